What follows belongs to an exercise in optimizing a design on an open flow for small area, a short achievable clock period and few clock cycles per item; a production flow would make more cautious choices. At most, simulation tests tie the RTL to the original design; equivalence was not proved. Order is by start time. A run may have started before the one above it ended, and the first run may already hold edits. Not every run is shown, and edits may drop behaviour that the tests do not exercise. No functional check of the RTL was part of runs 2 to 12, 17 to 20 and 25.

--- constraint.sdc ---
create_clock -name core_clock -period 10.0 [get_ports {clk}]
set_input_delay 2.0000 -clock core_clock [delete_from_list [all_inputs] [get_ports {clk}]]
set_output_delay 2.0000 -clock core_clock [all_outputs]
set_load 0.01 [all_outputs]
--- run.sh ---
#!/bin/bash
# synth_recipe.tcl (not shown) runs the flow's synth.tcl, then flattens the netlist and writes it again
# the make line also repeats each setting of config.mk as NAME=value (left out here)
make -C /OpenROAD-flow-scripts/flow DESIGN_CONFIG=/design/flow/config.mk WORK_HOME=/design/flow/orfs CLKGATE_MAP_FILE= SYNTH_SCRIPT=/design/flow/synth_recipe.tcl finish
--- config.mk ---
export PLATFORM = sky130hd
export DESIGN_NAME = fds_decoder
export DESIGN_NICKNAME = fds_decoder
export VERILOG_FILES = /design/flow/design.v
export SDC_FILE = /design/flow/constraint.sdc
export NUM_CORES = 4
export LEC_CHECK = 0
export CAP_MARGIN = 20
export CORE_MARGIN = 2
export CORE_UTILIZATION = 40
export SLEW_MARGIN = 20
--- design.v ---
module fds_decoder (
    input  wire        clk,
    input  wire        rst,           
    input  wire [7:0]  cfg_q_t0,      
    input  wire [7:0]  cfg_q_t1,      
    input  wire [7:0]  cfg_q_t2,      
    input  wire [7:0]  cfg_q_t3,      
    input  wire [15:0] cfg_min_gap,   
    input  wire        in_valid,
    output wire        in_ready,
    input  wire [7:0]  in_data,
    output reg         out_valid,
    input  wire        out_ready,
    output reg  [1:0]  out_kind,
    output reg  [31:0] out_data,
    output reg  [31:0] out_pos
);
    localparam [1:0] K_DATA     = 2'd0;
    localparam [1:0] K_BLOCK_OK = 2'd1;
    localparam [1:0] K_BAD_CRC  = 2'd2;
    localparam [1:0] K_MISMATCH = 2'd3;
    localparam [15:0] CRC_START = 16'h8080;
    function [15:0] crc_bit;
        input [15:0] reg_in;
        input        b;
        reg   [16:0] r;
        begin
            r = {b, reg_in};
            if (r[0]) r = r ^ 17'h10810;
            crc_bit = r[16:1];
        end
    endfunction
    reg        in_block;      
    reg [15:0] zeros;         
    reg        prev;          
    reg [19:0] nb;            
    reg [7:0]  byte_sr;       
    reg [15:0] crc;
    reg [7:0]  stored_lo;     
    reg        mismatch;      
    reg [1:0]  stage;         
    reg [15:0] size;          
    reg [31:0] pos;           
    reg [31:0] e_pos;         
    wire fire = in_valid && in_ready;
    assign in_ready = !out_valid || out_ready;
    reg [1:0] sym;
    always @* begin
        if      (in_data < cfg_q_t0) sym = 2'd3;
        else if (in_data < cfg_q_t1) sym = 2'd0;
        else if (in_data < cfg_q_t2) sym = 2'd1;
        else if (in_data < cfg_q_t3) sym = 2'd2;
        else                         sym = 2'd3;
    end
    reg       nbits2;         
    reg       bit0, bit1;
    reg       new_prev;
    always @* begin
        nbits2 = 1'b0; bit0 = 1'b0; bit1 = 1'b0;
        case ({prev, sym})
            {1'b0, 2'd0}: begin bit0 = 1'b0; end
            {1'b0, 2'd1}: begin bit0 = 1'b1; end
            {1'b1, 2'd0}: begin bit0 = 1'b1; end
            {1'b1, 2'd1}: begin nbits2 = 1'b1; bit0 = 1'b0; bit1 = 1'b0; end
            {1'b1, 2'd2}: begin nbits2 = 1'b1; bit0 = 1'b0; bit1 = 1'b1; end
            default:      begin bit0 = 1'b0; end    
        endcase
        new_prev = nbits2 ? bit1 : bit0;
    end
    reg [7:0]  exp_type;
    reg [16:0] exp_len;       
    always @* begin
        case (stage)
            2'd0: begin exp_type = 8'd1; exp_len = 17'd56; end
            2'd1: begin exp_type = 8'd2; exp_len = 17'd2;  end
            2'd2: begin exp_type = 8'd3; exp_len = 17'd16; end
            default: begin exp_type = 8'd4; exp_len = {1'b0, size} + 17'd1; end
        endcase
    end
    wire [19:0] total_bits   = {exp_len + 17'd2, 3'b000};
    wire [19:0] payload_bits = {exp_len, 3'b000};
    reg [19:0] nb_n;
    reg [7:0]  sr_n;
    reg [15:0] crc_n;
    reg        byte_done;
    reg [16:0] byte_idx;
    reg [7:0]  byte_val;      
    reg        b;
    integer    k;
    always @* begin
        nb_n      = nb;
        sr_n      = byte_sr;
        crc_n     = crc;
        byte_done = 1'b0;
        byte_idx  = 17'd0;
        byte_val  = 8'd0;
        for (k = 0; k < 2; k = k + 1) begin
            if ((k == 0 || nbits2) && nb_n != total_bits) begin
                b = (k == 0) ? bit0 : bit1;
                sr_n = {b, sr_n[7:1]};
                crc_n = crc_bit(crc_n, (nb_n < payload_bits) ? b : 1'b0);
                nb_n = nb_n + 20'd1;
                if (nb_n[2:0] == 3'd0) begin
                    byte_done = 1'b1;
                    byte_idx  = nb_n[19:3] - 17'd1;
                    byte_val  = sr_n;
                end
            end
        end
    end
    wire block_end = (nb_n == total_bits);
    always @(posedge clk) begin
        if (rst) begin
            in_block  <= 1'b0;
            zeros     <= 16'd0;
            prev      <= 1'b0;
            nb        <= 20'd0;
            byte_sr   <= 8'd0;
            crc       <= 16'd0;
            stored_lo <= 8'd0;
            mismatch  <= 1'b0;
            stage     <= 2'd0;
            size      <= 16'd0;
            pos       <= 32'd0;
            e_pos     <= 32'd0;
            out_valid <= 1'b0;
            out_kind  <= 2'd0;
            out_data  <= 32'd0;
            out_pos   <= 32'd0;
        end else begin
            if (out_valid && out_ready)
                out_valid <= 1'b0;
            if (fire) begin
                pos <= pos + 32'd1;
                if (!in_block) begin
                    if (sym == 2'd1 && zeros >= cfg_min_gap) begin
                        in_block <= 1'b1;
                        prev     <= 1'b1;
                        nb       <= 20'd0;
                        crc      <= CRC_START;
                        mismatch <= 1'b0;
                        e_pos    <= pos;
                    end else if (sym == 2'd0) begin
                        if (zeros != 16'hFFFF)
                            zeros <= zeros + 16'd1;
                    end else begin
                        zeros <= 16'd0;
                    end
                end else begin
                    prev    <= new_prev;
                    nb      <= nb_n;
                    byte_sr <= sr_n;
                    crc     <= crc_n;
                    if (byte_done) begin
                        if (byte_idx == 17'd0) begin
                            out_valid <= 1'b1;
                            out_pos   <= e_pos;
                            if (byte_val != exp_type) begin
                                mismatch <= 1'b1;
                                out_kind <= K_MISMATCH;
                                out_data <= {16'd0, exp_type, byte_val};
                            end else begin
                                out_kind <= K_DATA;
                                out_data <= {24'd0, byte_val};
                            end
                        end else if (byte_idx < exp_len) begin
                            if (!mismatch) begin
                                out_valid <= 1'b1;
                                out_pos   <= e_pos;
                                out_kind  <= K_DATA;
                                out_data  <= {24'd0, byte_val};
                                if (stage == 2'd2 && byte_idx == 17'd13)
                                    size[7:0] <= byte_val;
                                if (stage == 2'd2 && byte_idx == 17'd14)
                                    size[15:8] <= byte_val;
                            end
                        end else if (byte_idx == exp_len) begin
                            stored_lo <= byte_val;
                        end
                    end
                    if (block_end) begin
                        in_block <= 1'b0;
                        zeros    <= 16'd0;
                        if (!mismatch) begin
                            out_valid <= 1'b1;
                            out_pos   <= e_pos;
                            out_kind  <= ({byte_val, stored_lo} == crc_n) ? K_BLOCK_OK : K_BAD_CRC;
                            out_data  <= {byte_val, stored_lo, crc_n};
                            stage     <= (stage == 2'd3) ? 2'd2 : stage + 2'd1;
                        end
                    end
                end
            end
        end
    end
endmodule
==> results.py, run 1 <==
metrics = {
    "outcome": {
        "status": "complete, no violations",
    },
    "finish": {
        "mostFrequentLayoutCells": "281 x nor2_1, 218 x dfxtp_1, 130 x xnor2_1, 130 x nand2_1, 126 x clkdlybuf4s50_1",
        "area_growth_pct": 18.0,
        "utilization_pct": 47.8,
        "stdcell_area_sq_um": 19000,
        "layout_commonest_cell": "nor2_1",
        "drive_above_1_share_pct": 7.15,
        "nNetsFinal": 2323,
        "diodes": 0,
        "n_fill_cell": 3954,
    },
    "global_routing": {
        "grt_max_degree": 77,
        "met3_usage_pct": 4.34,
        "gr-usage-all-layers_pct": 27.4,
        "grt_overflow": 0,
        "antenna_found_initial": 0,
        "grt_pass1_vias": 15030,
        "grt.busiest_layer": "met2",
        "grt_first_pass_wirelength_microns": 89300,
        "use_met2_pct": 43.4,
        "met1_usage_pct": 36.9,
    },
    "clocking": {
        "numCtsBuffers": 24,
        "cts_tree": "built",
        "path_clk_slew_ns": 0.06,
        "h-tree-depth": 1,
        "clockBufferDepth": 3,
        "holdBufCountCts": 0,
        "clock-sinks": 219,
        "insertion_delay_ns": 0.55,
        "ctsRootBufferMaster": "clkbuf_16",
    },
    "synthesis": {
        "synth_top_area_share_pct": 27.3,
        "synth_comb_area_leader": "simple AND/OR/NAND/NOR gates",
        "yosys-top-cells-area": "dfxtp_1 27%, ha_1 8.7%, xnor2_1 7.1%, nor2_1 6.6%, mux2i_1 5.6%",
        "seq_area_frac_synth_pct": 27.3,
        "synthCells": 2035,
        "synth.distinct_cells": 87,
        "synth-main-ff-cell": "dfxtp_1",
        "ys_warn_count": 1,
        "synth_compound_area_share_pct": 18.0,
        "syn-num-nets": 2207,
        "syn_area_per_cell_sq_um": 7.90,
        "yosysTopAreaCell": "dfxtp_1",
        "synth-simple-area-share_pct": 23.7,
        "synth_async_sr_flop_share_pct": 0,
        "synth_xor_area_share_pct": 11.0,
        "synth_edf_count": 0,
        "ys_seq_elements": 219,
        "syn-cell-area_sq_um": 16100,
        "yosys.area_share.adder_pct": 8.72,
        "synthMuxAreaShare_pct": 5.81,
    },
    "place": {
        "place_hpwl_microns": 44500,
        "post_dp_cell_area_sq_um": 18100,
        "port-buffer-count": 127,
        "gp_congestion": 1.03,
    },
    "floorplan": {
        "die-area_sq_um": 41800,
        "rows": 73,
        "core-area_sq_um": 39700,
        "die_w_microns": 204,
        "start_util_pct": 40.5,
        "dieHeight_microns": 204,
        "io_pins": 128,
    },
    "detailed_routing": {
        "drt_iter0_drc": 1169,
        "wl_microns": 58100,
        "routed-via-count": 15532,
        "detail-route-antenna-nets": 0,
        "post_drt_wl_per_cell_microns": 21.6,
        "dr.pass1.iters": 6,
        "avgViaCountPerCell": 5.77,
        "drc": 0,
    },
    "timing": {
        "hold_slack_ns": 0.473,
        "worst_slew_pin_slew_ns": 1.13,
        "hold_viol_final": 0,
        "post-route-period-util_pct": 94.4,
        "min_period_ns": 9.44,
        "fin_skew_ns": 0.0311,
        "relSlewSlack_pct": 24.2,
        "fmax_mhz": 106,
        "tns_ns": 0,
        "maxSlewViolCount": 0,
        "finalSetupViolCount": 0,
    },
    "critical_path": {
        "critical-path-slowest-cell": "or4_1",
        "crit_top_cell": "a21o_1",
        "crit_required_ns": 10.41,
        "critPathMaxStageDelay_ns": 0.70,
        "start_kind": "flop",
        "path_max_fanout": 12,
        "crit_arrival_ns": 9.85,
        "endpoint_kind": "flop",
        "crit_type": "reg -> reg",
    },
    "min_path": {
        "hold_class": "reg -> reg",
    },
    "job": {
        "maxCapViolations": 0,
    },
}
==> timing repair <==
action	in CTS	in global routing
pin swaps	0	2
setup endpoints to repair	11	91
hold endpoints to repair	0	0
gates resized for setup	1	12
setup buffers	0	5
==> final timing paths <==
kind | end | slack [ns] | depth (start not counted) | start
max | size[14] | 0.56 | 38 | size[1]
min | out_data[6] | 0.47 | 1 | out_data[6]
max reg2reg | size[14] | 0.56 | 38 | size[1]
min reg2reg | out_data[6] | 0.47 | 1 | out_data[6]
==> worst max-delay path, delay by kind of cell, from the launching register on <==
family          cells  cell delay [ns]
flops               1             0.47
buf+inv             2             0.32
fa+ha+maj           4             1.09
simple gates       13             3.65
compound gates     14             2.92
xor+xnor            4             0.71
mux                 1             0.16
==> cell families after synthesis <==
| group | after synthesis |
|---|---|
| simple gates | 782 |
| compound gates | 418 |
| buf+inv | 223 |
| flops | 219 |
| xor+xnor | 188 |
| fa+ha+maj | 112 |
| mux | 93 |
==> synth_stat cells (13+ instances only) <==
library cell	n
a211o_1	13
a211oi_1	21
a21o_1	40
a21oi_1	105
a22o_1	21
a31oi_1	15
and2_1	16
and3_1	27
buf_2	13
clkbuf_1	76
dfxtp_1	219
ha_1	112
inv_1	116
mux2i_1	90
nand2_1	130
nand2b_1	16
nand3_1	93
nand4_1	31
nor2_1	283
nor2b_1	15
nor3_1	59
nor4_1	32
o211ai_1	13
o21ai_0	60
or3_1	25
xnor2_1	130
xor2_1	49
==> final cells by class <==
type | count | area (sq um) | area share, %
clock buffers | 34 | 698 | 3.68
clock inverters | 8 | 109 | 0.574
multi-input cells | 1593 | 10900 | 57.4
repair buffers | 194 | 1770 | 9.35
inverters | 119 | 450 | 2.37
flip-flops and latches | 219 | 4390 | 23.1
well taps | 525 | 657 | 3.46
==> metrics by stage <==
step	worst slack [ns]	cells
3_3_place_gp	-0.0510	2644
4_1_cts	0.0722	2686
6_report	0.557	2692
3_5_place_dp	-0.0212	2644
5_1_grt	-0.0284	2692
2_1_floorplan	0.391	2035
==> flip-flops by register name, indices dropped and copies added (netlist names) <==
name / count
nb: 20
out_valid: 1
pos: 32
out_kind: 2
out_data: 32
size: 16
e_pos: 32
in_block: 1
stage: 2
mismatch: 1
crc: 16
out_pos: 32
zeros: 16
stored_lo: 8
byte_sr: 7
prev: 1
==> per-layer routing <==
layer | part of all wire [%] | vias to the layer above | wire, microns
li1 | - | 7480 | -
met1 | 45 | 7373 | 26200
met2 | 44 | 552 | 25600
met3 | 6.3 | 127 | 3650
met4 | 4.5 | 0 | 2610
met5 | 0 | - | 0
Testbench counts, summed over its fixed seeds: cycles 728,725, items 728,725.
Power of run 1 is not shown: the default activity estimate is doubtful for this run.
==> inputs of run 2 (changes only) <==
==> design.v (replaced) <==
module fds_decoder (
    input  wire        clk,
    input  wire        rst,           
    input  wire [7:0]  cfg_q_t0,      
    input  wire [7:0]  cfg_q_t1,      
    input  wire [7:0]  cfg_q_t2,      
    input  wire [7:0]  cfg_q_t3,      
    input  wire [15:0] cfg_min_gap,   
    input  wire        in_valid,
    output wire        in_ready,
    input  wire [7:0]  in_data,
    output reg         out_valid,
    input  wire        out_ready,
    output reg  [1:0]  out_kind,
    output wire [31:0] out_data,
    output wire [31:0] out_pos
);
    localparam [1:0] K_DATA     = 2'd0;
    localparam [1:0] K_BLOCK_OK = 2'd1;
    localparam [1:0] K_BAD_CRC  = 2'd2;
    localparam [1:0] K_MISMATCH = 2'd3;
    localparam [1:0] P_TYPE = 2'd0, P_DATA = 2'd1, P_CRCLO = 2'd2, P_CRCHI = 2'd3;
    localparam [15:0] CRC_START = 16'h8080;
    function [15:0] crc_bit;
        input [15:0] reg_in;
        input        b;
        reg   [16:0] r;
        begin
            r = {b, reg_in};
            if (r[0]) r = r ^ 17'h10810;
            crc_bit = r[16:1];
        end
    endfunction
    reg [1:0] sym_in;
    always @* begin
        if      (in_data < cfg_q_t0) sym_in = 2'd3;
        else if (in_data < cfg_q_t1) sym_in = 2'd0;
        else if (in_data < cfg_q_t2) sym_in = 2'd1;
        else if (in_data < cfg_q_t3) sym_in = 2'd2;
        else                         sym_in = 2'd3;
    end
    reg       q_v0, q_v1;     
    reg [1:0] q_s0, q_s1;     
    assign in_ready = !q_v1;
    wire push = in_valid && !q_v1;
    wire can  = !out_valid || out_ready;
    wire pop  = q_v0 && can;
    wire [1:0] s = q_s0;
    always @(posedge clk) begin
        if (!q_v0 || (pop && !q_v1)) q_s0 <= sym_in;
        else if (pop)                q_s0 <= q_s1;
        if (!q_v1)                   q_s1 <= sym_in;
        if (rst) begin
            q_v0 <= 1'b0;
            q_v1 <= 1'b0;
        end else begin
            q_v0 <= push || q_v1 || (q_v0 && !pop);
            q_v1 <= (q_v1 && !pop) || (q_v0 && push && !pop);
        end
    end
    reg        in_block;
    reg        prev;          
    reg [1:0]  phase;         
    reg [2:0]  bitcnt;        
    reg [15:0] cnt;           
    reg [16:0] sr;            
    reg [15:0] crc;
    reg        mismatch;
    reg [1:0]  stage;         
    reg [15:0] size;
    reg [31:0] pos;           
    reg [31:0] e_pos;         
    reg        xtra;          
    wire two  = prev && (s == 2'd1 || s == 2'd2);
    wire b0   = prev ? (s == 2'd0) : (s == 2'd1);
    wire b1   = (s == 2'd2);
    wire npr  = two ? b1 : b0;
    wire cnt_z = (cnt == 16'd0);
    wire cnt_1 = (cnt == 16'd1);
    wire last_bit = (phase == P_CRCHI) && (bitcnt == 3'd7);
    wire take2 = two && !last_bit;
    wire done0 = (bitcnt == 3'd7);
    wire done1 = take2 && (bitcnt == 3'd6);
    wire bdone = done0 || done1;
    wire g0 = !phase[1];
    wire g1 = done0 ? ((phase == P_TYPE && !cnt_z) || (phase == P_DATA && !cnt_1)) : !phase[1];
    wire [15:0] crc1 = crc_bit(crc, b0 & g0);
    wire [15:0] crc2 = crc_bit(crc1, b1 & g1);
    wire [15:0] crc_n = take2 ? crc2 : crc1;
    wire [16:0] sr_n = take2 ? {b1, b0, sr[16:2]} : {b0, sr[16:1]};
    wire [7:0]  byte_n = done1 ? sr_n[16:9] : {b0, sr[16:10]};
    wire [2:0]  exp_type = {1'b0, stage} + 3'd1;
    wire        mis_n = (byte_n != {5'd0, exp_type});
    wire        ok_n  = (sr_n[16:1] == crc_n);
    reg [15:0] blk_cnt;
    always @* begin
        case (stage)
            2'd0: blk_cnt = 16'd55;
            2'd1: blk_cnt = 16'd1;
            2'd2: blk_cnt = 16'd15;
            default: blk_cnt = size;
        endcase
    end
    wire [15:0] cnt_dec = cnt - 16'd1;
    always @(posedge clk) begin
        if (pop) begin
            if (!in_block) begin
                if (s == 2'd1 && cnt_z) begin
                    in_block <= 1'b1;
                    prev     <= 1'b1;
                    phase    <= P_TYPE;
                    bitcnt   <= 3'd0;
                    crc      <= CRC_START;
                    e_pos    <= pos;
                    cnt      <= blk_cnt;
                end else if (s == 2'd0) begin
                    if (!cnt_z) cnt <= cnt_dec;
                end else begin
                    cnt <= cfg_min_gap;
                end
            end else begin
                prev   <= npr;
                sr     <= sr_n;
                crc    <= crc_n;
                bitcnt <= bitcnt + (take2 ? 3'd2 : 3'd1);
                if (bdone) begin
                    xtra <= take2 && done0;
                    case (phase)
                        P_TYPE: begin
                            mismatch <= mis_n;
                            phase    <= cnt_z ? P_CRCLO : P_DATA;
                        end
                        P_DATA: begin
                            cnt <= cnt_dec;
                            if (cnt_1) phase <= P_CRCLO;
                            if (!mismatch && stage == 2'd2 && cnt[15:2] == 14'd0 && cnt[1])
                                size <= {byte_n, size[15:8]};
                        end
                        P_CRCLO: phase <= P_CRCHI;
                        default: begin
                            in_block <= 1'b0;
                            cnt      <= cfg_min_gap;
                            if (!mismatch)
                                stage <= (stage == 2'd3) ? 2'd2 : stage + 2'd1;
                        end
                    endcase
                end
            end
        end
        if (rst) begin
            in_block <= 1'b0;
            cnt      <= cfg_min_gap;
            stage    <= 2'd0;
        end
    end
    always @(posedge clk) begin
        if (rst)
            pos <= 32'd0;
        else if (pop)
            pos <= pos + 32'd1;
    end
    wire rec_n = pop && in_block && bdone &&
                 (phase == P_TYPE || (phase == P_DATA && !mismatch) ||
                  (phase == P_CRCHI && !mismatch));
    always @(posedge clk) begin
        if (rst)
            out_valid <= 1'b0;
        else if (rec_n)
            out_valid <= 1'b1;
        else if (out_ready)
            out_valid <= 1'b0;
        if (rec_n) begin
            case (phase)
                P_TYPE:  out_kind <= mis_n ? K_MISMATCH : K_DATA;
                P_DATA:  out_kind <= K_DATA;
                default: out_kind <= ok_n ? K_BLOCK_OK : K_BAD_CRC;
            endcase
        end
    end
    wire       is_end  = out_kind[0] ^ out_kind[1];
    wire       is_mis  = out_kind[0] & out_kind[1];
    wire [7:0] out_byte = xtra ? sr[15:8] : sr[16:9];
    assign out_data[7:0]   = is_end ? crc[7:0] : out_byte;
    assign out_data[15:8]  = is_end ? crc[15:8] : (is_mis ? {5'd0, exp_type} : 8'd0);
    assign out_data[31:16] = is_end ? sr[16:1] : 16'd0;
    assign out_pos = e_pos;
endmodule
==> run 2 against run 1 <==
Compared with the run above: still clean on timing, DRC and antenna; worst hold slack got worse by 0.0060 ns; first-iteration DRC count is 63% lower; global-route usage decreased by 9.1 points; sequential share of layout area is 16 points higher; critical path depth is 35 lower.
==> results.py, run 2 <==
metrics = {
    "synthesis": {
        "yosys-top-cells-area": "edfxtp_1 40%, dfxtp_1 9.2%, ha_1 6.8%, nand2_1 5.2%, xor2_1 4.6%",
        "syn-num-nets": 938,
        "synth_top_area_share_pct": 40.1,
        "yosysTopAreaCell": "edfxtp_1",
        "ys_seq_elements": 148,
        "synth_most_common_cell": "nand2_1",
        "syn-cell-area_sq_um": 8240,
        "seq_area_frac_synth_pct": 49.3,
        "syn_area_per_cell_sq_um": 9.90,
        "synth-main-ff-cell": "edfxtp_1",
        "ys_top_cells_by_count": "115 x nand2_1, 110 x edfxtp_1, 78 x nor2_1",
        "synthCells": 832,
        "synth.distinct_cells": 66,
        "synth_async_sr_flop_share_pct": 0,
        "ys_warn_count": 1,
        "synth_edf_count": 110,
    },
    "floorplan": {
        "core-area_sq_um": 20200,
        "start_util_pct": 40.7,
        "io_pins": 128,
        "die_w_microns": 147,
        "rows": 52,
        "die-area_sq_um": 21800,
        "dieHeight_microns": 147,
    },
    "global_routing": {
        "grt_pass1_vias": 6011,
        "gr-usage-all-layers_pct": 18.3,
        "grt_overflow": 0,
        "grt_max_degree": 45,
        "grt_first_pass_wirelength_microns": 31400,
        "antenna_found_initial": 0,
    },
    "critical_path": {
        "path_max_fanout": 43,
        "r2r_setup_slack_ns": 6.55,
        "crit_type": "reg -> out",
        "start_kind": "flop",
        "endpoint": "out_data[4]",
        "crit_arrival_ns": 2.70,
        "crit_path_start": "out_kind[1]",
        "reg2reg_to": "cnt[10]",
        "endpoint_kind": "output pin",
        "reg2reg_from": "cnt[4]",
        "crit_required_ns": 8.00,
        "ff2ff_path_depth": 6,
    },
    "timing": {
        "maxSlewViolCount": 0,
        "finalSetupViolCount": 0,
        "setup_ws_ns": 5.30,
        "worst_slew_pin_slew_ns": 0.960,
        "fin_skew_ns": 0.0121,
        "grt_setup_unrepaired": "false",
        "hold_viol_final": 0,
        "min_period_ns": 4.70,
        "tns_ns": 0,
        "post-route-period-util_pct": 47.0,
        "fmax_mhz": 213,
        "relSlewSlack_pct": 36.0,
    },
    "clocking": {
        "holdBufCountCts": 0,
        "cts_resized": 0,
        "ctsRootBufferMaster": "clkbuf_16",
        "h-tree-depth": 4,
        "cts_tree": "built",
        "clockBufferDepth": 2,
        "numCtsBuffers": 17,
        "cts_setup_buffers": 0,
        "clock-sinks": 148,
        "insertion_delay_ns": 0.43,
        "path_clk_slew_ns": 0.06,
    },
    "place": {
        "placed_cells": 1191,
        "gp_congestion": 0.801,
        "port-buffer-count": 127,
        "pre_cts_slack_ns": 5.30,
        "place_hpwl_microns": 13800,
    },
    "finish": {
        "drive_above_1_share_pct": 5.98,
        "reg_top3": "e_pos (32), pos (32)",
        "area_growth_pct": 25.4,
        "fin_cells": 1223,
        "nNetsFinal": 1046,
        "mostFrequentLayoutCells": "126 x clkdlybuf4s50_1, 115 x nand2_1, 110 x edfxtp_1",
        "diodes": 0,
        "layout_commonest_cell": "clkdlybuf4s50_1",
    },
    "outcome": {
        "status": "complete, no violations",
    },
    "detailed_routing": {
        "drt_iter0_drc": 427,
        "drc": 0,
        "wl_microns": 19300,
        "dr.pass1.iters": 4,
        "routed-via-count": 6257,
        "avgViaCountPerCell": 5.12,
        "post_drt_wl_per_cell_microns": 15.7,
        "detail-route-antenna-nets": 0,
    },
    "min_path": {
        "hold_class": "reg -> reg",
        "hp-start": "size[8]",
    },
    "job": {
        "maxCapViolations": 0,
    },
}
-- run 2: worst max-delay path, stage by stage, from the launching register on --
cell             delay (ns)
edfxtp_1               0.45
ha_1                   0.95
o21ai_0                0.32
clkdlybuf4s50_1        0.55
-- run 2: layout make-up --
type,count,area [sq um]
sequential,148,4060
multi-input combinational,592,3830
timing repair buffer,132,1300
fill,1866,9910
clock buffer,17,425
tap,270,338
clock inverter,15,179
inverter,49,184
-- run 2: worst min path at each step --
stage | endpoint | slack, ns | cells past startpoint
finish | size[0] | 0.47 | 0
global route | e_pos[31] | 0.48 | 0
CTS | e_pos[31] | 0.47 | 0
detailed placement | e_pos[31] | 0.45 | 0
global placement | e_pos[31] | 0.45 | 0
floorplan | size[7] | 0.43 | 0
-- run 2: metal layers --
layer	routed length (microns)	GRT usage [%]	vias up
li1	-	-	3153
met5	0	0	-
met2	8900	28.5	154
met3	917	3.95	39
met1	9010	25.4	2911
met4	430	6.54	0
-- run 2: cells by family after synthesis --
logic type	after synthesis	share of synthesized area, %
xor+xnor	66	7.02
compound gates	139	11.0
simple gates	318	18.3
flops	148	49.3
buf+inv	92	4.41
mux	23	2.93
fa+ha+maj	46	7.08
-- run 2: stage by stage --
step | hold WS, ns | utilization (%) | cell area, sq um
6_report | 0.467 | 51.0 | 10300
5_1_grt | 0.478 | 51.0 | 10300
4_1_cts | 0.468 | 51.0 | 10300
3_5_place_dp | 0.453 | 48.0 | 9720
3_3_place_gp | 0.447 | 48.0 | 9710
2_1_floorplan | 0.427 | - | 8240
Power of run 2 is not shown: the default activity estimate is doubtful for this run.
==> inputs of run 3 (changes only) <==
--- a/design.v
+++ b/design.v
@@ -41,6 +41,7 @@
     end
-    reg       q_v0, q_v1;     
+    reg       q_v0;           
+    reg       q_nf;           
     reg [1:0] q_s0, q_s1;     
-    assign in_ready = !q_v1;
-    wire push = in_valid && !q_v1;
+    assign in_ready = q_nf;
+    wire push = in_valid && q_nf;
     wire can  = !out_valid || out_ready;
@@ -49,11 +50,11 @@
     always @(posedge clk) begin
-        if (!q_v0 || (pop && !q_v1)) q_s0 <= sym_in;
-        else if (pop)                q_s0 <= q_s1;
-        if (!q_v1)                   q_s1 <= sym_in;
+        if (!q_v0 || (pop && q_nf)) q_s0 <= sym_in;
+        else if (pop)               q_s0 <= q_s1;
+        if (q_nf)                   q_s1 <= sym_in;
         if (rst) begin
             q_v0 <= 1'b0;
-            q_v1 <= 1'b0;
+            q_nf <= 1'b1;
         end else begin
-            q_v0 <= push || q_v1 || (q_v0 && !pop);
-            q_v1 <= (q_v1 && !pop) || (q_v0 && push && !pop);
+            q_v0 <= push || !q_nf || (q_v0 && !pop);
+            q_nf <= !((!q_nf && !pop) || (q_v0 && push && !pop));
         end
@@ -72,6 +73,5 @@
     reg [31:0] e_pos;         
-    reg        xtra;          
-    wire two  = prev && (s == 2'd1 || s == 2'd2);
+    wire two  = prev && (s[0] ^ s[1]);
     wire b0   = prev ? (s == 2'd0) : (s == 2'd1);
-    wire b1   = (s == 2'd2);
+    wire b1   = s[1] && !s[0];
     wire npr  = two ? b1 : b0;
@@ -90,6 +90,12 @@
     wire [16:0] sr_n = take2 ? {b1, b0, sr[16:2]} : {b0, sr[16:1]};
-    wire [7:0]  byte_n = done1 ? sr_n[16:9] : {b0, sr[16:10]};
-    wire [2:0]  exp_type = {1'b0, stage} + 3'd1;
-    wire        mis_n = (byte_n != {5'd0, exp_type});
-    wire        ok_n  = (sr_n[16:1] == crc_n);
+    wire [7:0]  byte_n = done1 ? {b1, b0, sr[16:11]} : {b0, sr[16:10]};
+    wire [7:0]  exp_type = {5'd0, stage == 2'd3, stage[0] ^ stage[1], !stage[0]};
+    wire        mis1 = ({b1, b0, sr[16:11]} != exp_type);
+    wire        mis0 = ({b0, sr[16:10]} != exp_type);
+    wire        mis_n = done1 ? mis1 : mis0;
+    wire [15:0] z1 = crc_bit(crc, 1'b0);
+    wire [15:0] z2 = crc_bit(z1, 1'b0);
+    wire        ok1 = ({b0, sr[16:2]} == z1);
+    wire        ok2 = ({b1, b0, sr[16:3]} == z2);
+    wire        ok_n = take2 ? ok2 : ok1;
     reg [15:0] blk_cnt;
@@ -107,8 +113,8 @@
             if (!in_block) begin
+                prev   <= 1'b1;
+                phase  <= P_TYPE;
+                bitcnt <= 3'd0;
+                crc    <= CRC_START;
                 if (s == 2'd1 && cnt_z) begin
                     in_block <= 1'b1;
-                    prev     <= 1'b1;
-                    phase    <= P_TYPE;
-                    bitcnt   <= 3'd0;
-                    crc      <= CRC_START;
                     e_pos    <= pos;
@@ -124,5 +130,4 @@
                 crc    <= crc_n;
-                bitcnt <= bitcnt + (take2 ? 3'd2 : 3'd1);
+                bitcnt <= bitcnt + {1'b0, take2, !take2};
                 if (bdone) begin
-                    xtra <= take2 && done0;
                     case (phase)
@@ -164,2 +169,6 @@
                   (phase == P_CRCHI && !mismatch));
+    reg r_end;                
+    reg r_b0;                 
+    reg r_b1;                 
+    reg r_mis;                
     always @(posedge clk) begin
@@ -172,2 +181,6 @@
         if (rec_n) begin
+            r_end <= (phase == P_CRCHI);
+            r_b0  <= (phase != P_CRCHI) && !(take2 && done0);
+            r_b1  <= (phase != P_CRCHI) && (take2 && done0);
+            r_mis <= (phase == P_TYPE) && mis_n;
             case (phase)
@@ -179,8 +192,5 @@
     end
-    wire       is_end  = out_kind[0] ^ out_kind[1];
-    wire       is_mis  = out_kind[0] & out_kind[1];
-    wire [7:0] out_byte = xtra ? sr[15:8] : sr[16:9];
-    assign out_data[7:0]   = is_end ? crc[7:0] : out_byte;
-    assign out_data[15:8]  = is_end ? crc[15:8] : (is_mis ? {5'd0, exp_type} : 8'd0);
-    assign out_data[31:16] = is_end ? sr[16:1] : 16'd0;
+    assign out_data[7:0]   = ({8{r_end}} & crc[7:0]) | ({8{r_b0}} & sr[16:9]) | ({8{r_b1}} & sr[15:8]);
+    assign out_data[15:8]  = ({8{r_end}} & crc[15:8]) | ({8{r_mis}} & exp_type);
+    assign out_data[31:16] = {16{r_end}} & sr[16:1];
     assign out_pos = e_pos;
==> run 3 against run 2 <==
Compared with the run above: still clean; routed wire length grew 10%; final cell count grew 3.5%; sequential share of layout area shrank 0.57 points; core utilization shrank 0.25 points; critical path type unchanged; critical endpoint is now out_data[10].
==> results.py, run 3 <==
metrics = {
    "critical_path": {
        "path_max_fanout": 22,
        "start_kind": "flop",
        "crit_type": "reg -> out",
        "crit_arrival_ns": 2.43,
        "endpoint_kind": "output pin",
        "critPathMaxStageDelay_ns": 0.76,
        "path_cells": "ha_1, a22o_1, clkdlybuf4s50_1",
        "cp_top_family": "adder cells",
        "r2r_setup_slack_ns": 6.85,
        "ff2ff_path_depth": 6,
        "cp.depth": 3,
        "crit_required_ns": 8.00,
        "critical-path-slowest-cell": "ha_1",
        "crit_buf_inv": 1,
    },
    "synthesis": {
        "syn-cell-area_sq_um": 8640,
        "ys_seq_elements": 151,
        "synth_async_sr_flop_share_pct": 0,
        "yosys-top-cells-area": "edfxtp_1 39%, dfxtp_1 8.8%, ha_1 6.5%, nand2_1 4.6%, xnor2_1 3.8%",
        "synth_most_common_cell": "edfxtp_1",
        "syn_area_per_cell_sq_um": 9.89,
        "synth_top_area_share_pct": 39.3,
        "syn-num-nets": 980,
        "synth-main-ff-cell": "edfxtp_1",
        "seq_area_frac_synth_pct": 48.1,
        "ys_warn_count": 1,
        "ys_top_cells_by_count": "113 x edfxtp_1, 105 x nand2_1, 81 x nor2_1",
        "synth_edf_count": 113,
        "yosysTopAreaCell": "edfxtp_1",
        "synth.distinct_cells": 70,
        "synthCells": 874,
    },
    "job": {
        "maxCapViolations": 0,
    },
    "floorplan": {
        "core-area_sq_um": 21100,
        "io_pins": 128,
        "start_util_pct": 41.0,
        "die-area_sq_um": 22800,
        "rows": 53,
        "dieHeight_microns": 151,
        "die_w_microns": 151,
    },
    "timing": {
        "hold_viol_final": 0,
        "fin_skew_ns": 0.00901,
        "maxSlewViolCount": 0,
        "relSlewSlack_pct": 27.2,
        "finalSetupViolCount": 0,
        "min_period_ns": 4.43,
        "grt_setup_unrepaired": "false",
        "post-route-period-util_pct": 44.3,
        "tns_ns": 0,
        "fmax_mhz": 226,
        "worst_slew_pin_slew_ns": 1.09,
    },
    "detailed_routing": {
        "avgViaCountPerCell": 5.31,
        "routed-via-count": 6720,
        "drc": 0,
        "drt_iter0_drc": 506,
        "dr.pass1.iters": 7,
        "detail-route-antenna-nets": 0,
        "wl_microns": 21200,
        "post_drt_wl_per_cell_microns": 16.7,
    },
    "clocking": {
        "cts_setup_buffers": 0,
        "cts_tree": "built",
        "cts_resized": 0,
        "ctsRootBufferMaster": "clkbuf_16",
        "clockBufferDepth": 2,
        "holdBufCountCts": 0,
        "path_clk_slew_ns": 0.06,
        "clock-sinks": 151,
        "h-tree-depth": 4,
        "numCtsBuffers": 17,
        "insertion_delay_ns": 0.42,
    },
    "finish": {
        "area_growth_pct": 24.0,
        "nNetsFinal": 1084,
        "mostFrequentLayoutCells": "126 x clkdlybuf4s50_1, 113 x edfxtp_1, 105 x nand2_1",
        "reg_top3": "e_pos (32), pos (32)",
        "layout_commonest_cell": "clkdlybuf4s50_1",
        "drive_above_1_share_pct": 6.26,
        "diodes": 0,
    },
    "outcome": {
        "status": "complete, no violations",
    },
    "global_routing": {
        "gr-usage-all-layers_pct": 19.0,
        "grt_pass1_vias": 6342,
        "grt_first_pass_wirelength_microns": 33700,
        "grt_max_degree": 63,
        "antenna_found_initial": 0,
        "grt_overflow": 0,
    },
    "place": {
        "port-buffer-count": 127,
        "place_hpwl_microns": 15200,
        "gp_congestion": 0.829,
    },
    "min_path": {
        "hold_path_depth": 0,
        "hold_class": "reg -> reg",
    },
}
-- run 3: cell types whose count changed in the layout (fill, tap and decap cells not counted), sizes merged, moves of 5 or more --
| cell | change |
|---|---|
| mux2i | -10 |
| a31oi | +7 |
| a221o | -8 |
| clkbuf | +8 |
| nand2 | -10 |
| a21boi | +7 |
| o21bai | +5 |
| o21a | -6 |
| a21oi | -10 |
| nand4 | +10 |
| xnor2 | +14 |
| xor2 | -17 |
| nor3 | -9 |
| a222oi | +8 |
-- run 3: cells by family (layout without fill, tap and decap cells) --
kind of cell / Yosys count / in the layout / synth area share [%]
AND/OR/NAND/NOR: 323 / 323 / 18.5
flip-flops: 151 / 151 / 48.1
buffers and inverters: 111 / 228 / 5.23
XOR/XNOR: 63 / 63 / 6.39
AO/OA/AOI/OAI: 167 / 167 / 13.4
adder cells (fa/ha/maj): 46 / 46 / 6.75
multiplexers: 13 / 13 / 1.64
-- run 3: final timing paths --
path,startpoint,endpoint
max,stage[0],out_data[10]
min,size[14],size[6]
min reg2reg,size[14],size[6]
max reg2reg,cnt[6],cnt[0]
-- run 3: worst register-to-register path, stage by stage, from the launching register on --
cell	delay (ns)
edfxtp_1	0.47
or4_4	0.58
nor3b_4	0.33
and4_1	0.98
nand3b_1	0.29
o21ai_1	0.16
o21ai_1	0.08
-- run 3: per-layer routing --
metal  routed length, microns  GRT usage (%)
met1                     9610           25.5
met2                    10100           31.4
met3                     1210           3.98
met4                      279           5.37
met5                        0              0
-- run 3: through the flow --
step                      utilization [%]  cells  setup slack, ns  hold slack (ns)  instance area [sq um]
final                                50.8   1266             5.57            0.457                  10700
after global routing                 50.8   1266             5.41            0.466                  10700
after CTS                            50.8   1266             5.56            0.451                  10700
after detailed placement             47.9   1234             5.32            0.439                  10100
after global placement               47.9   1234             5.36            0.433                  10100
after floorplan                         -    874             5.00            0.422                   8640
-- run 3: area by class of cell --
type	instances	area, sq um
flip-flops and latches	151	4150
multi-input cells	612	4040
clock buffers	25	528
inverters	62	233
well taps	275	344
fillers	1954	10400
repair buffers	134	1320
clock inverters	7	88.8
Power of run 3 is not shown: the default activity estimate is doubtful for this run.
==> inputs of run 4 (changes only) <==
--- a/config.mk
+++ b/config.mk
@@ -10,2 +10,5 @@
 export CORE_UTILIZATION = 40
+export CTS_BUF_LIST = sky130_fd_sc_hd__clkbuf_4 sky130_fd_sc_hd__clkbuf_8
+export CTS_CLUSTER_DIAMETER = 60
+export CTS_CLUSTER_SIZE = 30
 export SLEW_MARGIN = 20
==> run 4 against run 3 <==
Compared with the run above: non-clock buffer count is the same; worst hold slack gained 0.0011 ns; first-iteration DRC count grew 3.2%; fmax shrank 0.86%; synthesized cell count is the same; count of clock-buffer cells in the layout shrank 2; sequential cell count is the same; routed wire length shrank 0.55%; highest routed layer unchanged.
==> results.py, run 4 <==
metrics = {
    "outcome": {
        "status": "complete, no violations",
    },
    "detailed_routing": {
        "dr.pass1.iters": 7,
        "avgViaCountPerCell": 5.30,
        "routed-via-count": 6707,
        "detail-route-antenna-nets": 0,
        "drc": 0,
        "wl_microns": 21100,
        "drt_iter0_drc": 522,
        "post_drt_wl_per_cell_microns": 16.7,
    },
    "synthesis": {
        "synth-main-ff-cell": "edfxtp_1",
        "synth.distinct_cells": 70,
        "ys_top_cells_by_count": "113 x edfxtp_1, 105 x nand2_1, 81 x nor2_1",
        "synthCells": 874,
        "ys_warn_count": 1,
        "synth_edf_count": 113,
        "yosysTopAreaCell": "edfxtp_1",
        "seq_area_frac_synth_pct": 48.1,
        "syn_area_per_cell_sq_um": 9.89,
        "yosys-top-cells-area": "edfxtp_1 39%, dfxtp_1 8.8%, ha_1 6.5%, nand2_1 4.6%, xnor2_1 3.8%",
        "syn-cell-area_sq_um": 8640,
        "synth_async_sr_flop_share_pct": 0,
        "syn-num-nets": 980,
        "ys_seq_elements": 151,
        "synth_most_common_cell": "edfxtp_1",
        "synth_top_area_share_pct": 39.3,
    },
    "global_routing": {
        "met1_usage_pct": 25.4,
        "met3_usage_pct": 3.61,
        "grt.busiest_layer": "met2",
        "use_met2_pct": 31.2,
        "grt_overflow": 0,
        "gr-usage-all-layers_pct": 18.9,
        "grt_max_degree": 63,
        "antenna_found_initial": 0,
        "grt_pass1_vias": 6317,
        "grt_first_pass_wirelength_microns": 33500,
    },
    "floorplan": {
        "core-area_sq_um": 21100,
        "dieHeight_microns": 151,
        "die_w_microns": 151,
        "start_util_pct": 41.0,
        "rows": 53,
        "die-area_sq_um": 22800,
        "io_pins": 128,
    },
    "finish": {
        "reg_top3": "e_pos (32), pos (32)",
        "nNetsFinal": 1084,
        "mostFrequentLayoutCells": "126 x clkdlybuf4s50_1, 113 x edfxtp_1, 105 x nand2_1",
        "diodes": 0,
        "stdcell_area_sq_um": 10500,
        "drive_above_1_share_pct": 6.56,
        "area_growth_pct": 22.0,
        "layout_commonest_cell": "clkdlybuf4s50_1",
    },
    "timing": {
        "hold_slack_ns": 0.458,
        "tns_ns": 0,
        "fmax_mhz": 224,
        "min_period_ns": 4.47,
        "grt_setup_unrepaired": "false",
        "maxSlewViolCount": 0,
        "relSlewSlack_pct": 27.4,
        "post-route-period-util_pct": 44.7,
        "finalSetupViolCount": 0,
        "worst_slew_pin_slew_ns": 1.09,
        "hold_viol_final": 0,
        "fin_skew_ns": 0.0118,
    },
    "critical_path": {
        "crit_type": "reg -> out",
        "start_kind": "flop",
        "path_max_fanout": 22,
        "crit_arrival_ns": 2.47,
        "ff2ff_path_depth": 6,
        "endpoint_kind": "output pin",
        "crit_required_ns": 8.00,
    },
    "clocking": {
        "holdBufCountCts": 0,
        "clockBufferDepth": 2,
        "clock-sinks": 151,
        "path_clk_slew_ns": 0.07,
        "numCtsBuffers": 17,
        "ctsRootBufferMaster": "clkbuf_8",
        "cts_resized": 0,
        "cts_tree": "built",
        "cts_setup_buffers": 0,
        "insertion_delay_ns": 0.45,
        "h-tree-depth": 4,
    },
    "place": {
        "place_hpwl_microns": 15200,
        "port-buffer-count": 127,
        "gp_congestion": 0.829,
        "post_dp_cell_area_sq_um": 10100,
    },
    "min_path": {
        "hold_class": "reg -> reg",
        "hold_path_depth": 0,
    },
    "job": {
        "maxCapViolations": 0,
    },
}
run 4: cell counts after synthesis:
No cell type changed its count.
run 4: final cells by class:
type                            count  area (sq um)
Multi-Input combinational cell    612          4040
Clock inverter                      9           149
Fill cell                        1972         10500
Sequential cell                   151          4150
Clock buffer                       23           298
Tap cell                          275           344
Timing Repair Buffer              134          1320
Inverter                           62           233
run 4: through the flow:
step,util (%),setup slack (ns),instances
after global placement,47.9,5.36,1234
after detailed placement,47.9,5.32,1234
final,50.0,5.53,1266
after CTS,50.0,5.52,1266
after global routing,50.0,5.37,1266
after floorplan,-,5.00,874
run 4: logic make-up after synthesis:
kind of cell | share of synthesized area, %
DFF | 48.1
and+or+nand+nor | 18.5
adders and majority gates | 6.75
AOI/OAI and AO/OA | 13.4
xor gates and xnor gates | 6.39
buffers and inverters | 5.23
muxes | 1.64
run 4: worst paths after layout:
kind | start | end | slack [ns]
setup / recovery | stage[0] | out_data[10] | 5.53
hold / removal | size[14] | size[6] | 0.46
setup reg to reg | cnt[6] | cnt[0] | 6.85
hold reg to reg | size[14] | size[6] | 0.46
run 4: routing by layer:
layer	vias to the layer above	share of wire, %
li1	3335	-
met1	3159	46
met2	191	48
met3	22	5.4
met4	0	1.5
met5	-	0
run 4: critical path, stage by stage (launching register included):
cell	delay, ns
dfxtp_1	0.46
ha_1	0.76
a22o_1	0.26
clkdlybuf4s50_1	0.54
Power of run 4 is not shown: the default activity estimate is doubtful for this run.
==> inputs of run 5 (changes only) <==
--- a/config.mk
+++ b/config.mk
@@ -7,2 +7,3 @@
 export LEC_CHECK = 0
+export ABC_CLOCK_PERIOD_IN_PS = 2500
 export CAP_MARGIN = 20
==> run 5 against run 4 <==
Compared with the run above: sequential share of layout area is the same; worst setup slack is the same; synthesized area is the same; still clean.
==> results.py, run 5 <==
metrics = {
    "global_routing": {
        "grt_max_degree": 63,
        "antenna_found_initial": 0,
        "grt_pass1_vias": 6317,
        "grt_first_pass_wirelength_microns": 33500,
        "grt_overflow": 0,
        "gr-usage-all-layers_pct": 18.9,
    },
    "place": {
        "place_hpwl_microns": 15200,
        "gp_congestion": 0.829,
        "port-buffer-count": 127,
        "placed_cells": 1234,
        "pre_cts_slack_ns": 5.32,
    },
    "synthesis": {
        "syn_area_per_cell_sq_um": 9.89,
        "synth_async_sr_flop_share_pct": 0,
        "synth_most_common_cell": "edfxtp_1",
        "synthCells": 874,
        "syn-num-nets": 980,
        "yosysTopAreaCell": "edfxtp_1",
        "synth_edf_count": 113,
        "ys_warn_count": 1,
        "synth.distinct_cells": 70,
        "ys_top_cells_by_count": "113 x edfxtp_1, 105 x nand2_1, 81 x nor2_1",
        "synth-main-ff-cell": "edfxtp_1",
        "syn-cell-area_sq_um": 8640,
        "ys_seq_elements": 151,
        "seq_area_frac_synth_pct": 48.1,
        "synth_top_area_share_pct": 39.3,
        "yosys-top-cells-area": "edfxtp_1 39%, dfxtp_1 8.8%, ha_1 6.5%, nand2_1 4.6%, xnor2_1 3.8%",
    },
    "finish": {
        "fin_cells": 1266,
        "reg_top3": "e_pos (32), pos (32)",
        "area_growth_pct": 22.0,
        "layout_commonest_cell": "clkdlybuf4s50_1",
        "diodes": 0,
        "drive_above_1_share_pct": 6.56,
        "nNetsFinal": 1084,
        "mostFrequentLayoutCells": "126 x clkdlybuf4s50_1, 113 x edfxtp_1, 105 x nand2_1",
    },
    "critical_path": {
        "crit_type": "reg -> out",
        "r2r_setup_slack_ns": 6.85,
        "path_max_fanout": 22,
        "crit_required_ns": 8.00,
        "endpoint_kind": "output pin",
        "crit_path_start": "stage[0]",
        "crit_arrival_ns": 2.47,
        "start_kind": "flop",
        "reg2reg_from": "cnt[6]",
    },
    "timing": {
        "tns_ns": 0,
        "hold_viol_final": 0,
        "min_period_ns": 4.47,
        "finalSetupViolCount": 0,
        "fin_skew_ns": 0.0118,
        "grt_setup_unrepaired": "false",
        "setup_ws_ns": 5.53,
        "maxSlewViolCount": 0,
        "relSlewSlack_pct": 27.4,
        "post-route-period-util_pct": 44.7,
        "fmax_mhz": 224,
        "worst_slew_pin_slew_ns": 1.09,
    },
    "detailed_routing": {
        "drc": 0,
        "post_drt_wl_per_cell_microns": 16.7,
        "detail-route-antenna-nets": 0,
        "routed-via-count": 6707,
        "dr.pass1.iters": 7,
        "drt_iter0_drc": 522,
        "avgViaCountPerCell": 5.30,
        "wl_microns": 21100,
    },
    "clocking": {
        "cts_tree": "built",
        "ctsRootBufferMaster": "clkbuf_8",
        "h-tree-depth": 4,
        "clock-sinks": 151,
        "insertion_delay_ns": 0.45,
        "numCtsBuffers": 17,
        "path_clk_slew_ns": 0.07,
        "clockBufferDepth": 2,
        "cts_setup_buffers": 0,
        "holdBufCountCts": 0,
        "cts_resized": 0,
    },
    "floorplan": {
        "io_pins": 128,
        "rows": 53,
        "start_util_pct": 41.0,
        "dieHeight_microns": 151,
        "die-area_sq_um": 22800,
        "die_w_microns": 151,
        "core-area_sq_um": 21100,
    },
    "min_path": {
        "hp-start": "size[14]",
        "hold_class": "reg -> reg",
    },
    "outcome": {
        "status": "complete, no violations",
    },
    "job": {
        "maxCapViolations": 0,
    },
}
## run 5: cell counts after synthesis
Identical to the previous run, type by type.
## run 5: worst max-delay path, cell delays in order (launching register included)
cell and delay, ns:
dfxtp_1 0.46, ha_1 0.76, a22o_1 0.26, clkdlybuf4s50_1 0.54
## run 5: logic make-up (layout without fill, tap and decap cells)
logic type                 count (synthesis)  in the layout  share of synthesized area [%]
and+or+nand+nor                          323            323                           18.5
AOI/OAI and AO/OA                        167            167                           13.4
DFF                                      151            151                           48.1
buffers and inverters                    111            228                           5.23
xor gates and xnor gates                  63             63                           6.39
adders and majority gates                 46             46                           6.75
muxes                                     13             13                           1.64
## run 5: final timing paths
check	endpoint	depth (start not counted)
setup / recovery	out_data[10]	3
hold / removal	size[6]	0
setup reg to reg	cnt[0]	6
hold reg to reg	size[6]	0
## run 5: stage by stage
| step | hold WS, ns | cell area [sq um] | util (%) |
|---|---|---|---|
| 2_1_floorplan | 0.422 | 8640 | - |
| 3_3_place_gp | 0.433 | 10100 | 47.9 |
| 3_5_place_dp | 0.439 | 10100 | 47.9 |
| 4_1_cts | 0.455 | 10500 | 50.0 |
| 5_1_grt | 0.471 | 10500 | 50.0 |
| 6_report | 0.458 | 10500 | 50.0 |
## run 5: layout make-up
class / count / area (sq um)
Timing Repair Buffer: 134 / 1320
Multi-Input combinational cell: 612 / 4040
Fill cell: 1972 / 10500
Clock buffer: 23 / 298
Clock inverter: 9 / 149
Inverter: 62 / 233
Tap cell: 275 / 344
Sequential cell: 151 / 4150
## run 5: per-layer routing
metal / GRT usage (%) / share of wire (%)
met1: 25.4 / 46
met2: 31.2 / 48
met3: 3.61 / 5.4
met4: 5.89 / 1.5
met5: 0 / 0
Power of run 5 is not shown: the default activity estimate is doubtful for this run.
==> inputs of run 6 (changes only) <==
--- a/config.mk
+++ b/config.mk
@@ -7,3 +7,3 @@
 export LEC_CHECK = 0
-export ABC_CLOCK_PERIOD_IN_PS = 2500
+export ABC_AREA = 1
 export CAP_MARGIN = 20
==> run 6 against run 5 <==
Compared with the run above: synthesized cell count rose by 36%; core utilization down 0.36 points; sequential cell count stayed put.
==> results.py, run 6 <==
metrics = {
    "clocking": {
        "path_clk_slew_ns": 0.09,
        "clockBufferDepth": 2,
        "cts_resized": 0,
        "cts_tree": "built",
        "holdBufCountCts": 0,
        "clock-sinks": 151,
        "ctsRootBufferMaster": "clkbuf_8",
        "h-tree-depth": 4,
        "cts_setup_buffers": 0,
        "insertion_delay_ns": 0.47,
        "numCtsBuffers": 17,
    },
    "critical_path": {
        "crit_type": "reg -> out",
        "critical-path-slowest-cell": "edfxtp_1",
        "path_cells": "inv_1, o211ai_1, clkdlybuf4s50_1",
        "cp_top_family": "flip-flops",
        "endpoint_kind": "output pin",
        "crit_required_ns": 8.00,
        "critPathMaxStageDelay_ns": 0.98,
        "start_kind": "flop",
        "path_max_fanout": 28,
        "crit_arrival_ns": 2.50,
        "crit_buf_inv": 2,
    },
    "synthesis": {
        "ys_top_cells_by_count": "338 x nand2_1, 164 x inv_1, 113 x edfxtp_1",
        "syn_area_per_cell_sq_um": 7.83,
        "synth.distinct_cells": 48,
        "yosysTopAreaCell": "edfxtp_1",
        "syn-num-nets": 1297,
        "synthMuxAreaShare_pct": 0,
        "yosys-top-cells-area": "edfxtp_1 36%, nand2_1 14%, dfxtp_1 8.2%, inv_1 6.6%, ha_1 6.0%",
        "synth-main-ff-cell": "edfxtp_1",
        "synth_comb_area_leader": "simple AND/OR/NAND/NOR gates",
        "synth_compound_area_share_pct": 10.3,
        "synth-simple-area-share_pct": 28.0,
        "ys_seq_elements": 151,
        "syn-cell-area_sq_um": 9330,
        "seq_area_frac_synth_pct": 44.5,
        "synth_top_area_share_pct": 36.4,
        "synth_xor_area_share_pct": 2.35,
        "synth_async_sr_flop_share_pct": 0,
        "ys_warn_count": 1,
        "synthCells": 1191,
        "yosys.area_share.adder_pct": 6.25,
        "synth_most_common_cell": "nand2_1",
        "synth_edf_count": 113,
    },
    "timing": {
        "grt_setup_unrepaired": "false",
        "tns_ns": 0,
        "finalSetupViolCount": 0,
        "worst_slew_pin_slew_ns": 0.956,
        "hold_viol_final": 0,
        "maxSlewViolCount": 0,
        "post-route-period-util_pct": 45.0,
        "min_period_ns": 4.50,
        "fin_skew_ns": 0.0221,
        "relSlewSlack_pct": 36.3,
        "fmax_mhz": 222,
    },
    "place": {
        "place_hpwl_microns": 17600,
        "gp_congestion": 0.874,
        "port-buffer-count": 127,
    },
    "detailed_routing": {
        "routed-via-count": 7983,
        "drc": 0,
        "detail-route-antenna-nets": 0,
        "wl_microns": 23700,
        "dr.pass1.iters": 5,
        "avgViaCountPerCell": 4.87,
        "post_drt_wl_per_cell_microns": 14.4,
        "drt_iter0_drc": 530,
    },
    "finish": {
        "drive_above_1_share_pct": 6.79,
        "multiInputGateArea_sq_um": 4400,
        "reg_top3": "e_pos (32), pos (32)",
        "utilization_pct": 49.6,
        "ff_latch_area_sq_um": 4150,
        "area_growth_pct": 21.2,
        "layout_commonest_cell": "nand2_1",
        "n_fill_cell": 2213,
        "nNetsFinal": 1419,
        "mostFrequentLayoutCells": "338 x nand2_1, 164 x inv_1, 127 x clkdlybuf4s50_1",
        "diodes": 0,
    },
    "outcome": {
        "status": "complete, no violations",
    },
    "floorplan": {
        "io_pins": 128,
        "dieHeight_microns": 157,
        "die-area_sq_um": 24600,
        "rows": 55,
        "die_w_microns": 157,
        "start_util_pct": 40.9,
        "core-area_sq_um": 22800,
    },
    "global_routing": {
        "grt_overflow": 0,
        "grt_first_pass_wirelength_microns": 38600,
        "gr-usage-all-layers_pct": 19.8,
        "antenna_found_initial": 0,
        "grt_max_degree": 45,
        "grt_pass1_vias": 7520,
    },
    "min_path": {
        "hold_class": "reg -> reg",
    },
    "job": {
        "maxCapViolations": 0,
    },
}
run 6: cell types whose count changed in the layout (fill, tap and decap cells not counted), sizes merged, moves of 35 or more:
cell / change
nand2: +240
a21oi: +41
inv: +114
nand3: +51
o21ai: +35
nor2: +40
run 6: kinds of logic (layout without fill, tap and decap cells):
family          Yosys count  in the layout
compound gates          172            172
xor+xnor                 25             25
simple gates            590            590
flops                   151            151
buf+inv                 207            342
fa+ha+maj                46             46
run 6: worst paths after layout:
path	slack, ns	from	end	cells after the start
worst min register to register	0.45	size[11]	size[3]	0
worst max register to register	7.18	phase[1]	bitcnt[2]	8
worst max-delay path	5.50	r_end	out_data[1]	3
worst min-delay path	0.45	size[11]	size[3]	0
run 6: area by class of cell:
| cell class | count | area share (%) |
|---|---|---|
| multi-input cells | 833 | 38.9 |
| repair buffers | 136 | 11.8 |
| inverters | 174 | 5.80 |
| flip-flops and latches | 151 | 36.8 |
| clock buffers | 22 | 2.40 |
| clock inverters | 10 | 0.852 |
| well taps | 313 | 3.46 |
run 6: per-layer routing:
layer	vias up	wire (microns)	track usage (%)
met3	18	1310	3.60
met5	-	0	0
met4	0	302	5.07
li1	4133	-	-
met2	224	10600	31.7
met1	3608	11400	27.8
run 6: metrics by stage:
step           hold WS (ns)  area [sq um]  std cells  worst slack, ns
4_1_cts               0.458         11300       1639             5.45
5_1_grt               0.467         11300       1639             5.24
3_5_place_dp          0.437         10900       1607             5.54
6_report              0.452         11300       1639             5.50
2_1_floorplan         0.427          9330       1191             4.64
3_3_place_gp          0.434         10900       1607             5.54
Power of run 6 is not shown: the default activity estimate is doubtful for this run.
==> inputs of run 7 (changes only) <==
==> flow/run.sh (new file) <==
#!/bin/bash
set -euo pipefail
bash standard.sh \
  "BUFFER_PORTS_ARGS=-buffer_cell sky130_fd_sc_hd__buf_1" \
  "SETUP_SLACK_MARGIN=${FLOW_SETUP_MARGIN:-6.5}" \
  finish > standard_finish.log 2>&1
==> standard.sh (new file) <==
#!/bin/bash
# synth_recipe.tcl (not shown) runs the flow's synth.tcl, then flattens the netlist and writes it again
# the make line also repeats each setting of config.mk as NAME=value (left out here)
make -C /OpenROAD-flow-scripts/flow DESIGN_CONFIG=/design/flow/config.mk WORK_HOME=/design/flow/orfs CLKGATE_MAP_FILE= SYNTH_SCRIPT=/design/flow/synth_recipe.tcl "${@:-finish}"
--- a/config.mk
+++ b/config.mk
@@ -7,3 +7,2 @@
 export LEC_CHECK = 0
-export ABC_AREA = 1
 export CAP_MARGIN = 20
removed: run.sh
==> run 7 against run 6 <==
Compared with the run above: cell area fell by 11%; clock skew fell by 0.0041 ns; first-iteration DRC count rose by 25%; synthesized cell count fell by 27%; fmax rose by 23%; core utilization fell by 2.2 points; count of clock-buffer cells in the layout fell by 5; critical path depth did not move; register-to-register slack got worse by 0.25 ns; largest cell class is now sequential cells; highest routed layer unchanged.
==> results.py, run 7 <==
metrics = {
    "outcome": {
        "status": "complete, no violations",
    },
    "global_routing": {
        "antenna_found_initial": 0,
        "grt_first_pass_wirelength_microns": 34700,
        "gr-usage-all-layers_pct": 19.6,
        "grt_pass1_vias": 6484,
        "grt_overflow": 0,
        "grt_max_degree": 63,
    },
    "job": {
        "maxCapViolations": 0,
    },
    "synthesis": {
        "synth_edf_count": 113,
        "ys_seq_elements": 151,
        "syn-cell-area_sq_um": 8640,
        "yosys-top-cells-area": "edfxtp_1 39%, dfxtp_1 8.8%, ha_1 6.5%, nand2_1 4.6%, xnor2_1 3.8%",
        "syn_area_per_cell_sq_um": 9.89,
        "synth_async_sr_flop_share_pct": 0,
        "ys_warn_count": 1,
        "syn-num-nets": 980,
        "seq_area_frac_synth_pct": 48.1,
        "ys_top_cells_by_count": "113 x edfxtp_1, 105 x nand2_1, 81 x nor2_1",
        "synth-main-ff-cell": "edfxtp_1",
        "synth_top_area_share_pct": 39.3,
        "synth.distinct_cells": 70,
        "synthCells": 874,
        "yosysTopAreaCell": "edfxtp_1",
        "synth_most_common_cell": "edfxtp_1",
    },
    "finish": {
        "reg_top3": "e_pos (32), pos (32)",
        "mostFrequentLayoutCells": "122 x buf_1, 113 x edfxtp_1, 103 x nand2_1",
        "drive_above_1_share_pct": 10.5,
        "diodes": 0,
        "layout_commonest_cell": "buf_1",
        "area_growth_pct": 15.8,
        "nNetsFinal": 1108,
    },
    "clocking": {
        "insertion_delay_ns": 0.47,
        "numCtsBuffers": 17,
        "clockBufferDepth": 2,
        "path_clk_slew_ns": 0.10,
        "cts_tree": "built",
        "clock-sinks": 151,
        "h-tree-depth": 4,
        "ctsRootBufferMaster": "clkbuf_8",
    },
    "min_path": {
        "whs_endpoint": "size[6]",
        "hold_class": "reg -> reg",
        "hold_path_depth": 0,
        "hp-start": "size[14]",
    },
    "timing": {
        "tns_ns": 0,
        "maxSlewViolCount": 0,
        "worst_slew_pin_slew_ns": 0.827,
        "grt_setup_unrepaired": "true",
        "post-route-period-util_pct": 36.5,
        "fin_skew_ns": 0.0181,
        "finalSetupViolCount": 0,
        "hold_viol_final": 0,
        "fmax_mhz": 274,
        "relSlewSlack_pct": 44.3,
        "min_period_ns": 3.65,
    },
    "critical_path": {
        "r2r_setup_slack_ns": 6.93,
        "critical-path-slowest-cell": "edfxtp_1",
        "ff2ff_path_depth": 10,
        "reg2reg_from": "q_s0[1]",
        "start_kind": "flop",
        "crit_type": "reg -> out",
        "reg2reg_to": "out_kind[1]",
        "path_max_fanout": 6,
        "critPathMaxStageDelay_ns": 0.52,
        "path_cells": "a222oi_1, inv_1, clkbuf_2",
        "crit_required_ns": 8.00,
        "crit_arrival_ns": 1.65,
        "endpoint_kind": "output pin",
    },
    "place": {
        "port-buffer-count": 127,
        "place_hpwl_microns": 14700,
        "gp_congestion": 0.818,
    },
    "detailed_routing": {
        "drc": 0,
        "avgViaCountPerCell": 5.34,
        "post_drt_wl_per_cell_microns": 17.0,
        "detail-route-antenna-nets": 0,
        "drt_iter0_drc": 664,
        "wl_microns": 21900,
        "routed-via-count": 6893,
        "dr.pass1.iters": 6,
    },
    "floorplan": {
        "start_util_pct": 41.0,
        "io_pins": 128,
        "die-area_sq_um": 22800,
        "rows": 53,
        "die_w_microns": 151,
        "core-area_sq_um": 21100,
        "dieHeight_microns": 151,
    },
}
run 7: area by class of cell:
type	count	area (sq um)
timing repair buffer	157	722
clock inverter	15	174
clock buffer	17	234
inverter	62	238
fill	2009	11100
sequential	151	4160
multi-input combinational	613	4140
tap	275	344
run 7: critical path, delay by kind of cell, from the launching register on:
| kind | cells | cell delay, ns |
|---|---|---|
| flops | 1 | 0.52 |
| compound gates | 1 | 0.45 |
| buf+inv | 2 | 0.20 |
run 7: what timing repair did:
action	4_1_cts	5_1_grt
setup buffers	22	3
pin swaps	2	7
resized for setup	9	6
cloned	0	1
hold buffers	0	0
setup endpoints to repair	32	75
run 7: worst max path at each step:
| stage | endpoint | slack (ns) | cells after the start | from |
|---|---|---|---|---|
| floorplan | size[0] | 6.51 | 4 | out_ready |
| global placement | size[10] | 6.11 | 5 | out_ready |
| detailed placement | size[9] | 6.04 | 5 | out_ready |
| CTS | out_data[5] | 6.39 | 4 | r_end |
| global route | out_data[1] | 6.31 | 4 | r_end |
| finish | out_data[0] | 6.35 | 3 | sr[9] |
run 7: kinds of logic (layout without fill, tap and decap cells):
group,after synthesis,in the layout,synth area share (%)
adder cells (fa/ha/maj),46,46,6.75
flip-flops,151,151,48.1
XOR/XNOR,63,63,6.39
AND/OR/NAND/NOR,323,324,18.5
buffers and inverters,111,251,5.23
AO/OA/AOI/OAI,167,167,13.4
multiplexers,13,13,1.64
run 7: per-stage QoR:
step                      hold slack (ns)  utilization, %  worst slack [ns]  instances  instance area (sq um)
after floorplan                     0.422               -              6.51        874                   8700
after global placement              0.434            44.3              6.11       1232                   9340
after detailed placement            0.442            44.3              6.04       1232                   9340
after CTS                           0.465            47.2              6.39       1286                   9950
after global routing                0.476            47.5              6.31       1290                  10000
final                               0.463            47.5              6.35       1290                  10000
run 7: routing by layer:
layer | GRT usage [%] | vias to the layer above | wire, microns
li1 | - | 3390 | -
met1 | 26.2 | 3237 | 9540
met2 | 31.4 | 237 | 10500
met3 | 4.85 | 29 | 1480
met4 | 6.26 | 0 | 404
met5 | 0 | - | 0
Power of run 7 is not shown: the default activity estimate is doubtful for this run.
==> inputs of run 8 (changes only) <==
--- a/design.v
+++ b/design.v
@@ -33,10 +33,19 @@
     endfunction
-    reg [1:0] sym_in;
-    always @* begin
-        if      (in_data < cfg_q_t0) sym_in = 2'd3;
-        else if (in_data < cfg_q_t1) sym_in = 2'd0;
-        else if (in_data < cfg_q_t2) sym_in = 2'd1;
-        else if (in_data < cfg_q_t3) sym_in = 2'd2;
-        else                         sym_in = 2'd3;
-    end
+    function lt8;
+        input [7:0] a;
+        input [7:0] b;
+        integer i;
+        reg r;
+        begin
+            r = 1'b0;
+            for (i = 0; i < 8; i = i + 1)
+                r = (!a[i] && b[i]) || (!(a[i] ^ b[i]) && r);
+            lt8 = r;
+        end
+    endfunction
+    wire lt0 = lt8(in_data, cfg_q_t0);
+    wire lt1 = lt8(in_data, cfg_q_t1);
+    wire lt2 = lt8(in_data, cfg_q_t2);
+    wire lt3 = lt8(in_data, cfg_q_t3);
+    wire [1:0] sym_in = {lt0 || (!lt1 && !lt2), lt0 || (!lt1 && (lt2 || !lt3))};
     reg       q_v0;           
@@ -45,4 +54,5 @@
     assign in_ready = q_nf;
+    reg  end_p;               
     wire push = in_valid && q_nf;
-    wire can  = !out_valid || out_ready;
+    wire can  = !end_p && (!out_valid || out_ready);
     wire pop  = q_v0 && can;
@@ -66,5 +76,4 @@
     reg [15:0] cnt;           
-    reg [16:0] sr;            
+    reg [15:0] sr;            
     reg [15:0] crc;
-    reg        mismatch;
     reg [1:0]  stage;         
@@ -73,2 +82,7 @@
     reg [31:0] e_pos;         
+    reg r_end;                
+    reg r_b0;                 
+    reg r_b1;                 
+    reg r_mis;
+    wire mismatch = r_mis;
     wire two  = prev && (s[0] ^ s[1]);
@@ -89,13 +103,8 @@
     wire [15:0] crc_n = take2 ? crc2 : crc1;
-    wire [16:0] sr_n = take2 ? {b1, b0, sr[16:2]} : {b0, sr[16:1]};
-    wire [7:0]  byte_n = done1 ? {b1, b0, sr[16:11]} : {b0, sr[16:10]};
+    wire [15:0] sr_n = take2 ? {b1, b0, sr[15:2]} : {b0, sr[15:1]};
+    wire [7:0]  byte_n = done1 ? {b1, b0, sr[15:10]} : {b0, sr[15:9]};
     wire [7:0]  exp_type = {5'd0, stage == 2'd3, stage[0] ^ stage[1], !stage[0]};
-    wire        mis1 = ({b1, b0, sr[16:11]} != exp_type);
-    wire        mis0 = ({b0, sr[16:10]} != exp_type);
+    wire        mis1 = ({b1, b0, sr[15:10]} != exp_type);
+    wire        mis0 = ({b0, sr[15:9]} != exp_type);
     wire        mis_n = done1 ? mis1 : mis0;
-    wire [15:0] z1 = crc_bit(crc, 1'b0);
-    wire [15:0] z2 = crc_bit(z1, 1'b0);
-    wire        ok1 = ({b0, sr[16:2]} == z1);
-    wire        ok2 = ({b1, b0, sr[16:3]} == z2);
-    wire        ok_n = take2 ? ok2 : ok1;
     reg [15:0] blk_cnt;
@@ -133,6 +142,3 @@
                     case (phase)
-                        P_TYPE: begin
-                            mismatch <= mis_n;
-                            phase    <= cnt_z ? P_CRCLO : P_DATA;
-                        end
+                        P_TYPE: phase <= cnt_z ? P_CRCLO : P_DATA;
                         P_DATA: begin
@@ -169,28 +175,27 @@
                   (phase == P_CRCHI && !mismatch));
-    reg r_end;                
-    reg r_b0;                 
-    reg r_b1;                 
-    reg r_mis;                
-    always @(posedge clk) begin
-        if (rst)
+    wire end_n = rec_n && (phase == P_CRCHI);
+    always @(posedge clk) begin
+        if (rst) begin
             out_valid <= 1'b0;
-        else if (rec_n)
-            out_valid <= 1'b1;
-        else if (out_ready)
-            out_valid <= 1'b0;
+            end_p     <= 1'b0;
+        end else begin
+            end_p <= end_n;
+            if ((rec_n && !end_n) || end_p)
+                out_valid <= 1'b1;
+            else if (out_ready)
+                out_valid <= 1'b0;
+        end
         if (rec_n) begin
-            r_end <= (phase == P_CRCHI);
-            r_b0  <= (phase != P_CRCHI) && !(take2 && done0);
-            r_b1  <= (phase != P_CRCHI) && (take2 && done0);
+            r_end <= end_n;
+            r_b0  <= !end_n && !(take2 && done0);
+            r_b1  <= !end_n && (take2 && done0);
             r_mis <= (phase == P_TYPE) && mis_n;
-            case (phase)
-                P_TYPE:  out_kind <= mis_n ? K_MISMATCH : K_DATA;
-                P_DATA:  out_kind <= K_DATA;
-                default: out_kind <= ok_n ? K_BLOCK_OK : K_BAD_CRC;
-            endcase
-        end
-    end
-    assign out_data[7:0]   = ({8{r_end}} & crc[7:0]) | ({8{r_b0}} & sr[16:9]) | ({8{r_b1}} & sr[15:8]);
+            out_kind <= (phase == P_TYPE && mis_n) ? K_MISMATCH : K_DATA;
+        end
+        if (end_p)
+            out_kind <= (sr == crc) ? K_BLOCK_OK : K_BAD_CRC;
+    end
+    assign out_data[7:0]   = ({8{r_end}} & crc[7:0]) | ({8{r_b0}} & sr[15:8]) | ({8{r_b1}} & sr[14:7]);
     assign out_data[15:8]  = ({8{r_end}} & crc[15:8]) | ({8{r_mis}} & exp_type);
-    assign out_data[31:16] = {16{r_end}} & sr[16:1];
+    assign out_data[31:16] = {16{r_end}} & sr;
     assign out_pos = e_pos;
==> run 8 against run 7 <==
Compared with the run above: critical path depth grew 1; core utilization is 0.37 points higher; sequential cell count did not move; critical endpoint is now out_data[7].
==> results.py, run 8 <==
metrics = {
    "floorplan": {
        "io_pins": 128,
        "rows": 53,
        "start_util_pct": 40.8,
        "core-area_sq_um": 21100,
        "dieHeight_microns": 151,
        "die-area_sq_um": 22700,
        "die_w_microns": 151,
    },
    "global_routing": {
        "gr-usage-all-layers_pct": 19.3,
        "antenna_found_initial": 0,
        "grt_overflow": 0,
        "grt_first_pass_wirelength_microns": 34000,
        "grt_max_degree": 56,
        "grt_pass1_vias": 6332,
    },
    "synthesis": {
        "seq_area_frac_synth_pct": 48.1,
        "synth_most_common_cell": "edfxtp_1",
        "ys_warn_count": 1,
        "synth_edf_count": 112,
        "ys_top_cells_by_count": "112 x edfxtp_1, 105 x nand2_1, 77 x nor2_1",
        "synth.distinct_cells": 75,
        "synth_async_sr_flop_share_pct": 0,
        "syn-num-nets": 958,
        "synth_top_area_share_pct": 39.1,
        "syn_area_per_cell_sq_um": 10.1,
        "syn-cell-area_sq_um": 8610,
        "yosys-top-cells-area": "edfxtp_1 39%, dfxtp_1 9.1%, ha_1 6.4%, nand2_1 4.6%, xor2_1 3.6%",
        "synth-main-ff-cell": "edfxtp_1",
        "yosysTopAreaCell": "edfxtp_1",
        "ys_seq_elements": 151,
        "synthCells": 853,
    },
    "detailed_routing": {
        "routed-via-count": 6817,
        "post_drt_wl_per_cell_microns": 16.8,
        "drc": 0,
        "avgViaCountPerCell": 5.36,
        "dr.pass1.iters": 5,
        "detail-route-antenna-nets": 0,
        "drt_iter0_drc": 380,
        "wl_microns": 21400,
    },
    "finish": {
        "layout_commonest_cell": "buf_1",
        "multiInputGateArea_sq_um": 4190,
        "ff_latch_area_sq_um": 4150,
        "nNetsFinal": 1090,
        "diodes": 0,
        "reg_top3": "e_pos (32), pos (32)",
        "area_growth_pct": 17.1,
        "drive_above_1_share_pct": 13.7,
        "n_fill_cell": 2009,
        "mostFrequentLayoutCells": "120 x buf_1, 112 x edfxtp_1, 103 x nand2_1",
    },
    "timing": {
        "fmax_mhz": 276,
        "tns_ns": 0,
        "relSlewSlack_pct": 36.0,
        "post-route-period-util_pct": 36.3,
        "grt_setup_unrepaired": "true",
        "finalSetupViolCount": 0,
        "min_period_ns": 3.63,
        "fin_skew_ns": 0.0167,
        "hold_viol_final": 0,
        "maxSlewViolCount": 0,
        "worst_slew_pin_slew_ns": 0.954,
        "hold_slack_ns": 0.479,
    },
    "clocking": {
        "cts_tree": "built",
        "clockBufferDepth": 2,
        "h-tree-depth": 4,
        "clock-sinks": 151,
        "insertion_delay_ns": 0.47,
        "ctsRootBufferMaster": "clkbuf_8",
        "numCtsBuffers": 17,
        "path_clk_slew_ns": 0.10,
    },
    "place": {
        "port-buffer-count": 127,
        "gp_congestion": 0.806,
        "place_hpwl_microns": 14400,
    },
    "critical_path": {
        "cp.depth": 4,
        "crit_required_ns": 8.00,
        "path_cells": "buf_6, a222oi_1, inv_1, buf_2",
        "crit_buf_inv": 3,
        "critical-path-slowest-cell": "edfxtp_1",
        "critPathMaxStageDelay_ns": 0.40,
        "start_kind": "flop",
        "crit_arrival_ns": 1.63,
        "cp_top_family": "flip-flops",
        "path_max_fanout": 6,
        "endpoint_kind": "output pin",
        "ff2ff_path_depth": 6,
        "crit_type": "reg -> out",
    },
    "job": {
        "maxCapViolations": 0,
    },
    "min_path": {
        "hold_class": "reg -> reg",
        "hold_path_depth": 0,
    },
    "outcome": {
        "status": "complete, no violations",
    },
}
run 8: worst reg2reg max path, delay by kind of cell, from the launching register on:
family / cells / cell delay, ns
flops: 1 / 0.53
simple gates: 4 / 1.74
fa+ha+maj: 1 / 0.41
buf+inv: 1 / 0.10
run 8: timing repair:
item / in CTS / in global routing
pin swaps: 11 / 5
setup buffers: 26 / 2
hold buffers: 0 / 0
gates resized for setup: 22 / 4
setup endpoints to repair: 53 / 66
run 8: final timing paths:
check                           slack [ns]     from           to
worst max-delay path                  6.37    r_end  out_data[7]
worst min register to register        0.48  pos[31]    e_pos[31]
worst max register to register        6.85   cnt[0]    e_pos[12]
worst min-delay path                  0.48  pos[31]    e_pos[31]
run 8: area by class of cell:
type | count | area share, %
clock buffer | 17 | 2.32
clock inverter | 15 | 1.81
inverter | 53 | 2.17
multi-input combinational | 601 | 41.5
sequential | 151 | 41.2
tap | 275 | 3.41
timing repair buffer | 161 | 7.59
run 8: logic make-up after synthesis:
logic type / synth area share [%]
AOI/OAI and AO/OA: 12.8
xor gates and xnor gates: 6.51
adders and majority gates: 6.63
buffers and inverters: 4.68
DFF: 48.1
muxes: 1.63
and+or+nand+nor: 19.6
run 8: metrics by stage:
step | area (sq um) | util (%) | setup slack [ns] | cells
6_report | 10100 | 47.8 | 6.37 | 1273
5_1_grt | 10100 | 47.8 | 6.30 | 1273
4_1_cts | 10000 | 47.6 | 6.38 | 1271
3_5_place_dp | 9380 | 44.5 | 5.95 | 1213
3_3_place_gp | 9380 | 44.5 | 5.92 | 1213
2_1_floorplan | 8710 | - | 6.31 | 853
run 8: routing by layer:
| metal | up-vias | track usage, % | wire (microns) |
|---|---|---|---|
| li1 | 3316 | - | - |
| met1 | 3268 | 26.9 | 9820 |
| met2 | 208 | 30.9 | 10100 |
| met3 | 25 | 3.30 | 1150 |
| met4 | 0 | 5.61 | 318 |
| met5 | - | 0 | 0 |
Power of run 8 is not shown: the default activity estimate is doubtful for this run.
==> inputs of run 9 (changes only) <==
==> flow/run.sh (replaced) <==
#!/bin/bash
set -euo pipefail
bash standard.sh \
  "BUFFER_PORTS_ARGS=-buffer_cell sky130_fd_sc_hd__buf_1" \
  "SETUP_SLACK_MARGIN=${FLOW_SETUP_MARGIN:-7.0}" \
  finish > standard_finish.log 2>&1
==> run 9 against run 8 <==
Compared with the run above: largest cell class unchanged; die area unchanged; worst hold slack worse by 0.0032 ns; count of clock-buffer cells in the layout unchanged; first-iteration DRC count up 41%; synthesized area unchanged; critical path depth unchanged; routed wire length up 7.9%; via count up 2.8%; non-clock buffer count up 28; final cell count up 2.4%.
==> results.py, run 9 <==
metrics = {
    "min_path": {
        "hold_class": "reg -> reg",
        "whs_endpoint": "size[4]",
        "hold_path_depth": 0,
        "hp-start": "size[12]",
    },
    "place": {
        "post_dp_cell_area_sq_um": 9530,
        "port-buffer-count": 127,
        "placed_cells": 1213,
        "gp_congestion": 0.802,
        "place_hpwl_microns": 14500,
    },
    "synthesis": {
        "seq_area_frac_synth_pct": 48.1,
        "syn_area_per_cell_sq_um": 10.1,
        "yosys-top-cells-area": "edfxtp_1 39%, dfxtp_1 9.1%, ha_1 6.4%, nand2_1 4.6%, xor2_1 3.6%",
        "synth_most_common_cell": "edfxtp_1",
        "synth-main-ff-cell": "edfxtp_1",
        "yosysTopAreaCell": "edfxtp_1",
        "syn-num-nets": 958,
        "synth_edf_count": 112,
        "synthCells": 853,
        "synth.distinct_cells": 75,
        "ys_warn_count": 1,
        "synth_top_area_share_pct": 39.1,
        "ys_seq_elements": 151,
        "ys_top_cells_by_count": "112 x edfxtp_1, 105 x nand2_1, 77 x nor2_1",
        "syn-cell-area_sq_um": 8610,
        "synth_async_sr_flop_share_pct": 0,
    },
    "timing": {
        "post-route-period-util_pct": 36.8,
        "relSlewSlack_pct": 26.5,
        "finalSetupViolCount": 0,
        "fin_skew_ns": 0.0210,
        "tns_ns": 0,
        "worst_slew_pin_slew_ns": 1.10,
        "min_period_ns": 3.68,
        "maxSlewViolCount": 0,
        "hold_viol_final": 0,
        "grt_setup_unrepaired": "true",
        "fmax_mhz": 272,
    },
    "critical_path": {
        "reg2reg_from": "cnt[0]",
        "endpoint_kind": "output pin",
        "start_kind": "flop",
        "crit_type": "reg -> out",
        "crit_arrival_ns": 1.68,
        "path_max_fanout": 6,
        "ff2ff_path_depth": 6,
        "crit_required_ns": 8.00,
        "r2r_setup_slack_ns": 7.19,
        "reg2reg_to": "e_pos[0]",
    },
    "finish": {
        "mostFrequentLayoutCells": "112 x edfxtp_1, 101 x nand2_1, 73 x nor2_1",
        "utilization_pct": 52.0,
        "layout_commonest_cell": "edfxtp_1",
        "n_fill_cell": 1940,
        "drive_above_1_share_pct": 26.4,
        "area_growth_pct": 27.3,
        "reg_top3": "e_pos (32), pos (32)",
        "diodes": 0,
        "stdcell_area_sq_um": 11000,
        "fin_cells": 1304,
        "nNetsFinal": 1121,
    },
    "global_routing": {
        "grt_overflow": 0,
        "gr-usage-all-layers_pct": 20.1,
        "grt_max_degree": 56,
        "grt_first_pass_wirelength_microns": 35500,
        "antenna_found_initial": 0,
        "grt_pass1_vias": 6684,
    },
    "clocking": {
        "clockBufferDepth": 2,
        "numCtsBuffers": 17,
        "h-tree-depth": 4,
        "insertion_delay_ns": 0.46,
        "ctsRootBufferMaster": "clkbuf_8",
        "path_clk_slew_ns": 0.09,
        "holdBufCountCts": 0,
        "cts_tree": "built",
        "clock-sinks": 151,
    },
    "detailed_routing": {
        "drc": 0,
        "dr.pass1.iters": 7,
        "drt_iter0_drc": 534,
        "routed-via-count": 7009,
        "avgViaCountPerCell": 5.38,
        "post_drt_wl_per_cell_microns": 17.7,
        "wl_microns": 23100,
        "detail-route-antenna-nets": 0,
    },
    "floorplan": {
        "start_util_pct": 40.8,
        "die_w_microns": 151,
        "io_pins": 128,
        "die-area_sq_um": 22700,
        "core-area_sq_um": 21100,
        "dieHeight_microns": 151,
        "rows": 53,
    },
    "outcome": {
        "status": "complete, no violations",
    },
    "job": {
        "maxCapViolations": 0,
    },
}
## run 9: cell counts after synthesis
No cell type changed its count.
## run 9: metrics by stage
stage	setup WS (ns)	hold slack [ns]
after floorplan	6.31	0.426
after global routing	6.23	0.481
after global placement	5.72	0.450
after detailed placement	5.66	0.454
after CTS	6.25	0.477
final	6.32	0.476
## run 9: final cells by class
cell class | count | area (sq um) | share of cell area [%]
clock buffer | 17 | 234 | 2.13
clock inverter | 15 | 149 | 1.36
inverter | 53 | 224 | 2.04
multi-input combinational | 603 | 4500 | 41.1
sequential | 151 | 4160 | 37.9
tap | 275 | 344 | 3.14
timing repair buffer | 189 | 1350 | 12.3
timing repair inverter | 1 | 8.76 | 0.0799
## run 9: layer usage
metal  track usage [%]  routed length [microns]  part of all wire, %
met5                 0                        0                    0
met4              6.45                      446                  1.9
met3              3.82                     1020                  4.4
met2              33.7                    11300                   49
met1              26.2                    10300                   44
## run 9: kinds of logic after synthesis
family / after synthesis / share of synthesized area (%)
fa+ha+maj: 45 / 6.63
buf+inv: 101 / 4.68
simple gates: 316 / 19.6
flops: 151 / 48.1
mux: 13 / 1.63
xor+xnor: 64 / 6.51
compound gates: 163 / 12.8
## run 9: critical path, cell delays in order (launching register included)
cell and delay [ns]:
edfxtp_1 0.43, buf_6 0.16, a222oi_1 0.42, inv_1 0.08
clkbuf_2 0.14
## run 9: worst max path at each step
| stage | endpoint | start | slack (ns) | depth (start not counted) |
|---|---|---|---|---|
| 4_1_cts | out_data[5] | sr[13] | 6.25 | 3 |
| 5_1_grt | out_data[5] | r_end | 6.23 | 4 |
| 3_3_place_gp | pos[15] | out_ready | 5.72 | 6 |
| 6_report | out_data[3] | r_end | 6.32 | 4 |
| 3_5_place_dp | pos[21] | out_ready | 5.66 | 6 |
| 2_1_floorplan | q_s0[0] | in_data[5] | 6.31 | 8 |
## run 9: timing repair
item	in CTS	in global routing
pin swaps	23	21
resized for setup	97	71
gates cloned	3	4
endpoints found under the setup margin	167	137
setup buffers	43	9
Power of run 9 is not shown: the default activity estimate is doubtful for this run.
==> inputs of run 10 (changes only) <==
--- a/design.v
+++ b/design.v
@@ -76,3 +76,4 @@
     reg [15:0] cnt;           
-    reg [15:0] sr;            
+    reg [7:0]  sr;            
+    reg [7:0]  ob;            
     reg [15:0] crc;
@@ -83,4 +84,2 @@
     reg r_end;                
-    reg r_b0;                 
-    reg r_b1;                 
     reg r_mis;
@@ -103,7 +102,7 @@
     wire [15:0] crc_n = take2 ? crc2 : crc1;
-    wire [15:0] sr_n = take2 ? {b1, b0, sr[15:2]} : {b0, sr[15:1]};
-    wire [7:0]  byte_n = done1 ? {b1, b0, sr[15:10]} : {b0, sr[15:9]};
+    wire [7:0]  sr_n = take2 ? {b1, b0, sr[7:2]} : {b0, sr[7:1]};
+    wire [7:0]  byte_n = done1 ? {b1, b0, sr[7:2]} : {b0, sr[7:1]};
     wire [7:0]  exp_type = {5'd0, stage == 2'd3, stage[0] ^ stage[1], !stage[0]};
-    wire        mis1 = ({b1, b0, sr[15:10]} != exp_type);
-    wire        mis0 = ({b0, sr[15:9]} != exp_type);
+    wire        mis1 = ({b1, b0, sr[7:2]} != exp_type);
+    wire        mis0 = ({b0, sr[7:1]} != exp_type);
     wire        mis_n = done1 ? mis1 : mis0;
@@ -126,5 +125,5 @@
                 crc    <= CRC_START;
+                e_pos  <= pos;
                 if (s == 2'd1 && cnt_z) begin
                     in_block <= 1'b1;
-                    e_pos    <= pos;
                     cnt      <= blk_cnt;
@@ -141,2 +140,3 @@
                 if (bdone) begin
+                    if (phase != P_CRCHI) ob <= byte_n;
                     case (phase)
@@ -189,4 +189,2 @@
             r_end <= end_n;
-            r_b0  <= !end_n && !(take2 && done0);
-            r_b1  <= !end_n && (take2 && done0);
             r_mis <= (phase == P_TYPE) && mis_n;
@@ -195,7 +193,7 @@
         if (end_p)
-            out_kind <= (sr == crc) ? K_BLOCK_OK : K_BAD_CRC;
-    end
-    assign out_data[7:0]   = ({8{r_end}} & crc[7:0]) | ({8{r_b0}} & sr[15:8]) | ({8{r_b1}} & sr[14:7]);
+            out_kind <= ({sr, ob} == crc) ? K_BLOCK_OK : K_BAD_CRC;
+    end
+    assign out_data[7:0]   = r_end ? crc[7:0] : ob;
     assign out_data[15:8]  = ({8{r_end}} & crc[15:8]) | ({8{r_mis}} & exp_type);
-    assign out_data[31:16] = {16{r_end}} & sr;
+    assign out_data[31:16] = {16{r_end}} & {sr, ob};
     assign out_pos = e_pos;
==> flow/run.sh (replaced) <==
#!/bin/bash
set -euo pipefail
bash standard.sh \
  "BUFFER_PORTS_ARGS=-buffer_cell sky130_fd_sc_hd__buf_1" \
  "SETUP_SLACK_MARGIN=${FLOW_SETUP_MARGIN:-6.5}" \
  finish > standard_finish.log 2>&1
==> run 10 against run 9 <==
Compared with the run above: count of clock-buffer cells in the layout is the same; core utilization down 4.3 points; synthesized cell count is 9.8% lower; worst setup slack improved by 0.034 ns; synthesized area down 6.1%; critical path depth rose by 1; via count down 11%; sequential cell count decreased by 2; first-iteration DRC count increased by 14%; sequential share of layout area up 4.9 points.
==> results.py, run 10 <==
metrics = {
    "outcome": {
        "status": "complete, no violations",
    },
    "job": {
        "maxCapViolations": 0,
    },
    "timing": {
        "tns_ns": 0,
        "worst_slew_pin_slew_ns": 0.996,
        "maxSlewViolCount": 0,
        "post-route-period-util_pct": 36.5,
        "fin_skew_ns": 0.0208,
        "hold_viol_final": 0,
        "relSlewSlack_pct": 33.6,
        "min_period_ns": 3.65,
        "grt_setup_unrepaired": "true",
        "fmax_mhz": 274,
        "finalSetupViolCount": 0,
    },
    "finish": {
        "mostFrequentLayoutCells": "121 x buf_1, 110 x edfxtp_1, 84 x nand2_1",
        "drive_above_1_share_pct": 11.2,
        "utilization_pct": 47.7,
        "stdcell_area_sq_um": 9560,
        "diodes": 0,
        "area_growth_pct": 18.1,
        "nNetsFinal": 1008,
        "layout_commonest_cell": "buf_1",
        "reg_top3": "e_pos (32), pos (32)",
    },
    "detailed_routing": {
        "drc": 0,
        "post_drt_wl_per_cell_microns": 16.4,
        "wl_microns": 19500,
        "detail-route-antenna-nets": 0,
        "dr.pass1.iters": 5,
        "drt_iter0_drc": 609,
        "avgViaCountPerCell": 5.23,
        "routed-via-count": 6203,
    },
    "synthesis": {
        "synth-main-ff-cell": "edfxtp_1",
        "yosys-top-cells-area": "edfxtp_1 41%, dfxtp_1 9.7%, ha_1 6.8%, xor2_1 4.1%, nand2_1 3.9%",
        "synth_most_common_cell": "edfxtp_1",
        "ys_top_cells_by_count": "110 x edfxtp_1, 85 x nand2_1, 70 x nor2_1",
        "syn-cell-area_sq_um": 8090,
        "seq_area_frac_synth_pct": 50.5,
        "syn_area_per_cell_sq_um": 10.5,
        "syn-num-nets": 874,
        "synth_edf_count": 110,
        "ys_seq_elements": 149,
        "synthCells": 769,
        "synth_top_area_share_pct": 40.8,
        "ys_warn_count": 1,
        "yosysTopAreaCell": "edfxtp_1",
        "synth.distinct_cells": 67,
        "synth_async_sr_flop_share_pct": 0,
    },
    "floorplan": {
        "die_w_microns": 146,
        "rows": 52,
        "start_util_pct": 40.4,
        "core-area_sq_um": 20000,
        "dieHeight_microns": 146,
        "io_pins": 128,
        "die-area_sq_um": 21400,
    },
    "clocking": {
        "cts_tree": "built",
        "numCtsBuffers": 17,
        "h-tree-depth": 4,
        "clockBufferDepth": 2,
        "insertion_delay_ns": 0.46,
        "ctsRootBufferMaster": "clkbuf_8",
        "holdBufCountCts": 0,
        "clock-sinks": 149,
        "path_clk_slew_ns": 0.09,
    },
    "global_routing": {
        "grt_first_pass_wirelength_microns": 30400,
        "antenna_found_initial": 0,
        "grt_pass1_vias": 5755,
        "grt_max_degree": 45,
        "gr-usage-all-layers_pct": 18.1,
        "grt_overflow": 0,
    },
    "critical_path": {
        "start_kind": "flop",
        "endpoint_kind": "output pin",
        "critPathMaxStageDelay_ns": 0.37,
        "crit_arrival_ns": 1.65,
        "crit_type": "reg -> out",
        "crit_buf_inv": 3,
        "cp_top_family": "flip-flops",
        "path_max_fanout": 4,
        "crit_required_ns": 8.00,
        "path_cells": "buf_6, clkinvlp_4, ha_4, a22o_1, buf_2",
        "critical-path-slowest-cell": "dfxtp_4",
    },
    "min_path": {
        "hold_class": "reg -> reg",
    },
    "place": {
        "gp_congestion": 0.821,
        "port-buffer-count": 127,
        "post_dp_cell_area_sq_um": 8930,
        "place_hpwl_microns": 13700,
    },
}
## run 10: through the flow
| step | setup WS, ns | cells | hold slack [ns] |
|---|---|---|---|
| after floorplan | 6.30 | 769 | 0.426 |
| after global placement | 5.80 | 1142 | 0.445 |
| after detailed placement | 5.75 | 1142 | 0.448 |
| after CTS | 6.30 | 1182 | 0.472 |
| after global routing | 6.29 | 1186 | 0.478 |
| final | 6.35 | 1186 | 0.469 |
## run 10: worst paths after layout
path / from / endpoint / slack, ns / cells after the start
setup reg to reg: cnt[0] / crc[15] / 7.00 / 8
hold reg to reg: pos[31] / e_pos[31] / 0.47 / 0
setup / recovery: stage[0] / out_data[9] / 6.35 / 5
hold / removal: pos[31] / e_pos[31] / 0.47 / 0
## run 10: what timing repair did
action                                 CTS  global route
pin swaps                                3             7
endpoints found under the hold margin    0             0
setup buffers                            7             3
setup endpoints to repair               62            26
gates resized for setup                 12            11
cloned                                   1             1
## run 10: layer usage
metal  vias up  routed length [microns]  global-route usage [%]
li1       3069                        -                       -
met5         -                        0                       0
met3        20                      976                    3.50
met1      2940                     9050                    25.2
met2       174                     9190                    28.8
met4         0                      272                    5.29
## run 10: cell type report
cell class | count | area (sq um)
fillers | 1919 | 10500
flip-flops and latches | 149 | 4090
multi-input cells | 556 | 3910
repair buffers | 142 | 656
well taps | 270 | 338
clock buffers | 17 | 234
clock inverters | 15 | 180
inverters | 36 | 146
repair inverters | 1 | 5.00
## run 10: cells by family (layout without fill, tap and decap cells)
kind of cell    after synthesis  count (layout)  synth area share (%)
compound gates              142             142                  11.6
buf+inv                      64             211                  3.02
mux                          24              24                  3.22
flops                       149             149                  50.5
xor+xnor                     61              61                  6.60
fa+ha+maj                    45              45                  7.05
simple gates                284             284                  18.0
Power of run 10 is not shown: the default activity estimate is doubtful for this run.
==> inputs of run 11 (changes only) <==
==> flow/run.sh (replaced) <==
#!/bin/bash
set -euo pipefail
bash standard.sh \
  "BUFFER_PORTS_ARGS=-buffer_cell sky130_fd_sc_hd__buf_1" \
  "SETUP_SLACK_MARGIN=${FLOW_SETUP_MARGIN:-7.0}" \
  finish > standard_finish.log 2>&1
==> run 11 against run 10 <==
Compared with the run above: via count up 0.87%; cell area up 4.2%; non-clock buffer count up 17; clock skew down 0.0064 ns; still clean; synthesized area unchanged; global-route usage up 0.49 points; synthesized cell count unchanged; worst hold slack worse by 0.0070 ns; count of clock-buffer cells in the layout unchanged.
==> results.py, run 11 <==
metrics = {
    "outcome": {
        "status": "complete, no violations",
    },
    "clocking": {
        "clockBufferDepth": 2,
        "path_clk_slew_ns": 0.09,
        "ctsRootBufferMaster": "clkbuf_8",
        "insertion_delay_ns": 0.47,
        "numCtsBuffers": 17,
        "holdBufCountCts": 0,
        "cts_tree": "built",
        "clock-sinks": 149,
        "h-tree-depth": 4,
    },
    "timing": {
        "finalSetupViolCount": 0,
        "hold_viol_final": 0,
        "fmax_mhz": 282,
        "fin_skew_ns": 0.0144,
        "hold_slack_ns": 0.462,
        "maxSlewViolCount": 0,
        "worst_slew_pin_slew_ns": 0.604,
        "tns_ns": 0,
        "min_period_ns": 3.55,
        "post-route-period-util_pct": 35.5,
        "grt_setup_unrepaired": "true",
        "relSlewSlack_pct": 59.6,
    },
    "floorplan": {
        "dieHeight_microns": 146,
        "core-area_sq_um": 20000,
        "rows": 52,
        "die_w_microns": 146,
        "die-area_sq_um": 21400,
        "start_util_pct": 40.4,
        "io_pins": 128,
    },
    "synthesis": {
        "synth_top_area_share_pct": 40.8,
        "synth.distinct_cells": 67,
        "synthCells": 769,
        "synth_most_common_cell": "edfxtp_1",
        "syn-cell-area_sq_um": 8090,
        "ys_warn_count": 1,
        "yosysTopAreaCell": "edfxtp_1",
        "synth-main-ff-cell": "edfxtp_1",
        "syn_area_per_cell_sq_um": 10.5,
        "synth_edf_count": 110,
        "ys_top_cells_by_count": "110 x edfxtp_1, 85 x nand2_1, 70 x nor2_1",
        "syn-num-nets": 874,
        "seq_area_frac_synth_pct": 50.5,
        "ys_seq_elements": 149,
        "synth_async_sr_flop_share_pct": 0,
        "yosys-top-cells-area": "edfxtp_1 41%, dfxtp_1 9.7%, ha_1 6.8%, xor2_1 4.1%, nand2_1 3.9%",
    },
    "detailed_routing": {
        "detail-route-antenna-nets": 0,
        "wl_microns": 19800,
        "dr.pass1.iters": 5,
        "post_drt_wl_per_cell_microns": 16.4,
        "routed-via-count": 6257,
        "avgViaCountPerCell": 5.20,
        "drt_iter0_drc": 436,
        "drc": 0,
    },
    "finish": {
        "diodes": 0,
        "nNetsFinal": 1025,
        "mostFrequentLayoutCells": "110 x edfxtp_1, 83 x nand2_1, 82 x buf_1",
        "n_fill_cell": 1926,
        "drive_above_1_share_pct": 20.5,
        "layout_commonest_cell": "edfxtp_1",
        "area_growth_pct": 23.1,
        "reg_top3": "e_pos (32), pos (32)",
    },
    "place": {
        "place_hpwl_microns": 13800,
        "port-buffer-count": 127,
        "gp_congestion": 0.822,
    },
    "critical_path": {
        "crit_arrival_ns": 1.55,
        "start_kind": "flop",
        "path_max_fanout": 13,
        "crit_type": "reg -> out",
        "ff2ff_path_depth": 9,
        "crit_required_ns": 8.00,
        "endpoint_kind": "output pin",
    },
    "global_routing": {
        "gr-usage-all-layers_pct": 18.6,
        "grt_pass1_vias": 6008,
        "grt_overflow": 0,
        "grt_first_pass_wirelength_microns": 31200,
        "grt_max_degree": 45,
        "antenna_found_initial": 0,
    },
    "min_path": {
        "hold_path_depth": 0,
        "hold_class": "reg -> reg",
    },
    "job": {
        "maxCapViolations": 0,
    },
}
## run 11: layer usage
metal	wire, microns	share of wire, %	vias to the layer above	track usage (%)
met2	9330	47	159	29.6
met1	9250	47	2978	25.3
met4	359	1.8	0	6.50
li1	-	-	3090	-
met5	0	0	-	0
met3	832	4.2	30	3.88
## run 11: cell families after synthesis
group	after synthesis	share of synthesized area (%)
mux	24	3.22
fa+ha+maj	45	7.05
flops	149	50.5
xor+xnor	61	6.60
buf+inv	64	3.02
compound gates	142	11.6
simple gates	284	18.0
## run 11: worst paths after layout
path             from           to  slack (ns)
max             r_end  out_data[0]        6.45
min          size[12]      size[4]        0.46
max reg2reg  phase[0]    bitcnt[2]        7.20
min reg2reg  size[12]      size[4]        0.46
## run 11: cell type report
| type | count | area (sq um) | area share, % |
|---|---|---|---|
| Clock inverter | 15 | 203 | 2.04 |
| Tap cell | 270 | 338 | 3.39 |
| Timing Repair inverter | 1 | 7.51 | 0.0754 |
| Timing Repair Buffer | 159 | 822 | 8.26 |
| Clock buffer | 17 | 234 | 2.35 |
| Inverter | 36 | 155 | 1.56 |
| Multi-Input combinational cell | 556 | 4100 | 41.2 |
| Sequential cell | 149 | 4100 | 41.1 |
## run 11: repair_timing
item / 4_1_cts / 5_1_grt
gates cloned: 1 / 1
pin swaps: 14 / 9
setup buffers: 20 / 5
gates resized for setup: 40 / 55
setup endpoints to repair: 139 / 119
## run 11: metrics by stage
stage	setup slack, ns	instances	utilization (%)	instance area (sq um)
floorplan	6.30	769	-	8310
global placement	5.81	1144	45.0	9030
detailed placement	5.73	1144	45.0	9030
CTS	6.45	1197	48.8	9780
global route	6.41	1203	49.7	9960
finish	6.45	1203	49.7	9960
## run 11: critical path, stage by stage (launching register included)
cell	delay, ns
edfxtp_1	0.41
buf_12	0.17
mux2_2	0.36
buf_1	0.14
Power of run 11 is not shown: the default activity estimate is doubtful for this run.
==> inputs of run 12 (changes only) <==
--- a/design.v
+++ b/design.v
@@ -52,3 +52,4 @@
     reg       q_nf;           
-    reg [1:0] q_s0, q_s1;     
+    reg [1:0] q_e0, q_e1;     
+    reg       q_wp, q_rp;     
     assign in_ready = q_nf;
@@ -58,7 +59,6 @@
     wire pop  = q_v0 && can;
-    wire [1:0] s = q_s0;
-    always @(posedge clk) begin
-        if (!q_v0 || (pop && q_nf)) q_s0 <= sym_in;
-        else if (pop)               q_s0 <= q_s1;
-        if (q_nf)                   q_s1 <= sym_in;
+    wire [1:0] s = q_rp ? q_e1 : q_e0;
+    always @(posedge clk) begin
+        if (push && !q_wp) q_e0 <= sym_in;
+        if (push &&  q_wp) q_e1 <= sym_in;
         if (rst) begin
@@ -66,2 +66,4 @@
             q_nf <= 1'b1;
+            q_wp <= 1'b0;
+            q_rp <= 1'b0;
         end else begin
@@ -69,2 +71,4 @@
             q_nf <= !((!q_nf && !pop) || (q_v0 && push && !pop));
+            if (push) q_wp <= !q_wp;
+            if (pop)  q_rp <= !q_rp;
         end
@@ -79,3 +83,3 @@
     reg [15:0] crc;
-    reg [1:0]  stage;         
+    reg [2:0]  exp_type;      
     reg [15:0] size;
@@ -104,5 +108,4 @@
     wire [7:0]  byte_n = done1 ? {b1, b0, sr[7:2]} : {b0, sr[7:1]};
-    wire [7:0]  exp_type = {5'd0, stage == 2'd3, stage[0] ^ stage[1], !stage[0]};
-    wire        mis1 = ({b1, b0, sr[7:2]} != exp_type);
-    wire        mis0 = ({b0, sr[7:1]} != exp_type);
+    wire        mis1 = ({b1, b0, sr[7:2]} != {5'd0, exp_type});
+    wire        mis0 = ({b0, sr[7:1]} != {5'd0, exp_type});
     wire        mis_n = done1 ? mis1 : mis0;
@@ -110,6 +113,6 @@
     always @* begin
-        case (stage)
-            2'd0: blk_cnt = 16'd55;
-            2'd1: blk_cnt = 16'd1;
-            2'd2: blk_cnt = 16'd15;
+        case (exp_type[1:0])
+            2'd1: blk_cnt = 16'd55;
+            2'd2: blk_cnt = 16'd1;
+            2'd3: blk_cnt = 16'd15;
             default: blk_cnt = size;
@@ -146,3 +149,3 @@
                             if (cnt_1) phase <= P_CRCLO;
-                            if (!mismatch && stage == 2'd2 && cnt[15:2] == 14'd0 && cnt[1])
+                            if (!mismatch && exp_type[1:0] == 2'd3 && cnt[15:2] == 14'd0 && cnt[1])
                                 size <= {byte_n, size[15:8]};
@@ -154,3 +157,3 @@
                             if (!mismatch)
-                                stage <= (stage == 2'd3) ? 2'd2 : stage + 2'd1;
+                                exp_type <= exp_type[2] ? 3'd3 : exp_type + 3'd1;
                         end
@@ -163,3 +166,3 @@
             cnt      <= cfg_min_gap;
-            stage    <= 2'd0;
+            exp_type <= 3'd1;
         end
@@ -196,3 +199,3 @@
     assign out_data[7:0]   = r_end ? crc[7:0] : ob;
-    assign out_data[15:8]  = ({8{r_end}} & crc[15:8]) | ({8{r_mis}} & exp_type);
+    assign out_data[15:8]  = ({8{r_end}} & crc[15:8]) | ({8{r_mis}} & {5'd0, exp_type});
     assign out_data[31:16] = {16{r_end}} & {sr, ob};
==> flow/run.sh (replaced) <==
#!/bin/bash
set -euo pipefail
bash standard.sh \
  "BUFFER_PORTS_ARGS=-buffer_cell sky130_fd_sc_hd__buf_1" \
  "SETUP_SLACK_MARGIN=${FLOW_SETUP_MARGIN:-6.5}" \
  finish > standard_finish.log 2>&1
==> run 12 against run 11 <==
Compared with the run above: synthesized cell count increased by 6.6%; first-iteration DRC count up 6.2%; largest cell class is now sequential cells; routed wire length increased by 2.4%; final cell count is 1.3% higher; clock skew is 0.0015 ns lower; core utilization shrank 2.5 points; die area up 3.7%; count of clock-buffer cells in the layout rose by 1; sequential cell count is 3 higher; cell area decreased by 3.2%; worst setup slack improved by 0.059 ns; fmax is 1.7% higher.
==> results.py, run 12 <==
metrics = {
    "floorplan": {
        "rows": 52,
        "core-area_sq_um": 20400,
        "die_w_microns": 149,
        "start_util_pct": 41.1,
        "die-area_sq_um": 22200,
        "dieHeight_microns": 149,
        "io_pins": 128,
    },
    "critical_path": {
        "crit_type": "reg -> out",
        "reg2reg_from": "cnt[2]",
        "r2r_setup_slack_ns": 6.98,
        "reg2reg_to": "cnt[8]",
        "critPathMaxStageDelay_ns": 0.40,
        "endpoint_kind": "output pin",
        "crit_arrival_ns": 1.49,
        "path_max_fanout": 16,
        "crit_required_ns": 8.00,
        "critical-path-slowest-cell": "edfxtp_1",
        "endpoint": "out_data[1]",
        "start_kind": "flop",
        "ff2ff_path_depth": 6,
        "path_cells": "buf_12, mux2_2, buf_1",
        "crit_path_start": "r_end",
    },
    "timing": {
        "tns_ns": 0,
        "relSlewSlack_pct": 37.7,
        "worst_slew_pin_slew_ns": 0.932,
        "hold_viol_final": 0,
        "min_period_ns": 3.49,
        "maxSlewViolCount": 0,
        "grt_setup_unrepaired": "true",
        "fin_skew_ns": 0.0128,
        "fmax_mhz": 287,
        "post-route-period-util_pct": 34.9,
        "finalSetupViolCount": 0,
    },
    "finish": {
        "utilization_pct": 47.2,
        "area_growth_pct": 14.9,
        "reg_top3": "e_pos (32), pos (32)",
        "layout_commonest_cell": "buf_1",
        "ff_latch_area_sq_um": 4140,
        "nNetsFinal": 1040,
        "drive_above_1_share_pct": 8.85,
        "multiInputGateArea_sq_um": 3990,
        "n_fill_cell": 1950,
        "diodes": 0,
        "mostFrequentLayoutCells": "126 x buf_1, 110 x edfxtp_1, 84 x nand2_1",
    },
    "place": {
        "gp_congestion": 0.840,
        "port-buffer-count": 127,
        "place_hpwl_microns": 14400,
    },
    "synthesis": {
        "synth_most_common_cell": "edfxtp_1",
        "ys_seq_elements": 152,
        "synth_edf_count": 110,
        "synth-main-ff-cell": "edfxtp_1",
        "syn-num-nets": 924,
        "syn_area_per_cell_sq_um": 10.2,
        "seq_area_frac_synth_pct": 49.4,
        "syn-cell-area_sq_um": 8390,
        "synth.distinct_cells": 68,
        "synth_async_sr_flop_share_pct": 0,
        "yosysTopAreaCell": "edfxtp_1",
        "ys_top_cells_by_count": "110 x edfxtp_1, 85 x nand2_1, 69 x nor2_1",
        "yosys-top-cells-area": "edfxtp_1 39%, dfxtp_1 10%, ha_1 6.4%, nand2_1 3.8%, xor2_1 3.8%",
        "synthCells": 820,
        "ys_warn_count": 1,
        "synth_top_area_share_pct": 39.4,
    },
    "detailed_routing": {
        "routed-via-count": 6435,
        "avgViaCountPerCell": 5.28,
        "route.met3.wl_microns": 1030,
        "detail-route-antenna-nets": 0,
        "dr.pass1.iters": 6,
        "met2_length_microns": 9560,
        "wl_microns": 20300,
        "post_drt_wl_per_cell_microns": 16.6,
        "wl_met1_microns": 9480,
        "drc": 0,
        "highest_layer": "met4",
        "drt_iter0_drc": 463,
    },
    "global_routing": {
        "grt_overflow": 0,
        "grt_pass1_vias": 6042,
        "antenna_found_initial": 0,
        "gr-usage-all-layers_pct": 18.6,
        "grt_max_degree": 61,
        "grt_first_pass_wirelength_microns": 32300,
    },
    "clocking": {
        "ctsRootBufferMaster": "clkbuf_8",
        "cts_tree": "built",
        "clockBufferDepth": 2,
        "holdBufCountCts": 0,
        "insertion_delay_ns": 0.46,
        "path_clk_slew_ns": 0.09,
        "clock-sinks": 152,
        "numCtsBuffers": 17,
        "h-tree-depth": 4,
    },
    "job": {
        "maxCapViolations": 0,
    },
    "outcome": {
        "status": "complete, no violations",
    },
    "min_path": {
        "hold_class": "reg -> reg",
    },
}
run 12: routing by layer:
metal / global-route usage, % / vias up
met1: 26.1 / 3053
met3: 3.85 / 14
li1: - / 3180
met4: 4.71 / 0
met2: 29.7 / 188
met5: 0 / -
run 12: cell families after synthesis:
logic type               share of synthesized area [%]
AO/OA/AOI/OAI                                     12.2
XOR/XNOR                                          6.99
adder cells (fa/ha/maj)                           6.65
buffers and inverters                             3.68
flip-flops                                        49.4
multiplexers                                      2.68
AND/OR/NAND/NOR                                   18.4
run 12: how the worst min path moves through the flow:
stage                  start        end  slack [ns]  cells past startpoint
global route         pos[31]  e_pos[31]        0.49                      0
floorplan           size[12]    size[4]        0.42                      0
CTS                  pos[31]  e_pos[31]        0.48                      0
finish               pos[31]  e_pos[31]        0.48                      0
detailed placement   pos[31]  e_pos[31]        0.44                      0
global placement     pos[31]  e_pos[31]        0.45                      0
run 12: critical path, delay by kind of cell (launching register included):
kind | cells | cell delay (ns)
flip-flops | 1 | 0.40
multiplexers | 1 | 0.34
buffers and inverters | 2 | 0.29
run 12: timing repair:
item,in CTS,in global routing
gates resized for setup,0,4
pin swaps,0,1
endpoints found under the hold margin,0,0
setup endpoints to repair,32,53
setup buffers,2,1
run 12: final cells by class:
type                            instances  area share [%]
Clock buffer                           18            2.50
Clock inverter                         14            2.05
Timing Repair Buffer                  136            6.00
Tap cell                              270            3.50
Sequential cell                       152            43.0
Inverter                               41            1.64
Multi-Input combinational cell        588            41.3
run 12: stage by stage:
| stage | instances | area [sq um] | hold WS [ns] | setup WS [ns] |
|---|---|---|---|---|
| finish | 1219 | 9640 | 0.477 | 6.51 |
| global route | 1219 | 9640 | 0.487 | 6.44 |
| CTS | 1218 | 9600 | 0.475 | 6.49 |
| detailed placement | 1184 | 9130 | 0.439 | 6.08 |
| global placement | 1184 | 9130 | 0.446 | 6.09 |
| floorplan | 820 | 8430 | 0.418 | 6.51 |
Power of run 12 is not shown: the default activity estimate is doubtful for this run.
==> inputs of run 13 (changes only) <==
--- a/design.v
+++ b/design.v
@@ -52,4 +52,3 @@
     reg       q_nf;           
-    reg [1:0] q_e0, q_e1;     
-    reg       q_wp, q_rp;     
+    reg [1:0] q_s0, q_s1;     
     assign in_ready = q_nf;
@@ -59,6 +58,7 @@
     wire pop  = q_v0 && can;
-    wire [1:0] s = q_rp ? q_e1 : q_e0;
+    wire [1:0] s = q_s0;
     always @(posedge clk) begin
-        if (push && !q_wp) q_e0 <= sym_in;
-        if (push &&  q_wp) q_e1 <= sym_in;
+        if (!q_v0 || (pop && q_nf)) q_s0 <= sym_in;
+        else if (pop)               q_s0 <= q_s1;
+        if (q_nf)                   q_s1 <= sym_in;
         if (rst) begin
@@ -66,4 +66,2 @@
             q_nf <= 1'b1;
-            q_wp <= 1'b0;
-            q_rp <= 1'b0;
         end else begin
@@ -71,4 +69,2 @@
             q_nf <= !((!q_nf && !pop) || (q_v0 && push && !pop));
-            if (push) q_wp <= !q_wp;
-            if (pop)  q_rp <= !q_rp;
         end
==> run 13 against run 12 <==
Compared with the run above: still clean on timing, DRC and antenna; synthesized cell count shrank 4.5%; final cell count shrank 2.5%; routed wire length down 4.3%; sequential share of layout area up 0.56 points; largest cell class unchanged.
==> results.py, run 13 <==
metrics = {
    "outcome": {
        "status": "complete, no violations",
    },
    "clocking": {
        "h-tree-depth": 4,
        "ctsRootBufferMaster": "clkbuf_8",
        "insertion_delay_ns": 0.45,
        "path_clk_slew_ns": 0.08,
        "numCtsBuffers": 17,
        "clockBufferDepth": 2,
        "holdBufCountCts": 0,
        "clock-sinks": 150,
        "cts_tree": "built",
    },
    "global_routing": {
        "antenna_found_initial": 0,
        "grt_pass1_vias": 6165,
        "grt_first_pass_wirelength_microns": 31900,
        "gr-usage-all-layers_pct": 18.6,
        "grt_max_degree": 50,
        "grt_overflow": 0,
    },
    "place": {
        "place_hpwl_microns": 14000,
        "port-buffer-count": 127,
        "gp_congestion": 0.845,
    },
    "finish": {
        "layout_commonest_cell": "buf_1",
        "nNetsFinal": 1014,
        "area_growth_pct": 16.9,
        "diodes": 0,
        "drive_above_1_share_pct": 9.53,
        "mostFrequentLayoutCells": "125 x buf_1, 110 x edfxtp_1, 86 x nor2_1",
        "reg_top3": "e_pos (32), pos (32)",
    },
    "floorplan": {
        "start_util_pct": 41.0,
        "die-area_sq_um": 21300,
        "core-area_sq_um": 19700,
        "die_w_microns": 146,
        "rows": 51,
        "io_pins": 128,
        "dieHeight_microns": 146,
    },
    "synthesis": {
        "yosys-top-cells-area": "edfxtp_1 41%, dfxtp_1 9.9%, ha_1 6.7%, xor2_1 4.7%, nor2_1 4.1%",
        "syn-num-nets": 887,
        "synth_top_area_share_pct": 40.9,
        "ys_warn_count": 1,
        "synth.distinct_cells": 61,
        "syn_area_per_cell_sq_um": 10.3,
        "syn-cell-area_sq_um": 8070,
        "ys_seq_elements": 150,
        "synth_most_common_cell": "edfxtp_1",
        "synth_async_sr_flop_share_pct": 0,
        "ys_top_cells_by_count": "110 x edfxtp_1, 88 x nor2_1, 84 x nand2_1",
        "seq_area_frac_synth_pct": 50.9,
        "synthCells": 783,
        "synth_edf_count": 110,
        "yosysTopAreaCell": "edfxtp_1",
        "synth-main-ff-cell": "edfxtp_1",
    },
    "timing": {
        "min_period_ns": 3.47,
        "maxSlewViolCount": 0,
        "worst_slew_pin_slew_ns": 0.994,
        "finalSetupViolCount": 0,
        "tns_ns": 0,
        "hold_viol_final": 0,
        "grt_setup_unrepaired": "true",
        "fmax_mhz": 288,
        "fin_skew_ns": 0.0110,
        "post-route-period-util_pct": 34.7,
        "relSlewSlack_pct": 33.7,
    },
    "detailed_routing": {
        "avgViaCountPerCell": 5.26,
        "post_drt_wl_per_cell_microns": 16.3,
        "drc": 0,
        "routed-via-count": 6243,
        "drt_iter0_drc": 413,
        "wl_microns": 19400,
        "detail-route-antenna-nets": 0,
        "dr.pass1.iters": 4,
    },
    "critical_path": {
        "crit_required_ns": 8.00,
        "path_max_fanout": 15,
        "crit_type": "reg -> out",
        "crit_arrival_ns": 1.47,
        "endpoint_kind": "output pin",
        "start_kind": "flop",
    },
    "min_path": {
        "hold_class": "reg -> reg",
    },
    "job": {
        "maxCapViolations": 0,
    },
}
run 13: changes by cell type in the layout (fill, tap and decap cells not counted), moves of 7 or more:
cell	previous run	this run
inv_1	40	33
xor2_1	36	43
o21ai_0	35	21
a21oi_1	35	47
xnor2_1	31	22
nor2_1	68	86
a21boi_0	10	3
run 13: cell type report:
class | instances | area, sq um
fillers | 1905 | 10200
flip-flops and latches | 150 | 4100
multi-input cells | 566 | 3830
repair buffers | 138 | 599
well taps | 265 | 332
clock buffers | 23 | 285
inverters | 37 | 150
clock inverters | 9 | 128
run 13: logic make-up (layout without fill, tap and decap cells):
family                     after synthesis  in the layout  synth area share (%)
adders and majority gates               44             44                  6.92
buffers and inverters                   67            207                  3.18
xor gates and xnor gates                65             65                  7.06
DFF                                    150            150                  50.9
AOI/OAI and AO/OA                      143            143                  11.6
muxes                                   21             21                  2.84
and+or+nand+nor                        293            293                  17.5
run 13: worst max-delay path, stage by stage, from the launching register on:
cell and delay [ns]:
edfxtp_1 0.40, buf_12 0.16, mux2_2 0.34, buf_1 0.13
run 13: metal layers:
metal / part of all wire, % / track usage, % / up-vias / wire length, microns
li1: - / - / 3077 / -
met4: 2.6 / 7.23 / 0 / 500
met5: 0 / 0 / - / 0
met3: 5.6 / 3.92 / 33 / 1080
met1: 45 / 25.2 / 2934 / 8750
met2: 47 / 29.3 / 199 / 9070
run 13: path summary, 6_finish.rpt:
| path | startpoint | endpoint | slack [ns] | depth (start not counted) |
|---|---|---|---|---|
| max reg2reg | phase[0] | bitcnt[2] | 6.79 | 7 |
| min reg2reg | pos[26] | e_pos[26] | 0.43 | 0 |
| max | r_end | out_data[2] | 6.53 | 3 |
| min | pos[26] | e_pos[26] | 0.43 | 0 |
run 13: stage by stage:
step	std cells	utilization, %	hold slack [ns]	area [sq um]	worst slack (ns)
finish	1188	48.0	0.434	9430	6.53
global route	1188	48.0	0.471	9430	6.46
CTS	1184	47.5	0.438	9340	6.50
detailed placement	1148	45.2	0.417	8890	6.00
global placement	1148	45.2	0.413	8890	6.05
floorplan	783	-	0.408	8160	6.31
run 13: what timing repair did:
action	4_1_cts	5_1_grt
pin swaps	0	7
setup endpoints to repair	34	37
setup buffers	4	4
gates resized for setup	0	13
Testbench counts for the RTL of run 13, summed over its fixed seeds: cycles 728,934, items 728,725.
Power of run 13 is not shown: the default activity estimate is doubtful for this run.
==> inputs of run 14 (changes only) <==
--- a/config.mk
+++ b/config.mk
@@ -9,3 +9,3 @@
 export CORE_MARGIN = 2
-export CORE_UTILIZATION = 40
+export CORE_UTILIZATION = 60
 export CTS_BUF_LIST = sky130_fd_sc_hd__clkbuf_4 sky130_fd_sc_hd__clkbuf_8
==> run 14 against run 13 <==
Compared with the run above: critical endpoint is now out_data[7]; critical path depth unchanged; register-to-register slack got worse by 0.05 ns; sequential cell count unchanged; worst setup slack got worse by 0.023 ns; via count increased by 3.5%; routed wire length about the same; non-clock buffer count decreased by 1; count of clock-buffer cells in the layout decreased by 5; clock skew increased by 0.0058 ns.
==> results.py, run 14 <==
metrics = {
    "timing": {
        "hold_viol_final": 0,
        "post-route-period-util_pct": 35.0,
        "tns_ns": 0,
        "grt_setup_unrepaired": "true",
        "hold_slack_ns": 0.467,
        "fmax_mhz": 286,
        "fin_skew_ns": 0.0168,
        "worst_slew_pin_slew_ns": 0.987,
        "maxSlewViolCount": 0,
        "relSlewSlack_pct": 34.2,
        "finalSetupViolCount": 0,
        "min_period_ns": 3.50,
    },
    "synthesis": {
        "syn_area_per_cell_sq_um": 10.3,
        "syn-cell-area_sq_um": 8070,
        "ys_warn_count": 1,
        "synth_top_area_share_pct": 40.9,
        "ys_seq_elements": 150,
        "synth-main-ff-cell": "edfxtp_1",
        "synth.distinct_cells": 61,
        "ys_top_cells_by_count": "110 x edfxtp_1, 88 x nor2_1, 84 x nand2_1",
        "seq_area_frac_synth_pct": 50.9,
        "yosys-top-cells-area": "edfxtp_1 41%, dfxtp_1 9.9%, ha_1 6.7%, xor2_1 4.7%, nor2_1 4.1%",
        "synth_async_sr_flop_share_pct": 0,
        "yosysTopAreaCell": "edfxtp_1",
        "synthCells": 783,
        "synth_most_common_cell": "edfxtp_1",
        "synth_edf_count": 110,
        "syn-num-nets": 887,
    },
    "job": {
        "maxCapViolations": 0,
    },
    "finish": {
        "drive_above_1_share_pct": 9.33,
        "area_growth_pct": 14.5,
        "reg_top3": "e_pos (32), pos (32)",
        "nNetsFinal": 1013,
        "n_fill_cell": 1063,
        "utilization_pct": 70.0,
        "mostFrequentLayoutCells": "125 x buf_1, 110 x edfxtp_1, 85 x nor2_1",
        "layout_commonest_cell": "buf_1",
        "diodes": 0,
    },
    "detailed_routing": {
        "drt_iter0_drc": 585,
        "wl_microns": 19400,
        "routed-via-count": 6461,
        "detail-route-antenna-nets": 0,
        "avgViaCountPerCell": 5.88,
        "dr.pass1.iters": 6,
        "post_drt_wl_per_cell_microns": 17.7,
        "drc": 0,
    },
    "floorplan": {
        "core-area_sq_um": 13200,
        "rows": 42,
        "die_w_microns": 120,
        "die-area_sq_um": 14400,
        "dieHeight_microns": 120,
        "start_util_pct": 61.2,
        "io_pins": 128,
    },
    "critical_path": {
        "r2r_setup_slack_ns": 6.74,
        "crit_type": "reg -> out",
        "start_kind": "flop",
        "endpoint_kind": "output pin",
        "path_cells": "buf_12, mux2_2, buf_1",
        "path_max_fanout": 13,
        "critical-path-slowest-cell": "edfxtp_1",
        "critPathMaxStageDelay_ns": 0.40,
        "crit_required_ns": 8.00,
        "crit_arrival_ns": 1.50,
    },
    "clocking": {
        "holdBufCountCts": 0,
        "insertion_delay_ns": 0.47,
        "path_clk_slew_ns": 0.09,
        "numCtsBuffers": 17,
        "ctsRootBufferMaster": "clkbuf_8",
        "cts_tree": "built",
        "clock-sinks": 150,
        "h-tree-depth": 4,
        "clockBufferDepth": 2,
    },
    "place": {
        "place_hpwl_microns": 13700,
        "gp_congestion": 0.894,
        "port-buffer-count": 127,
    },
    "min_path": {
        "hold_class": "reg -> reg",
    },
    "global_routing": {
        "antenna_found_initial": 0,
        "gr-usage-all-layers_pct": 27.9,
        "grt_overflow": 0,
        "grt_pass1_vias": 6424,
        "grt_first_pass_wirelength_microns": 31500,
        "grt_max_degree": 50,
    },
    "outcome": {
        "status": "complete, no violations",
    },
}
## run 14: cell type report
class,instances,area (sq um),area share [%]
Sequential cell,150,4100,44.4
Inverter,37,150,1.63
Tap cell,176,220,2.38
Timing Repair Buffer,137,586,6.34
Clock inverter,14,115,1.25
Clock buffer,18,241,2.62
Multi-Input combinational cell,566,3820,41.3
## run 14: path summary, 6_finish.rpt
check	startpoint	end	cells past startpoint
setup / recovery	r_end	out_data[7]	3
setup reg to reg	phase[0]	bitcnt[1]	8
hold reg to reg	size[14]	size[6]	0
hold / removal	size[14]	size[6]	0
## run 14: timing repair
item                                    4_1_cts  5_1_grt
endpoints found under the setup margin       45       53
setup buffers                                 4        4
pin swaps                                     2        3
gates resized for setup                       1        9
## run 14: kinds of logic (layout without fill, tap and decap cells)
group,Yosys count,in the layout,share of synthesized area [%]
simple gates,293,293,17.5
flops,150,150,50.9
compound gates,143,143,11.6
buf+inv,67,206,3.18
xor+xnor,65,65,7.06
fa+ha+maj,44,44,6.92
mux,21,21,2.84
## run 14: metrics by stage
step / instances / setup WS [ns] / instance area, sq um
2_1_floorplan: 783 / 6.31 / 8160
5_1_grt: 1098 / 6.46 / 9230
3_3_place_gp: 1058 / 5.73 / 8760
4_1_cts: 1094 / 6.50 / 9160
6_report: 1098 / 6.50 / 9230
3_5_place_dp: 1058 / 5.66 / 8760
## run 14: worst max-delay path: cells and delay by family, from the launching register on
kind / cells / cell delay, ns
buffers and inverters: 2 / 0.30
DFF: 1 / 0.40
muxes: 1 / 0.34
## run 14: metal layers
metal	GRT usage (%)	share of wire, %	wire length, microns
met3	6.70	6.4	1250
met2	45.5	49	9440
met5	0	0	0
met4	10.1	2.1	408
met1	36.4	43	8300
Power of run 14 is not shown: the default activity estimate is doubtful for this run.
==> inputs of run 15 (changes only) <==
==> flow/run.sh (replaced) <==
#!/bin/bash
set -euo pipefail
bash standard.sh \
  "BUFFER_PORTS_ARGS=-buffer_cell sky130_fd_sc_hd__buf_1" \
  "SETUP_SLACK_MARGIN=${FLOW_SETUP_MARGIN:-6.7}" \
  finish > standard_finish.log 2>&1
==> run 15 against run 14 <==
Compared with the run above: via count fell by 0.76%; worst hold slack got worse by 0.040 ns; clock skew decreased by 0.0057 ns; critical endpoint is now out_data[24]; critical path type unchanged; count of clock-buffer cells in the layout up 2; global-route usage decreased by 1.1 points; synthesized area unchanged.
==> results.py, run 15 <==
metrics = {
    "outcome": {
        "status": "complete, no violations",
    },
    "timing": {
        "grt_setup_unrepaired": "true",
        "post-route-period-util_pct": 35.0,
        "relSlewSlack_pct": 34.8,
        "min_period_ns": 3.50,
        "hold_viol_final": 0,
        "fin_skew_ns": 0.0111,
        "worst_slew_pin_slew_ns": 0.979,
        "finalSetupViolCount": 0,
        "fmax_mhz": 286,
        "tns_ns": 0,
        "maxSlewViolCount": 0,
        "setup_ws_ns": 6.50,
        "hold_slack_ns": 0.427,
    },
    "synthesis": {
        "synth_async_sr_flop_share_pct": 0,
        "ys_seq_elements": 150,
        "synth.distinct_cells": 61,
        "ys_top_cells_by_count": "110 x edfxtp_1, 88 x nor2_1, 84 x nand2_1",
        "synth_edf_count": 110,
        "synth_most_common_cell": "edfxtp_1",
        "synth-main-ff-cell": "edfxtp_1",
        "synthMuxAreaShare_pct": 2.84,
        "synthCells": 783,
        "yosys.area_share.adder_pct": 6.92,
        "ys_warn_count": 1,
        "syn-num-nets": 887,
        "syn-cell-area_sq_um": 8070,
        "seq_area_frac_synth_pct": 50.9,
        "yosys-top-cells-area": "edfxtp_1 41%, dfxtp_1 9.9%, ha_1 6.7%, xor2_1 4.7%, nor2_1 4.1%",
        "synth_xor_area_share_pct": 7.06,
        "synth_compound_area_share_pct": 11.6,
        "syn_area_per_cell_sq_um": 10.3,
        "synth_top_area_share_pct": 40.9,
        "synth-simple-area-share_pct": 17.5,
        "yosysTopAreaCell": "edfxtp_1",
        "synth_comb_area_leader": "simple AND/OR/NAND/NOR gates",
    },
    "detailed_routing": {
        "wl_met1_microns": 8270,
        "avgViaCountPerCell": 5.85,
        "drc": 0,
        "route.met3.wl_microns": 1100,
        "post_drt_wl_per_cell_microns": 17.3,
        "routed-via-count": 6412,
        "dr.pass1.iters": 6,
        "detail-route-antenna-nets": 0,
        "met2_length_microns": 9330,
        "wl_microns": 19000,
        "highest_layer": "met4",
        "drt_iter0_drc": 596,
    },
    "global_routing": {
        "gr-usage-all-layers_pct": 26.8,
        "grt_first_pass_wirelength_microns": 30200,
        "grt_max_degree": 50,
        "grt_overflow": 0,
        "grt_pass1_vias": 6098,
        "antenna_found_initial": 0,
    },
    "finish": {
        "nNetsFinal": 1012,
        "layout_commonest_cell": "buf_1",
        "utilization_pct": 71.3,
        "diodes": 0,
        "mostFrequentLayoutCells": "125 x buf_1, 110 x edfxtp_1, 85 x nor2_1",
        "n_fill_cell": 1028,
        "reg_top3": "e_pos (32), pos (32)",
        "drive_above_1_share_pct": 10.2,
        "area_growth_pct": 16.6,
    },
    "critical_path": {
        "cp_top_family": "buffers and inverters",
        "critPathMaxStageDelay_ns": 0.44,
        "path_cells": "buf_12, buf_4, and2_1, buf_1",
        "critical-path-slowest-cell": "edfxtp_1",
        "crit_arrival_ns": 1.50,
        "start_kind": "flop",
        "path_max_fanout": 14,
        "endpoint_kind": "output pin",
        "crit_required_ns": 8.00,
        "crit_buf_inv": 3,
        "crit_type": "reg -> out",
    },
    "floorplan": {
        "die_w_microns": 120,
        "io_pins": 128,
        "die-area_sq_um": 14400,
        "core-area_sq_um": 13200,
        "rows": 42,
        "start_util_pct": 61.2,
        "dieHeight_microns": 120,
    },
    "min_path": {
        "hold_class": "reg -> reg",
    },
    "place": {
        "gp_congestion": 0.923,
        "port-buffer-count": 127,
        "pre_cts_slack_ns": 5.72,
        "place_hpwl_microns": 13600,
    },
    "clocking": {
        "clock-sinks": 150,
        "insertion_delay_ns": 0.45,
        "path_clk_slew_ns": 0.09,
        "h-tree-depth": 4,
        "ctsRootBufferMaster": "clkbuf_8",
        "clockBufferDepth": 2,
        "holdBufCountCts": 0,
        "cts_tree": "built",
        "numCtsBuffers": 17,
    },
    "job": {
        "maxCapViolations": 0,
    },
}
==> run 15: cell counts after synthesis <==
No cell type changed its count.
==> run 15: area by class of cell <==
type / instances / area (sq um) / area share [%]
Sequential cell: 150 / 4100 / 43.6
Multi-Input combinational cell: 566 / 3920 / 41.7
Timing Repair Buffer: 136 / 594 / 6.32
Clock buffer: 20 / 263 / 2.79
Tap cell: 176 / 220 / 2.34
Inverter: 37 / 159 / 1.69
Clock inverter: 12 / 143 / 1.52
==> run 15: final timing paths <==
kind / to / slack, ns / start / cells past startpoint
worst min-delay path: e_pos[26] / 0.43 / pos[26] / 0
worst max register to register: bitcnt[1] / 7.08 / phase[0] / 8
worst max-delay path: out_data[24] / 6.50 / r_end / 4
worst min register to register: e_pos[26] / 0.43 / pos[26] / 0
==> run 15: stage by stage <==
stage,cell area [sq um],instances
4_1_cts,9290,1095
3_3_place_gp,8800,1058
5_1_grt,9400,1097
6_report,9400,1097
2_1_floorplan,8200,783
3_5_place_dp,8800,1058
==> run 15: logic make-up after synthesis <==
kind of cell               count (synthesis)
AOI/OAI and AO/OA                        143
muxes                                     21
buffers and inverters                     67
xor gates and xnor gates                  65
and+or+nand+nor                          293
adders and majority gates                 44
DFF                                      150
==> run 15: repair_timing <==
action | CTS | global route
gates resized for setup | 6 | 16
pin swaps | 5 | 8
endpoints found under the setup margin | 66 | 46
setup buffers | 5 | 2
==> run 15: worst reg2reg max path, stage by stage (launching register included) <==
cell and delay, ns:
edfxtp_1 0.51, ha_1 0.35, a41oi_1 0.24, buf_4 0.30, clkinvlp_4 0.46, ha_1 0.35
inv_1 0.06, fa_1 0.41, nor2_1 0.09
==> run 15: per-layer routing <==
layer  up-vias  global-route usage, %
met5         -                      0
met4         0                   9.71
met3        29                   4.56
met2       260                   43.4
met1      3041                   36.5
li1       3082                      -
Power of run 15 is not shown: the default activity estimate is doubtful for this run.
==> inputs of run 16 (changes only) <==
==> flow/run.sh (replaced) <==
#!/bin/bash
set -euo pipefail
bash standard.sh \
  "BUFFER_PORTS_ARGS=-buffer_cell sky130_fd_sc_hd__buf_1" \
  "SETUP_SLACK_MARGIN=${FLOW_SETUP_MARGIN:-6.9}" \
  finish > standard_finish.log 2>&1
==> run 16 against run 15 <==
Compared with the run above: first-iteration DRC count up 37%; sequential cell count stayed put; global-route usage is 1.3 points higher; register-to-register slack improved by 0.03 ns; non-clock buffer count grew 14; worst hold slack better by 0.024 ns; synthesized area unchanged; sequential share of layout area shrank 1.2 points; critical path depth unchanged; synthesized cell count did not move; routed wire length increased by 4.8%; critical path type unchanged; critical endpoint is now out_data[8].
==> results.py, run 16 <==
metrics = {
    "place": {
        "port-buffer-count": 127,
        "place_hpwl_microns": 13400,
        "placed_cells": 1058,
        "gp_congestion": 0.920,
    },
    "synthesis": {
        "syn_area_per_cell_sq_um": 10.3,
        "ys_seq_elements": 150,
        "syn-num-nets": 887,
        "synth_async_sr_flop_share_pct": 0,
        "syn-cell-area_sq_um": 8070,
        "yosysTopAreaCell": "edfxtp_1",
        "synth.distinct_cells": 61,
        "seq_area_frac_synth_pct": 50.9,
        "synth_top_area_share_pct": 40.9,
        "synthCells": 783,
        "ys_warn_count": 1,
        "synth_edf_count": 110,
        "synth-main-ff-cell": "edfxtp_1",
        "synth_most_common_cell": "edfxtp_1",
        "yosys-top-cells-area": "edfxtp_1 41%, dfxtp_1 9.9%, ha_1 6.7%, xor2_1 4.7%, nor2_1 4.1%",
        "ys_top_cells_by_count": "110 x edfxtp_1, 88 x nor2_1, 84 x nand2_1",
    },
    "clocking": {
        "path_clk_slew_ns": 0.09,
        "clockBufferDepth": 2,
        "h-tree-depth": 4,
        "numCtsBuffers": 17,
        "insertion_delay_ns": 0.47,
        "ctsRootBufferMaster": "clkbuf_8",
        "cts_tree": "built",
        "clock-sinks": 150,
    },
    "finish": {
        "n_fill_cell": 969,
        "drive_above_1_share_pct": 15.3,
        "diodes": 0,
        "reg_top3": "e_pos (32), pos (32)",
        "nNetsFinal": 1028,
        "mostFrequentLayoutCells": "110 x edfxtp_1, 110 x buf_1, 85 x nor2_1",
        "area_growth_pct": 19.9,
        "fin_cells": 1113,
    },
    "critical_path": {
        "critical-path-slowest-cell": "edfxtp_1",
        "path_cells": "buf_12, buf_4, a22o_1, buf_1",
        "endpoint_kind": "output pin",
        "start_kind": "flop",
        "crit_required_ns": 8.00,
        "crit_type": "reg -> out",
        "critPathMaxStageDelay_ns": 0.44,
        "path_max_fanout": 13,
        "crit_arrival_ns": 1.56,
    },
    "floorplan": {
        "die-area_sq_um": 14400,
        "die_w_microns": 120,
        "core-area_sq_um": 13200,
        "io_pins": 128,
        "dieHeight_microns": 120,
        "start_util_pct": 61.2,
        "rows": 42,
    },
    "timing": {
        "grt_setup_unrepaired": "true",
        "fmax_mhz": 281,
        "fin_skew_ns": 0.0111,
        "hold_viol_final": 0,
        "post-route-period-util_pct": 35.6,
        "maxSlewViolCount": 0,
        "relSlewSlack_pct": 34.7,
        "tns_ns": 0,
        "min_period_ns": 3.56,
        "worst_slew_pin_slew_ns": 0.980,
        "finalSetupViolCount": 0,
        "hold_slack_ns": 0.450,
    },
    "detailed_routing": {
        "detail-route-antenna-nets": 0,
        "routed-via-count": 6630,
        "dr.pass1.iters": 6,
        "met2_length_microns": 9530,
        "wl_microns": 19900,
        "post_drt_wl_per_cell_microns": 17.9,
        "route.met3.wl_microns": 1320,
        "drt_iter0_drc": 818,
        "wl_met1_microns": 8650,
        "drc": 0,
        "highest_layer": "met4",
        "avgViaCountPerCell": 5.96,
    },
    "global_routing": {
        "grt_max_degree": 50,
        "antenna_found_initial": 0,
        "grt_pass1_vias": 6212,
        "grt_overflow": 0,
        "grt_first_pass_wirelength_microns": 31600,
        "gr-usage-all-layers_pct": 28.1,
    },
    "outcome": {
        "status": "complete, no violations",
    },
    "job": {
        "maxCapViolations": 0,
    },
    "min_path": {
        "hold_class": "reg -> reg",
    },
}
## run 16: cell count changes in the layout (fill, tap and decap cells not counted), moves of 4 or more
cell and delta:
nand2_2 +4, buf_1 -15, ha_1 -4, buf_4 +13, clkbuf_2 +15, nand2_1 -5
## run 16: final cells by class
class	instances	area, sq um	area share, %
Sequential cell	150	4110	42.4
Multi-Input combinational cell	567	4030	41.6
Timing Repair Buffer	150	733	7.58
Clock buffer	17	234	2.42
Tap cell	176	220	2.28
Clock inverter	15	188	1.94
Inverter	37	156	1.62
Timing Repair inverter	1	8.76	0.0905
## run 16: metrics by stage
| step | instance area [sq um] | utilization [%] | setup slack (ns) |
|---|---|---|---|
| final | 9670 | 73.3 | 6.44 |
| after global routing | 9670 | 73.3 | 6.41 |
| after CTS | 9570 | 72.5 | 6.43 |
| after detailed placement | 8850 | 67.1 | 5.68 |
| after global placement | 8850 | 67.1 | 5.78 |
| after floorplan | 8270 | - | 6.31 |
## run 16: critical path: cells and delay by family (launching register included)
| kind | cells | cell delay, ns |
|---|---|---|
| buffers and inverters | 3 | 0.45 |
| DFF | 1 | 0.44 |
| AOI/OAI and AO/OA | 1 | 0.22 |
## run 16: timing repair
action / in CTS / in global routing
setup buffers: 13 / 8
pin swaps: 18 / 3
resized for setup: 32 / 21
setup endpoints to repair: 96 / 63
gates cloned: 2 / 0
hold buffers: 0 / 0
## run 16: routing by layer
layer	GRT usage [%]	vias up
met4	9.71	0
met3	5.32	45
met5	0	-
li1	-	3117
met2	45.2	309
met1	38.4	3159
## run 16: path summary, 6_finish.rpt
check / startpoint / endpoint / slack [ns] / depth (start not counted)
min reg2reg: pos[26] / e_pos[26] / 0.45 / 0
max reg2reg: cnt[10] / cnt[13] / 7.11 / 5
min: pos[26] / e_pos[26] / 0.45 / 0
max: r_end / out_data[8] / 6.44 / 4
## run 16: kinds of logic after synthesis
| group | synth area share (%) |
|---|---|
| compound gates | 11.6 |
| fa+ha+maj | 6.92 |
| flops | 50.9 |
| xor+xnor | 7.06 |
| buf+inv | 3.18 |
| simple gates | 17.5 |
| mux | 2.84 |
Power of run 16 is not shown: the default activity estimate is doubtful for this run.
==> inputs of run 17 (changes only) <==
--- a/design.v
+++ b/design.v
@@ -45,10 +45,8 @@
     endfunction
-    wire lt0 = lt8(in_data, cfg_q_t0);
-    wire lt1 = lt8(in_data, cfg_q_t1);
-    wire lt2 = lt8(in_data, cfg_q_t2);
-    wire lt3 = lt8(in_data, cfg_q_t3);
-    wire [1:0] sym_in = {lt0 || (!lt1 && !lt2), lt0 || (!lt1 && (lt2 || !lt3))};
+    wire [3:0] lt_in = {lt8(in_data, cfg_q_t3), lt8(in_data, cfg_q_t2),
+                        lt8(in_data, cfg_q_t1), lt8(in_data, cfg_q_t0)};
     reg       q_v0;           
     reg       q_nf;           
-    reg [1:0] q_s0, q_s1;     
+    reg [3:0] q_e0, q_e1;     
+    reg       q_wp, q_rp;     
     assign in_ready = q_nf;
@@ -58,7 +56,7 @@
     wire pop  = q_v0 && can;
-    wire [1:0] s = q_s0;
-    always @(posedge clk) begin
-        if (!q_v0 || (pop && q_nf)) q_s0 <= sym_in;
-        else if (pop)               q_s0 <= q_s1;
-        if (q_nf)                   q_s1 <= sym_in;
+    wire [3:0] lt = q_rp ? q_e1 : q_e0;
+    wire [1:0] s = {lt[0] || (!lt[1] && !lt[2]), lt[0] || (!lt[1] && (lt[2] || !lt[3]))};
+    always @(posedge clk) begin
+        if (push && !q_wp) q_e0 <= lt_in;
+        if (push &&  q_wp) q_e1 <= lt_in;
         if (rst) begin
@@ -66,2 +64,4 @@
             q_nf <= 1'b1;
+            q_wp <= 1'b0;
+            q_rp <= 1'b0;
         end else begin
@@ -69,2 +69,4 @@
             q_nf <= !((!q_nf && !pop) || (q_v0 && push && !pop));
+            if (push) q_wp <= !q_wp;
+            if (pop)  q_rp <= !q_rp;
         end
@@ -77,3 +79,3 @@
     reg [7:0]  sr;            
-    reg [7:0]  ob;            
+    reg [7:0]  ob;
     reg [15:0] crc;
@@ -136,6 +138,8 @@
                 sr     <= sr_n;
-                crc    <= crc_n;
-                bitcnt <= bitcnt + {1'b0, take2, !take2};
+                crc[15:8] <= crc_n[15:8];
+                crc[7:0]  <= (bdone && phase == P_CRCHI) ? ob : crc_n[7:0];
+                bitcnt <= {bitcnt[2] ^ (bitcnt[1] && (take2 || bitcnt[0])),
+                           bitcnt[1] ^ (take2 || bitcnt[0]), bitcnt[0] ^ !take2};
                 if (bdone) begin
-                    if (phase != P_CRCHI) ob <= byte_n;
+                    ob <= (phase == P_CRCHI) ? crc_n[7:0] : byte_n;
                     case (phase)
@@ -192,7 +196,7 @@
         if (end_p)
-            out_kind <= ({sr, ob} == crc) ? K_BLOCK_OK : K_BAD_CRC;
-    end
-    assign out_data[7:0]   = r_end ? crc[7:0] : ob;
+            out_kind <= ({sr, crc[7:0]} == {crc[15:8], ob}) ? K_BLOCK_OK : K_BAD_CRC;
+    end
+    assign out_data[7:0]   = ob;
     assign out_data[15:8]  = ({8{r_end}} & crc[15:8]) | ({8{r_mis}} & {5'd0, exp_type});
-    assign out_data[31:16] = {16{r_end}} & {sr, ob};
+    assign out_data[31:16] = {16{r_end}} & {sr, crc[7:0]};
     assign out_pos = e_pos;
==> flow/run.sh (replaced) <==
#!/bin/bash
set -euo pipefail
bash standard.sh \
  "BUFFER_PORTS_ARGS=-buffer_cell sky130_fd_sc_hd__buf_1" \
  "SETUP_SLACK_MARGIN=${FLOW_SETUP_MARGIN:-6.5}" \
  finish > standard_finish.log 2>&1
==> run 17 against run 16 <==
Compared with the run above: core utilization fell by 2.9 points; worst hold slack improved by 0.030 ns; die area grew 6.4%; first-iteration DRC count is 15% lower; clock skew is 0.0033 ns higher; critical path depth is 1 lower; critical path type unchanged; highest routed layer unchanged.
==> results.py, run 17 <==
metrics = {
    "global_routing": {
        "gr-usage-all-layers_pct": 28.7,
        "grt_first_pass_wirelength_microns": 33500,
        "antenna_found_initial": 0,
        "grt_pass1_vias": 6600,
        "grt_max_degree": 53,
        "grt_overflow": 0,
    },
    "floorplan": {
        "start_util_pct": 61.7,
        "die_w_microns": 124,
        "die-area_sq_um": 15300,
        "core-area_sq_um": 13900,
        "io_pins": 128,
        "rows": 43,
        "dieHeight_microns": 124,
    },
    "synthesis": {
        "synth_xor_area_share_pct": 6.21,
        "ys_top_cells_by_count": "114 x edfxtp_1, 87 x nor2_1, 74 x nand2_1",
        "synth_comb_area_leader": "simple AND/OR/NAND/NOR gates",
        "synth-simple-area-share_pct": 19.2,
        "synth_most_common_cell": "edfxtp_1",
        "syn_area_per_cell_sq_um": 10.3,
        "yosys-top-cells-area": "edfxtp_1 40%, dfxtp_1 9.8%, ha_1 6.1%, xor2_1 4.7%, nor2_1 3.8%",
        "ys_seq_elements": 156,
        "syn-cell-area_sq_um": 8600,
        "ys_warn_count": 1,
        "synth_top_area_share_pct": 39.8,
        "synth_async_sr_flop_share_pct": 0,
        "synth-main-ff-cell": "edfxtp_1",
        "yosysTopAreaCell": "edfxtp_1",
        "synth_compound_area_share_pct": 12.4,
        "yosys.area_share.adder_pct": 6.11,
        "syn-num-nets": 937,
        "synthCells": 835,
        "synth_edf_count": 114,
        "synth.distinct_cells": 69,
        "seq_area_frac_synth_pct": 49.6,
        "synthMuxAreaShare_pct": 3.17,
    },
    "critical_path": {
        "r2r_setup_slack_ns": 6.67,
        "crit_arrival_ns": 1.47,
        "endpoint_kind": "output pin",
        "endpoint": "out_data[10]",
        "crit_type": "reg -> out",
        "path_max_fanout": 12,
        "crit_required_ns": 8.00,
        "ff2ff_path_depth": 7,
        "crit_path_start": "r_end",
        "reg2reg_to": "cnt[3]",
        "reg2reg_from": "cnt[0]",
        "start_kind": "flop",
    },
    "place": {
        "place_hpwl_microns": 15200,
        "gp_congestion": 0.898,
        "port-buffer-count": 127,
        "placed_cells": 1110,
    },
    "finish": {
        "nNetsFinal": 1059,
        "diodes": 0,
        "area_growth_pct": 14.1,
        "drive_above_1_share_pct": 8.87,
        "reg_top3": "e_pos (32), pos (32)",
        "fin_cells": 1150,
        "mostFrequentLayoutCells": "126 x buf_1, 114 x edfxtp_1, 84 x nor2_1",
        "layout_commonest_cell": "buf_1",
    },
    "detailed_routing": {
        "detail-route-antenna-nets": 0,
        "drc": 0,
        "post_drt_wl_per_cell_microns": 18.7,
        "routed-via-count": 7113,
        "dr.pass1.iters": 5,
        "avgViaCountPerCell": 6.19,
        "wl_microns": 21500,
        "drt_iter0_drc": 692,
    },
    "clocking": {
        "holdBufCountCts": 0,
        "clock-sinks": 156,
        "insertion_delay_ns": 0.47,
        "h-tree-depth": 4,
        "clockBufferDepth": 2,
        "path_clk_slew_ns": 0.09,
        "numCtsBuffers": 17,
        "ctsRootBufferMaster": "clkbuf_8",
        "cts_tree": "built",
    },
    "timing": {
        "tns_ns": 0,
        "fmax_mhz": 288,
        "finalSetupViolCount": 0,
        "worst_slew_pin_slew_ns": 0.900,
        "hold_viol_final": 0,
        "grt_setup_unrepaired": "true",
        "maxSlewViolCount": 0,
        "relSlewSlack_pct": 39.8,
        "post-route-period-util_pct": 34.7,
        "min_period_ns": 3.47,
        "fin_skew_ns": 0.0144,
    },
    "outcome": {
        "status": "complete, no violations",
    },
    "job": {
        "maxCapViolations": 0,
    },
    "min_path": {
        "hold_class": "reg -> reg",
    },
}
-- run 17: cell count changes after synthesis, moves of 5 or more --
cell	previous run	this run
xnor2_1	22	15
clkbuf_1	25	33
nor4_1	6	12
o21ai_0	22	29
and3_1	6	11
a21oi_1	47	38
mux2_2	15	10
a2111oi_0	5	0
mux2i_1	6	16
nand2b_1	1	7
nand2_1	84	74
-- run 17: cells by family after synthesis --
group,Yosys count
fa+ha+maj,42
flops,156
compound gates,155
mux,26
xor+xnor,61
simple gates,323
buf+inv,72
-- run 17: worst max-delay path, stage by stage (launching register included) --
cell,delay [ns]
edfxtp_1,0.44
buf_12,0.18
a22o_1,0.25
buf_1,0.13
-- run 17: cell type report --
class                      instances  area [sq um]
multi-input combinational        608          4160
clock inverter                    15           218
fill                            1067          4120
clock buffer                      17           234
timing repair buffer             139           584
sequential                       156          4260
inverter                          35           134
tap                              180           225
-- run 17: how the worst min path moves through the flow --
stage          startpoint        end  slack (ns)  depth (start not counted)
2_1_floorplan     pos[31]  e_pos[31]        0.42                          0
3_3_place_gp     size[12]    size[4]        0.44                          0
3_5_place_dp      size[8]    size[0]        0.46                          0
4_1_cts           pos[30]  e_pos[30]        0.48                          0
5_1_grt          size[12]    size[4]        0.49                          0
6_report          size[8]    size[0]        0.48                          0
-- run 17: through the flow --
stage / util (%) / setup slack, ns / instance area, sq um / hold slack [ns]
floorplan: - / 6.26 / 8660 / 0.417
global placement: 66.5 / 5.78 / 9260 / 0.444
detailed placement: 66.5 / 5.70 / 9260 / 0.458
CTS: 70.2 / 6.52 / 9780 / 0.482
global route: 70.4 / 6.49 / 9820 / 0.493
finish: 70.4 / 6.53 / 9820 / 0.480
-- run 17: what timing repair did --
| action | 4_1_cts | 5_1_grt |
|---|---|---|
| cloned | 1 | 0 |
| setup endpoints to repair | 102 | 50 |
| pin swaps | 0 | 2 |
| setup buffers | 5 | 2 |
| resized for setup | 4 | 4 |
-- run 17: metal layers --
| metal | global-route usage, % | part of all wire [%] |
|---|---|---|
| met3 | 6.04 | 8.0 |
| met1 | 38.7 | 41 |
| met5 | 0 | 0 |
| met4 | 8.81 | 1.8 |
| met2 | 46.6 | 49 |
Power of run 17 is not shown: the default activity estimate is doubtful for this run.
==> inputs of run 18 (changes only) <==
--- a/design.v
+++ b/design.v
@@ -45,8 +45,10 @@
     endfunction
-    wire [3:0] lt_in = {lt8(in_data, cfg_q_t3), lt8(in_data, cfg_q_t2),
-                        lt8(in_data, cfg_q_t1), lt8(in_data, cfg_q_t0)};
+    wire lt0 = lt8(in_data, cfg_q_t0);
+    wire lt1 = lt8(in_data, cfg_q_t1);
+    wire lt2 = lt8(in_data, cfg_q_t2);
+    wire lt3 = lt8(in_data, cfg_q_t3);
+    wire [1:0] sym_in = {lt0 || (!lt1 && !lt2), lt0 || (!lt1 && (lt2 || !lt3))};
     reg       q_v0;           
     reg       q_nf;           
-    reg [3:0] q_e0, q_e1;     
-    reg       q_wp, q_rp;     
+    reg [1:0] q_s0, q_s1;     
     assign in_ready = q_nf;
@@ -56,7 +58,7 @@
     wire pop  = q_v0 && can;
-    wire [3:0] lt = q_rp ? q_e1 : q_e0;
-    wire [1:0] s = {lt[0] || (!lt[1] && !lt[2]), lt[0] || (!lt[1] && (lt[2] || !lt[3]))};
-    always @(posedge clk) begin
-        if (push && !q_wp) q_e0 <= lt_in;
-        if (push &&  q_wp) q_e1 <= lt_in;
+    wire [1:0] s = q_s0;
+    always @(posedge clk) begin
+        if (!q_v0 || (pop && q_nf)) q_s0 <= sym_in;
+        else if (pop)               q_s0 <= q_s1;
+        if (q_nf)                   q_s1 <= sym_in;
         if (rst) begin
@@ -64,4 +66,2 @@
             q_nf <= 1'b1;
-            q_wp <= 1'b0;
-            q_rp <= 1'b0;
         end else begin
@@ -69,4 +69,2 @@
             q_nf <= !((!q_nf && !pop) || (q_v0 && push && !pop));
-            if (push) q_wp <= !q_wp;
-            if (pop)  q_rp <= !q_rp;
         end
@@ -140,4 +138,3 @@
                 crc[7:0]  <= (bdone && phase == P_CRCHI) ? ob : crc_n[7:0];
-                bitcnt <= {bitcnt[2] ^ (bitcnt[1] && (take2 || bitcnt[0])),
-                           bitcnt[1] ^ (take2 || bitcnt[0]), bitcnt[0] ^ !take2};
+                bitcnt <= bitcnt + {1'b0, take2, !take2};
                 if (bdone) begin
==> run 18 against run 17 <==
Compared with the run above: register-to-register slack improved by 0.15 ns; global-route usage decreased by 1.3 points; first-iteration DRC count decreased by 1.3%; die area decreased by 4.5%; worst hold slack got worse by 0.0074 ns; count of clock-buffer cells in the layout increased by 1; non-clock buffer count increased by 4; fmax decreased by 0.35%; critical path type is now in -> reg; sequential cell count decreased by 6; synthesized area decreased by 4.6%; sequential share of layout area increased by 0.083 points; routed wire length decreased by 8.9%.
==> results.py, run 18 <==
metrics = {
    "outcome": {
        "status": "complete, no violations",
    },
    "min_path": {
        "hold_class": "reg -> reg",
    },
    "timing": {
        "fmax_mhz": 287,
        "finalSetupViolCount": 0,
        "relSlewSlack_pct": 33.5,
        "post-route-period-util_pct": 34.8,
        "setup_ws_ns": 6.52,
        "worst_slew_pin_slew_ns": 0.997,
        "grt_setup_unrepaired": "true",
        "tns_ns": 0,
        "hold_viol_final": 0,
        "fin_skew_ns": 0.0171,
        "maxSlewViolCount": 0,
        "min_period_ns": 3.48,
    },
    "synthesis": {
        "synth_xor_area_share_pct": 6.41,
        "synthCells": 808,
        "syn-cell-area_sq_um": 8200,
        "synth-simple-area-share_pct": 17.6,
        "yosys.area_share.adder_pct": 6.80,
        "synth_compound_area_share_pct": 12.6,
        "ys_seq_elements": 150,
        "synthMuxAreaShare_pct": 2.94,
        "synth_top_area_share_pct": 40.3,
        "synth-main-ff-cell": "edfxtp_1",
        "syn-num-nets": 912,
        "ys_top_cells_by_count": "110 x edfxtp_1, 92 x nor2_1, 74 x nand2_1",
        "yosys-top-cells-area": "edfxtp_1 40%, dfxtp_1 9.8%, ha_1 6.6%, nor2_1 4.2%, xor2_1 3.8%",
        "ys_warn_count": 1,
        "synth_comb_area_leader": "simple AND/OR/NAND/NOR gates",
        "synth.distinct_cells": 62,
        "synth_async_sr_flop_share_pct": 0,
        "synth_most_common_cell": "edfxtp_1",
        "syn_area_per_cell_sq_um": 10.2,
        "yosysTopAreaCell": "edfxtp_1",
        "seq_area_frac_synth_pct": 50.0,
        "synth_edf_count": 110,
    },
    "floorplan": {
        "dieHeight_microns": 121,
        "core-area_sq_um": 13300,
        "start_util_pct": 61.7,
        "io_pins": 128,
        "die_w_microns": 121,
        "die-area_sq_um": 14600,
        "rows": 42,
    },
    "place": {
        "pre_cts_slack_ns": 5.53,
        "port-buffer-count": 127,
        "gp_congestion": 0.843,
        "place_hpwl_microns": 13700,
    },
    "critical_path": {
        "cp_top_family": "compound AO/OA/AOI/OAI gates",
        "critPathMaxStageDelay_ns": 0.34,
        "endpoint_kind": "flop",
        "crit_type": "in -> reg",
        "path_cells": "buf_6, clkinvlp_4, ha_4, a2111oi_4, nand2_1, o22a_1, a221oi_2, o21ai_1, mux2_4",
        "crit_required_ns": 10.23,
        "start_kind": "input pin",
        "crit_buf_inv": 2,
        "path_max_fanout": 3,
        "crit_arrival_ns": 3.71,
        "critical-path-slowest-cell": "a2111oi_4",
    },
    "global_routing": {
        "grt_max_degree": 56,
        "grt_overflow": 0,
        "gr-usage-all-layers_pct": 27.4,
        "grt_first_pass_wirelength_microns": 31000,
        "antenna_found_initial": 0,
        "grt_pass1_vias": 6217,
    },
    "detailed_routing": {
        "avgViaCountPerCell": 5.87,
        "dr.pass1.iters": 6,
        "wl_microns": 19600,
        "routed-via-count": 6595,
        "detail-route-antenna-nets": 0,
        "post_drt_wl_per_cell_microns": 17.5,
        "drt_iter0_drc": 683,
        "drc": 0,
    },
    "finish": {
        "area_growth_pct": 14.9,
        "diodes": 0,
        "mostFrequentLayoutCells": "125 x buf_1, 110 x edfxtp_1, 90 x nor2_1",
        "drive_above_1_share_pct": 9.19,
        "layout_commonest_cell": "buf_1",
        "reg_top3": "e_pos (32), pos (32)",
        "n_fill_cell": 1035,
        "nNetsFinal": 1038,
    },
    "clocking": {
        "path_clk_slew_ns": 0.09,
        "insertion_delay_ns": 0.47,
        "clock-sinks": 150,
        "h-tree-depth": 4,
        "ctsRootBufferMaster": "clkbuf_8",
        "cts_tree": "built",
        "holdBufCountCts": 0,
        "numCtsBuffers": 17,
        "clockBufferDepth": 2,
    },
    "job": {
        "maxCapViolations": 0,
    },
}
run 18: cell count changes in the layout (fill, tap and decap cells not counted), moves of 5 or more:
| cell | delta |
|---|---|
| inv_1 | +5 |
| o21ai_0 | -5 |
| a21oi_1 | +15 |
| xor2_1 | -10 |
| o2bb2ai_1 | +5 |
| o21ai_1 | +7 |
| nand4_1 | -7 |
| nor2_1 | +6 |
| and3_1 | -7 |
| xnor2_1 | +9 |
| nor4_1 | -5 |
run 18: final timing paths:
check,start,endpoint,slack [ns],depth (start not counted)
setup reg to reg,phase[0],bitcnt[2],6.82,9
setup / recovery,in_data[5],q_s0[0],6.52,9
hold / removal,size[15],size[7],0.47,0
hold reg to reg,size[15],size[7],0.47,0
run 18: area by class of cell:
| cell class | count | area, sq um | share of cell area (%) |
|---|---|---|---|
| tap | 176 | 220 | 2.34 |
| inverter | 41 | 160 | 1.70 |
| multi-input combinational | 581 | 3930 | 41.7 |
| clock inverter | 14 | 135 | 1.43 |
| timing repair buffer | 143 | 634 | 6.73 |
| clock buffer | 18 | 241 | 2.56 |
| sequential | 150 | 4100 | 43.5 |
run 18: per-layer routing:
metal	global-route usage, %	vias up	wire (microns)
li1	-	3166	-
met1	37.3	3134	8600
met2	42.9	257	9250
met3	5.59	38	1320
met4	11.2	0	451
met5	0	-	0
run 18: through the flow:
step | hold slack (ns) | cells | instance area [sq um] | util [%]
finish | 0.473 | 1123 | 9430 | 70.9
global route | 0.478 | 1123 | 9430 | 70.9
CTS | 0.466 | 1116 | 9330 | 70.2
detailed placement | 0.443 | 1081 | 8880 | 66.8
global placement | 0.441 | 1081 | 8870 | 66.7
floorplan | 0.417 | 808 | 8260 | -
run 18: cell families after synthesis:
group,count (synthesis)
AND/OR/NAND/NOR,292
AO/OA/AOI/OAI,161
flip-flops,150
buffers and inverters,78
XOR/XNOR,60
adder cells (fa/ha/maj),44
multiplexers,23
run 18: what timing repair did:
action | in CTS | in global routing
hold endpoints to repair | 0 | 0
resized for setup | 11 | 11
gates cloned | 1 | 0
setup endpoints to repair | 59 | 30
setup buffers | 2 | 7
pin swaps | 2 | 6
Power of run 18 is not shown: the default activity estimate is doubtful for this run.
==> inputs of run 19 (changes only) <==
--- a/design.v
+++ b/design.v
@@ -83,3 +83,3 @@
     reg [31:0] e_pos;         
-    reg r_end;                
+    reg r_end;
     reg r_mis;
@@ -188,3 +188,2 @@
         if (rec_n) begin
-            r_end <= end_n;
             r_mis <= (phase == P_TYPE) && mis_n;
@@ -192,2 +191,3 @@
         end
+        r_end <= end_p || (r_end && out_valid && !out_ready);
         if (end_p)
==> run 19 against run 18 <==
Compared with the run above: fmax rose by 0.23%; sequential cell count is the same; core utilization fell by 1.6 points; routed wire length is 1.7% higher; critical path depth decreased by 1; final cell count barely moved; largest cell class unchanged; global-route usage increased by 0.12 points; register-to-register slack better by 0.08 ns; count of clock-buffer cells in the layout fell by 1; synthesized cell count grew 0.87%; non-clock buffer count decreased by 3; cell area up 1.3%.
==> results.py, run 19 <==
metrics = {
    "outcome": {
        "status": "complete, no violations",
    },
    "global_routing": {
        "antenna_found_initial": 0,
        "grt_overflow": 0,
        "grt_first_pass_wirelength_microns": 31500,
        "grt_max_degree": 65,
        "grt_pass1_vias": 6315,
        "gr-usage-all-layers_pct": 27.5,
    },
    "finish": {
        "fin_cells": 1124,
        "layout_commonest_cell": "buf_1",
        "area_growth_pct": 14.1,
        "utilization_pct": 69.4,
        "mostFrequentLayoutCells": "125 x buf_1, 109 x edfxtp_1, 82 x nand2_1",
        "n_fill_cell": 1130,
        "drive_above_1_share_pct": 9.53,
        "diodes": 0,
        "reg_top3": "e_pos (32), pos (32)",
        "nNetsFinal": 1035,
    },
    "detailed_routing": {
        "routed-via-count": 6570,
        "detail-route-antenna-nets": 0,
        "drc": 0,
        "avgViaCountPerCell": 5.85,
        "post_drt_wl_per_cell_microns": 17.8,
        "dr.pass1.iters": 5,
        "wl_microns": 20000,
        "drt_iter0_drc": 543,
    },
    "critical_path": {
        "endpoint_kind": "flop",
        "crit_type": "in -> reg",
        "critPathMaxStageDelay_ns": 0.56,
        "crit_arrival_ns": 3.81,
        "start_kind": "input pin",
        "path_cells": "buf_1, nor2b_4, or4b_4, or4_4, buf_4, nor3_4, xnor2_1, nor2_1",
        "critical-path-slowest-cell": "or4_4",
        "path_max_fanout": 7,
        "crit_required_ns": 10.34,
    },
    "synthesis": {
        "ys_top_cells_by_count": "109 x edfxtp_1, 83 x nand2_1, 77 x nor2_1",
        "synth_most_common_cell": "edfxtp_1",
        "yosysTopAreaCell": "edfxtp_1",
        "ys_seq_elements": 150,
        "seq_area_frac_synth_pct": 48.9,
        "syn-cell-area_sq_um": 8380,
        "synthCells": 815,
        "syn-num-nets": 919,
        "synth_edf_count": 109,
        "yosys-top-cells-area": "edfxtp_1 39%, dfxtp_1 9.8%, ha_1 6.4%, xor2_1 5.0%, nand2_1 3.7%",
        "ys_warn_count": 1,
        "synth.distinct_cells": 73,
        "synth-main-ff-cell": "edfxtp_1",
        "synth_async_sr_flop_share_pct": 0,
        "synth_top_area_share_pct": 39.1,
        "syn_area_per_cell_sq_um": 10.3,
    },
    "clocking": {
        "path_clk_slew_ns": 0.09,
        "insertion_delay_ns": 0.47,
        "clockBufferDepth": 2,
        "cts_tree": "built",
        "clock-sinks": 150,
        "numCtsBuffers": 17,
        "holdBufCountCts": 0,
        "ctsRootBufferMaster": "clkbuf_8",
        "h-tree-depth": 4,
    },
    "timing": {
        "worst_slew_pin_slew_ns": 0.852,
        "relSlewSlack_pct": 43.2,
        "post-route-period-util_pct": 34.7,
        "fmax_mhz": 288,
        "maxSlewViolCount": 0,
        "tns_ns": 0,
        "grt_setup_unrepaired": "true",
        "finalSetupViolCount": 0,
        "min_period_ns": 3.47,
        "fin_skew_ns": 0.0165,
        "hold_viol_final": 0,
    },
    "floorplan": {
        "die_w_microns": 122,
        "dieHeight_microns": 122,
        "rows": 43,
        "io_pins": 128,
        "die-area_sq_um": 14900,
        "core-area_sq_um": 13800,
        "start_util_pct": 60.8,
    },
    "min_path": {
        "hold_class": "reg -> reg",
    },
    "job": {
        "maxCapViolations": 0,
    },
    "place": {
        "placed_cells": 1086,
        "place_hpwl_microns": 14000,
        "port-buffer-count": 127,
        "gp_congestion": 0.841,
    },
}
-- run 19: logic make-up (layout without fill, tap and decap cells) --
logic type	Yosys count	count (layout)	share of synthesized area [%]
buffers and inverters	86	215	4.20
xor gates and xnor gates	67	67	7.01
DFF	150	150	48.9
adders and majority gates	44	44	6.66
and+or+nand+nor	292	292	17.8
muxes	25	25	3.14
AOI/OAI and AO/OA	151	151	12.3
-- run 19: through the flow --
step	instance area, sq um	hold WS [ns]	worst slack [ns]
6_report	9550	0.465	6.53
3_5_place_dp	9070	0.443	5.83
2_1_floorplan	8520	0.427	6.19
4_1_cts	9530	0.466	6.50
5_1_grt	9550	0.475	6.49
3_3_place_gp	9070	0.442	5.92
-- run 19: worst paths after layout --
check	startpoint	end	slack, ns	cells after the start
max	out_ready	pos[20]	6.53	8
min	pos[31]	e_pos[31]	0.46	0
max reg2reg	phase[0]	bitcnt[2]	6.90	9
min reg2reg	pos[31]	e_pos[31]	0.46	0
-- run 19: layout make-up --
| cell class | count | area, sq um | area share (%) |
|---|---|---|---|
| sequential | 150 | 4100 | 42.9 |
| multi-input combinational | 579 | 4070 | 42.5 |
| timing repair buffer | 140 | 602 | 6.30 |
| clock buffer | 17 | 234 | 2.45 |
| tap | 180 | 225 | 2.36 |
| inverter | 43 | 169 | 1.77 |
| clock inverter | 15 | 161 | 1.69 |
-- run 19: worst max-delay path, delay by kind of cell --
family	cells	cell delay, ns
buffers and inverters	2	0.34
and+or+nand+nor	5	1.33
xor gates and xnor gates	1	0.13
-- run 19: layer usage --
metal	share of wire (%)	vias to the layer above	wire (microns)	track usage [%]
met2	49	213	9740	45.1
met5	0	-	0	0
li1	-	3166	-	-
met1	44	3164	8810	36.5
met4	1.3	0	269	8.69
met3	5.7	27	1140	6.04
-- run 19: what timing repair did --
action | 4_1_cts | 5_1_grt
setup buffers | 5 | 1
setup endpoints to repair | 45 | 28
pin swaps | 2 | 3
resized for setup | 2 | 6
Power of run 19 is not shown: the default activity estimate is doubtful for this run.
==> inputs of run 20 (changes only) <==
--- a/design.v
+++ b/design.v
@@ -45,10 +45,7 @@
     endfunction
-    wire lt0 = lt8(in_data, cfg_q_t0);
-    wire lt1 = lt8(in_data, cfg_q_t1);
-    wire lt2 = lt8(in_data, cfg_q_t2);
-    wire lt3 = lt8(in_data, cfg_q_t3);
-    wire [1:0] sym_in = {lt0 || (!lt1 && !lt2), lt0 || (!lt1 && (lt2 || !lt3))};
+    wire [3:0] lt_in = {lt8(in_data, cfg_q_t3), lt8(in_data, cfg_q_t2),
+                        lt8(in_data, cfg_q_t1), lt8(in_data, cfg_q_t0)};
     reg       q_v0;           
     reg       q_nf;           
-    reg [1:0] q_s0, q_s1;     
+    reg [3:0] q_s0, q_s1;     
     assign in_ready = q_nf;
@@ -58,7 +55,8 @@
     wire pop  = q_v0 && can;
-    wire [1:0] s = q_s0;
+    wire [3:0] lt = q_s0;
+    wire [1:0] s = {lt[0] || (!lt[1] && !lt[2]), lt[0] || (!lt[1] && (lt[2] || !lt[3]))};
     always @(posedge clk) begin
-        if (!q_v0 || (pop && q_nf)) q_s0 <= sym_in;
+        if (!q_v0 || (pop && q_nf)) q_s0 <= lt_in;
         else if (pop)               q_s0 <= q_s1;
-        if (q_nf)                   q_s1 <= sym_in;
+        if (q_nf)                   q_s1 <= lt_in;
         if (rst) begin
==> run 20 against run 19 <==
Compared with the run above: critical path depth decreased by 4; worst hold slack got worse by 0.00089 ns; via count increased by 6.8%; cell area increased by 1.3%; fmax decreased by 0.28%; first-iteration DRC count increased by 23%; synthesized area increased by 2.5%; sequential share of layout area increased by 0.69 points; critical path type unchanged; highest routed layer unchanged.
==> results.py, run 20 <==
metrics = {
    "timing": {
        "hold_viol_final": 0,
        "grt_setup_unrepaired": "true",
        "finalSetupViolCount": 0,
        "fmax_mhz": 287,
        "relSlewSlack_pct": 29.7,
        "post-route-period-util_pct": 34.8,
        "setup_ws_ns": 6.52,
        "tns_ns": 0,
        "fin_skew_ns": 0.0101,
        "min_period_ns": 3.48,
        "maxSlewViolCount": 0,
        "worst_slew_pin_slew_ns": 1.05,
    },
    "synthesis": {
        "synth-main-ff-cell": "edfxtp_1",
        "ys_top_cells_by_count": "113 x edfxtp_1, 84 x nand2_1, 67 x nor2_1",
        "seq_area_frac_synth_pct": 49.1,
        "synth_async_sr_flop_share_pct": 0,
        "ys_warn_count": 1,
        "synthMuxAreaShare_pct": 3.21,
        "syn-num-nets": 937,
        "yosysTopAreaCell": "edfxtp_1",
        "synth_most_common_cell": "edfxtp_1",
        "syn_area_per_cell_sq_um": 10.3,
        "syn-cell-area_sq_um": 8590,
        "synth_compound_area_share_pct": 13.1,
        "synth.distinct_cells": 72,
        "yosys-top-cells-area": "edfxtp_1 40%, dfxtp_1 9.6%, ha_1 6.3%, nand2_1 3.7%, xnor2_1 3.6%",
        "ys_seq_elements": 154,
        "synth-simple-area-share_pct": 19.3,
        "synth_xor_area_share_pct": 5.20,
        "yosys.area_share.adder_pct": 6.50,
        "synth_top_area_share_pct": 39.5,
        "synthCells": 833,
        "synth_edf_count": 113,
        "synth_comb_area_leader": "simple AND/OR/NAND/NOR gates",
    },
    "critical_path": {
        "endpoint_kind": "flop",
        "path_cells": "clkbuf_4, nor3b_1, o21ai_0, o211a_1",
        "critPathMaxStageDelay_ns": 0.96,
        "crit_path_start": "rst",
        "cp_top_family": "simple AND/OR/NAND/NOR gates",
        "path_max_fanout": 56,
        "crit_required_ns": 10.24,
        "critical-path-slowest-cell": "nor3b_1",
        "start_kind": "input pin",
        "crit_buf_inv": 1,
        "crit_type": "in -> reg",
        "reg2reg_from": "phase[1]",
        "crit_arrival_ns": 3.72,
    },
    "min_path": {
        "hold_class": "reg -> reg",
        "hp-start": "size[15]",
    },
    "global_routing": {
        "grt_max_degree": 57,
        "grt_overflow": 0,
        "gr-usage-all-layers_pct": 28.4,
        "grt_first_pass_wirelength_microns": 33300,
        "antenna_found_initial": 0,
        "grt_pass1_vias": 6601,
    },
    "floorplan": {
        "die_w_microns": 124,
        "rows": 43,
        "core-area_sq_um": 13900,
        "dieHeight_microns": 124,
        "io_pins": 128,
        "die-area_sq_um": 15300,
        "start_util_pct": 61.6,
    },
    "finish": {
        "drive_above_1_share_pct": 8.49,
        "stdcell_area_sq_um": 9680,
        "ff_latch_area_sq_um": 4220,
        "nNetsFinal": 1057,
        "n_fill_cell": 1078,
        "mostFrequentLayoutCells": "126 x buf_1, 113 x edfxtp_1, 84 x nand2_1",
        "fin_cells": 1146,
        "multiInputGateArea_sq_um": 4110,
        "diodes": 0,
        "layout_commonest_cell": "buf_1",
        "area_growth_pct": 12.7,
        "reg_top3": "e_pos (32), pos (32)",
    },
    "clocking": {
        "clockBufferDepth": 2,
        "path_clk_slew_ns": 0.09,
        "h-tree-depth": 4,
        "clock-sinks": 154,
        "insertion_delay_ns": 0.47,
        "numCtsBuffers": 17,
        "ctsRootBufferMaster": "clkbuf_8",
        "holdBufCountCts": 0,
        "cts_tree": "built",
    },
    "place": {
        "gp_congestion": 0.961,
        "post_dp_cell_area_sq_um": 9200,
        "place_hpwl_microns": 14900,
        "pre_cts_slack_ns": 5.61,
        "placed_cells": 1109,
        "port-buffer-count": 127,
    },
    "detailed_routing": {
        "post_drt_wl_per_cell_microns": 18.3,
        "drt_iter0_drc": 670,
        "wl_microns": 20900,
        "routed-via-count": 7015,
        "detail-route-antenna-nets": 0,
        "dr.pass1.iters": 6,
        "avgViaCountPerCell": 6.12,
        "drc": 0,
    },
    "job": {
        "maxCapViolations": 0,
    },
    "outcome": {
        "status": "complete, no violations",
    },
}
## run 20: cell count changes after synthesis, sizes merged, moves of 7 or more
| cell | delta |
|---|---|
| xor2 | -32 |
| xnor2 | +16 |
| o21ai | +15 |
| nand3 | +10 |
| nor2 | -10 |
| clkbuf | -7 |
| nor2b | +7 |
| nor4 | +7 |
| o22ai | -7 |
## run 20: worst paths after layout
path / to / slack (ns) / cells after the start
hold reg to reg: size[7] / 0.46 / 0
setup / recovery: cnt[5] / 6.52 / 4
hold / removal: size[7] / 0.46 / 0
setup reg to reg: bitcnt[2] / 6.80 / 9
## run 20: metal layers
metal | vias to the layer above | share of wire [%] | wire length, microns | GRT usage (%)
li1 | 3300 | - | - | -
met1 | 3341 | 43 | 8980 | 38.9
met2 | 327 | 48 | 9970 | 45.0
met3 | 47 | 7.3 | 1530 | 5.72
met4 | 0 | 2.2 | 452 | 10.1
met5 | - | 0 | 0 | 0
## run 20: cell type report
| class | instances | area share [%] |
|---|---|---|
| Inverter | 45 | 1.78 |
| Clock inverter | 14 | 1.59 |
| Tap cell | 180 | 2.33 |
| Timing Repair inverter | 1 | 0.0776 |
| Multi-Input combinational cell | 600 | 42.5 |
| Sequential cell | 154 | 43.6 |
| Clock buffer | 18 | 2.56 |
| Timing Repair Buffer | 134 | 5.64 |
## run 20: cells by family (layout without fill, tap and decap cells)
family | Yosys count | in the layout
DFF | 154 | 154
xor gates and xnor gates | 51 | 51
adders and majority gates | 44 | 44
AOI/OAI and AO/OA | 167 | 167
buffers and inverters | 79 | 212
and+or+nand+nor | 312 | 312
muxes | 26 | 26
## run 20: repair_timing
action / 4_1_cts / 5_1_grt
cloned: 1 / 0
endpoints found under the setup margin: 38 / 73
pin swaps: 0 / 1
gates resized for setup: 3 / 5
setup buffers: 0 / 4
## run 20: stage by stage
| stage | hold slack [ns] | util, % |
|---|---|---|
| 2_1_floorplan | 0.426 | - |
| 3_3_place_gp | 0.439 | 66.0 |
| 3_5_place_dp | 0.449 | 66.0 |
| 4_1_cts | 0.466 | 69.0 |
| 5_1_grt | 0.477 | 69.5 |
| 6_report | 0.464 | 69.5 |
Power of run 20 is not shown: the default activity estimate is doubtful for this run.
==> inputs of run 21 (changes only) <==
==> design.v: back to that of run 13 <==
==> flow/run.sh (replaced) <==
#!/bin/bash
set -euo pipefail
here=$(pwd)
RS_SLACK=6.6 RS_DEPTH=4 bash standard.sh \
  "BUFFER_PORTS_ARGS=-buffer_cell sky130_fd_sc_hd__buf_1" \
  "SETUP_SLACK_MARGIN=6.5" \
  "POST_FLOORPLAN_TCL=$here/flow/restructure.tcl" \
  finish > standard_finish.log 2>&1
==> flow/restructure.tcl (new file) <==
# Run after floorplan: re-map the logic cones of the slowest paths for delay
# with OpenROAD's restructure (ABC on the cones, with real timing).
set lib [lindex $::env(LIB_FILES) 0]
set lo [join $::env(TIELO_CELL_AND_PORT) /]
set hi [join $::env(TIEHI_CELL_AND_PORT) /]
file mkdir $::env(OBJECTS_DIR)/rmp
restructure -target timing -slack_threshold $::env(RS_SLACK) -depth_threshold $::env(RS_DEPTH) \
  -liberty_file $lib -tielo_port $lo -tiehi_port $hi \
  -work_dir $::env(OBJECTS_DIR)/rmp -abc_logfile $::env(LOG_DIR)/rmp_abc.log
report_design_area
==> run 21 against run 20 <==
Compared with the run above: still clean on timing, DRC and antenna; fmax fell by 0.37%; core utilization rose by 0.54 points; synthesized cell count is 6.0% lower; sequential share of layout area grew 0.87 points; non-clock buffer count is 3 higher; final cell count shrank 4.2%; global-route usage shrank 0.50 points; register-to-register slack got worse by 0.06 ns; die area down 5.8%; critical path type is now reg -> out; highest routed layer unchanged.
==> results.py, run 21 <==
metrics = {
    "critical_path": {
        "start_kind": "flop",
        "endpoint_kind": "output pin",
        "r2r_setup_slack_ns": 6.74,
        "crit_type": "reg -> out",
        "path_max_fanout": 13,
        "reg2reg_to": "bitcnt[1]",
        "reg2reg_from": "phase[0]",
        "crit_arrival_ns": 1.50,
        "crit_required_ns": 8.00,
        "ff2ff_path_depth": 8,
    },
    "synthesis": {
        "seq_area_frac_synth_pct": 50.9,
        "yosys-top-cells-area": "edfxtp_1 41%, dfxtp_1 9.9%, ha_1 6.7%, xor2_1 4.7%, nor2_1 4.1%",
        "synth_edf_count": 110,
        "syn-num-nets": 887,
        "ys_warn_count": 1,
        "synthCells": 783,
        "syn_area_per_cell_sq_um": 10.3,
        "synth.distinct_cells": 61,
        "synth_async_sr_flop_share_pct": 0,
        "synth_most_common_cell": "edfxtp_1",
        "ys_top_cells_by_count": "110 x edfxtp_1, 88 x nor2_1, 84 x nand2_1",
        "syn-cell-area_sq_um": 8070,
        "synth_top_area_share_pct": 40.9,
        "synth-main-ff-cell": "edfxtp_1",
        "ys_seq_elements": 150,
        "yosysTopAreaCell": "edfxtp_1",
    },
    "finish": {
        "utilization_pct": 70.0,
        "drive_above_1_share_pct": 9.33,
        "n_fill_cell": 1063,
        "diodes": 0,
        "layout_commonest_cell": "buf_1",
        "mostFrequentLayoutCells": "125 x buf_1, 110 x edfxtp_1, 85 x nor2_1",
        "reg_top3": "e_pos (32), pos (32)",
        "area_growth_pct": 14.5,
        "stdcell_area_sq_um": 9230,
        "nNetsFinal": 1013,
    },
    "floorplan": {
        "die_w_microns": 120,
        "rows": 42,
        "die-area_sq_um": 14400,
        "dieHeight_microns": 120,
        "start_util_pct": 61.2,
        "io_pins": 128,
        "core-area_sq_um": 13200,
    },
    "clocking": {
        "ctsRootBufferMaster": "clkbuf_8",
        "numCtsBuffers": 17,
        "h-tree-depth": 4,
        "clockBufferDepth": 2,
        "path_clk_slew_ns": 0.09,
        "cts_tree": "built",
        "insertion_delay_ns": 0.47,
        "holdBufCountCts": 0,
        "clock-sinks": 150,
    },
    "detailed_routing": {
        "wl_microns": 19400,
        "highest_layer": "met4",
        "drc": 0,
        "route.met3.wl_microns": 1250,
        "post_drt_wl_per_cell_microns": 17.7,
        "wl_met1_microns": 8300,
        "detail-route-antenna-nets": 0,
        "drt_iter0_drc": 585,
        "met2_length_microns": 9440,
        "dr.pass1.iters": 6,
        "avgViaCountPerCell": 5.88,
        "routed-via-count": 6461,
    },
    "place": {
        "gp_congestion": 0.894,
        "place_hpwl_microns": 13700,
        "port-buffer-count": 127,
        "pre_cts_slack_ns": 5.66,
        "post_dp_cell_area_sq_um": 8760,
    },
    "global_routing": {
        "gr-usage-all-layers_pct": 27.9,
        "antenna_found_initial": 0,
        "grt_first_pass_wirelength_microns": 31500,
        "grt_overflow": 0,
        "grt_pass1_vias": 6424,
        "grt_max_degree": 50,
    },
    "min_path": {
        "whs_endpoint": "size[6]",
        "hp-start": "size[14]",
        "hold_path_depth": 0,
        "hold_class": "reg -> reg",
    },
    "timing": {
        "finalSetupViolCount": 0,
        "hold_viol_final": 0,
        "grt_setup_unrepaired": "true",
        "min_period_ns": 3.50,
        "fmax_mhz": 286,
        "relSlewSlack_pct": 34.2,
        "fin_skew_ns": 0.0168,
        "worst_slew_pin_slew_ns": 0.987,
        "post-route-period-util_pct": 35.0,
        "tns_ns": 0,
        "setup_ws_ns": 6.50,
        "maxSlewViolCount": 0,
    },
    "outcome": {
        "status": "complete, no violations",
    },
    "job": {
        "maxCapViolations": 0,
    },
}
==> run 21: cell count changes in the layout (fill, tap and decap cells not counted), sizes merged, moves of 8 or more <==
cell   before  now
nor2       67   88
mux2i      14    6
o21ai      42   22
inv        52   44
nor4       15    7
a21oi      36   47
xor2       16   43
xnor2      35   22
nor2b      13    5
o211a       8    0
nand3      34   20
==> run 21: kinds of logic after synthesis <==
kind of cell,count (synthesis),synth area share [%]
muxes,21,2.84
AOI/OAI and AO/OA,143,11.6
buffers and inverters,67,3.18
adders and majority gates,44,6.92
DFF,150,50.9
xor gates and xnor gates,65,7.06
and+or+nand+nor,293,17.5
==> run 21: repair_timing <==
action / CTS / global route
resized for setup: 1 / 9
setup buffers: 4 / 4
pin swaps: 2 / 3
setup endpoints to repair: 45 / 53
==> run 21: per-stage QoR <==
stage	instances	hold WS, ns
floorplan	783	0.408
global placement	1058	0.427
detailed placement	1058	0.446
CTS	1094	0.467
global route	1098	0.476
finish	1098	0.467
==> run 21: layer usage <==
metal / track usage, % / up-vias
met4: 10.1 / 0
met1: 36.4 / 3095
li1: - / 3081
met2: 45.5 / 244
met5: 0 / -
met3: 6.70 / 41
==> run 21: layout make-up <==
type | count | area (sq um) | share of cell area (%)
timing repair buffer | 137 | 586 | 6.34
inverter | 37 | 150 | 1.63
tap | 176 | 220 | 2.38
clock buffer | 18 | 241 | 2.62
multi-input combinational | 566 | 3820 | 41.3
clock inverter | 14 | 115 | 1.25
sequential | 150 | 4100 | 44.4
==> run 21: how the worst max path moves through the flow <==
stage	start	end	depth (start not counted)	slack, ns
2_1_floorplan	in_data[5]	q_s0[0]	8	6.31
3_3_place_gp	rst	cnt[12]	7	5.73
3_5_place_dp	rst	cnt[13]	7	5.66
4_1_cts	r_end	out_data[29]	4	6.50
5_1_grt	r_end	out_data[29]	4	6.46
6_report	r_end	out_data[7]	3	6.50
==> run 21: critical path, cell delays in order (launching register included) <==
cell and delay [ns]:
edfxtp_1 0.40, buf_12 0.16, mux2_2 0.34, buf_1 0.14
Testbench counts for the RTL of run 21, summed over its fixed seeds: cycles 728,934, items 728,725.
Power of run 21 is not shown: the default activity estimate is doubtful for this run.
==> inputs of run 22 (changes only) <==
==> flow/run.sh (replaced) <==
#!/bin/bash
set -euo pipefail
bash standard.sh \
  "BUFFER_PORTS_ARGS=-buffer_cell sky130_fd_sc_hd__buf_1" \
  "SETUP_SLACK_MARGIN=${FLOW_SETUP_MARGIN:-6.3}" \
  finish > standard_finish.log 2>&1
removed: flow/restructure.tcl
==> run 22 against run 21 <==
Compared with the run above: still clean; core utilization down 0.39 points; die area is the same; non-clock buffer count down 1; count of clock-buffer cells in the layout decreased by 1; highest routed layer unchanged.
==> results.py, run 22 <==
metrics = {
    "outcome": {
        "status": "complete, no violations",
    },
    "timing": {
        "relSlewSlack_pct": 32.8,
        "maxSlewViolCount": 0,
        "worst_slew_pin_slew_ns": 1.01,
        "grt_setup_unrepaired": "false",
        "setup_ws_ns": 6.42,
        "fin_skew_ns": 0.0169,
        "tns_ns": 0,
        "fmax_mhz": 279,
        "hold_viol_final": 0,
        "post-route-period-util_pct": 35.8,
        "min_period_ns": 3.58,
        "finalSetupViolCount": 0,
        "hold_slack_ns": 0.462,
    },
    "synthesis": {
        "synth_comb_area_leader": "simple AND/OR/NAND/NOR gates",
        "yosys.area_share.adder_pct": 6.92,
        "synth-simple-area-share_pct": 17.5,
        "ys_warn_count": 1,
        "syn-num-nets": 887,
        "seq_area_frac_synth_pct": 50.9,
        "yosysTopAreaCell": "edfxtp_1",
        "ys_seq_elements": 150,
        "synth_xor_area_share_pct": 7.06,
        "synthMuxAreaShare_pct": 2.84,
        "synth_top_area_share_pct": 40.9,
        "synth_edf_count": 110,
        "synth_most_common_cell": "edfxtp_1",
        "synth-main-ff-cell": "edfxtp_1",
        "ys_top_cells_by_count": "110 x edfxtp_1, 88 x nor2_1, 84 x nand2_1",
        "synth_compound_area_share_pct": 11.6,
        "synth_async_sr_flop_share_pct": 0,
        "synthCells": 783,
        "synth.distinct_cells": 61,
        "yosys-top-cells-area": "edfxtp_1 41%, dfxtp_1 9.9%, ha_1 6.7%, xor2_1 4.7%, nor2_1 4.1%",
        "syn-cell-area_sq_um": 8070,
        "syn_area_per_cell_sq_um": 10.3,
    },
    "critical_path": {
        "crit_type": "in -> reg",
        "critical-path-slowest-cell": "a211oi_4",
        "ff2ff_path_depth": 8,
        "endpoint_kind": "flop",
        "path_cells": "buf_1, nor2b_1, nor2_1, nand2_1, inv_6, nand3_2, a211oi_4, or2_2",
        "crit_buf_inv": 2,
        "crit_arrival_ns": 3.75,
        "cp_top_family": "simple AND/OR/NAND/NOR gates",
        "crit_required_ns": 10.17,
        "reg2reg_to": "bitcnt[1]",
        "crit_path_start": "out_ready",
        "r2r_setup_slack_ns": 6.74,
        "reg2reg_from": "phase[0]",
        "path_max_fanout": 29,
        "critPathMaxStageDelay_ns": 0.41,
        "start_kind": "input pin",
    },
    "finish": {
        "layout_commonest_cell": "buf_1",
        "reg_top3": "e_pos (32), pos (32)",
        "diodes": 0,
        "area_growth_pct": 13.8,
        "drive_above_1_share_pct": 8.47,
        "utilization_pct": 69.6,
        "mostFrequentLayoutCells": "126 x buf_1, 110 x edfxtp_1, 86 x nor2_1",
        "nNetsFinal": 1012,
    },
    "detailed_routing": {
        "post_drt_wl_per_cell_microns": 17.4,
        "routed-via-count": 6414,
        "wl_microns": 19100,
        "dr.pass1.iters": 5,
        "detail-route-antenna-nets": 0,
        "avgViaCountPerCell": 5.85,
        "drc": 0,
        "drt_iter0_drc": 434,
    },
    "place": {
        "pre_cts_slack_ns": 5.71,
        "place_hpwl_microns": 13600,
        "gp_congestion": 0.893,
        "port-buffer-count": 127,
    },
    "floorplan": {
        "start_util_pct": 61.2,
        "die_w_microns": 120,
        "die-area_sq_um": 14400,
        "io_pins": 128,
        "rows": 42,
        "core-area_sq_um": 13200,
        "dieHeight_microns": 120,
    },
    "clocking": {
        "clockBufferDepth": 2,
        "insertion_delay_ns": 0.45,
        "path_clk_slew_ns": 0.09,
        "numCtsBuffers": 17,
        "h-tree-depth": 4,
        "cts_tree": "built",
        "ctsRootBufferMaster": "clkbuf_8",
        "clock-sinks": 150,
    },
    "min_path": {
        "hold_class": "reg -> reg",
        "hp-start": "pos[26]",
        "whs_endpoint": "e_pos[26]",
        "hold_path_depth": 0,
    },
    "job": {
        "maxCapViolations": 0,
    },
    "global_routing": {
        "grt_first_pass_wirelength_microns": 31100,
        "antenna_found_initial": 0,
        "grt_pass1_vias": 6311,
        "grt_overflow": 0,
        "gr-usage-all-layers_pct": 27.6,
        "grt_max_degree": 50,
    },
}
-- run 22: cell types whose count changed in the layout (fill, tap and decap cells not counted), sizes merged --
| cell | previous run | this run |
|---|---|---|
| inv | 44 | 47 |
| clkinv | 6 | 4 |
| buf | 136 | 135 |
| clkbuf | 19 | 18 |
-- run 22: layout make-up --
cell class,count,area [sq um]
fillers,1019,4010
multi-input cells,566,3780
clock inverters,15,126
flip-flops and latches,150,4100
well taps,176,220
repair buffers,136,574
inverters,37,148
clock buffers,17,234
-- run 22: cells by family (layout without fill, tap and decap cells) --
kind of cell / Yosys count / after routing
XOR/XNOR: 65 / 65
multiplexers: 21 / 21
AND/OR/NAND/NOR: 293 / 293
adder cells (fa/ha/maj): 44 / 44
AO/OA/AOI/OAI: 143 / 143
buffers and inverters: 67 / 205
flip-flops: 150 / 150
-- run 22: timing repair --
item                                    CTS  global route
gates resized for setup                   1             6
setup buffers                             4             1
endpoints found under the setup margin   50            20
hold buffers                              0             0
pin swaps                                 1             0
-- run 22: stage by stage --
step | cell area, sq um | cells
2_1_floorplan | 8120 | 783
6_report | 9180 | 1097
5_1_grt | 9180 | 1097
3_3_place_gp | 8730 | 1060
4_1_cts | 9150 | 1096
3_5_place_dp | 8730 | 1060
-- run 22: worst max path at each step --
stage	cells after the start	end
6_report	8	out_kind[0]
5_1_grt	9	exp_type[0]
4_1_cts	7	ob[0]
3_5_place_dp	9	exp_type[0]
3_3_place_gp	7	size[3]
2_1_floorplan	8	exp_type[0]
-- run 22: layer usage --
metal / track usage [%] / wire [microns]
met1: 36.6 / 8390
met2: 45.2 / 9200
met3: 5.28 / 1080
met4: 9.85 / 393
met5: 0 / 0
Power of run 22 is not shown: the default activity estimate is doubtful for this run.
==> inputs of run 23 (changes only) <==
==> flow/run.sh (replaced) <==
#!/bin/bash
set -euo pipefail
bash standard.sh \
  "BUFFER_PORTS_ARGS=-buffer_cell sky130_fd_sc_hd__buf_1" \
  "SETUP_SLACK_MARGIN=${FLOW_SETUP_MARGIN:-6.5}" \
  finish > standard_finish.log 2>&1
--- a/config.mk
+++ b/config.mk
@@ -10,3 +10,3 @@
 export CORE_UTILIZATION = 60
-export CTS_BUF_LIST = sky130_fd_sc_hd__clkbuf_4 sky130_fd_sc_hd__clkbuf_8
+export CTS_BUF_LIST = sky130_fd_sc_hd__clkbuf_16
 export CTS_CLUSTER_DIAMETER = 60
==> run 23 against run 22 <==
Compared with the run above: largest cell class unchanged; sequential share of layout area fell by 1.0 points; still clean; fmax rose by 2.9%; synthesized cell count did not move; critical path type unchanged.
==> results.py, run 23 <==
metrics = {
    "clocking": {
        "cts_tree": "built",
        "insertion_delay_ns": 0.42,
        "h-tree-depth": 4,
        "ctsRootBufferMaster": "clkbuf_16",
        "holdBufCountCts": 0,
        "path_clk_slew_ns": 0.07,
        "numCtsBuffers": 17,
        "clockBufferDepth": 2,
        "clock-sinks": 150,
    },
    "synthesis": {
        "yosysTopAreaCell": "edfxtp_1",
        "synthCells": 783,
        "ys_warn_count": 1,
        "syn-num-nets": 887,
        "synth.distinct_cells": 61,
        "syn-cell-area_sq_um": 8070,
        "synth_edf_count": 110,
        "yosys-top-cells-area": "edfxtp_1 41%, dfxtp_1 9.9%, ha_1 6.7%, xor2_1 4.7%, nor2_1 4.1%",
        "synth_most_common_cell": "edfxtp_1",
        "synth_async_sr_flop_share_pct": 0,
        "syn_area_per_cell_sq_um": 10.3,
        "ys_seq_elements": 150,
        "synth_top_area_share_pct": 40.9,
        "seq_area_frac_synth_pct": 50.9,
        "ys_top_cells_by_count": "110 x edfxtp_1, 88 x nor2_1, 84 x nand2_1",
        "synth-main-ff-cell": "edfxtp_1",
    },
    "job": {
        "maxCapViolations": 0,
    },
    "critical_path": {
        "path_max_fanout": 4,
        "critPathMaxStageDelay_ns": 0.28,
        "r2r_setup_slack_ns": 6.76,
        "crit_type": "in -> reg",
        "crit_required_ns": 10.17,
        "start_kind": "input pin",
        "critical-path-slowest-cell": "a2111oi_4",
        "endpoint_kind": "flop",
        "path_cells": "buf_2, clkinvlp_4, ha_4, a2111oi_4, nand2_1, o22a_1, a221oi_2, o21ai_1, mux2_2",
        "crit_arrival_ns": 3.65,
    },
    "floorplan": {
        "core-area_sq_um": 13200,
        "rows": 42,
        "start_util_pct": 61.2,
        "io_pins": 128,
        "die-area_sq_um": 14400,
        "dieHeight_microns": 120,
        "die_w_microns": 120,
    },
    "finish": {
        "nNetsFinal": 1010,
        "drive_above_1_share_pct": 8.92,
        "layout_commonest_cell": "buf_1",
        "mostFrequentLayoutCells": "125 x buf_1, 110 x edfxtp_1, 85 x nor2_1",
        "area_growth_pct": 16.6,
        "reg_top3": "e_pos (32), pos (32)",
        "diodes": 0,
    },
    "timing": {
        "setup_ws_ns": 6.52,
        "tns_ns": 0,
        "fmax_mhz": 288,
        "finalSetupViolCount": 0,
        "maxSlewViolCount": 0,
        "worst_slew_pin_slew_ns": 0.979,
        "min_period_ns": 3.48,
        "post-route-period-util_pct": 34.8,
        "grt_setup_unrepaired": "true",
        "fin_skew_ns": 0.0105,
        "relSlewSlack_pct": 34.7,
        "hold_viol_final": 0,
    },
    "place": {
        "pre_cts_slack_ns": 5.66,
        "port-buffer-count": 127,
        "gp_congestion": 0.894,
        "place_hpwl_microns": 13700,
    },
    "detailed_routing": {
        "drc": 0,
        "routed-via-count": 6445,
        "drt_iter0_drc": 501,
        "avgViaCountPerCell": 5.89,
        "wl_microns": 19400,
        "post_drt_wl_per_cell_microns": 17.7,
        "dr.pass1.iters": 5,
        "detail-route-antenna-nets": 0,
    },
    "global_routing": {
        "grt_pass1_vias": 6461,
        "grt_overflow": 0,
        "gr-usage-all-layers_pct": 27.9,
        "antenna_found_initial": 0,
        "grt_first_pass_wirelength_microns": 31700,
        "grt_max_degree": 50,
    },
    "outcome": {
        "status": "complete, no violations",
    },
    "min_path": {
        "hold_class": "reg -> reg",
    },
}
-- run 23: timing repair --
item / CTS / global route
endpoints found under the setup margin: 65 / 26
resized for setup: 3 / 6
endpoints found under the hold margin: 0 / 0
pin swaps: 4 / 1
setup buffers: 4 / 1
-- run 23: final cells by class --
type	count	area (sq um)
sequential	150	4100
multi-input combinational	566	3820
fill	1027	3790
timing repair buffer	134	566
clock buffer	17	425
tap	176	220
inverter	37	150
clock inverter	15	119
-- run 23: cells by family (layout without fill, tap and decap cells) --
kind of cell / count (synthesis) / count (layout) / synth area share, %
and+or+nand+nor: 293 / 293 / 17.5
adders and majority gates: 44 / 44 / 6.92
xor gates and xnor gates: 65 / 65 / 7.06
DFF: 150 / 150 / 50.9
buffers and inverters: 67 / 203 / 3.18
muxes: 21 / 21 / 2.84
AOI/OAI and AO/OA: 143 / 143 / 11.6
-- run 23: worst paths after layout --
check                   from         to  depth (start not counted)
setup reg to reg    phase[0]  bitcnt[2]                          9
setup / recovery  in_data[5]    q_s0[0]                          9
hold reg to reg      pos[26]  e_pos[26]                          0
hold / removal       pos[26]  e_pos[26]                          0
-- run 23: per-stage QoR --
stage	cell area, sq um	hold WS, ns	instances	util [%]
2_1_floorplan	8160	0.408	783	-
6_report	9400	0.459	1095	71.3
4_1_cts	9370	0.461	1094	71.0
5_1_grt	9400	0.468	1095	71.3
3_3_place_gp	8760	0.427	1058	66.4
3_5_place_dp	8760	0.446	1058	66.4
-- run 23: metal layers --
| metal | part of all wire (%) | vias to the layer above | wire length (microns) | track usage, % |
|---|---|---|---|---|
| li1 | - | 3075 | - | - |
| met1 | 43 | 3087 | 8250 | 36.5 |
| met2 | 49 | 249 | 9450 | 45.3 |
| met3 | 6.7 | 34 | 1300 | 6.65 |
| met4 | 1.9 | 0 | 374 | 10.5 |
| met5 | 0 | - | 0 | 0 |
-- run 23: worst max-delay path: cells and delay by family --
kind | cells | cell delay, ns
buffers and inverters | 2 | 0.23
and+or+nand+nor | 1 | 0.08
muxes | 1 | 0.27
adders and majority gates | 1 | 0.25
AOI/OAI and AO/OA | 4 | 0.82
Power of run 23 is not shown: the default activity estimate is doubtful for this run.
==> inputs of run 24 (changes only) <==
--- a/config.mk
+++ b/config.mk
@@ -10,5 +10,5 @@
 export CORE_UTILIZATION = 60
-export CTS_BUF_LIST = sky130_fd_sc_hd__clkbuf_16
-export CTS_CLUSTER_DIAMETER = 60
-export CTS_CLUSTER_SIZE = 30
+export CTS_BUF_LIST = sky130_fd_sc_hd__clkbuf_8
+export CTS_CLUSTER_DIAMETER = 150
+export CTS_CLUSTER_SIZE = 50
 export SLEW_MARGIN = 20
==> run 24 against run 23 <==
Compared with the run above: cell area fell by 1.8%; sequential cell count did not move; non-clock buffer count rose by 3; critical path depth fell by 6; die area did not move; first-iteration DRC count rose by 16%; sequential share of layout area rose by 0.81 points; final cell count rose by 0.27%; synthesized cell count did not move; via count rose by 0.37%; critical path type is now reg -> out; largest cell class unchanged.
==> results.py, run 24 <==
metrics = {
    "floorplan": {
        "rows": 42,
        "io_pins": 128,
        "die-area_sq_um": 14400,
        "die_w_microns": 120,
        "dieHeight_microns": 120,
        "core-area_sq_um": 13200,
        "start_util_pct": 61.2,
    },
    "synthesis": {
        "synth_top_area_share_pct": 40.9,
        "yosysTopAreaCell": "edfxtp_1",
        "yosys.area_share.adder_pct": 6.92,
        "synth-main-ff-cell": "edfxtp_1",
        "synth_most_common_cell": "edfxtp_1",
        "ys_top_cells_by_count": "110 x edfxtp_1, 88 x nor2_1, 84 x nand2_1",
        "ys_warn_count": 1,
        "synthMuxAreaShare_pct": 2.84,
        "synth_xor_area_share_pct": 7.06,
        "ys_seq_elements": 150,
        "syn_area_per_cell_sq_um": 10.3,
        "seq_area_frac_synth_pct": 50.9,
        "synthCells": 783,
        "synth-simple-area-share_pct": 17.5,
        "yosys-top-cells-area": "edfxtp_1 41%, dfxtp_1 9.9%, ha_1 6.7%, xor2_1 4.7%, nor2_1 4.1%",
        "synth_compound_area_share_pct": 11.6,
        "syn-num-nets": 887,
        "synth_async_sr_flop_share_pct": 0,
        "synth.distinct_cells": 61,
        "syn-cell-area_sq_um": 8070,
        "synth_comb_area_leader": "simple AND/OR/NAND/NOR gates",
        "synth_edf_count": 110,
    },
    "timing": {
        "finalSetupViolCount": 0,
        "fmax_mhz": 286,
        "maxSlewViolCount": 0,
        "worst_slew_pin_slew_ns": 0.996,
        "post-route-period-util_pct": 35.0,
        "grt_setup_unrepaired": "true",
        "relSlewSlack_pct": 33.6,
        "min_period_ns": 3.50,
        "fin_skew_ns": 0.0125,
        "hold_viol_final": 0,
        "tns_ns": 0,
    },
    "finish": {
        "reg_top3": "e_pos (32), pos (32)",
        "diodes": 0,
        "area_growth_pct": 14.4,
        "layout_commonest_cell": "buf_1",
        "nNetsFinal": 1013,
        "mostFrequentLayoutCells": "125 x buf_1, 110 x edfxtp_1, 85 x nor2_1",
        "drive_above_1_share_pct": 9.22,
    },
    "global_routing": {
        "gr-usage-all-layers_pct": 27.9,
        "grt_overflow": 0,
        "grt_first_pass_wirelength_microns": 31500,
        "antenna_found_initial": 0,
        "grt_max_degree": 50,
        "grt_pass1_vias": 6424,
    },
    "critical_path": {
        "cp_top_family": "flip-flops",
        "crit_arrival_ns": 1.50,
        "critical-path-slowest-cell": "edfxtp_1",
        "endpoint_kind": "output pin",
        "path_cells": "buf_12, mux2_2, buf_1",
        "start_kind": "flop",
        "path_max_fanout": 13,
        "reg2reg_from": "phase[0]",
        "crit_type": "reg -> out",
        "critPathMaxStageDelay_ns": 0.40,
        "crit_required_ns": 8.00,
        "crit_buf_inv": 2,
        "r2r_setup_slack_ns": 6.75,
        "reg2reg_to": "bitcnt[1]",
        "ff2ff_path_depth": 8,
    },
    "place": {
        "gp_congestion": 0.894,
        "port-buffer-count": 127,
        "place_hpwl_microns": 13700,
    },
    "clocking": {
        "ctsRootBufferMaster": "clkbuf_8",
        "clock-sinks": 150,
        "path_clk_slew_ns": 0.09,
        "clockBufferDepth": 2,
        "cts_tree": "built",
        "h-tree-depth": 4,
        "holdBufCountCts": 0,
        "numCtsBuffers": 17,
        "insertion_delay_ns": 0.47,
    },
    "min_path": {
        "whs_endpoint": "size[6]",
        "hp-start": "size[14]",
        "hold_path_depth": 0,
        "hold_class": "reg -> reg",
    },
    "detailed_routing": {
        "routed-via-count": 6469,
        "avgViaCountPerCell": 5.89,
        "dr.pass1.iters": 6,
        "drt_iter0_drc": 583,
        "wl_microns": 19400,
        "drc": 0,
        "detail-route-antenna-nets": 0,
        "post_drt_wl_per_cell_microns": 17.6,
    },
    "job": {
        "maxCapViolations": 0,
    },
    "outcome": {
        "status": "complete, no violations",
    },
}
==> run 24: area by class of cell <==
cell class	count	area, sq um
sequential	150	4100
fill	1066	3960
multi-input combinational	566	3820
timing repair buffer	137	586
clock buffer	17	234
tap	176	220
inverter	37	150
clock inverter	15	119
==> run 24: how the worst max path moves through the flow <==
stage | start | endpoint | depth (start not counted)
floorplan | in_data[5] | q_s0[0] | 8
global placement | rst | cnt[12] | 7
detailed placement | rst | cnt[13] | 7
CTS | r_end | out_data[29] | 4
global route | r_end | out_data[29] | 4
finish | r_end | out_data[7] | 3
==> run 24: worst reg2reg max path, delay by kind of cell (launching register included) <==
kind | cells | cell delay (ns)
flip-flops | 1 | 0.51
AO/OA/AOI/OAI | 1 | 0.23
AND/OR/NAND/NOR | 1 | 0.11
adder cells (fa/ha/maj) | 3 | 1.22
buffers and inverters | 3 | 1.04
==> run 24: routing by layer <==
metal / vias up / GRT usage (%) / share of wire [%]
li1: 3076 / - / -
met2: 255 / 45.5 / 49
met1: 3097 / 36.4 / 42
met3: 41 / 6.70 / 6.9
met5: - / 0 / 0
met4: 0 / 10.1 / 2.1
==> run 24: kinds of logic (layout without fill, tap and decap cells) <==
kind of cell,after synthesis,in the layout
buf+inv,67,206
compound gates,143,143
mux,21,21
simple gates,293,293
fa+ha+maj,44,44
flops,150,150
xor+xnor,65,65
==> run 24: what timing repair did <==
action,4_1_cts,5_1_grt
pin swaps,2,3
endpoints found under the setup margin,45,53
setup buffers,4,4
resized for setup,1,9
==> run 24: per-stage QoR <==
step,std cells,instance area (sq um),setup WS (ns),hold WS (ns),utilization [%]
6_report,1098,9230,6.50,0.467,70.0
5_1_grt,1098,9230,6.46,0.476,70.0
4_1_cts,1094,9160,6.50,0.467,69.4
3_5_place_dp,1058,8760,5.66,0.446,66.4
3_3_place_gp,1058,8760,5.73,0.427,66.4
2_1_floorplan,783,8160,6.31,0.408,-
Power of run 24 is not shown: the default activity estimate is doubtful for this run.
==> inputs of run 25 (changes only) <==
--- a/design.v
+++ b/design.v
@@ -54,5 +54,5 @@
     assign in_ready = q_nf;
-    reg  end_p;               
+    reg  chk_p;               
     wire push = in_valid && q_nf;
-    wire can  = !end_p && (!out_valid || out_ready);
+    wire can  = !chk_p && (!out_valid || out_ready);
     wire pop  = q_v0 && can;
@@ -77,3 +77,3 @@
     reg [7:0]  sr;            
-    reg [7:0]  ob;            
+    reg [7:0]  ob;
     reg [15:0] crc;
@@ -83,3 +83,3 @@
     reg [31:0] e_pos;         
-    reg r_end;                
+    reg r_end;
     reg r_mis;
@@ -104,5 +104,2 @@
     wire [7:0]  byte_n = done1 ? {b1, b0, sr[7:2]} : {b0, sr[7:1]};
-    wire        mis1 = ({b1, b0, sr[7:2]} != {5'd0, exp_type});
-    wire        mis0 = ({b0, sr[7:1]} != {5'd0, exp_type});
-    wire        mis_n = done1 ? mis1 : mis0;
     reg [15:0] blk_cnt;
@@ -136,6 +133,7 @@
                 sr     <= sr_n;
-                crc    <= crc_n;
+                crc[15:8] <= crc_n[15:8];
+                crc[7:0]  <= (bdone && phase == P_CRCHI) ? ob : crc_n[7:0];
                 bitcnt <= bitcnt + {1'b0, take2, !take2};
                 if (bdone) begin
-                    if (phase != P_CRCHI) ob <= byte_n;
+                    ob <= (phase == P_CRCHI) ? crc_n[7:0] : byte_n;
                     case (phase)
@@ -174,3 +172,4 @@
                   (phase == P_CRCHI && !mismatch));
-    wire end_n = rec_n && (phase == P_CRCHI);
+    wire chk_n = rec_n && (phase == P_TYPE || phase == P_CRCHI);
+    wire mis_c = (ob != {5'd0, exp_type});
     always @(posedge clk) begin
@@ -178,6 +177,6 @@
             out_valid <= 1'b0;
-            end_p     <= 1'b0;
+            chk_p     <= 1'b0;
         end else begin
-            end_p <= end_n;
-            if ((rec_n && !end_n) || end_p)
+            chk_p <= chk_n;
+            if ((rec_n && !chk_n) || chk_p)
                 out_valid <= 1'b1;
@@ -186,13 +185,17 @@
         end
-        if (rec_n) begin
-            r_end <= end_n;
-            r_mis <= (phase == P_TYPE) && mis_n;
-            out_kind <= (phase == P_TYPE && mis_n) ? K_MISMATCH : K_DATA;
-        end
-        if (end_p)
-            out_kind <= ({sr, ob} == crc) ? K_BLOCK_OK : K_BAD_CRC;
-    end
-    assign out_data[7:0]   = r_end ? crc[7:0] : ob;
+        if (rec_n)
+            out_kind <= K_DATA;
+        if (chk_p) begin
+            if (in_block) begin
+                r_mis    <= mis_c;
+                out_kind <= mis_c ? K_MISMATCH : K_DATA;
+            end else begin
+                out_kind <= ({sr, crc[7:0]} == {crc[15:8], ob}) ? K_BLOCK_OK : K_BAD_CRC;
+            end
+        end
+        r_end <= (chk_p && !in_block) || (r_end && out_valid && !out_ready);
+    end
+    assign out_data[7:0]   = ob;
     assign out_data[15:8]  = ({8{r_end}} & crc[15:8]) | ({8{r_mis}} & {5'd0, exp_type});
-    assign out_data[31:16] = {16{r_end}} & {sr, ob};
+    assign out_data[31:16] = {16{r_end}} & {sr, crc[7:0]};
     assign out_pos = e_pos;
--- a/config.mk
+++ b/config.mk
@@ -10,5 +10,5 @@
 export CORE_UTILIZATION = 60
-export CTS_BUF_LIST = sky130_fd_sc_hd__clkbuf_8
-export CTS_CLUSTER_DIAMETER = 150
-export CTS_CLUSTER_SIZE = 50
+export CTS_BUF_LIST = sky130_fd_sc_hd__clkbuf_4 sky130_fd_sc_hd__clkbuf_8
+export CTS_CLUSTER_DIAMETER = 60
+export CTS_CLUSTER_SIZE = 30
 export SLEW_MARGIN = 20
==> run 25 against run 24 <==
Compared with the run above: worst hold slack worse by 0.0014 ns; critical path depth up 6; worst setup slack worse by 0.016 ns; sequential share of layout area down 1.2 points; sequential cell count unchanged; die area up 2.3%; clock skew down 0.0034 ns.
==> results.py, run 25 <==
metrics = {
    "outcome": {
        "status": "complete, no violations",
    },
    "clocking": {
        "holdBufCountCts": 0,
        "numCtsBuffers": 17,
        "cts_tree": "built",
        "clockBufferDepth": 2,
        "h-tree-depth": 4,
        "ctsRootBufferMaster": "clkbuf_8",
        "insertion_delay_ns": 0.46,
        "path_clk_slew_ns": 0.08,
        "clock-sinks": 150,
    },
    "timing": {
        "tns_ns": 0,
        "min_period_ns": 3.52,
        "post-route-period-util_pct": 35.2,
        "setup_ws_ns": 6.48,
        "fmax_mhz": 284,
        "maxSlewViolCount": 0,
        "hold_viol_final": 0,
        "finalSetupViolCount": 0,
        "hold_slack_ns": 0.465,
        "relSlewSlack_pct": 39.5,
        "fin_skew_ns": 0.00905,
        "grt_setup_unrepaired": "true",
        "worst_slew_pin_slew_ns": 0.906,
    },
    "critical_path": {
        "endpoint_kind": "flop",
        "path_cells": "buf_1, clkinvlp_4, ha_4, a2111oi_4, nand2_1, o22a_1, a221oi_2, o21ai_1, mux2_2",
        "start_kind": "input pin",
        "cp_top_family": "compound AO/OA/AOI/OAI gates",
        "crit_required_ns": 10.21,
        "crit_type": "in -> reg",
        "critical-path-slowest-cell": "a2111oi_4",
        "path_max_fanout": 4,
        "critPathMaxStageDelay_ns": 0.28,
        "crit_arrival_ns": 3.73,
        "crit_buf_inv": 2,
    },
    "synthesis": {
        "synth.distinct_cells": 66,
        "yosysTopAreaCell": "edfxtp_1",
        "syn_area_per_cell_sq_um": 10.3,
        "synthCells": 799,
        "syn-cell-area_sq_um": 8260,
        "seq_area_frac_synth_pct": 49.6,
        "synth_edf_count": 109,
        "synth_top_area_share_pct": 39.6,
        "ys_top_cells_by_count": "109 x edfxtp_1, 87 x nor2_1, 71 x nand2_1",
        "synth-main-ff-cell": "edfxtp_1",
        "synth_async_sr_flop_share_pct": 0,
        "ys_warn_count": 1,
        "ys_seq_elements": 150,
        "syn-num-nets": 903,
        "yosys-top-cells-area": "edfxtp_1 40%, dfxtp_1 9.9%, ha_1 6.5%, xnor2_1 4.1%, nor2_1 4.0%",
        "synth_most_common_cell": "edfxtp_1",
    },
    "finish": {
        "reg_top3": "e_pos (32), pos (32)",
        "mostFrequentLayoutCells": "126 x buf_1, 109 x edfxtp_1, 85 x nor2_1",
        "diodes": 0,
        "nNetsFinal": 1023,
        "n_fill_cell": 1052,
        "layout_commonest_cell": "buf_1",
        "drive_above_1_share_pct": 8.37,
        "area_growth_pct": 14.6,
        "utilization_pct": 70.9,
    },
    "detailed_routing": {
        "drt_iter0_drc": 707,
        "avgViaCountPerCell": 6.08,
        "post_drt_wl_per_cell_microns": 18.3,
        "wl_microns": 20200,
        "drc": 0,
        "routed-via-count": 6738,
        "detail-route-antenna-nets": 0,
        "dr.pass1.iters": 5,
    },
    "global_routing": {
        "met3_usage_pct": 6.11,
        "grt_overflow": 0,
        "grt.busiest_layer": "met2",
        "antenna_found_initial": 0,
        "grt_first_pass_wirelength_microns": 32300,
        "grt_max_degree": 60,
        "gr-usage-all-layers_pct": 28.4,
        "met1_usage_pct": 37.8,
        "use_met2_pct": 45.9,
        "grt_pass1_vias": 6360,
    },
    "floorplan": {
        "core-area_sq_um": 13300,
        "rows": 42,
        "die-area_sq_um": 14700,
        "dieHeight_microns": 121,
        "die_w_microns": 121,
        "start_util_pct": 61.8,
        "io_pins": 128,
    },
    "min_path": {
        "hold_class": "reg -> reg",
    },
    "place": {
        "port-buffer-count": 127,
        "place_hpwl_microns": 14200,
        "gp_congestion": 0.872,
        "pre_cts_slack_ns": 5.98,
    },
    "job": {
        "maxCapViolations": 0,
    },
}
==> run 25: cell count changes in the layout (fill, tap and decap cells not counted), moves of 5 or more <==
cell,previous run,this run
a21oi_1,47,52
a31oi_1,9,3
xnor2_1,22,39
xor2_1,43,24
mux2i_1,6,15
o21ai_0,21,26
nand2_1,83,70
or3_1,4,10
a211oi_1,11,17
nand3_1,19,25
bufinv_16,0,5
and2_1,28,23
==> run 25: repair_timing <==
| item | in CTS | in global routing |
|---|---|---|
| setup buffers | 1 | 1 |
| endpoints found under the setup margin | 25 | 50 |
| gates resized for setup | 1 | 6 |
| pin swaps | 1 | 1 |
==> run 25: logic make-up (layout without fill, tap and decap cells) <==
logic type,Yosys count,after routing,share of synthesized area (%)
muxes,27,27,3.46
adders and majority gates,44,44,6.76
buffers and inverters,71,204,3.33
DFF,150,150,49.6
AOI/OAI and AO/OA,159,159,12.5
and+or+nand+nor,285,285,17.6
xor gates and xnor gates,63,63,6.68
==> run 25: final timing paths <==
path | from | end | slack, ns | cells past startpoint
hold / removal | pos[31] | e_pos[31] | 0.47 | 0
hold reg to reg | pos[31] | e_pos[31] | 0.47 | 0
setup / recovery | in_data[5] | q_s0[0] | 6.48 | 9
setup reg to reg | phase[1] | bitcnt[2] | 6.96 | 9
==> run 25: cell type report <==
cell class | count | area, sq um | share of cell area, %
Timing Repair Buffer | 133 | 539 | 5.70
Inverter | 39 | 166 | 1.76
Tap cell | 176 | 220 | 2.33
Clock buffer | 18 | 241 | 2.55
Clock inverter | 14 | 223 | 2.35
Sequential cell | 150 | 4100 | 43.3
Multi-Input combinational cell | 578 | 3980 | 42.0
==> run 25: metal layers <==
metal	share of wire, %	wire length (microns)
met1	42	8570
met2	48	9630
met3	7.8	1570
met4	2.4	481
met5	0	0
==> run 25: metrics by stage <==
step                      cell area (sq um)  cells
after floorplan                        8350    799
after global placement                 8950   1074
after detailed placement               8950   1074
after CTS                              9420   1107
after global routing                   9460   1108
final                                  9460   1108
Power of run 25 is not shown: the default activity estimate is doubtful for this run.
==> inputs of run 26 (changes only) <==
--- a/design.v
+++ b/design.v
@@ -52,3 +52,4 @@
     reg       q_nf;           
-    reg [1:0] q_s0, q_s1;     
+    reg [1:0] q_e0, q_e1;     
+    reg       q_wp, q_rp;     
     assign in_ready = q_nf;
@@ -58,7 +59,6 @@
     wire pop  = q_v0 && can;
-    wire [1:0] s = q_s0;
-    always @(posedge clk) begin
-        if (!q_v0 || (pop && q_nf)) q_s0 <= sym_in;
-        else if (pop)               q_s0 <= q_s1;
-        if (q_nf)                   q_s1 <= sym_in;
+    wire [1:0] s = q_rp ? q_e1 : q_e0;
+    always @(posedge clk) begin
+        if (push && !q_wp) q_e0 <= sym_in;
+        if (push &&  q_wp) q_e1 <= sym_in;
         if (rst) begin
@@ -66,2 +66,4 @@
             q_nf <= 1'b1;
+            q_wp <= 1'b0;
+            q_rp <= 1'b0;
         end else begin
@@ -69,2 +71,4 @@
             q_nf <= !((!q_nf && !pop) || (q_v0 && push && !pop));
+            if (push) q_wp <= !q_wp;
+            if (pop)  q_rp <= !q_rp;
         end
@@ -81,4 +85,7 @@
     reg [15:0] size;
-    reg [31:0] pos;           
-    reg [31:0] e_pos;         
+    reg [3:0]  pos_lo;
+    reg [27:0] pos_hi;
+    reg        pos_c;
+    reg [31:0] e_pos;
+    reg        e_hi_ld;
     reg r_end;
@@ -121,3 +128,3 @@
                 crc    <= CRC_START;
-                e_pos  <= pos;
+                e_pos[3:0] <= pos_lo;
                 if (s == 2'd1 && cnt_z) begin
@@ -135,3 +142,4 @@
                 crc[7:0]  <= (bdone && phase == P_CRCHI) ? ob : crc_n[7:0];
-                bitcnt <= bitcnt + {1'b0, take2, !take2};
+                bitcnt <= {bitcnt[2] ^ (bitcnt[1] && (take2 || bitcnt[0])),
+                           bitcnt[1] ^ (take2 || bitcnt[0]), bitcnt[0] ^ !take2};
                 if (bdone) begin
@@ -164,6 +172,16 @@
     always @(posedge clk) begin
-        if (rst)
-            pos <= 32'd0;
-        else if (pop)
-            pos <= pos + 32'd1;
+        if (rst) begin
+            pos_lo <= 4'd0;
+            pos_c  <= 1'b0;
+            pos_hi <= 28'd0;
+        end else begin
+            if (pop)
+                pos_lo <= pos_lo + 4'd1;
+            pos_c <= pop && (pos_lo == 4'hF);
+            if (pos_c)
+                pos_hi <= pos_hi + 28'd1;
+        end
+        e_hi_ld <= pop && !in_block;
+        if (e_hi_ld)
+            e_pos[31:4] <= pos_hi;
     end
==> run 26 against run 25 <==
Compared with the run above: global-route usage decreased by 2.0 points; first-iteration DRC count is 21% lower; fmax increased by 2.8%; worst setup slack better by 0.097 ns; clock skew grew 0.0042 ns; sequential cell count rose by 4; critical path depth is 2 lower; routed wire length down 7.2%; register-to-register slack lost 0.08 ns; synthesized area down 1.5%; via count decreased by 5.7%; still clean; sequential share of layout area grew 2.5 points.
==> results.py, run 26 <==
metrics = {
    "outcome": {
        "status": "complete, no violations",
    },
    "global_routing": {
        "gr-usage-all-layers_pct": 26.4,
        "grt_overflow": 0,
        "grt_first_pass_wirelength_microns": 29700,
        "grt.busiest_layer": "met2",
        "grt_pass1_vias": 5924,
        "grt_max_degree": 54,
        "antenna_found_initial": 0,
        "met3_usage_pct": 6.18,
        "use_met2_pct": 42.4,
        "met1_usage_pct": 35.5,
    },
    "synthesis": {
        "synthCells": 772,
        "yosysTopAreaCell": "edfxtp_1",
        "ys_top_cells_by_count": "109 x edfxtp_1, 87 x nor2_1, 74 x nand2_1",
        "ys_seq_elements": 154,
        "syn-cell-area_sq_um": 8130,
        "syn_area_per_cell_sq_um": 10.5,
        "synth_async_sr_flop_share_pct": 0,
        "synth_top_area_share_pct": 40.3,
        "yosys-top-cells-area": "edfxtp_1 40%, dfxtp_1 11%, ha_1 6.9%, nor2_1 4.0%, xnor2_1 3.9%",
        "ys_warn_count": 1,
        "seq_area_frac_synth_pct": 51.3,
        "synth_most_common_cell": "edfxtp_1",
        "synth-main-ff-cell": "edfxtp_1",
        "synth.distinct_cells": 61,
        "synth_edf_count": 109,
        "syn-num-nets": 877,
    },
    "finish": {
        "area_growth_pct": 12.2,
        "reg_top3": "e_pos (32), pos_hi (28)",
        "fin_cells": 1075,
        "top_register": "e_pos",
        "mostFrequentLayoutCells": "126 x buf_1, 109 x edfxtp_1, 87 x nor2_1",
        "layout_commonest_cell": "buf_1",
        "nNetsFinal": 991,
        "stdcell_area_sq_um": 9120,
        "drive_above_1_share_pct": 6.90,
        "largest_reg_flops": 32,
        "diodes": 0,
    },
    "timing": {
        "relSlewSlack_pct": 31.9,
        "post-route-period-util_pct": 34.2,
        "maxSlewViolCount": 0,
        "hold_viol_final": 0,
        "fmax_mhz": 292,
        "worst_slew_pin_slew_ns": 1.02,
        "finalSetupViolCount": 0,
        "tns_ns": 0,
        "min_period_ns": 3.42,
        "setup_ws_ns": 6.58,
        "grt_setup_unrepaired": "true",
        "fin_skew_ns": 0.0133,
    },
    "critical_path": {
        "endpoint_kind": "flop",
        "reg2reg_from": "q_rp",
        "crit_arrival_ns": 3.51,
        "r2r_setup_slack_ns": 6.88,
        "crit_path_start": "out_ready",
        "start_kind": "input pin",
        "path_max_fanout": 28,
        "crit_type": "in -> reg",
        "crit_required_ns": 10.09,
    },
    "place": {
        "gp_congestion": 0.887,
        "pre_cts_slack_ns": 5.89,
        "post_dp_cell_area_sq_um": 8730,
        "port-buffer-count": 127,
        "placed_cells": 1043,
        "place_hpwl_microns": 13400,
    },
    "floorplan": {
        "io_pins": 128,
        "dieHeight_microns": 120,
        "start_util_pct": 61.4,
        "rows": 42,
        "die-area_sq_um": 14500,
        "core-area_sq_um": 13200,
        "die_w_microns": 120,
    },
    "clocking": {
        "ctsRootBufferMaster": "clkbuf_8",
        "cts_tree": "built",
        "insertion_delay_ns": 0.46,
        "cts_setup_buffers": 0,
        "clockBufferDepth": 2,
        "h-tree-depth": 4,
        "numCtsBuffers": 17,
        "holdBufCountCts": 0,
        "clock-sinks": 154,
        "path_clk_slew_ns": 0.08,
    },
    "detailed_routing": {
        "wl_microns": 18800,
        "detail-route-antenna-nets": 0,
        "post_drt_wl_per_cell_microns": 17.5,
        "avgViaCountPerCell": 5.91,
        "routed-via-count": 6352,
        "dr.pass1.iters": 6,
        "drt_iter0_drc": 555,
        "drc": 0,
    },
    "min_path": {
        "hp-start": "pos_hi[27]",
        "hold_class": "reg -> reg",
    },
    "job": {
        "maxCapViolations": 0,
    },
}
## run 26: cell types whose count changed after synthesis, sizes merged, moves of 6 or more
cell | previous run | this run
a211oi | 18 | 11
and3 | 4 | 10
inv | 37 | 26
nand3 | 26 | 16
or3 | 10 | 4
xor2 | 24 | 32
## run 26: logic make-up (layout without fill, tap and decap cells)
group,Yosys count,after routing,share of synthesized area [%]
and+or+nand+nor,284,284,17.5
DFF,154,154,51.3
AOI/OAI and AO/OA,136,136,10.7
xor gates and xnor gates,68,68,7.33
buffers and inverters,60,187,2.94
adders and majority gates,45,45,6.93
muxes,25,25,3.20
## run 26: path summary, 6_finish.rpt
| path | endpoint | cells past startpoint |
|---|---|---|
| setup reg to reg | bitcnt[2] | 11 |
| hold reg to reg | e_pos[31] | 0 |
| hold / removal | e_pos[31] | 0 |
| setup / recovery | size[7] | 7 |
## run 26: routing by layer
| layer | wire length (microns) | share of wire, % |
|---|---|---|
| met1 | 8080 | 43 |
| met2 | 8970 | 48 |
| met3 | 1380 | 7.3 |
| met4 | 360 | 1.9 |
| met5 | 0 | 0 |
## run 26: repair_timing
action	in CTS	in global routing
gates resized for setup	2	2
pin swaps	0	0
setup endpoints to repair	31	10
hold endpoints to repair	0	0
gates cloned	0	0
## run 26: area by class of cell
cell class                      count  area, sq um
Sequential cell                   154         4180
Fill cell                        1093         4120
Multi-Input combinational cell    558         3740
Timing Repair Buffer              129          495
Clock buffer                       18          241
Tap cell                          176          220
Clock inverter                     14          136
Inverter                           26          109
## run 26: critical path: stages
cell and delay (ns):
buf_1 0.06, nor2b_1 0.06, nor2_1 0.16, nand2_2 0.17, inv_8 0.23, nand3_2 0.19, nor3_4 0.62
## run 26: stage by stage
stage | util (%) | hold WS (ns)
final | 68.9 | 0.461
after global routing | 68.9 | 0.473
after CTS | 68.8 | 0.466
after detailed placement | 66.0 | 0.451
after global placement | 66.0 | 0.440
after floorplan | - | 0.426
Testbench counts for the RTL of run 26, summed over its fixed seeds: cycles 729,154, items 728,725.
Power of run 26 is not shown: the default activity estimate is doubtful for this run.
==> inputs of run 27 (changes only) <==
--- a/design.v
+++ b/design.v
@@ -85,7 +85,4 @@
     reg [15:0] size;
-    reg [3:0]  pos_lo;
-    reg [27:0] pos_hi;
-    reg        pos_c;
-    reg [31:0] e_pos;
-    reg        e_hi_ld;
+    reg [31:0] pos;           
+    reg [31:0] e_pos;         
     reg r_end;
@@ -128,3 +125,3 @@
                 crc    <= CRC_START;
-                e_pos[3:0] <= pos_lo;
+                e_pos  <= pos;
                 if (s == 2'd1 && cnt_z) begin
@@ -142,4 +139,3 @@
                 crc[7:0]  <= (bdone && phase == P_CRCHI) ? ob : crc_n[7:0];
-                bitcnt <= {bitcnt[2] ^ (bitcnt[1] && (take2 || bitcnt[0])),
-                           bitcnt[1] ^ (take2 || bitcnt[0]), bitcnt[0] ^ !take2};
+                bitcnt <= bitcnt + {1'b0, take2, !take2};
                 if (bdone) begin
@@ -172,16 +168,6 @@
     always @(posedge clk) begin
-        if (rst) begin
-            pos_lo <= 4'd0;
-            pos_c  <= 1'b0;
-            pos_hi <= 28'd0;
-        end else begin
-            if (pop)
-                pos_lo <= pos_lo + 4'd1;
-            pos_c <= pop && (pos_lo == 4'hF);
-            if (pos_c)
-                pos_hi <= pos_hi + 28'd1;
-        end
-        e_hi_ld <= pop && !in_block;
-        if (e_hi_ld)
-            e_pos[31:4] <= pos_hi;
+        if (rst)
+            pos <= 32'd0;
+        else if (pop)
+            pos <= pos + 32'd1;
     end
==> run 27 against run 26 <==
Compared with the run above: synthesized cell count grew 0.91%; worst setup slack improved by 0.039 ns; core utilization up 0.64 points.
==> results.py, run 27 <==
metrics = {
    "outcome": {
        "status": "complete, no violations",
    },
    "critical_path": {
        "path_max_fanout": 7,
        "reg2reg_from": "q_rp",
        "reg2reg_to": "bitcnt[2]",
        "critical-path-slowest-cell": "edfxtp_1",
        "path_cells": "and2_1, buf_1",
        "critPathMaxStageDelay_ns": 0.56,
        "crit_required_ns": 8.00,
        "start_kind": "flop",
        "ff2ff_path_depth": 11,
        "crit_arrival_ns": 1.38,
        "r2r_setup_slack_ns": 6.75,
        "endpoint_kind": "output pin",
        "crit_type": "reg -> out",
    },
    "synthesis": {
        "ys_seq_elements": 152,
        "ys_warn_count": 1,
        "synth_compound_area_share_pct": 11.7,
        "synth-main-ff-cell": "edfxtp_1",
        "syn_area_per_cell_sq_um": 10.5,
        "synth_most_common_cell": "edfxtp_1",
        "seq_area_frac_synth_pct": 50.7,
        "syn-cell-area_sq_um": 8160,
        "synth_comb_area_leader": "simple AND/OR/NAND/NOR gates",
        "synth-simple-area-share_pct": 16.6,
        "synth_top_area_share_pct": 40.1,
        "yosys.area_share.adder_pct": 6.84,
        "yosysTopAreaCell": "edfxtp_1",
        "ys_top_cells_by_count": "109 x edfxtp_1, 86 x nor2_1, 67 x nand2_1",
        "syn-num-nets": 883,
        "synth_edf_count": 109,
        "synth_async_sr_flop_share_pct": 0,
        "synth.distinct_cells": 66,
        "synth_xor_area_share_pct": 7.52,
        "yosys-top-cells-area": "edfxtp_1 40%, dfxtp_1 11%, ha_1 6.6%, xnor2_1 4.0%, nor2_1 4.0%",
        "synthCells": 779,
        "synthMuxAreaShare_pct": 2.95,
    },
    "timing": {
        "finalSetupViolCount": 0,
        "fin_skew_ns": 0.0134,
        "maxSlewViolCount": 0,
        "tns_ns": 0,
        "hold_viol_final": 0,
        "worst_slew_pin_slew_ns": 0.876,
        "min_period_ns": 3.38,
        "relSlewSlack_pct": 41.5,
        "hold_slack_ns": 0.470,
        "fmax_mhz": 296,
        "post-route-period-util_pct": 33.8,
        "grt_setup_unrepaired": "false",
    },
    "clocking": {
        "path_clk_slew_ns": 0.09,
        "holdBufCountCts": 0,
        "numCtsBuffers": 17,
        "h-tree-depth": 4,
        "ctsRootBufferMaster": "clkbuf_8",
        "insertion_delay_ns": 0.47,
        "clockBufferDepth": 2,
        "clock-sinks": 152,
        "cts_tree": "built",
    },
    "floorplan": {
        "io_pins": 128,
        "die_w_microns": 121,
        "dieHeight_microns": 121,
        "die-area_sq_um": 14500,
        "core-area_sq_um": 13200,
        "rows": 42,
        "start_util_pct": 61.6,
    },
    "place": {
        "place_hpwl_microns": 13200,
        "post_dp_cell_area_sq_um": 8790,
        "gp_congestion": 0.851,
        "port-buffer-count": 127,
    },
    "finish": {
        "reg_top3": "e_pos (32), pos (32)",
        "n_fill_cell": 1058,
        "diodes": 0,
        "stdcell_area_sq_um": 9210,
        "drive_above_1_share_pct": 7.49,
        "mostFrequentLayoutCells": "126 x buf_1, 109 x edfxtp_1, 84 x nor2_1",
        "nNetsFinal": 999,
        "area_growth_pct": 12.9,
        "layout_commonest_cell": "buf_1",
    },
    "global_routing": {
        "grt_pass1_vias": 6004,
        "grt_first_pass_wirelength_microns": 30000,
        "grt_max_degree": 58,
        "grt_overflow": 0,
        "gr-usage-all-layers_pct": 26.5,
        "antenna_found_initial": 0,
    },
    "min_path": {
        "hold_path_depth": 0,
        "hold_class": "reg -> reg",
        "whs_endpoint": "size[7]",
        "hp-start": "size[15]",
    },
    "detailed_routing": {
        "drc": 0,
        "dr.pass1.iters": 7,
        "drt_iter0_drc": 576,
        "avgViaCountPerCell": 5.81,
        "wl_microns": 18500,
        "post_drt_wl_per_cell_microns": 17.0,
        "detail-route-antenna-nets": 0,
        "routed-via-count": 6294,
    },
    "job": {
        "maxCapViolations": 0,
    },
}
[run 27: logic make-up (layout without fill, tap and decap cells)]
logic type | after synthesis | count (layout)
compound gates | 143 | 143
mux | 23 | 23
simple gates | 274 | 274
fa+ha+maj | 44 | 44
xor+xnor | 70 | 70
flops | 152 | 152
buf+inv | 73 | 202
[run 27: critical path, delay by kind of cell, from the launching register on]
family        cells  cell delay [ns]
flops             1             0.56
simple gates      1             0.18
buf+inv           1             0.17
[run 27: layer usage]
layer  up-vias  global-route usage [%]  wire length, microns  part of all wire [%]
li1       3044                       -                     -                     -
met1      2994                    36.1                  8160                    44
met2       227                    42.6                  8880                    48
met3        29                    5.38                  1100                   5.9
met4         0                    8.72                   332                   1.8
met5         -                       0                     0                     0
[run 27: worst max-delay path by stage]
stage | slack (ns) | endpoint | startpoint
6_report | 6.62 | out_data[17] | crc[1]
2_1_floorplan | 6.51 | q_e0[0] | in_data[2]
3_3_place_gp | 5.96 | pos[21] | out_ready
4_1_cts | 6.51 | out_data[10] | r_end
3_5_place_dp | 5.91 | cnt[10] | rst
5_1_grt | 6.51 | bitcnt[2] | q_rp
[run 27: through the flow]
step                      cells  worst slack (ns)  utilization, %
final                      1084              6.62            69.5
after global placement     1051              5.96            66.3
after global routing       1084              6.51            69.5
after CTS                  1083              6.51            69.3
after detailed placement   1051              5.91            66.4
after floorplan             779              6.51               -
[run 27: cell type report]
class                   instances  area [sq um]  share of cell area (%)
repair buffers                131           523                    5.68
clock buffers                  17           234                    2.54
multi-input cells             554          3780                    41.1
flip-flops and latches        152          4140                    44.9
inverters                      39           158                    1.71
well taps                     176           220                    2.39
clock inverters                15           155                    1.68
[run 27: repair_timing]
action | 4_1_cts | 5_1_grt
gates resized for setup | 2 | 3
setup buffers | 0 | 1
pin swaps | 0 | 1
cloned | 0 | 0
endpoints found under the setup margin | 28 | 26
Testbench counts for the RTL of run 27, summed over its fixed seeds: cycles 729,154, items 728,725.
Power of run 27 is not shown: the default activity estimate is doubtful for this run.
==> inputs of run 28 (changes only) <==
--- a/design.v
+++ b/design.v
@@ -85,4 +85,7 @@
     reg [15:0] size;
-    reg [31:0] pos;           
-    reg [31:0] e_pos;         
+    reg [3:0]  pos_lo;
+    reg [27:0] pos_hi;
+    reg        pos_c;
+    reg [31:0] e_pos;
+    reg        e_hi_ld;
     reg r_end;
@@ -125,3 +128,3 @@
                 crc    <= CRC_START;
-                e_pos  <= pos;
+                e_pos[3:0] <= pos_lo;
                 if (s == 2'd1 && cnt_z) begin
@@ -139,3 +142,4 @@
                 crc[7:0]  <= (bdone && phase == P_CRCHI) ? ob : crc_n[7:0];
-                bitcnt <= bitcnt + {1'b0, take2, !take2};
+                bitcnt <= {bitcnt[2] ^ (bitcnt[1] && (take2 || bitcnt[0])),
+                           bitcnt[1] ^ (take2 || bitcnt[0]), bitcnt[0] ^ !take2};
                 if (bdone) begin
@@ -168,6 +172,16 @@
     always @(posedge clk) begin
-        if (rst)
-            pos <= 32'd0;
-        else if (pop)
-            pos <= pos + 32'd1;
+        if (rst) begin
+            pos_lo <= 4'd0;
+            pos_c  <= 1'b0;
+            pos_hi <= 28'd0;
+        end else begin
+            if (pop)
+                pos_lo <= pos_lo + 4'd1;
+            pos_c <= pop && (pos_lo == 4'hF);
+            if (pos_c)
+                pos_hi <= pos_hi + 28'd1;
+        end
+        e_hi_ld <= pop && !in_block;
+        if (e_hi_ld)
+            e_pos[31:4] <= pos_hi;
     end
==> flow/run.sh (replaced) <==
#!/bin/bash
set -euo pipefail
bash standard.sh \
  "BUFFER_PORTS_ARGS=-buffer_cell sky130_fd_sc_hd__buf_1" \
  "SETUP_SLACK_MARGIN=${FLOW_SETUP_MARGIN:-6.7}" \
  finish > standard_finish.log 2>&1
==> run 28 against run 27 <==
Compared with the run above: fmax up 0.77%; register-to-register slack better by 0.20 ns; via count rose by 2.1%; core utilization grew 1.9 points; worst hold slack got worse by 0.015 ns; synthesized area decreased by 0.32%; critical path depth unchanged.
==> results.py, run 28 <==
metrics = {
    "global_routing": {
        "antenna_found_initial": 0,
        "grt_overflow": 0,
        "grt_first_pass_wirelength_microns": 29800,
        "grt_pass1_vias": 5879,
        "grt_max_degree": 54,
        "gr-usage-all-layers_pct": 26.5,
    },
    "place": {
        "gp_congestion": 0.924,
        "port-buffer-count": 127,
        "place_hpwl_microns": 13500,
    },
    "min_path": {
        "hold_path_depth": 0,
        "hold_class": "reg -> reg",
    },
    "timing": {
        "post-route-period-util_pct": 33.5,
        "fin_skew_ns": 0.00961,
        "grt_setup_unrepaired": "true",
        "hold_viol_final": 0,
        "maxSlewViolCount": 0,
        "fmax_mhz": 298,
        "relSlewSlack_pct": 32.8,
        "tns_ns": 0,
        "min_period_ns": 3.35,
        "worst_slew_pin_slew_ns": 1.01,
        "finalSetupViolCount": 0,
    },
    "floorplan": {
        "rows": 42,
        "dieHeight_microns": 120,
        "core-area_sq_um": 13200,
        "io_pins": 128,
        "start_util_pct": 61.4,
        "die-area_sq_um": 14500,
        "die_w_microns": 120,
    },
    "synthesis": {
        "syn_area_per_cell_sq_um": 10.5,
        "synth_compound_area_share_pct": 10.7,
        "seq_area_frac_synth_pct": 51.3,
        "synthCells": 772,
        "synth_top_area_share_pct": 40.3,
        "synth_xor_area_share_pct": 7.33,
        "yosysTopAreaCell": "edfxtp_1",
        "synth_edf_count": 109,
        "yosys-top-cells-area": "edfxtp_1 40%, dfxtp_1 11%, ha_1 6.9%, nor2_1 4.0%, xnor2_1 3.9%",
        "synth-main-ff-cell": "edfxtp_1",
        "syn-num-nets": 877,
        "synth.distinct_cells": 61,
        "synth_comb_area_leader": "simple AND/OR/NAND/NOR gates",
        "synthMuxAreaShare_pct": 3.20,
        "syn-cell-area_sq_um": 8130,
        "ys_warn_count": 1,
        "synth_async_sr_flop_share_pct": 0,
        "yosys.area_share.adder_pct": 6.93,
        "ys_top_cells_by_count": "109 x edfxtp_1, 87 x nor2_1, 74 x nand2_1",
        "ys_seq_elements": 154,
        "synth_most_common_cell": "edfxtp_1",
        "synth-simple-area-share_pct": 17.5,
    },
    "finish": {
        "largest_reg_flops": 32,
        "ff_latch_area_sq_um": 4180,
        "multiInputGateArea_sq_um": 3820,
        "mostFrequentLayoutCells": "109 x edfxtp_1, 104 x buf_1, 86 x nor2_1",
        "diodes": 0,
        "nNetsFinal": 1015,
        "top_register": "e_pos",
        "layout_commonest_cell": "edfxtp_1",
        "n_fill_cell": 1022,
        "area_growth_pct": 16.4,
        "reg_top3": "e_pos (32), pos_hi (28)",
        "drive_above_1_share_pct": 12.8,
    },
    "clocking": {
        "cts_tree": "built",
        "insertion_delay_ns": 0.46,
        "clockBufferDepth": 2,
        "numCtsBuffers": 17,
        "h-tree-depth": 4,
        "path_clk_slew_ns": 0.08,
        "clock-sinks": 154,
        "ctsRootBufferMaster": "clkbuf_8",
        "holdBufCountCts": 0,
    },
    "detailed_routing": {
        "post_drt_wl_per_cell_microns": 17.6,
        "drc": 0,
        "avgViaCountPerCell": 5.85,
        "routed-via-count": 6426,
        "dr.pass1.iters": 5,
        "wl_microns": 19300,
        "detail-route-antenna-nets": 0,
        "drt_iter0_drc": 686,
    },
    "job": {
        "maxCapViolations": 0,
    },
    "critical_path": {
        "crit_type": "reg -> out",
        "path_max_fanout": 4,
        "crit_required_ns": 8.00,
        "start_kind": "flop",
        "crit_arrival_ns": 1.35,
        "endpoint_kind": "output pin",
        "ff2ff_path_depth": 4,
    },
    "outcome": {
        "status": "complete, no violations",
    },
}
## run 28: logic make-up after synthesis
kind of cell | count (synthesis)
AND/OR/NAND/NOR | 284
flip-flops | 154
AO/OA/AOI/OAI | 136
XOR/XNOR | 68
buffers and inverters | 60
adder cells (fa/ha/maj) | 45
multiplexers | 25
## run 28: area by class of cell
type	count	area share (%)
clock buffer	18	2.55
clock inverter	14	1.43
inverter	26	1.34
multi-input combinational	558	40.4
sequential	154	44.2
tap	176	2.33
timing repair buffer	152	7.70
timing repair inverter	1	0.0529
## run 28: worst paths after layout
kind | start | to | slack, ns
worst min-delay path | pos_hi[27] | e_pos[31] | 0.46
worst min register to register | pos_hi[27] | e_pos[31] | 0.46
worst max register to register | q_rp | cnt[14] | 6.95
worst max-delay path | crc[9] | out_data[9] | 6.65
## run 28: layer usage
layer / part of all wire, % / global-route usage (%)
met1: 42 / 36.5
met2: 48 / 42.3
met3: 8.6 / 5.61
met4: 1.8 / 8.36
met5: 0 / 0
## run 28: timing repair
item / 4_1_cts / 5_1_grt
resized for setup: 4 / 32
endpoints found under the setup margin: 43 / 49
gates cloned: 0 / 1
setup buffers: 7 / 15
pin swaps: 1 / 2
## run 28: critical path, cell delays in order, from the launching register on
cell	delay [ns]
edfxtp_1	0.50
a22o_1	0.26
buf_1	0.13
## run 28: stage by stage
step | std cells | utilization, % | worst slack [ns] | area (sq um) | hold slack [ns]
floorplan | 772 | - | 6.62 | 8260 | 0.426
global placement | 1044 | 66.7 | 6.22 | 8830 | 0.434
detailed placement | 1044 | 66.7 | 6.18 | 8830 | 0.443
CTS | 1083 | 70.1 | 6.64 | 9290 | 0.456
global route | 1099 | 71.4 | 6.57 | 9460 | 0.469
finish | 1099 | 71.4 | 6.65 | 9460 | 0.455
Testbench counts for the RTL of run 28, summed over its fixed seeds: cycles 729,154, items 728,725.
Power of run 28 is not shown: the default activity estimate is doubtful for this run.
==> inputs of run 29 (changes only) <==
==> flow/run.sh (replaced) <==
#!/bin/bash
set -euo pipefail
bash standard.sh \
  "BUFFER_PORTS_ARGS=-buffer_cell sky130_fd_sc_hd__buf_1" \
  "SETUP_SLACK_MARGIN=${FLOW_SETUP_MARGIN:-6.9}" \
  finish > standard_finish.log 2>&1
==> run 29 against run 28 <==
Compared with the run above: critical endpoint is now out_data[10]; first-iteration DRC count decreased by 6.7%; routed wire length increased by 4.3%; worst setup slack improved by 0.0020 ns; highest routed layer unchanged.
==> results.py, run 29 <==
metrics = {
    "global_routing": {
        "grt_first_pass_wirelength_microns": 31200,
        "antenna_found_initial": 0,
        "grt_overflow": 0,
        "grt_max_degree": 54,
        "gr-usage-all-layers_pct": 27.9,
        "grt_pass1_vias": 6183,
    },
    "critical_path": {
        "start_kind": "flop",
        "critPathMaxStageDelay_ns": 0.37,
        "crit_arrival_ns": 1.35,
        "crit_required_ns": 8.00,
        "r2r_setup_slack_ns": 7.09,
        "path_max_fanout": 8,
        "critical-path-slowest-cell": "dfxtp_4",
        "path_cells": "buf_12, a22o_1, buf_2",
        "endpoint_kind": "output pin",
        "reg2reg_from": "cnt[11]",
        "ff2ff_path_depth": 6,
        "reg2reg_to": "cnt[14]",
        "crit_type": "reg -> out",
    },
    "min_path": {
        "whs_endpoint": "e_pos[31]",
        "hold_class": "reg -> reg",
        "hp-start": "pos_hi[27]",
        "hold_path_depth": 0,
    },
    "clocking": {
        "numCtsBuffers": 17,
        "path_clk_slew_ns": 0.10,
        "insertion_delay_ns": 0.47,
        "ctsRootBufferMaster": "clkbuf_8",
        "h-tree-depth": 4,
        "clockBufferDepth": 2,
        "clock-sinks": 154,
        "cts_tree": "built",
    },
    "detailed_routing": {
        "post_drt_wl_per_cell_microns": 18.1,
        "avgViaCountPerCell": 5.92,
        "wl_met1_microns": 8460,
        "dr.pass1.iters": 5,
        "route.met3.wl_microns": 1490,
        "wl_microns": 20100,
        "routed-via-count": 6572,
        "drc": 0,
        "detail-route-antenna-nets": 0,
        "highest_layer": "met4",
        "drt_iter0_drc": 640,
        "met2_length_microns": 9760,
    },
    "synthesis": {
        "ys_top_cells_by_count": "109 x edfxtp_1, 87 x nor2_1, 74 x nand2_1",
        "synth.distinct_cells": 61,
        "syn_area_per_cell_sq_um": 10.5,
        "synth-main-ff-cell": "edfxtp_1",
        "synth_edf_count": 109,
        "syn-cell-area_sq_um": 8130,
        "yosys-top-cells-area": "edfxtp_1 40%, dfxtp_1 11%, ha_1 6.9%, nor2_1 4.0%, xnor2_1 3.9%",
        "synth_async_sr_flop_share_pct": 0,
        "syn-num-nets": 877,
        "ys_warn_count": 1,
        "synth_top_area_share_pct": 40.3,
        "seq_area_frac_synth_pct": 51.3,
        "ys_seq_elements": 154,
        "yosysTopAreaCell": "edfxtp_1",
        "synthCells": 772,
        "synth_most_common_cell": "edfxtp_1",
    },
    "finish": {
        "drive_above_1_share_pct": 15.8,
        "mostFrequentLayoutCells": "109 x edfxtp_1, 100 x buf_1, 86 x nor2_1",
        "nNetsFinal": 1026,
        "largest_reg_flops": 32,
        "fin_cells": 1110,
        "layout_commonest_cell": "edfxtp_1",
        "multiInputGateArea_sq_um": 3910,
        "area_growth_pct": 19.3,
        "reg_top3": "e_pos (32), pos_hi (28)",
        "ff_latch_area_sq_um": 4180,
        "diodes": 0,
        "n_fill_cell": 997,
        "top_register": "e_pos",
    },
    "floorplan": {
        "core-area_sq_um": 13200,
        "die-area_sq_um": 14500,
        "die_w_microns": 120,
        "dieHeight_microns": 120,
        "start_util_pct": 61.4,
        "rows": 42,
        "io_pins": 128,
    },
    "timing": {
        "maxSlewViolCount": 0,
        "min_period_ns": 3.35,
        "post-route-period-util_pct": 33.5,
        "fmax_mhz": 298,
        "worst_slew_pin_slew_ns": 0.880,
        "hold_slack_ns": 0.461,
        "grt_setup_unrepaired": "true",
        "finalSetupViolCount": 0,
        "relSlewSlack_pct": 41.3,
        "tns_ns": 0,
        "fin_skew_ns": 0.0133,
        "hold_viol_final": 0,
    },
    "outcome": {
        "status": "complete, no violations",
    },
    "place": {
        "gp_congestion": 0.870,
        "port-buffer-count": 127,
        "placed_cells": 1043,
        "place_hpwl_microns": 13500,
    },
    "job": {
        "maxCapViolations": 0,
    },
}
-- run 29: cell counts after synthesis --
Identical to the previous run, type by type.
-- run 29: through the flow --
step                worst slack (ns)  util (%)  cell area (sq um)
finish                          6.65      73.3               9700
global placement                5.85      66.7               8840
detailed placement              5.83      66.7               8840
CTS                             6.65      71.9               9520
global route                    6.61      73.3               9700
floorplan                       6.62         -               8300
-- run 29: worst max path at each step --
| stage | startpoint | end | slack (ns) |
|---|---|---|---|
| 2_1_floorplan | out_ready | size[0] | 6.62 |
| 3_3_place_gp | rst | cnt[6] | 5.85 |
| 3_5_place_dp | rst | cnt[6] | 5.83 |
| 4_1_cts | r_end | out_data[10] | 6.65 |
| 5_1_grt | r_end | out_data[10] | 6.61 |
| 6_report | r_end | out_data[10] | 6.65 |
-- run 29: repair_timing --
item / CTS / global route
pin swaps: 7 / 12
hold buffers: 0 / 0
resized for setup: 17 / 42
setup buffers: 26 / 7
hold endpoints to repair: 0 / 0
gates cloned: 0 / 2
endpoints found under the setup margin: 92 / 82
-- run 29: cell families after synthesis --
group                      Yosys count  synth area share, %
DFF                                154                 51.3
buffers and inverters               60                 2.94
muxes                               25                 3.20
adders and majority gates           45                 6.93
AOI/OAI and AO/OA                  136                 10.7
xor gates and xnor gates            68                 7.33
and+or+nand+nor                    284                 17.5
-- run 29: worst max-delay path, delay by kind of cell, from the launching register on --
kind                   cells  cell delay, ns
AOI/OAI and AO/OA          1            0.23
buffers and inverters      2            0.28
DFF                        1            0.37
-- run 29: per-layer routing --
metal | vias to the layer above | GRT usage, %
li1 | 3099 | -
met1 | 3134 | 36.9
met2 | 301 | 45.7
met3 | 38 | 5.94
met4 | 0 | 9.81
met5 | - | 0
-- run 29: layout make-up --
cell class                 instances  share of cell area (%)
clock inverter                    15                    1.79
multi-input combinational        558                    40.3
timing repair buffer             162                    8.54
tap                              176                    2.27
sequential                       154                    43.1
inverter                          26                    1.42
timing repair inverter             2                   0.142
clock buffer                      17                    2.41
Power of run 29 is not shown: the default activity estimate is doubtful for this run.
==> inputs of run 30 (changes only) <==
==> flow/run.sh (replaced) <==
#!/bin/bash
set -euo pipefail
bash standard.sh \
  "BUFFER_PORTS_ARGS=-buffer_cell sky130_fd_sc_hd__buf_1" \
  "SETUP_SLACK_MARGIN=${FLOW_SETUP_MARGIN:-6.5}" \
  finish > standard_finish.log 2>&1
--- a/config.mk
+++ b/config.mk
@@ -7,2 +7,3 @@
 export LEC_CHECK = 0
+export ABC_AREA = 1
 export CAP_MARGIN = 20
==> run 30 against run 29 <==
Compared with the run above: count of clock-buffer cells in the layout rose by 1; still clean on timing, DRC and antenna; die area rose by 5.8%; register-to-register slack worse by 0.38 ns; sequential share of layout area down 0.51 points.
==> results.py, run 30 <==
metrics = {
    "detailed_routing": {
        "drt_iter0_drc": 644,
        "wl_microns": 20500,
        "routed-via-count": 7265,
        "drc": 0,
        "dr.pass1.iters": 6,
        "post_drt_wl_per_cell_microns": 15.5,
        "avgViaCountPerCell": 5.50,
        "detail-route-antenna-nets": 0,
    },
    "floorplan": {
        "die_w_microns": 124,
        "die-area_sq_um": 15300,
        "start_util_pct": 61.8,
        "core-area_sq_um": 13900,
        "io_pins": 128,
        "rows": 43,
        "dieHeight_microns": 124,
    },
    "finish": {
        "top_register": "e_pos",
        "reg_top3": "e_pos (32), pos_hi (28)",
        "layout_commonest_cell": "nand2_1",
        "utilization_pct": 70.4,
        "multiInputGateArea_sq_um": 3780,
        "fin_cells": 1321,
        "n_fill_cell": 1170,
        "diodes": 0,
        "area_growth_pct": 13.9,
        "nNetsFinal": 1233,
        "mostFrequentLayoutCells": "200 x nand2_1, 156 x inv_1, 127 x buf_1",
        "ff_latch_area_sq_um": 4180,
        "drive_above_1_share_pct": 9.03,
        "largest_reg_flops": 32,
    },
    "timing": {
        "min_period_ns": 3.42,
        "hold_viol_final": 0,
        "post-route-period-util_pct": 34.2,
        "grt_setup_unrepaired": "true",
        "hold_slack_ns": 0.435,
        "maxSlewViolCount": 0,
        "relSlewSlack_pct": 38.2,
        "fin_skew_ns": 0.0113,
        "tns_ns": 0,
        "finalSetupViolCount": 0,
        "worst_slew_pin_slew_ns": 0.925,
        "fmax_mhz": 292,
    },
    "synthesis": {
        "yosysTopAreaCell": "edfxtp_1",
        "synth_edf_count": 109,
        "synthMuxAreaShare_pct": 0.232,
        "synth_compound_area_share_pct": 13.5,
        "syn-num-nets": 1103,
        "synthCells": 998,
        "synth_xor_area_share_pct": 2.74,
        "seq_area_frac_synth_pct": 48.4,
        "yosys.area_share.adder_pct": 6.53,
        "syn_area_per_cell_sq_um": 8.63,
        "synth_most_common_cell": "nand2_1",
        "synth-simple-area-share_pct": 19.8,
        "synth-main-ff-cell": "edfxtp_1",
        "synth_async_sr_flop_share_pct": 0,
        "ys_top_cells_by_count": "202 x nand2_1, 158 x inv_1, 109 x edfxtp_1",
        "synth.distinct_cells": 54,
        "synth_top_area_share_pct": 38.0,
        "yosys-top-cells-area": "edfxtp_1 38%, dfxtp_1 10%, nand2_1 8.8%, inv_1 6.9%, ha_1 6.5%",
        "ys_warn_count": 1,
        "syn-cell-area_sq_um": 8620,
        "synth_comb_area_leader": "simple AND/OR/NAND/NOR gates",
        "ys_seq_elements": 154,
    },
    "clocking": {
        "cts_tree": "built",
        "ctsRootBufferMaster": "clkbuf_8",
        "numCtsBuffers": 17,
        "h-tree-depth": 4,
        "clock-sinks": 154,
        "holdBufCountCts": 0,
        "clockBufferDepth": 2,
        "insertion_delay_ns": 0.47,
        "path_clk_slew_ns": 0.09,
    },
    "outcome": {
        "status": "complete, no violations",
    },
    "global_routing": {
        "gr-usage-all-layers_pct": 28.0,
        "antenna_found_initial": 0,
        "grt_max_degree": 31,
        "grt_overflow": 0,
        "grt_pass1_vias": 6611,
        "grt_first_pass_wirelength_microns": 32700,
    },
    "place": {
        "port-buffer-count": 127,
        "gp_congestion": 0.884,
        "place_hpwl_microns": 14600,
        "placed_cells": 1281,
    },
    "min_path": {
        "hold_class": "reg -> reg",
    },
    "job": {
        "maxCapViolations": 0,
    },
    "critical_path": {
        "crit_required_ns": 10.23,
        "endpoint_kind": "flop",
        "path_max_fanout": 22,
        "start_kind": "input pin",
        "crit_type": "in -> reg",
        "crit_arrival_ns": 3.65,
    },
}
## run 30: changes by cell type in the layout (fill, tap and decap cells not counted), moves of 27 or more
cell	change
buf_4	-27
buf_1	+27
nand2_1	+127
o21ai_0	+68
inv_1	+137
nor2_1	-30
## run 30: stage by stage
stage          cell area, sq um  worst slack [ns]
6_report                   9810              6.58
5_1_grt                    9810              6.49
4_1_cts                    9780              6.52
3_5_place_dp               9290              4.98
3_3_place_gp               9290              5.05
2_1_floorplan              8690              5.90
## run 30: final timing paths
path / slack [ns] / cells after the start / startpoint / end
max reg2reg: 6.71 / 11 / q_rp / cnt[0]
max: 6.58 / 9 / rst / cnt[6]
min: 0.44 / 0 / pos_hi[27] / e_pos[31]
min reg2reg: 0.44 / 0 / pos_hi[27] / e_pos[31]
## run 30: final cells by class
| type | instances | share of cell area, % |
|---|---|---|
| clock buffer | 18 | 2.52 |
| clock inverter | 14 | 1.59 |
| inverter | 170 | 6.63 |
| multi-input combinational | 650 | 38.5 |
| sequential | 154 | 42.6 |
| tap | 180 | 2.30 |
| timing repair buffer | 135 | 5.85 |
## run 30: kinds of logic after synthesis
logic type      count (synthesis)
compound gates                207
xor+xnor                       27
fa+ha+maj                      45
buf+inv                       196
flops                         154
mux                             2
simple gates                  367
## run 30: metal layers
layer	GRT usage [%]	part of all wire (%)
met1	38.2	45
met2	43.8	45
met3	6.32	7.5
met4	10.5	2.3
met5	0	0
## run 30: critical path, stage by stage
cell and delay [ns]:
buf_1 0.07, buf_4 0.28, nor2_1 0.09, inv_1 0.16, nor2_1 0.12, nor2_1 0.23
clkinv_1 0.32, a22oi_1 0.26, o21ai_0 0.10
## run 30: repair_timing
action                                  CTS  global route
endpoints found under the setup margin   78            56
gates cloned                              2             0
setup buffers                             5             1
hold endpoints to repair                  0             0
pin swaps                                 3             0
gates resized for setup                   3             3
Power of run 30 is not shown: the default activity estimate is doubtful for this run.
==> inputs of run 31 (changes only) <==
--- a/config.mk
+++ b/config.mk
@@ -7,6 +7,5 @@
 export LEC_CHECK = 0
-export ABC_AREA = 1
 export CAP_MARGIN = 20
 export CORE_MARGIN = 2
-export CORE_UTILIZATION = 60
+export CORE_UTILIZATION = 75
 export CTS_BUF_LIST = sky130_fd_sc_hd__clkbuf_4 sky130_fd_sc_hd__clkbuf_8
==> run 31 against run 30 <==
Compared with the run above: still clean; register-to-register slack improved by 0.15 ns; sequential share of layout area increased by 3.2 points; largest cell class unchanged; count of clock-buffer cells in the layout decreased by 1; worst hold slack improved by 0.029 ns.
==> results.py, run 31 <==
metrics = {
    "outcome": {
        "status": "complete, no violations",
    },
    "clocking": {
        "cts_tree": "built",
        "insertion_delay_ns": 0.47,
        "h-tree-depth": 4,
        "numCtsBuffers": 17,
        "clock-sinks": 154,
        "ctsRootBufferMaster": "clkbuf_8",
        "path_clk_slew_ns": 0.10,
        "clockBufferDepth": 2,
    },
    "floorplan": {
        "rows": 38,
        "io_pins": 128,
        "die_w_microns": 108,
        "die-area_sq_um": 11700,
        "dieHeight_microns": 108,
        "core-area_sq_um": 10700,
        "start_util_pct": 76.0,
    },
    "synthesis": {
        "synth_compound_area_share_pct": 10.7,
        "syn-cell-area_sq_um": 8130,
        "synth.distinct_cells": 61,
        "synth_async_sr_flop_share_pct": 0,
        "synth_edf_count": 109,
        "ys_warn_count": 1,
        "seq_area_frac_synth_pct": 51.3,
        "synth-main-ff-cell": "edfxtp_1",
        "synth_top_area_share_pct": 40.3,
        "syn-num-nets": 877,
        "ys_top_cells_by_count": "109 x edfxtp_1, 87 x nor2_1, 74 x nand2_1",
        "synthCells": 772,
        "synth_most_common_cell": "edfxtp_1",
        "syn_area_per_cell_sq_um": 10.5,
        "yosys.area_share.adder_pct": 6.93,
        "synthMuxAreaShare_pct": 3.20,
        "synth_comb_area_leader": "simple AND/OR/NAND/NOR gates",
        "yosys-top-cells-area": "edfxtp_1 40%, dfxtp_1 11%, ha_1 6.9%, nor2_1 4.0%, xnor2_1 3.9%",
        "yosysTopAreaCell": "edfxtp_1",
        "ys_seq_elements": 154,
        "synth-simple-area-share_pct": 17.5,
        "synth_xor_area_share_pct": 7.33,
    },
    "critical_path": {
        "ff2ff_path_depth": 9,
        "crit_arrival_ns": 1.40,
        "path_max_fanout": 6,
        "r2r_setup_slack_ns": 6.86,
        "reg2reg_from": "phase[0]",
        "path_cells": "a22o_1, buf_1",
        "endpoint_kind": "output pin",
        "critPathMaxStageDelay_ns": 0.54,
        "crit_type": "reg -> out",
        "reg2reg_to": "bitcnt[2]",
        "critical-path-slowest-cell": "edfxtp_1",
        "start_kind": "flop",
        "crit_required_ns": 8.00,
    },
    "global_routing": {
        "grt_overflow": 0,
        "grt_first_pass_wirelength_microns": 30300,
        "antenna_found_initial": 0,
        "grt_max_degree": 54,
        "grt_pass1_vias": 6313,
        "gr-usage-all-layers_pct": 33.7,
    },
    "place": {
        "port-buffer-count": 127,
        "gp_congestion": 0.907,
        "placed_cells": 1007,
        "place_hpwl_microns": 13800,
    },
    "timing": {
        "relSlewSlack_pct": 34.6,
        "maxSlewViolCount": 0,
        "hold_viol_final": 0,
        "fmax_mhz": 294,
        "finalSetupViolCount": 0,
        "fin_skew_ns": 0.0140,
        "tns_ns": 0,
        "post-route-period-util_pct": 34.0,
        "worst_slew_pin_slew_ns": 0.981,
        "hold_slack_ns": 0.464,
        "min_period_ns": 3.40,
        "grt_setup_unrepaired": "false",
    },
    "job": {
        "maxCapViolations": 0,
    },
    "finish": {
        "fin_cells": 1040,
        "largest_reg_flops": 32,
        "mostFrequentLayoutCells": "126 x buf_1, 109 x edfxtp_1, 87 x nor2_1",
        "layout_commonest_cell": "buf_1",
        "area_growth_pct": 12.4,
        "reg_top3": "e_pos (32), pos_hi (28)",
        "top_register": "e_pos",
        "drive_above_1_share_pct": 7.00,
        "diodes": 0,
        "nNetsFinal": 992,
    },
    "detailed_routing": {
        "drt_iter0_drc": 576,
        "dr.pass1.iters": 6,
        "routed-via-count": 6686,
        "wl_microns": 19800,
        "drc": 0,
        "post_drt_wl_per_cell_microns": 19.1,
        "detail-route-antenna-nets": 0,
        "avgViaCountPerCell": 6.43,
    },
    "min_path": {
        "hold_class": "reg -> reg",
        "whs_endpoint": "e_pos[31]",
        "hold_path_depth": 0,
        "hp-start": "pos_hi[27]",
    },
}
[run 31: final cells by class]
class / instances / area [sq um]
multi-input cells: 558 / 3750
clock inverters: 15 / 176
flip-flops and latches: 154 / 4180
clock buffers: 17 / 234
fillers: 592 / 1560
inverters: 26 / 105
well taps: 140 / 175
repair buffers: 130 / 515
[run 31: layer usage]
layer	wire length [microns]	vias up	part of all wire, %	GRT usage, %
li1	-	3026	-	-
met1	7480	3181	38	41.2
met2	9950	409	50	57.0
met3	1890	70	9.5	9.22
met4	532	0	2.7	13.4
met5	0	-	0	0
[run 31: logic make-up after synthesis]
kind of cell / after synthesis
flops: 154
buf+inv: 60
mux: 25
fa+ha+maj: 45
xor+xnor: 68
simple gates: 284
compound gates: 136
[run 31: what timing repair did]
item | in CTS | in global routing
endpoints found under the setup margin | 31 | 23
setup buffers | 0 | 1
hold buffers | 0 | 0
resized for setup | 2 | 2
pin swaps | 0 | 1
[run 31: worst max-delay path: cells and delay by family (launching register included)]
kind / cells / cell delay, ns
buffers and inverters: 1 / 0.13
AO/OA/AOI/OAI: 1 / 0.26
flip-flops: 1 / 0.54
[run 31: worst max path at each step]
stage	cells after the start	from	to
CTS	2	r_end	out_data[9]
floorplan	8	in_data[2]	q_e0[0]
finish	2	r_mis	out_data[9]
global route	9	out_ready	out_kind[0]
global placement	5	rst	cnt[6]
detailed placement	5	rst	cnt[6]
[run 31: per-stage QoR]
step,instance area [sq um],setup WS (ns),util (%)
finish,9140,6.60,85.4
global route,9140,6.49,85.4
CTS,9100,6.54,85.1
detailed placement,8690,5.85,81.2
global placement,8690,5.92,81.2
floorplan,8160,6.50,-
Power of run 31 is not shown: the default activity estimate is doubtful for this run.

## what the ideal ports hide
The flow's constraints put no driver on any port. The routed layouts listed below were extracted and timed again, unchanged, in two steps.
Step 1, drivers: a clkbuf_16 drives clk and a buf_2 each remaining input, both assumed.
Step 2 adds t to the input delays and takes it off the output delays; t is the mean of the earliest and latest rising clock arrival at the registers after step 1. Input paths then give back, and output paths get back, about the clock's delay inside the block.
Three values: ideal, step 1, step 2; two values: the first two.
run | t (ns) | slack for setup (ns) | hold WS [ns] | worst setup path at the end | cell pins on the clock port's net
run 1 | 0.585 | 0.557 / 0.557 / 0.557 | 0.473 / 0.473 / 0.473 | register to register | 1
run 2 | 0.472 | 5.298 / 5.254 / 5.349 | 0.467 / 0.467 / 0.467 | input to register | 1
run 3 | 0.463 | 5.569 / 5.525 / 5.324 | 0.457 / 0.457 / 0.457 | input to register | 1
run 4 | 0.487 | 5.531 / 5.487 / 5.323 | 0.458 / 0.458 / 0.458 | input to register | 1
run 5 | 0.487 | 5.531 / 5.487 / 5.323 | 0.458 / 0.458 / 0.458 | input to register | 1
run 6 | 0.498 | 5.500 / 5.456 / 5.505 | 0.452 / 0.452 / 0.452 | input to register | 1
run 7 | 0.507 | 6.352 / 6.308 / 6.177 | 0.463 / 0.463 / 0.463 | input to register | 1
run 8 | 0.496 | 6.371 / 6.331 / 6.113 | 0.479 / 0.479 / 0.479 | input to register | 1
run 9 | 0.494 | 6.320 / 6.278 / 6.124 | 0.476 / 0.476 / 0.476 | input to register | 1
run 10 | 0.495 | 6.353 / 6.312 / 6.095 | 0.469 / 0.469 / 0.469 | input to register | 1
run 11 | 0.498 | 6.455 / 6.419 / 6.166 | 0.462 / 0.462 / 0.462 | input to register | 1
run 12 | 0.485 | 6.513 / 6.476 / 6.166 | 0.477 / 0.477 / 0.477 | input to register | 1
run 13 | 0.481 | 6.527 / 6.487 / 6.082 | 0.434 / 0.434 / 0.434 | input to register | 1
run 14 | 0.500 | 6.504 / 6.466 / 6.058 | 0.467 / 0.467 / 0.467 | input to register | 1
run 15 | 0.477 | 6.501 / 6.464 / 6.086 | 0.427 / 0.427 / 0.427 | input to register | 1
run 16 | 0.500 | 6.435 / 6.400 / 6.053 | 0.450 / 0.450 / 0.450 | input to register | 1
run 17 | 0.496 | 6.531 / 6.499 / 6.246 | 0.480 / 0.480 / 0.480 | input to register | 1
run 18 | 0.499 | 6.519 / 6.489 / 6.020 | 0.473 / 0.473 / 0.473 | input to register | 1
run 19 | 0.502 | 6.527 / 6.540 / 6.037 | 0.465 / 0.465 / 0.465 | input to register | 1
run 20 | 0.508 | 6.517 / 6.514 / 6.030 | 0.464 / 0.464 / 0.464 | input to register | 1
run 21 | 0.500 | 6.504 / 6.466 / 6.058 | 0.467 / 0.467 / 0.467 | input to register | 1
run 22 | 0.484 | 6.421 / 6.429 / 5.945 | 0.462 / 0.462 / 0.462 | input to register | 1
run 23 | 0.460 | 6.523 / 6.507 / 6.083 | 0.459 / 0.459 / 0.459 | input to register | 1
run 24 | 0.504 | 6.499 / 6.461 / 6.060 | 0.467 / 0.467 / 0.467 | input to register | 1
run 25 | 0.496 | 6.483 / 6.495 / 5.999 | 0.465 / 0.465 / 0.465 | input to register | 1
run 26 | 0.496 | 6.580 / 6.569 / 6.084 | 0.461 / 0.461 / 0.461 | input to register | 1
run 27 | 0.506 | 6.619 / 6.581 / 6.156 | 0.470 / 0.470 / 0.470 | input to register | 1
run 28 | 0.487 | 6.645 / 6.610 / 6.226 | 0.455 / 0.455 / 0.455 | input to register | 1
run 29 | 0.504 | 6.647 / 6.607 / 6.383 | 0.461 / 0.461 / 0.461 | input to register | 1
run 30 | 0.503 | 6.580 / 6.564 / 6.092 | 0.435 / 0.435 / 0.435 | input to register | 1
run 31 | 0.493 | 6.599 / 6.564 / 6.129 | 0.464 / 0.464 / 0.464 | input to register | 1
After both steps setup and hold are still met in every run listed. For run 18, which loses most, drivers alone change the setup slack by -0.030 ns; drivers and shift together by -0.499 ns.
